Context: an optimization exercise on an open-source flow, tuned for small area, a short achievable clock period and few clock cycles. The choices shown serve that exercise and are no tape-out recipe. The RTL was checked by simulation tests, not by an equivalence proof against the original design. Order is by start time. A run may have started before the one above it ended, and the first run may already hold edits. Not every run is shown, and edits may drop behaviour that the tests do not exercise.

File: design/flow/config.mk
export PLATFORM = sky130hd
export DESIGN_NAME = dcpc
export DESIGN_NICKNAME = dcpc
export VERILOG_FILES = /design/flow/design.v
export SDC_FILE = /design/flow/constraint.sdc
export NUM_CORES = 4
export LEC_CHECK = 0
export CAP_MARGIN = 20
export CORE_MARGIN = 2
export CORE_UTILIZATION = 40
export PLACE_DENSITY = 0.6
export SLEW_MARGIN = 20
File: design/flow/design.v
module dcpc (
    input  wire        clk,
    input  wire        rst,      
    input  wire        req,
    input  wire        we,
    input  wire        wide,     
    input  wire [15:0] addr,
    input  wire [31:0] wdata,
    output wire        ack,
    output wire        err,
    output reg  [31:0] rdata
);
    localparam RXBUF_SIZE   = 128;
    localparam TXBUF_SIZE   = 34;
    localparam XID_IDENTIFY = 32'h0000_0001;
    localparam XID_FLASHLED = 32'h0000_0002;
    localparam R_OK          = 8'h00;
    localparam R_TRUNC_ETH   = 8'h01;
    localparam R_TRUNC_VLAN  = 8'h02;
    localparam R_TRUNC_PN    = 8'h03;
    localparam R_TRUNC_DCP   = 8'h04;
    localparam R_ADDR_MM     = 8'h05;
    localparam R_PROTO_MM    = 8'h06;
    localparam R_FID_MM      = 8'h07;
    localparam R_DLEN        = 8'h08;
    localparam R_NO_VIEW     = 8'h10;
    localparam R_ILLEGAL     = 8'h11;
    localparam S_IDLE     = 4'd0;
    localparam S_ENC      = 4'd1;
    localparam S_VAL_RD   = 4'd2;
    localparam S_VAL_EVAL = 4'd3;
    localparam S_P_INIT   = 4'd4;
    localparam S_P_LOOP   = 4'd5;
    localparam S_P_HDR    = 4'd6;
    localparam S_P_CHK    = 4'd7;
    localparam S_P_BODY   = 4'd8;
    localparam S_P_NEXT   = 4'd9;
    localparam S_DONE     = 4'd10;
    localparam K_CUSTOM = 3'd0;
    localparam K_NAME   = 3'd1;
    localparam K_ID     = 3'd2;
    localparam K_ROLE   = 3'd3;
    localparam K_IP     = 3'd4;
    reg  [7:0]  rx [0:RXBUF_SIZE-1];
    reg  [7:0]  tx [0:TXBUF_SIZE-1];
    reg  [7:0]  d_name   [0:62];
    reg  [7:0]  d_vendor [0:62];
    reg  [7:0]  st_result;
    reg         st_view_valid;
    reg         st_vlan;
    reg         st_overrun;
    reg         ctrl_en;
    reg  [15:0] exp_fid;
    reg  [47:0] src_mac;
    reg  [47:0] dst_mac;
    reg  [47:0] exp_mac;
    reg  [7:0]  rx_len;
    reg  [5:0]  tx_len;
    reg  [15:0] view_svc;
    reg  [31:0] view_xid;
    reg  [15:0] view_delay;
    reg  [15:0] view_dlen;
    reg  [4:0]  view_poff;
    reg  [15:0] view_fid;
    reg  [47:0] rx_src_mac;
    reg  [15:0] d_vendor_id;
    reg  [15:0] d_device_id;
    reg  [7:0]  d_role;
    reg  [31:0] d_ip_addr;
    reg  [31:0] d_ip_mask;
    reg  [31:0] d_ip_gw;
    reg  [15:0] d_ip_status;
    reg  [5:0]  d_name_len;
    reg  [5:0]  d_vendor_len;
    reg  [3:0]  state;
    reg         enc_flash;           
    reg  [5:0]  idx;                 
    reg  [7:0]  hdr [0:29];          
    reg  [16:0] cur;                 
    reg  [7:0]  blk_opt;
    reg  [7:0]  blk_sub;
    reg  [15:0] blk_len;
    reg  [2:0]  blk_kind;
    reg  [5:0]  body_len;            
    reg  [2:0]  body_off;            
    integer i;
    wire in_regs   = (addr[15:7] == 9'd0);
    wire in_name   = (addr >= 16'h0100) && (addr <= 16'h013E);
    wire in_vendor = (addr >= 16'h0140) && (addr <= 16'h017E);
    wire in_rx     = (addr >= 16'h4000) && (addr < 16'h4000 + RXBUF_SIZE);
    wire in_tx     = (addr >= 16'h8000) && (addr < 16'h8000 + TXBUF_SIZE);
    wire acc_ok = in_regs ? (wide && addr[1:0] == 2'b00)
                          : ((in_name || in_vendor || in_rx || in_tx) && !wide);
    wire bus_err = !acc_ok;
    wire is_cmd_wr = we && acc_ok && in_regs && (addr[6:2] == 5'd0);
    wire cmd_enc   = (wdata == 32'd1) || (wdata == 32'd2);
    wire cmd_val   = (wdata == 32'd3);
    wire cmd_parse = (wdata == 32'd4);
    wire cmd_nop   = (wdata == 32'd0);
    wire starts_cmd = is_cmd_wr && (cmd_enc || cmd_val || (cmd_parse && st_view_valid));
    wire idle_take = req && (state == S_IDLE);
    assign ack = req && ((state == S_IDLE && !starts_cmd) || state == S_DONE);
    assign err = ack && (state == S_IDLE) && bus_err;
    always @* begin
        rdata = 32'd0;
        if (in_regs) begin
            case (addr[6:2])
                5'h01: rdata = {21'd0, st_overrun, st_vlan, st_view_valid, st_result};
                5'h02: rdata = {31'd0, ctrl_en};
                5'h03: rdata = {16'd0, exp_fid};
                5'h04: rdata = {16'd0, src_mac[47:32]};
                5'h05: rdata = src_mac[31:0];
                5'h06: rdata = {16'd0, dst_mac[47:32]};
                5'h07: rdata = dst_mac[31:0];
                5'h08: rdata = {16'd0, exp_mac[47:32]};
                5'h09: rdata = exp_mac[31:0];
                5'h0A: rdata = {24'd0, rx_len};
                5'h0B: rdata = {26'd0, tx_len};
                5'h0C: rdata = {16'd0, view_svc};
                5'h0D: rdata = view_xid;
                5'h0E: rdata = {16'd0, view_delay};
                5'h0F: rdata = {16'd0, view_dlen};
                5'h10: rdata = {27'd0, view_poff};
                5'h11: rdata = {16'd0, view_fid};
                5'h12: rdata = {16'd0, rx_src_mac[47:32]};
                5'h13: rdata = rx_src_mac[31:0];
                5'h14: rdata = {16'd0, d_vendor_id};
                5'h15: rdata = {16'd0, d_device_id};
                5'h16: rdata = {24'd0, d_role};
                5'h17: rdata = d_ip_addr;
                5'h18: rdata = d_ip_mask;
                5'h19: rdata = d_ip_gw;
                5'h1A: rdata = {16'd0, d_ip_status};
                5'h1B: rdata = {26'd0, d_name_len};
                5'h1C: rdata = {26'd0, d_vendor_len};
                5'h1D: rdata = {TXBUF_SIZE[15:0], RXBUF_SIZE[15:0]};
                5'h1E: rdata = XID_IDENTIFY;
                5'h1F: rdata = XID_FLASHLED;
                default: rdata = 32'd0;
            endcase
        end else if (in_name) begin
            rdata = {24'd0, d_name[addr[5:0]]};
        end else if (in_vendor) begin
            rdata = {24'd0, d_vendor[addr[5:0]]};
        end else if (in_rx) begin
            rdata = {24'd0, rx[addr[6:0]]};
        end else if (in_tx) begin
            rdata = {24'd0, tx[addr[5:0]]};
        end
    end
    reg [7:0] enc_byte;
    always @* begin
        case (idx)
            6'd0:  enc_byte = enc_flash ? dst_mac[47:40] : 8'h01;
            6'd1:  enc_byte = enc_flash ? dst_mac[39:32] : 8'h0E;
            6'd2:  enc_byte = enc_flash ? dst_mac[31:24] : 8'hCF;
            6'd3:  enc_byte = enc_flash ? dst_mac[23:16] : 8'h00;
            6'd4:  enc_byte = enc_flash ? dst_mac[15:8]  : 8'h00;
            6'd5:  enc_byte = enc_flash ? dst_mac[7:0]   : 8'h00;
            6'd6:  enc_byte = src_mac[47:40];
            6'd7:  enc_byte = src_mac[39:32];
            6'd8:  enc_byte = src_mac[31:24];
            6'd9:  enc_byte = src_mac[23:16];
            6'd10: enc_byte = src_mac[15:8];
            6'd11: enc_byte = src_mac[7:0];
            6'd12: enc_byte = 8'h88;
            6'd13: enc_byte = 8'h92;
            6'd14: enc_byte = 8'hFE;
            6'd15: enc_byte = enc_flash ? 8'hFD : 8'hFE;
            6'd16: enc_byte = enc_flash ? 8'h04 : 8'h05;
            6'd17: enc_byte = 8'h00;
            6'd18: enc_byte = enc_flash ? XID_FLASHLED[31:24] : XID_IDENTIFY[31:24];
            6'd19: enc_byte = enc_flash ? XID_FLASHLED[23:16] : XID_IDENTIFY[23:16];
            6'd20: enc_byte = enc_flash ? XID_FLASHLED[15:8]  : XID_IDENTIFY[15:8];
            6'd21: enc_byte = enc_flash ? XID_FLASHLED[7:0]   : XID_IDENTIFY[7:0];
            6'd22: enc_byte = 8'h00;
            6'd23: enc_byte = enc_flash ? 8'h00 : 8'h80;
            6'd24: enc_byte = 8'h00;
            6'd25: enc_byte = enc_flash ? 8'h08 : 8'h04;
            6'd26: enc_byte = enc_flash ? 8'h05 : 8'hFF;
            6'd27: enc_byte = enc_flash ? 8'h03 : 8'hFF;
            6'd28: enc_byte = 8'h00;
            6'd29: enc_byte = enc_flash ? 8'h04 : 8'h00;
            6'd30: enc_byte = 8'h00;
            6'd31: enc_byte = 8'h00;
            6'd32: enc_byte = 8'h01;
            6'd33: enc_byte = 8'h00;
            default: enc_byte = 8'h00;
        endcase
    end
    wire [5:0] enc_last = enc_flash ? 6'd33 : 6'd29;
    wire [17:0] blk_base = {13'd0, view_poff} + {1'b0, cur};           
    wire [17:0] p_addr   = (state == S_P_HDR) ? blk_base + {12'd0, idx}
                                              : blk_base + {15'd0, body_off} + {12'd0, idx};
    wire [6:0]  eng_idx  = (state == S_VAL_RD) ? {1'b0, idx} : p_addr[6:0];
    wire [7:0]  eng_byte = rx[eng_idx];
    wire [47:0] v_dst    = {hdr[0], hdr[1], hdr[2], hdr[3], hdr[4], hdr[5]};
    wire [47:0] v_src    = {hdr[6], hdr[7], hdr[8], hdr[9], hdr[10], hdr[11]};
    wire [15:0] v_et     = {hdr[12], hdr[13]};
    wire [15:0] v_et_in  = {hdr[16], hdr[17]};
    wire        v_tag    = (v_et == 16'h8100);
    wire [15:0] v_fid    = v_tag ? {hdr[18], hdr[19]} : {hdr[14], hdr[15]};
    wire [7:0]  v_sid    = v_tag ? hdr[20] : hdr[16];
    wire [7:0]  v_styp   = v_tag ? hdr[21] : hdr[17];
    wire [31:0] v_xid    = v_tag ? {hdr[22], hdr[23], hdr[24], hdr[25]}
                                 : {hdr[18], hdr[19], hdr[20], hdr[21]};
    wire [15:0] v_dly    = v_tag ? {hdr[26], hdr[27]} : {hdr[22], hdr[23]};
    wire [15:0] v_dlen   = v_tag ? {hdr[28], hdr[29]} : {hdr[24], hdr[25]};
    wire [4:0]  v_poff   = v_tag ? 5'd30 : 5'd26;       
    wire [15:0] v_avail  = {8'd0, rx_len} - {11'd0, v_poff};
    reg  [7:0]  v_result;
    always @* begin
        if (rx_len < 8'd14)
            v_result = R_TRUNC_ETH;
        else if (ctrl_en && v_dst != exp_mac && v_dst != 48'hFFFF_FFFF_FFFF
                 && v_dst != 48'h010E_CF00_0000)
            v_result = R_ADDR_MM;
        else if (v_tag && rx_len < 8'd18)
            v_result = R_TRUNC_VLAN;
        else if ((v_tag ? v_et_in : v_et) != 16'h8892)
            v_result = R_PROTO_MM;
        else if (rx_len < (v_tag ? 8'd20 : 8'd16))
            v_result = R_TRUNC_PN;
        else if (exp_fid != 16'd0 && v_fid != exp_fid)
            v_result = R_FID_MM;
        else if (rx_len < {3'd0, v_poff})
            v_result = R_TRUNC_DCP;
        else if (v_dlen > v_avail)
            v_result = R_DLEN;
        else
            v_result = R_OK;
    end
    wire [16:0] p_rem_left = {1'b0, view_dlen} - cur;                  
    wire [17:0] p_need     = 18'd4 + {2'd0, blk_len} + {17'd0, blk_len[0]};
    wire        p_overrun  = p_need > {1'b0, p_rem_left};
    wire [15:0] blk_key    = {blk_opt, blk_sub};
    always @(posedge clk) begin
        if (rst) begin
            state         <= S_IDLE;
            st_result     <= R_OK;
            st_view_valid <= 1'b0;
            st_vlan       <= 1'b0;
            st_overrun    <= 1'b0;
            ctrl_en       <= 1'b0;
            exp_fid       <= 16'd0;
            src_mac       <= 48'd0;
            dst_mac       <= 48'd0;
            exp_mac       <= 48'd0;
            rx_len        <= 8'd0;
            tx_len        <= 6'd0;
            view_svc      <= 16'd0;
            view_xid      <= 32'd0;
            view_delay    <= 16'd0;
            view_dlen     <= 16'd0;
            view_poff     <= 5'd0;
            view_fid      <= 16'd0;
            rx_src_mac    <= 48'd0;
            d_vendor_id   <= 16'd0;
            d_device_id   <= 16'd0;
            d_role        <= 8'd0;
            d_ip_addr     <= 32'd0;
            d_ip_mask     <= 32'd0;
            d_ip_gw       <= 32'd0;
            d_ip_status   <= 16'd0;
            d_name_len    <= 6'd0;
            d_vendor_len  <= 6'd0;
            for (i = 0; i < 63; i = i + 1) begin
                d_name[i]   <= 8'd0;
                d_vendor[i] <= 8'd0;
            end
        end else begin
            case (state)
            S_IDLE: if (idle_take && !bus_err && we) begin
                if (in_regs) begin
                    case (addr[6:2])
                        5'h00: begin
                            if (cmd_enc) begin
                                enc_flash <= (wdata == 32'd2);
                                idx       <= 6'd0;
                                state     <= S_ENC;
                            end else if (cmd_val) begin
                                idx   <= 6'd0;
                                state <= S_VAL_RD;
                            end else if (cmd_parse) begin
                                if (st_view_valid)
                                    state <= S_P_INIT;
                                else
                                    st_result <= R_NO_VIEW;
                            end else if (!cmd_nop) begin
                                st_result <= R_ILLEGAL;
                            end
                        end
                        5'h02: ctrl_en <= wdata[0];
                        5'h03: exp_fid <= wdata[15:0];
                        5'h04: src_mac[47:32] <= wdata[15:0];
                        5'h05: src_mac[31:0]  <= wdata;
                        5'h06: dst_mac[47:32] <= wdata[15:0];
                        5'h07: dst_mac[31:0]  <= wdata;
                        5'h08: exp_mac[47:32] <= wdata[15:0];
                        5'h09: exp_mac[31:0]  <= wdata;
                        5'h0A: begin
                            rx_len        <= (wdata > RXBUF_SIZE) ? RXBUF_SIZE[7:0] : wdata[7:0];
                            st_view_valid <= 1'b0;
                        end
                        default: ;
                    endcase
                end else if (in_rx) begin
                    rx[addr[6:0]] <= wdata[7:0];
                    st_view_valid <= 1'b0;
                end
            end
            S_ENC: begin
                tx[idx] <= enc_byte;
                idx     <= idx + 6'd1;
                if (idx == enc_last) begin
                    tx_len    <= enc_flash ? 6'd34 : 6'd30;
                    st_result <= R_OK;
                    state     <= S_DONE;
                end
            end
            S_VAL_RD: begin
                hdr[idx[4:0]] <= eng_byte;
                idx      <= idx + 6'd1;
                if (idx == 6'd29)
                    state <= S_VAL_EVAL;
            end
            S_VAL_EVAL: begin
                st_result <= v_result;
                if (v_result == R_OK) begin
                    view_svc      <= {v_styp, v_sid};
                    view_xid      <= v_xid;
                    view_delay    <= v_dly;
                    view_dlen     <= v_dlen;
                    view_poff     <= v_poff;
                    view_fid      <= v_fid;
                    rx_src_mac    <= v_src;
                    st_vlan       <= v_tag;
                    st_view_valid <= 1'b1;
                end else begin
                    view_svc      <= 16'd0;
                    view_xid      <= 32'd0;
                    view_delay    <= 16'd0;
                    view_dlen     <= 16'd0;
                    view_poff     <= 5'd0;
                    view_fid      <= 16'd0;
                    rx_src_mac    <= 48'd0;
                    st_vlan       <= 1'b0;
                    st_view_valid <= 1'b0;
                end
                state <= S_DONE;
            end
            S_P_INIT: begin
                d_vendor_id  <= 16'd0;
                d_device_id  <= 16'd0;
                d_role       <= 8'd0;
                d_ip_addr    <= 32'd0;
                d_ip_mask    <= 32'd0;
                d_ip_gw      <= 32'd0;
                d_ip_status  <= 16'd0;
                d_name_len   <= 6'd0;
                d_vendor_len <= 6'd0;
                for (i = 0; i < 63; i = i + 1) begin
                    d_name[i]   <= 8'd0;
                    d_vendor[i] <= 8'd0;
                end
                cur   <= 17'd0;
                state <= S_P_LOOP;
            end
            S_P_LOOP: begin
                if (p_rem_left > 17'd4) begin
                    idx   <= 6'd0;
                    state <= S_P_HDR;
                end else begin
                    st_overrun <= 1'b0;
                    st_result  <= R_OK;
                    state      <= S_DONE;
                end
            end
            S_P_HDR: begin
                case (idx[1:0])
                    2'd0: blk_opt        <= eng_byte;
                    2'd1: blk_sub        <= eng_byte;
                    2'd2: blk_len[15:8]  <= eng_byte;
                    2'd3: blk_len[7:0]   <= eng_byte;
                endcase
                idx <= idx + 6'd1;
                if (idx == 6'd3)
                    state <= S_P_CHK;
            end
            S_P_CHK: begin
                idx <= 6'd0;
                if (p_overrun) begin
                    st_overrun <= 1'b1;
                    st_result  <= R_OK;
                    state      <= S_DONE;
                end else if ((blk_key == 16'h0201 || blk_key == 16'h0202)
                             && blk_len >= 16'd2 && blk_len <= 16'd63) begin
                    if (blk_key == 16'h0201) begin
                        for (i = 0; i < 63; i = i + 1) d_vendor[i] <= 8'd0;
                        d_vendor_len <= blk_len[5:0] - 6'd2;
                        blk_kind     <= K_CUSTOM;
                    end else begin
                        for (i = 0; i < 63; i = i + 1) d_name[i] <= 8'd0;
                        d_name_len   <= blk_len[5:0] - 6'd2;
                        blk_kind     <= K_NAME;
                    end
                    body_off <= 3'd6;
                    body_len <= blk_len[5:0] - 6'd2;
                    state    <= (blk_len == 16'd2) ? S_P_NEXT : S_P_BODY;
                end else if (blk_key == 16'h0203 && blk_len >= 16'd6) begin
                    blk_kind <= K_ID;
                    body_off <= 3'd6;
                    body_len <= 6'd4;
                    state    <= S_P_BODY;
                end else if (blk_key == 16'h0204 && blk_len >= 16'd3) begin
                    blk_kind <= K_ROLE;
                    body_off <= 3'd6;
                    body_len <= 6'd1;
                    state    <= S_P_BODY;
                end else if (blk_key == 16'h0102 && blk_len >= 16'd14) begin
                    blk_kind <= K_IP;
                    body_off <= 3'd4;
                    body_len <= 6'd14;
                    state    <= S_P_BODY;
                end else begin
                    state <= S_P_NEXT;
                end
            end
            S_P_BODY: begin
                case (blk_kind)
                    K_CUSTOM: d_vendor[idx] <= eng_byte;
                    K_NAME:   d_name[idx]   <= eng_byte;
                    K_ID: case (idx[1:0])
                        2'd0: d_vendor_id[15:8] <= eng_byte;
                        2'd1: d_vendor_id[7:0]  <= eng_byte;
                        2'd2: d_device_id[15:8] <= eng_byte;
                        2'd3: d_device_id[7:0]  <= eng_byte;
                    endcase
                    K_ROLE: d_role <= eng_byte;
                    K_IP: case (idx[3:0])
                        4'd0:  d_ip_status[15:8] <= eng_byte;
                        4'd1:  d_ip_status[7:0]  <= eng_byte;
                        4'd2:  d_ip_addr[31:24]  <= eng_byte;
                        4'd3:  d_ip_addr[23:16]  <= eng_byte;
                        4'd4:  d_ip_addr[15:8]   <= eng_byte;
                        4'd5:  d_ip_addr[7:0]    <= eng_byte;
                        4'd6:  d_ip_mask[31:24]  <= eng_byte;
                        4'd7:  d_ip_mask[23:16]  <= eng_byte;
                        4'd8:  d_ip_mask[15:8]   <= eng_byte;
                        4'd9:  d_ip_mask[7:0]    <= eng_byte;
                        4'd10: d_ip_gw[31:24]    <= eng_byte;
                        4'd11: d_ip_gw[23:16]    <= eng_byte;
                        4'd12: d_ip_gw[15:8]     <= eng_byte;
                        4'd13: d_ip_gw[7:0]      <= eng_byte;
                        default: ;
                    endcase
                    default: ;
                endcase
                idx <= idx + 6'd1;
                if (idx == body_len - 6'd1)
                    state <= S_P_NEXT;
            end
            S_P_NEXT: begin
                cur   <= cur + p_need[16:0];
                state <= S_P_LOOP;
            end
            S_DONE: state <= S_IDLE;
            default: state <= S_IDLE;
            endcase
        end
    end
endmodule
File: design/flow/constraint.sdc
create_clock -name core_clock -period 10.0 [get_ports {clk}]
set_input_delay 2.0000 -clock core_clock [delete_from_list [all_inputs] [get_ports {clk}]]
set_output_delay 2.0000 -clock core_clock [all_outputs]
set_load 0.01 [all_outputs]
File: design/flow/run.sh
#!/bin/bash
# synth_recipe.tcl (not shown) runs the flow's synth.tcl, then flattens the netlist and writes it again
# the make line also repeats each setting of config.mk as NAME=value (left out here)
make -C /OpenROAD-flow-scripts/flow DESIGN_CONFIG=/design/flow/config.mk WORK_HOME=/design/flow/orfs CLKGATE_MAP_FILE= SYNTH_SCRIPT=/design/flow/synth_recipe.tcl finish
==> out/results.ini, run 1 <==
[synthesis]
syn_inst = 11610
syn_nets = 11760
synthArstFlopShare_pct = 0
synth_edf_count = 2625
synthAdderAreaFrac_pct = 0.8756
synth_comb_area_leader = compound AO/OA/AOI/OAI gates
synth_area_um2 = 138300
synth-compound-area-share_pct = 13.48
synth_area_leader_cell = edfxtp_1
yosysSeqAreaShare_pct = 64.12
synth-xor-area-share_pct = 0.8865
synthTopCellsByArea = edfxtp_1, dfxtp_1, nand2_1, nor2_1, a22oi_1
synth.top_cell.area_share_pct = 56.99
syn_area_per_cell_um2 = 11.91
muxShareOfSynthArea_pct = 4.191
ys.flop_type = edfxtp_1
synth_cell_type_count = 97
yosys.area_share.simple_pct = 13.03
synth-warning-count = 1
ys_ff_latch = 3118

[grt]
antenna_found_initial = 37
track_usage_pct = 31.00
grt_pass1_vias = 101200
grt_overflow_total = 0
grt_max_degree = 202
grt_first_pass_wirelength_um = 779200

[final_layout]
drive_gt1_share_pct = 11.16
syn2layout_area_growth_pct = 12.69
fin_nets = 11680
fillers = 30860

[clock_network]
htreeDepth = 5
cts_tree = built
root_buffer = clkbuf_16
clk_pin_slew_worst_paths_ns = 0.06
postCtsSetupBuffers = 0
clockBufferDepth = 4
worstSkewPairLatency_ns = 1.00
numCtsBuffers = 340
cts-resized-gates = 0
cts-hold-fix-buffers = 0
cts_sinks = 3118

[worst_setup_path]
cp_slowest_cell = nor2_4
cp_max_fo = 31
crit_type = primary input to primary output
ff2ff_path_depth = 17
regToRegStartpoint = view_poff[3]
start_kind = primary input
worstPathRequired_ns = 8.00
critical_path.cell_chain = buf_4 > nand2b_1 > nor2_4 > buf_4 > a22oi_1 > nand4_1 > a21oi_1 > mux4_2 > o21ai_0 > buf_4 > or3_1 > clkdlybuf4s50_1
end_kind = primary output
max_stage_delay_ns = 0.98
rrSetupSlack_ns = 2.34
crit_arrival_ns = 7.37
cpMostUsedCell = buf_4
worstReg2RegEnd = hdr[1][7]

[floorplanning]
io_pins = 87
initial_core_util_pct = 40.26
dieArea_um2 = 350500
coreArea_um2 = 343500
rows = 215
die_h_um = 592.0
die_x_um = 592.0

[timing]
fmaxAchievable_ghz = 0.1068
layout_worst_path_cycle_share_pct = 93.67
fin_crit_ns = 9.367
slew-limit-headroom_pct = 12.68
finClkSkew_ns = 0.1003
setup_violations = 0
finalSetupTns_ns = 0
grt_setup_unrepaired = no
worstMarginPinSlew_ns = 1.305
finalHoldViolCount = 0
slew_violations = 0

[placed_design]
gp_congestion = 0.9960
dp.final_hpwl_um = 366700
io_buffers = 86

[job]
cap_violations = 0

[worst_hold_path]
worstHoldEndpoint = rx_src_mac[28]
hold_path_depth = 2
worst_hold_path_type = register to register
min_from = rx_src_mac[28]

[route]
drc_errors = 0
antenna_left = 0
num_vias = 107900
drt_pass1_iterations = 10
vias_per_cell = 6.584
wl_um = 560800
wl_per_cell_um = 34.21
first_iter_violations = 19490

[outcome]
status = complete, no violations

## registers in the layout (all words and copies together) (netlist names), 48 cells and up
| signal | count |
|---|---|
| d_name | 512 |
| d_vendor | 512 |
| dst_mac | 48 |
| exp_mac | 48 |
| hdr | 240 |
| rx | 1024 |
| rx_src_mac | 48 |
| src_mac | 48 |
| tx | 272 |
## cell type report
type | instances | area [um^2] | area share [%]
antenna | 22 | 55.05 | 0.03532
clock buffer | 437 | 9099 | 5.838
clock inverter | 185 | 1979 | 1.270
inverter | 146 | 550.5 | 0.3532
multi-input combinational | 7465 | 45570 | 29.24
sequential | 3118 | 88700 | 56.90
tap | 4557 | 5702 | 3.658
timing repair buffer | 462 | 4215 | 2.704
## metrics by stage
stage	setup WS (ns)	area [um^2]	std cells	hold WS, ns	util [%]
floorplan	3.170	138300	11610	0.4165	-
global placement	0.7759	144600	15740	0.4352	42.08
detailed placement	0.8357	144700	15750	0.4424	42.11
CTS	0.8224	155700	16370	0.4536	45.34
global route	0.8265	155800	16380	0.4728	45.36
finish	0.6327	155900	16390	0.4504	45.37
## routing by layer
metal / part of all wire (%) / wire [um] / track usage, %
met5: 0.038 / 214 / 0
met1: 37 / 206400 / 40.96
met2: 43 / 241100 / 45.79
met3: 14 / 75950 / 8.530
met4: 6.6 / 37100 / 17.89
## cell usage in the layout, fill, tap and decap left out, drive strengths merged, types with 125 or more instances in the layout
| cell | count |
|---|---|
| edfxtp | 2625 |
| nor2 | 1572 |
| nand2 | 1504 |
| a22oi | 693 |
| nand3 | 493 |
| dfxtp | 493 |
| clkbuf | 440 |
| buf | 390 |
| a21oi | 389 |
| mux2i | 302 |
| o21ai | 290 |
| a221oi | 226 |
| a22o | 200 |
| nand4 | 187 |
| a211oi | 164 |
| inv | 158 |
| a31oi | 141 |
| clkinv | 132 |
| nor3 | 127 |
| o22ai | 125 |
## worst max path at each step
stage | end | from | depth (start not counted)
2_1_floorplan | rdata[3] | addr[0] | 10
3_3_place_gp | rdata[5] | addr[2] | 12
3_5_place_dp | rdata[7] | addr[2] | 12
4_1_cts | rdata[7] | addr[2] | 12
5_1_grt | rdata[7] | addr[2] | 12
6_report | rdata[7] | addr[1] | 12
## critical path: cells and delay by family
family | cells | cell delay [ns]
compound gates | 3 | 1.13
buf+inv | 4 | 1.72
mux | 1 | 0.69
simple gates | 4 | 1.73
## cells in the mapped netlist (85+ instances only)
| cell type | count |
|---|---|
| a221oi_1 | 226 |
| inv_1 | 141 |
| o21ai_0 | 255 |
| o22ai_1 | 125 |
| buf_1 | 91 |
| mux4_2 | 97 |
| nor3_1 | 127 |
| buf_2 | 127 |
| clkbuf_1 | 544 |
| a31oi_1 | 141 |
| nand2_1 | 1503 |
| dfxtp_1 | 493 |
| a21oi_1 | 383 |
| edfxtp_1 | 2625 |
| nor2_1 | 1471 |
| mux2i_1 | 299 |
| a211oi_1 | 147 |
| xor2_1 | 85 |
| nand4_1 | 187 |
| a22oi_1 | 692 |
| nor2_2 | 101 |
| a22o_1 | 200 |
| nor4_1 | 89 |
| nand3_1 | 493 |
## logic make-up after synthesis
family	after synthesis
multiplexers	450
AO/OA/AOI/OAI	2601
AND/OR/NAND/NOR	4180
other	2
XOR/XNOR	140
flip-flops	3118
buffers and inverters	1031
adder cells (fa/ha/maj)	92
Testbench counts, summed over its fixed seeds: cycles 38,837.
Power of run 1 is not shown: the default activity estimate is doubtful for this run.
==> inputs of run 2 (changes only) <==
==> design/flow/design.v (replaced) <==
module dcpc (
    input  wire        clk,
    input  wire        rst,      
    input  wire        req,
    input  wire        we,
    input  wire        wide,     
    input  wire [15:0] addr,
    input  wire [31:0] wdata,
    output wire        ack,
    output wire        err,
    output reg  [31:0] rdata
);
    localparam R_OK          = 5'h00;
    localparam R_TRUNC_ETH   = 5'h01;
    localparam R_TRUNC_VLAN  = 5'h02;
    localparam R_TRUNC_PN    = 5'h03;
    localparam R_TRUNC_DCP   = 5'h04;
    localparam R_ADDR_MM     = 5'h05;
    localparam R_PROTO_MM    = 5'h06;
    localparam R_FID_MM      = 5'h07;
    localparam R_DLEN        = 5'h08;
    localparam R_NO_VIEW     = 5'h10;
    localparam R_ILLEGAL     = 5'h11;
    localparam W_RESTART = 2'd0;
    localparam W_WALK    = 2'd1;
    localparam W_PARK    = 2'd2;
    localparam W_READY   = 2'd3;
    localparam J_NAME = 3'd0;
    localparam J_VEND = 3'd1;
    localparam J_ID   = 3'd2;
    localparam J_IP0  = 3'd3;
    localparam J_IP1  = 3'd4;
    localparam J_NONE = 3'd5;
    reg  [7:0]  rx [0:127];
    reg  [7:0]  nm [0:60];           
    reg  [7:0]  vd [0:60];           
    reg  [4:0]  st_res;
    reg         st_valid;
    reg         st_vlan;
    reg         st_ovr;
    reg         view_set;            
    reg         ctrl_en;
    reg  [15:0] exp_fid;
    reg  [47:0] src_mac;
    reg  [47:0] dst_mac;
    reg  [47:0] exp_mac;
    reg  [7:0]  rx_len;
    reg         tx_lenv;             
    reg         tx_flash;            
    reg  [47:0] tx_dst;              
    reg  [47:0] tx_src;              
    reg  [15:0] view_svc;
    reg  [31:0] view_xid;
    reg  [15:0] view_dly;
    reg  [6:0]  view_dlen;           
    reg  [15:0] view_fid;
    reg  [47:0] rx_src;
    reg  [15:0] d_vid;
    reg  [15:0] d_did;
    reg  [7:0]  d_role;
    reg  [31:0] d_ip;
    reg  [31:0] d_mask;
    reg  [31:0] d_gw;
    reg  [15:0] d_ipst;
    reg  [5:0]  d_nlen;
    reg  [5:0]  d_vlen;
    reg  [5:0]  ptr;                 
    reg  [6:0]  rem;                 
    reg  [1:0]  ws;                  
    reg  [5:0]  w_nlen, w_vlen;      
    reg  [5:0]  n_hp, v_hp, id_hp, ip_hp;
    reg         id_p, ip_p;
    reg  [7:0]  w_role;
    reg         w_ovr;
    reg  [2:0]  job;                 
    reg  [2:0]  cnt;
    reg         busy_cp;             
    reg         busy_rd;             
    integer i;
    wire in_regs   = (addr[15:7] == 9'd0);
    wire in_name   = (addr[15:6] == 10'h004) && (addr[5:0] != 6'h3F);
    wire in_vendor = (addr[15:6] == 10'h005) && (addr[5:0] != 6'h3F);
    wire in_rx     = (addr[15:7] == 9'h080);
    wire in_tx     = (addr[15:6] == 10'h200) && (addr[5:0] < 6'd34);
    wire acc_ok  = in_regs ? (wide && addr[1:0] == 2'b00)
                           : ((in_name || in_vendor || in_rx || in_tx) && !wide);
    wire bus_err = !acc_ok;
    wire idle    = !busy_cp && !busy_rd;
    wire take    = req && idle && acc_ok;
    wire reg_wr  = take && we && in_regs;
    wire [4:0] ra = addr[6:2];
    wire cmd_wr  = reg_wr && (ra == 5'd0);
    wire c_enc   = (wdata == 32'd1) || (wdata == 32'd2);
    wire c_val   = (wdata == 32'd3);
    wire c_par   = (wdata == 32'd4);
    wire c_nop   = (wdata == 32'd0);
    wire rx_wr   = take && we && in_rx;
    wire rx_rd   = take && !we && in_rx;
    wire par_req = cmd_wr && c_par && st_valid;
    wire ready   = (ws == W_READY);
    wire par_go  = par_req && ready;
    wire cp_last;
    wire stall   = rx_rd || (par_req && !(ready && cp_last));
    assign ack = req && (busy_rd || (busy_cp && cp_last) || (idle && !stall));
    assign err = req && idle && bus_err;
    wire [3:0] row0 = ptr[5:2] + {3'd0, ptr[1:0] != 2'd0};
    wire [3:0] row1 = ptr[5:2] + {3'd0, ptr[1]};
    wire [3:0] row2 = ptr[5:2] + {3'd0, ptr[1:0] == 2'd3};
    wire [3:0] row3 = ptr[5:2];
    wire [15:0] bk0 = {rx[{row0, 3'd0}], rx[{row0, 3'd1}]};
    wire [15:0] bk1 = {rx[{row1, 3'd2}], rx[{row1, 3'd3}]};
    wire [15:0] bk2 = {rx[{row2, 3'd4}], rx[{row2, 3'd5}]};
    wire [15:0] bk3 = {rx[{row3, 3'd6}], rx[{row3, 3'd7}]};
    reg  [63:0] win;
    always @* begin
        case (ptr[1:0])
            2'd0: win = {bk0, bk1, bk2, bk3};
            2'd1: win = {bk1, bk2, bk3, bk0};
            2'd2: win = {bk2, bk3, bk0, bk1};
            default: win = {bk3, bk0, bk1, bk2};
        endcase
    end
    wire [7:0] w0 = win[63:56];
    wire [7:0] w1 = win[55:48];
    wire [7:0] w2 = win[47:40];
    wire [7:0] w3 = win[39:32];
    wire [7:0] w4 = win[31:24];
    wire [7:0] w5 = win[23:16];
    wire [7:0] w6 = win[15:8];
    wire [7:0] w7 = win[7:0];
    reg [7:0] txb;
    always @* begin
        case (addr[5:0])
            6'd0:  txb = tx_flash ? tx_dst[47:40] : 8'h01;
            6'd1:  txb = tx_flash ? tx_dst[39:32] : 8'h0E;
            6'd2:  txb = tx_flash ? tx_dst[31:24] : 8'hCF;
            6'd3:  txb = tx_flash ? tx_dst[23:16] : 8'h00;
            6'd4:  txb = tx_flash ? tx_dst[15:8]  : 8'h00;
            6'd5:  txb = tx_flash ? tx_dst[7:0]   : 8'h00;
            6'd6:  txb = tx_src[47:40];
            6'd7:  txb = tx_src[39:32];
            6'd8:  txb = tx_src[31:24];
            6'd9:  txb = tx_src[23:16];
            6'd10: txb = tx_src[15:8];
            6'd11: txb = tx_src[7:0];
            6'd12: txb = 8'h88;
            6'd13: txb = 8'h92;
            6'd14: txb = 8'hFE;
            6'd15: txb = tx_flash ? 8'hFD : 8'hFE;
            6'd16: txb = tx_flash ? 8'h04 : 8'h05;
            6'd21: txb = tx_flash ? 8'h02 : 8'h01;
            6'd23: txb = tx_flash ? 8'h00 : 8'h80;
            6'd25: txb = tx_flash ? 8'h08 : 8'h04;
            6'd26: txb = tx_flash ? 8'h05 : 8'hFF;
            6'd27: txb = tx_flash ? 8'h03 : 8'hFF;
            6'd29: txb = tx_flash ? 8'h04 : 8'h00;
            6'd32: txb = 8'h01;
            default: txb = 8'h00;
        endcase
    end
    wire [7:0] nm_rd = (addr[5:0] < d_nlen) ? nm[addr[5:0]] : 8'h00;
    wire [7:0] vd_rd = (addr[5:0] < d_vlen) ? vd[addr[5:0]] : 8'h00;
    reg [31:0] reg_rd;
    always @* begin
        case (ra)
            5'h01: reg_rd = {21'd0, st_ovr, st_vlan, st_valid, 3'd0, st_res};
            5'h02: reg_rd = {31'd0, ctrl_en};
            5'h03: reg_rd = {16'd0, exp_fid};
            5'h04: reg_rd = {16'd0, src_mac[47:32]};
            5'h05: reg_rd = src_mac[31:0];
            5'h06: reg_rd = {16'd0, dst_mac[47:32]};
            5'h07: reg_rd = dst_mac[31:0];
            5'h08: reg_rd = {16'd0, exp_mac[47:32]};
            5'h09: reg_rd = exp_mac[31:0];
            5'h0A: reg_rd = {24'd0, rx_len};
            5'h0B: reg_rd = !tx_lenv ? 32'd0 : tx_flash ? 32'd34 : 32'd30;
            5'h0C: reg_rd = {16'd0, view_svc};
            5'h0D: reg_rd = view_xid;
            5'h0E: reg_rd = {16'd0, view_dly};
            5'h0F: reg_rd = {25'd0, view_dlen};
            5'h10: reg_rd = {27'd0, view_set, view_set, st_vlan, view_set, 1'b0};
            5'h11: reg_rd = {16'd0, view_fid};
            5'h12: reg_rd = {16'd0, rx_src[47:32]};
            5'h13: reg_rd = rx_src[31:0];
            5'h14: reg_rd = {16'd0, d_vid};
            5'h15: reg_rd = {16'd0, d_did};
            5'h16: reg_rd = {24'd0, d_role};
            5'h17: reg_rd = d_ip;
            5'h18: reg_rd = d_mask;
            5'h19: reg_rd = d_gw;
            5'h1A: reg_rd = {16'd0, d_ipst};
            5'h1B: reg_rd = {26'd0, d_nlen};
            5'h1C: reg_rd = {26'd0, d_vlen};
            5'h1D: reg_rd = 32'h0022_0080;
            5'h1E: reg_rd = 32'h0000_0001;
            5'h1F: reg_rd = 32'h0000_0002;
            default: reg_rd = 32'd0;
        endcase
    end
    always @* begin
        rdata = 32'd0;
        if (addr[15])
            rdata[7:0] = txb;
        else if (addr[14])
            rdata[7:0] = addr[0] ? w1 : w0;
        else if (addr[8])
            rdata[7:0] = addr[6] ? vd_rd : nm_rd;
        else
            rdata = reg_rd;
    end
    wire [47:0] v_dst    = {rx[0], rx[1], rx[2], rx[3], rx[4], rx[5]};
    wire [47:0] v_src    = {rx[6], rx[7], rx[8], rx[9], rx[10], rx[11]};
    wire [15:0] v_et     = {rx[12], rx[13]};
    wire [15:0] v_et_in  = {rx[16], rx[17]};
    wire        v_tag    = (v_et == 16'h8100);
    wire [15:0] v_fid    = v_tag ? {rx[18], rx[19]} : {rx[14], rx[15]};
    wire [7:0]  v_sid    = v_tag ? rx[20] : rx[16];
    wire [7:0]  v_styp   = v_tag ? rx[21] : rx[17];
    wire [31:0] v_xid    = v_tag ? {rx[22], rx[23], rx[24], rx[25]}
                                 : {rx[18], rx[19], rx[20], rx[21]};
    wire [15:0] v_dly    = v_tag ? {rx[26], rx[27]} : {rx[22], rx[23]};
    wire [15:0] v_dlen   = v_tag ? {rx[28], rx[29]} : {rx[24], rx[25]};
    wire [7:0]  v_poff   = v_tag ? 8'd30 : 8'd26;
    wire [7:0]  v_avail  = rx_len - v_poff;
    reg  [4:0]  v_result;
    always @* begin
        if (rx_len < 8'd14)
            v_result = R_TRUNC_ETH;
        else if (ctrl_en && v_dst != exp_mac && v_dst != 48'hFFFF_FFFF_FFFF
                 && v_dst != 48'h010E_CF00_0000)
            v_result = R_ADDR_MM;
        else if (v_tag && rx_len < 8'd18)
            v_result = R_TRUNC_VLAN;
        else if ((v_tag ? v_et_in : v_et) != 16'h8892)
            v_result = R_PROTO_MM;
        else if (rx_len < (v_tag ? 8'd20 : 8'd16))
            v_result = R_TRUNC_PN;
        else if (exp_fid != 16'd0 && v_fid != exp_fid)
            v_result = R_FID_MM;
        else if (rx_len < v_poff)
            v_result = R_TRUNC_DCP;
        else if (v_dlen > {8'd0, v_avail})
            v_result = R_DLEN;
        else
            v_result = R_OK;
    end
    wire v_ok = (v_result == R_OK);
    wire [15:0] k_key  = {w0, w1};
    wire [15:0] k_len  = {w2, w3};
    wire        rem_gt4 = (rem > 7'd4);
    wire [7:0]  need8  = 8'd4 + {1'b0, k_len[6:0]} + {7'd0, k_len[0]};
    wire        k_ovr  = (k_len[15:7] != 9'd0) || (need8 > {1'b0, rem});
    wire [7:0]  rem_n  = {1'b0, rem} - need8;
    wire        k_text = (k_len >= 16'd2) && (k_len <= 16'd63);
    wire [2:0] lastc_n = w_nlen[5:3] - {2'd0, w_nlen[2:0] == 3'd0};    
    wire [2:0] lastc_v = w_vlen[5:3] - {2'd0, w_vlen[2:0] == 3'd0};
    wire [2:0] a_ip_j  = ip_p ? J_IP0 : J_NONE;
    wire [2:0] a_id_j  = id_p ? J_ID : a_ip_j;
    wire [5:0] a_id_p  = id_p ? id_hp : ip_hp;
    wire [2:0] a_vd_j  = (w_vlen != 6'd0) ? J_VEND : a_id_j;
    wire [5:0] a_vd_p  = (w_vlen != 6'd0) ? v_hp : a_id_p;
    wire [2:0] a_nm_j  = (w_nlen != 6'd0) ? J_NAME : a_vd_j;
    wire [5:0] a_nm_p  = (w_nlen != 6'd0) ? n_hp : a_vd_p;
    reg [2:0] nj;
    reg [5:0] nptr;
    reg [2:0] ncnt;
    always @* begin
        ncnt = 3'd0;
        nptr = ptr + 6'd4;
        case (job)
            J_NAME: if (cnt != lastc_n) begin
                        nj = J_NAME; ncnt = cnt + 3'd1;
                    end else begin
                        nj = a_vd_j; nptr = a_vd_p;
                    end
            J_VEND: if (cnt != lastc_v) begin
                        nj = J_VEND; ncnt = cnt + 3'd1;
                    end else begin
                        nj = a_id_j; nptr = a_id_p;
                    end
            J_ID:   begin nj = a_ip_j; nptr = ip_hp; end
            J_IP0:  nj = J_IP1;
            default: nj = J_NONE;
        endcase
    end
    assign cp_last = (nj == J_NONE);
    wire cp_act = par_go || busy_cp;
    always @(posedge clk) begin
        if (rx_wr)
            rx[addr[6:0]] <= wdata[7:0];
    end
    always @(posedge clk) begin
        for (i = 0; i < 61; i = i + 1) begin
            if (cp_act && job == J_NAME && cnt == i / 8)
                nm[i] <= win[63 - 8 * (i % 8) -: 8];
            if (cp_act && job == J_VEND && cnt == i / 8)
                vd[i] <= win[63 - 8 * (i % 8) -: 8];
        end
    end
    always @(posedge clk) begin
        case (ws)
            W_RESTART: begin
                ptr    <= st_vlan ? 6'd15 : 6'd13;
                rem    <= view_dlen;
                w_nlen <= 6'd0;
                w_vlen <= 6'd0;
                id_p   <= 1'b0;
                ip_p   <= 1'b0;
                w_role <= 8'd0;
                w_ovr  <= 1'b0;
                ws     <= W_WALK;
            end
            W_WALK: begin
                if (!rem_gt4) begin
                    ws <= W_PARK;
                end else if (k_ovr) begin
                    w_ovr <= 1'b1;
                    ws    <= W_PARK;
                end else begin
                    if (k_key == 16'h0201 && k_text) begin
                        w_vlen <= k_len[5:0] - 6'd2;
                        v_hp   <= ptr + 6'd3;
                    end
                    if (k_key == 16'h0202 && k_text) begin
                        w_nlen <= k_len[5:0] - 6'd2;
                        n_hp   <= ptr + 6'd3;
                    end
                    if (k_key == 16'h0203 && k_len >= 16'd6) begin
                        id_p  <= 1'b1;
                        id_hp <= ptr + 6'd3;
                    end
                    if (k_key == 16'h0204 && k_len >= 16'd3)
                        w_role <= w6;
                    if (k_key == 16'h0102 && k_len >= 16'd14) begin
                        ip_p  <= 1'b1;
                        ip_hp <= ptr + 6'd2;
                    end
                    rem <= rem_n[6:0];
                    ptr <= ptr + need8[6:1];
                    if (rem_n <= 8'd4)
                        ws <= W_PARK;
                end
            end
            W_PARK: begin
                job <= a_nm_j;
                cnt <= 3'd0;
                ptr <= a_nm_p;
                ws  <= W_READY;
            end
            default: ;
        endcase
        if (par_go) begin
            d_vid  <= 16'd0;
            d_did  <= 16'd0;
            d_ip   <= 32'd0;
            d_mask <= 32'd0;
            d_gw   <= 32'd0;
            d_ipst <= 16'd0;
            d_nlen <= w_nlen;
            d_vlen <= w_vlen;
            d_role <= w_role;
            st_ovr <= w_ovr;
            st_res <= R_OK;
        end
        if (cp_act) begin
            case (job)
                J_ID: begin
                    d_vid <= {w0, w1};
                    d_did <= {w2, w3};
                end
                J_IP0: begin
                    d_ipst        <= {w0, w1};
                    d_ip          <= {w2, w3, w4, w5};
                    d_mask[31:16] <= {w6, w7};
                end
                J_IP1: begin
                    d_mask[15:0] <= {w0, w1};
                    d_gw         <= {w2, w3, w4, w5};
                end
                default: ;
            endcase
            job <= nj;
            cnt <= ncnt;
            ptr <= nptr;
            if (cp_last) begin
                busy_cp <= 1'b0;
                ws      <= W_PARK;
            end else begin
                busy_cp <= 1'b1;
            end
        end
        busy_rd <= rx_rd;
        if (rx_rd) begin
            ptr <= addr[6:1];
            ws  <= W_RESTART;
        end
        if (reg_wr) begin
            case (ra)
                5'h02: ctrl_en <= wdata[0];
                5'h03: exp_fid <= wdata[15:0];
                5'h04: src_mac[47:32] <= wdata[15:0];
                5'h05: src_mac[31:0]  <= wdata;
                5'h06: dst_mac[47:32] <= wdata[15:0];
                5'h07: dst_mac[31:0]  <= wdata;
                5'h08: exp_mac[47:32] <= wdata[15:0];
                5'h09: exp_mac[31:0]  <= wdata;
                5'h0A: begin
                    rx_len   <= (wdata > 32'd128) ? 8'd128 : wdata[7:0];
                    st_valid <= 1'b0;
                end
                default: ;
            endcase
        end
        if (rx_wr)
            st_valid <= 1'b0;
        if (cmd_wr) begin
            if (c_enc) begin
                tx_flash <= (wdata == 32'd2);
                tx_src   <= src_mac;
                if (wdata == 32'd2)
                    tx_dst <= dst_mac;
                tx_lenv  <= 1'b1;
                st_res   <= R_OK;
            end else if (c_val) begin
                st_res    <= v_result;
                view_svc  <= v_ok ? {v_styp, v_sid} : 16'd0;
                view_xid  <= v_ok ? v_xid : 32'd0;
                view_dly  <= v_ok ? v_dly : 16'd0;
                view_dlen <= v_ok ? v_dlen[6:0] : 7'd0;
                view_fid  <= v_ok ? v_fid : 16'd0;
                rx_src    <= v_ok ? v_src : 48'd0;
                st_vlan   <= v_ok && v_tag;
                view_set  <= v_ok;
                st_valid  <= v_ok;
                ws        <= W_RESTART;
            end else if (c_par) begin
                if (!st_valid)
                    st_res <= R_NO_VIEW;
            end else if (!c_nop) begin
                st_res <= R_ILLEGAL;
            end
        end
        if (rst) begin
            st_res   <= R_OK;
            st_valid <= 1'b0;
            st_vlan  <= 1'b0;
            st_ovr   <= 1'b0;
            view_set <= 1'b0;
            ctrl_en  <= 1'b0;
            exp_fid  <= 16'd0;
            src_mac  <= 48'd0;
            dst_mac  <= 48'd0;
            exp_mac  <= 48'd0;
            rx_len   <= 8'd0;
            tx_lenv  <= 1'b0;
            view_svc <= 16'd0;
            view_xid <= 32'd0;
            view_dly <= 16'd0;
            view_dlen <= 7'd0;
            view_fid <= 16'd0;
            rx_src   <= 48'd0;
            d_vid    <= 16'd0;
            d_did    <= 16'd0;
            d_role   <= 8'd0;
            d_ip     <= 32'd0;
            d_mask   <= 32'd0;
            d_gw     <= 32'd0;
            d_ipst   <= 16'd0;
            d_nlen   <= 6'd0;
            d_vlen   <= 6'd0;
            busy_cp  <= 1'b0;
            busy_rd  <= 1'b0;
            ws       <= W_RESTART;
        end
    end
endmodule
==> out/results.ini, run 2 <==
[outcome]
status = complete, no violations

[synthesis]
muxShareOfSynthArea_pct = 7.878
synth_area_leader_cell = edfxtp_1
synthTopCellsByArea = edfxtp_1, dfxtp_1, mux4_2, nand2_1, a22oi_1
synth_area_um2 = 107200
synth_cell_type_count = 97
synthArstFlopShare_pct = 0
yosysSeqAreaShare_pct = 69.68
syn_inst = 7334
synth-warning-count = 3
synth_comb_area_leader = compound AO/OA/AOI/OAI gates
syn_area_per_cell_um2 = 14.61
yosys.area_share.simple_pct = 7.880
synth.top_cell.area_share_pct = 60.60
ys.flop_type = edfxtp_1
synth_most_common_cell = edfxtp_1
synth_edf_count = 2163
ys_top_cells_by_count = edfxtp_1, nand2_1, dfxtp_1
synth-compound-area-share_pct = 10.81
synth-xor-area-share_pct = 0.8931
ys_ff_latch = 2649
synthAdderAreaFrac_pct = 0.7845
syn_nets = 7453

[clock_network]
cts_tree = built
cts-hold-fix-buffers = 0
worstSkewPairLatency_ns = 0.89
htreeDepth = 5
numCtsBuffers = 283
root_buffer = clkbuf_16
clockBufferDepth = 4
clk_pin_slew_worst_paths_ns = 0.06
cts_sinks = 2649

[route]
wl_um = 450500
drc_errors = 0
drt_pass1_iterations = 14
first_iter_violations = 14780
vias_per_cell = 6.749
num_vias = 76240
antenna_left = 0
wl_per_cell_um = 39.88

[final_layout]
fillers = 23310
fin_nets = 7636
instances_no_fill = 11300
drive_gt1_share_pct = 15.61
syn2layout_area_growth_pct = 14.93
largest_reg_flops = 1024
final_cell_mix = edfxtp_1, nand2_1, dfxtp_1
mostFrequentLayoutCell = edfxtp_1

[timing]
final.setup.worst_slack_ns = 0.1963
finalSetupTns_ns = 0
fmaxAchievable_ghz = 0.1020
slew_violations = 0
worstMarginPinSlew_ns = 1.333
slew-limit-headroom_pct = 10.94
setup_violations = 0
finalHoldViolCount = 0
finClkSkew_ns = 0.05076
grt_setup_unrepaired = no
layout_worst_path_cycle_share_pct = 98.04
fin_crit_ns = 9.804
fin_hold_ws_ns = 0.4515

[worst_setup_path]
cp_max_fo = 37
crit_family = multiplexers
crit_type = register to primary output
ff2ff_path_depth = 24
crit_buf_inv = 5
start_kind = register
regToRegStartpoint = ptr[0]
worstReg2RegEnd = w_nlen[1]
end_kind = primary output
rrSetupSlack_ns = 1.88
critical_path.cell_chain = inv_1 > ha_2 > clkinv_1 > ha_4 > ha_4 > buf_4 > mux4_2 > mux4_2 > a222oi_1 > mux2i_2 > buf_4 > mux2i_1 > o221ai_1 > clkdlybuf4s50_1
crit_arrival_ns = 7.80
cp_slowest_cell = mux2i_1
worstPathRequired_ns = 8.00
max_stage_delay_ns = 0.88

[floorplanning]
die_h_um = 521.6
die_x_um = 521.6
io_pins = 87
initial_core_util_pct = 40.11
coreArea_um2 = 267200
dieArea_um2 = 272100
rows = 190

[worst_hold_path]
worst_hold_path_type = register to register
hold_path_depth = 2
worstHoldEndpoint = view_xid[30]
min_from = view_xid[30]

[job]
cap_violations = 0

[placed_design]
placedCellCount = 10780
pre_cts_ws_ns = 0.9969
io_buffers = 86
dp.final_hpwl_um = 297500
gp_congestion = 1.042

[grt]
grt_overflow_total = 0
grt_pass1_vias = 71210
track_usage_pct = 32.23
antenna_found_initial = 40
grt_first_pass_wirelength_um = 603500
grt_max_degree = 189

[run 2: cell types whose count changed after synthesis, moves of 77 or more]
cell | before | now
a211oi_1 | 147 | 10
a22oi_1 | 692 | 336
a31oi_1 | 141 | 59
buf_2 | 127 | 50
clkbuf_1 | 544 | 377
edfxtp_1 | 2625 | 2163
mux2i_1 | 299 | 188
mux4_2 | 97 | 277
nand2_1 | 1503 | 775
nand3_1 | 493 | 214
nor2_1 | 1471 | 379
nor2_2 | 101 | 0
o21ai_0 | 255 | 91
o22ai_1 | 125 | 16
[run 2: cells by family (layout without fill, tap and decap cells)]
kind of cell    count (synthesis)  after routing
compound gates               1621           1621
xor+xnor                      101            101
fa+ha+maj                      66             66
buf+inv                       550            947
flops                        2649           2649
mux                           491            491
other cells                     0             14
simple gates                 1856           1856
[run 2: area by class of cell]
class,count,area [um^2],share of cell area [%]
repair buffers,369,3183,2.584
well taps,3552,4444,3.608
inverters,79,299.0,0.2428
clock inverters,136,1544,1.253
clock buffers,363,7702,6.253
diodes,14,35.03,0.02844
multi-input cells,4135,31280,25.39
flip-flops and latches,2649,74690,60.64
[run 2: what timing repair did]
action,CTS,global route
hold endpoints to repair,0,0
resized for setup,0,0
setup endpoints to repair,0,1
setup buffers,0,2
[run 2: worst min-delay path, cell delays in order, from the launching register on]
cell     delay [ns]
dfxtp_1        0.31
nand2_1        0.05
o21ai_1        0.05
[run 2: worst max-delay path by stage]
| stage | start | end | slack (ns) | cells past startpoint |
|---|---|---|---|---|
| floorplan | addr[2] | tx_dst[0] | 0.93 | 10 |
| global placement | addr[5] | rdata[5] | 1.0 | 11 |
| detailed placement | addr[5] | rdata[5] | 1.0 | 12 |
| CTS | ptr[2] | rdata[3] | 0.33 | 12 |
| global route | ptr[1] | rdata[7] | 0.10 | 14 |
| finish | ptr[1] | rdata[7] | 0.20 | 14 |
[run 2: routing by layer]
metal  GRT usage [%]  wire, um  vias to the layer above
met5               0       117                        -
met1           41.34    158200                    38620
li1                -         -                    29490
met2           47.18    192300                     6595
met3           9.829     62640                     1520
met4           21.36     37260                       18
[run 2: stage by stage]
stage / instance area [um^2] / util, %
detailed placement: 113700 / 42.57
global placement: 113700 / 42.54
finish: 123200 / 46.10
floorplan: 107200 / -
CTS: 123000 / 46.03
global route: 123100 / 46.08
Testbench counts for the RTL of run 2, summed over its fixed seeds: cycles 26,721.
Power of run 2 is not shown: the default activity estimate is doubtful for this run.
==> inputs of run 3 (changes only) <==
--- a/design/flow/config.mk
+++ b/design/flow/config.mk
@@ -9,4 +9,5 @@
 export CORE_MARGIN = 2
 export CORE_UTILIZATION = 40
 export PLACE_DENSITY = 0.6
+export SETUP_SLACK_MARGIN = 4.0
 export SLEW_MARGIN = 20
==> out/results.ini, run 3 <==
[grt]
grt_pass1_vias = 74520
antenna_found_initial = 40
track_usage_pct = 34.59
grt_max_degree = 119
grt_overflow_total = 0
grt_first_pass_wirelength_um = 644300

[synthesis]
synthTopCellsByArea = edfxtp_1, dfxtp_1, mux4_2, nand2_1, a22oi_1
muxShareOfSynthArea_pct = 7.878
syn_nets = 7453
ys.flop_type = edfxtp_1
synth-warning-count = 3
ys_ff_latch = 2649
synth_most_common_cell = edfxtp_1
synth-compound-area-share_pct = 10.81
yosys.area_share.simple_pct = 7.880
synthAdderAreaFrac_pct = 0.7845
synth.top_cell.area_share_pct = 60.60
synthArstFlopShare_pct = 0
yosysSeqAreaShare_pct = 69.68
syn_area_per_cell_um2 = 14.61
syn_inst = 7334
synth_area_um2 = 107200
synth_comb_area_leader = compound AO/OA/AOI/OAI gates
synth-xor-area-share_pct = 0.8931
synth_cell_type_count = 97
synth_area_leader_cell = edfxtp_1
synth_edf_count = 2163
ys_top_cells_by_count = edfxtp_1, nand2_1, dfxtp_1

[clock_network]
root_buffer = clkbuf_16
cts_tree = built
numCtsBuffers = 290
clk_pin_slew_worst_paths_ns = 0.06
cts_sinks = 2649
clockBufferDepth = 4
htreeDepth = 5
worstSkewPairLatency_ns = 0.92

[final_layout]
instances_no_fill = 11790
final_core_util_pct = 48.96
mostFrequentLayoutCell = edfxtp_1
syn2layout_area_growth_pct = 22.06
final_cell_mix = edfxtp_1, nand2_1, buf_4
largest_reg_flops = 1024
fin_nets = 8114
drive_gt1_share_pct = 23.84
fillers = 22530

[placed_design]
dp.final_hpwl_um = 313200
gp_congestion = 1.046
io_buffers = 86
placedCellCount = 10820

[worst_setup_path]
cp-startpoint = ptr[1]
end_kind = register
crit_type = register to register
cp-endpoint = v_hp[3]
worstPathRequired_ns = 10.55
regToRegStartpoint = ptr[1]
rrSetupSlack_ns = 2.57
ff2ff_path_depth = 38
crit_arrival_ns = 7.98
cpMostUsedCell = buf_6
cp_max_fo = 6
start_kind = register
max_stage_delay_ns = 0.69
worstReg2RegEnd = v_hp[3]
cp_slowest_cell = mux4_2

[worst_hold_path]
worst_hold_path_type = register to register

[route]
drc_errors = 0
num_vias = 79520
drt_pass1_iterations = 13
first_iter_violations = 15740
antenna_left = 0
wl_per_cell_um = 41.12
wl_um = 484600
vias_per_cell = 6.747

[timing]
fin_crit_ns = 7.431
layout_worst_path_cycle_share_pct = 74.31
setup_violations = 0
slew_violations = 0
grt_setup_unrepaired = yes
finalHoldViolCount = 0
slew-limit-headroom_pct = 14.57
fmaxAchievable_ghz = 0.1346
finClkSkew_ns = 0.08359
finalSetupTns_ns = 0
worstMarginPinSlew_ns = 1.281

[job]
cap_violations = 0

[floorplanning]
dieArea_um2 = 272100
die_x_um = 521.6
rows = 190
coreArea_um2 = 267200
io_pins = 87
die_h_um = 521.6
initial_core_util_pct = 40.11

[outcome]
status = complete, no violations

run 3: changes by cell type in the layout (fill, tap and decap cells not counted), sizes merged, moves of 5 or more:
| cell | before | now |
|---|---|---|
| clkbuf | 363 | 377 |
| clkinv | 93 | 103 |
| bufbuf | 0 | 9 |
| dlygate4sd2 | 0 | 11 |
| clkdlybuf4s50 | 72 | 24 |
| clkinvlp | 6 | 11 |
| bufinv | 31 | 14 |
| diode | 14 | 24 |
| buf | 297 | 783 |
run 3: logic make-up (layout without fill, tap and decap cells):
group                      Yosys count  after routing
DFF                               2649           2649
adders and majority gates           66             66
and+or+nand+nor                   1856           1861
xor gates and xnor gates           101            101
buffers and inverters              550           1421
other                                0             24
AOI/OAI and AO/OA                 1621           1621
muxes                              491            491
run 3: timing repair:
action                                  4_1_cts  5_1_grt
gates cloned                                 16        6
hold buffers                                  0        0
resized for setup                           662      136
endpoints found under the setup margin     2294      273
pin swaps                                   145       86
setup buffers                               343       72
run 3: worst min path at each step:
stage	startpoint	endpoint	cells after the start
after CTS	d_role[2]	d_role[2]	2
after detailed placement	d_role[2]	d_role[2]	2
after floorplan	view_set	view_set	2
final	d_role[2]	d_role[2]	2
after global routing	d_role[7]	d_role[7]	2
after global placement	src_mac[37]	tx_src[37]	0
run 3: per-stage QoR:
step	cell area, um^2	hold WS [ns]	setup WS [ns]
6_report	130800	0.4581	2.569
5_1_grt	130800	0.4760	2.568
4_1_cts	129300	0.4503	2.921
3_5_place_dp	114600	0.4445	0.9225
3_3_place_gp	114500	0.4353	1.003
2_1_floorplan	108100	0.4155	3.892
run 3: worst max-delay path: cells and delay by family, from the launching register on:
family,cells,cell delay [ns]
buffers and inverters,28,2.88
AO/OA/AOI/OAI,3,1.32
multiplexers,2,1.23
adder cells (fa/ha/maj),2,0.59
AND/OR/NAND/NOR,3,0.55
flip-flops,1,0.48
run 3: layer usage:
metal	track usage (%)	vias to the layer above	share of wire [%]
met2	50.79	7202	43
met4	26.03	18	9.4
met3	10.04	1785	13
met1	43.32	40020	34
li1	-	30500	-
met5	0	-	0.039
run 3: layout make-up:
cell class | count | area [um^2] | area share, %
Antenna cell | 24 | 60.06 | 0.04591
Tap cell | 3552 | 4444 | 3.397
Timing Repair Buffer | 835 | 8668 | 6.626
Clock buffer | 372 | 7729 | 5.908
Clock inverter | 135 | 1267 | 0.9689
Multi-Input combinational cell | 4140 | 33630 | 25.70
Inverter | 79 | 334.1 | 0.2554
Sequential cell | 2649 | 74690 | 57.09
Power of run 3 is not shown: the default activity estimate is doubtful for this run.
==> inputs of run 4 (changes only) <==
--- a/design/flow/design.v
+++ b/design/flow/design.v
@@ -76,6 +76,7 @@
     reg  [2:0]  cnt;
     reg         busy_cp;             
     reg         busy_rd;             
+    reg         busy_rd2;            
     integer i;
     wire in_regs   = (addr[15:7] == 9'd0);
     wire in_name   = (addr[15:6] == 10'h004) && (addr[5:0] != 6'h3F);
@@ -85,7 +86,7 @@
     wire acc_ok  = in_regs ? (wide && addr[1:0] == 2'b00)
                            : ((in_name || in_vendor || in_rx || in_tx) && !wide);
     wire bus_err = !acc_ok;
-    wire idle    = !busy_cp && !busy_rd;
+    wire idle    = !busy_cp && !busy_rd && !busy_rd2;
     wire take    = req && idle && acc_ok;
     wire reg_wr  = take && we && in_regs;
     wire [4:0] ra = addr[6:2];
@@ -101,7 +102,7 @@
     wire par_go  = par_req && ready;
     wire cp_last;
     wire stall   = rx_rd || (par_req && !(ready && cp_last));
-    assign ack = req && (busy_rd || (busy_cp && cp_last) || (idle && !stall));
+    assign ack = req && (busy_rd2 || (busy_cp && cp_last) || (idle && !stall));
     assign err = req && idle && bus_err;
     wire [3:0] row0 = ptr[5:2] + {3'd0, ptr[1:0] != 2'd0};
     wire [3:0] row1 = ptr[5:2] + {3'd0, ptr[1]};
@@ -202,7 +203,7 @@
         if (addr[15])
             rdata[7:0] = txb;
         else if (addr[14])
-            rdata[7:0] = addr[0] ? w1 : w0;
+            rdata[7:0] = w_role;        
         else if (addr[8])
             rdata[7:0] = addr[6] ? vd_rd : nm_rd;
         else
@@ -298,7 +299,7 @@
         end
     end
     always @(posedge clk) begin
-        case (ws)
+        if (!busy_rd && !busy_rd2) case (ws)
             W_RESTART: begin
                 ptr    <= st_vlan ? 6'd15 : 6'd13;
                 rem    <= view_dlen;
@@ -389,7 +390,10 @@
                 busy_cp <= 1'b1;
             end
         end
-        busy_rd <= rx_rd;
+        busy_rd  <= rx_rd;
+        busy_rd2 <= busy_rd;
+        if (busy_rd)
+            w_role <= addr[0] ? w1 : w0;
         if (rx_rd) begin
             ptr <= addr[6:1];
             ws  <= W_RESTART;
@@ -470,6 +474,7 @@
             d_vlen   <= 6'd0;
             busy_cp  <= 1'b0;
             busy_rd  <= 1'b0;
+            busy_rd2 <= 1'b0;
             ws       <= W_RESTART;
         end
     end
==> out/results.ini, run 4 <==
[outcome]
status = complete, no violations

[synthesis]
syn_inst = 7716
synth_cell_type_count = 101
synthArstFlopShare_pct = 0
synth_edf_count = 2163
synthTopCellsByArea = edfxtp_1, dfxtp_1, mux4_2, a22oi_1, nand2_1
yosysSeqAreaShare_pct = 68.91
ys.flop_type = edfxtp_1
ys_ff_latch = 2650
ys_top_cells_by_count = edfxtp_1, nand2_1, a22oi_1
synth_area_um2 = 108400
syn_nets = 7836
synth.top_cell.area_share_pct = 59.92
syn_area_per_cell_um2 = 14.05
synth_area_leader_cell = edfxtp_1
synth_most_common_cell = edfxtp_1
synth-warning-count = 3

[floorplanning]
rows = 191
dieArea_um2 = 275200
initial_core_util_pct = 40.11
coreArea_um2 = 270300
die_h_um = 524.6
io_pins = 87
die_x_um = 524.6

[timing]
slew_violations = 0
fin_hold_ws_ns = 0.4510
finClkSkew_ns = 0.04738
layout_worst_path_cycle_share_pct = 73.50
slew-limit-headroom_pct = 9.408
finalSetupTns_ns = 0
setup_violations = 0
worstMarginPinSlew_ns = 1.330
final.setup.worst_slack_ns = 2.650
fin_crit_ns = 7.350
finalHoldViolCount = 0
grt_setup_unrepaired = yes
fmaxAchievable_ghz = 0.1361

[worst_setup_path]
crit_type = primary input to primary output
worstPathRequired_ns = 8.00
end_kind = primary output
start_kind = primary input
cp_max_fo = 7
crit_arrival_ns = 5.35

[final_layout]
syn2layout_area_growth_pct = 21.36
fin_nets = 8446
mostFrequentLayoutCell = edfxtp_1
largest_reg_flops = 1024
instances_no_fill = 12140
drive_gt1_share_pct = 22.70
fillers = 22790
final_cell_mix = edfxtp_1, nand2_1, a22oi_1
multi_input_comb_area_um2 = 34500
register_area_um2 = 74710

[clock_network]
root_buffer = clkbuf_16
cts_sinks = 2650
worstSkewPairLatency_ns = 0.91
htreeDepth = 5
clk_pin_slew_worst_paths_ns = 0.07
cts_tree = built
cts-hold-fix-buffers = 0
clockBufferDepth = 4
numCtsBuffers = 285

[route]
drt_pass1_iterations = 10
antenna_left = 0
first_iter_violations = 15740
num_vias = 81920
drc_errors = 0
wl_per_cell_um = 40.16
wl_um = 487400
vias_per_cell = 6.749

[job]
cap_violations = 0

[grt]
grt_overflow_total = 0
grt_max_degree = 98
grt_first_pass_wirelength_um = 647100
antenna_found_initial = 53
grt_pass1_vias = 75390
track_usage_pct = 34.06

[placed_design]
dp.final_hpwl_um = 317300
gp_congestion = 1.017
io_buffers = 86
placedCellCount = 11210
pre_cts_ws_ns = 0.9018

[worst_hold_path]
worst_hold_path_type = register to register

run 4: what timing repair did:
| item | CTS | global route |
|---|---|---|
| pin swaps | 173 | 121 |
| setup buffers | 317 | 63 |
| cloned | 14 | 6 |
| endpoints found under the setup margin | 2187 | 298 |
| gates resized for setup | 724 | 141 |
run 4: cell families (layout without fill, tap and decap cells):
family / after synthesis / in the layout / synth area share [%]
xor gates and xnor gates: 104 / 106 / 0.9303
adders and majority gates: 67 / 67 / 0.7872
AOI/OAI and AO/OA: 1728 / 1728 / 10.99
and+or+nand+nor: 2041 / 2051 / 8.527
muxes: 547 / 547 / 7.592
DFF: 2650 / 2650 / 68.91
other: 0 / 20 / 0
buffers and inverters: 579 / 1399 / 2.265
run 4: final cells by class:
| class | count | area share, % |
|---|---|---|
| Inverter | 83 | 0.2672 |
| Clock buffer | 369 | 6.047 |
| Tap cell | 3570 | 3.395 |
| Sequential cell | 2650 | 56.79 |
| Timing Repair Buffer | 806 | 6.094 |
| Timing Repair inverter | 1 | 0.004755 |
| Antenna cell | 20 | 0.03804 |
| Clock inverter | 140 | 1.145 |
| Multi-Input combinational cell | 4499 | 26.22 |
run 4: per-stage QoR:
step	utilization, %	instance area, um^2
2_1_floorplan	-	109200
3_3_place_gp	42.65	115300
3_5_place_dp	42.65	115300
4_1_cts	48.16	130200
5_1_grt	48.66	131500
6_report	48.67	131600
run 4: critical path, stage by stage:
cell	delay, ns
buf_16	0.14
buf_6	0.13
buf_6	0.11
or4b_4	0.58
buf_6	0.16
buf_6	0.11
nor2_4	0.14
buf_6	0.12
buf_12	0.10
buf_8	0.12
a22oi_2	0.06
nand2_1	0.11
nor4_2	0.04
nand4_1	0.35
a32oi_2	0.21
o22ai_2	0.21
mux2i_2	0.12
o21ai_2	0.24
buf_6	0.17
buf_6	0.10
run 4: path summary, 6_finish.rpt:
path / start / endpoint / slack, ns / cells past startpoint
worst max-delay path: addr[3] / rdata[6] / 2.65 / 20
worst max register to register: ptr[0] / w_vlen[1] / 4.06 / 20
worst min register to register: src_mac[4] / tx_src[4] / 0.45 / 0
worst min-delay path: src_mac[4] / tx_src[4] / 0.45 / 0
run 4: routing by layer:
layer  track usage (%)  part of all wire (%)
met1             42.01                    34
met2             50.23                    42
met3             10.31                    14
met4             25.94                   9.8
met5            0.1039                 0.081
Testbench counts for the RTL of run 4, summed over its fixed seeds: cycles 26,721.
Power of run 4 is not shown: the default activity estimate is doubtful for this run.
==> inputs of run 5 (changes only) <==
--- a/design/flow/design.v
+++ b/design/flow/design.v
@@ -8,7 +8,7 @@
     input  wire [31:0] wdata,
     output wire        ack,
     output wire        err,
-    output reg  [31:0] rdata
+    output wire [31:0] rdata
 );
     localparam R_OK          = 5'h00;
     localparam R_TRUNC_ETH   = 5'h01;
@@ -77,6 +77,10 @@
     reg         busy_cp;             
     reg         busy_rd;             
     reg         busy_rd2;            
+    reg  [9:0]  pa;                  
+    reg  [31:0] rd_q;
+    reg         rd_fresh;
+    reg         rd_wait;             
     integer i;
     wire in_regs   = (addr[15:7] == 9'd0);
     wire in_name   = (addr[15:6] == 10'h004) && (addr[5:0] != 6'h3F);
@@ -86,7 +90,7 @@
     wire acc_ok  = in_regs ? (wide && addr[1:0] == 2'b00)
                            : ((in_name || in_vendor || in_rx || in_tx) && !wide);
     wire bus_err = !acc_ok;
-    wire idle    = !busy_cp && !busy_rd && !busy_rd2;
+    wire idle    = !busy_cp && !busy_rd && !busy_rd2 && !rd_wait;
     wire take    = req && idle && acc_ok;
     wire reg_wr  = take && we && in_regs;
     wire [4:0] ra = addr[6:2];
@@ -100,10 +104,15 @@
     wire par_req = cmd_wr && c_par && st_valid;
     wire ready   = (ws == W_READY);
     wire par_go  = par_req && ready;
+    wire [9:0] a_key = {addr[15], addr[14], addr[8], addr[6:0]};
+    wire rd_hit  = rd_fresh && (a_key == pa);
+    wire rd_miss = req && idle && !we && !rd_hit;   
+    wire rd_adv  = rd_wait || (req && idle && !we && rd_hit);
     wire cp_last;
-    wire stall   = rx_rd || (par_req && !(ready && cp_last));
-    assign ack = req && (busy_rd2 || (busy_cp && cp_last) || (idle && !stall));
-    assign err = req && idle && bus_err;
+    wire par_stall = we && wide && (addr == 16'd0) && c_par && st_valid && !(ready && cp_last);
+    assign ack = req && (rd_wait || busy_rd2 || (busy_cp && cp_last)
+                         || (idle && !(!we && !rd_hit) && !par_stall));
+    assign err = req && (idle || rd_wait) && bus_err;
     wire [3:0] row0 = ptr[5:2] + {3'd0, ptr[1:0] != 2'd0};
     wire [3:0] row1 = ptr[5:2] + {3'd0, ptr[1]};
     wire [3:0] row2 = ptr[5:2] + {3'd0, ptr[1:0] == 2'd3};
@@ -129,9 +138,14 @@
     wire [7:0] w5 = win[23:16];
     wire [7:0] w6 = win[15:8];
     wire [7:0] w7 = win[7:0];
+    wire [4:0] pa_ri = pa[6:2] + 5'd1;
+    wire [5:0] pa_wi = pa[5:0] + 6'd1;
+    wire [9:0] pa_seq = (pa[9] || pa[8] || pa[7]) ? {pa[9:6], pa_wi} : {pa[9:7], pa_ri, pa[1:0]};
+    wire st_chg;
+    wire [9:0] sa = rd_miss ? a_key : rd_adv ? pa_seq : st_chg ? 10'h004 : pa;
     reg [7:0] txb;
     always @* begin
-        case (addr[5:0])
+        case (sa[5:0])
             6'd0:  txb = tx_flash ? tx_dst[47:40] : 8'h01;
             6'd1:  txb = tx_flash ? tx_dst[39:32] : 8'h0E;
             6'd2:  txb = tx_flash ? tx_dst[31:24] : 8'hCF;
@@ -159,11 +173,11 @@
             default: txb = 8'h00;
         endcase
     end
-    wire [7:0] nm_rd = (addr[5:0] < d_nlen) ? nm[addr[5:0]] : 8'h00;
-    wire [7:0] vd_rd = (addr[5:0] < d_vlen) ? vd[addr[5:0]] : 8'h00;
+    wire [7:0] nm_rd = (sa[5:0] < d_nlen) ? nm[sa[5:0]] : 8'h00;
+    wire [7:0] vd_rd = (sa[5:0] < d_vlen) ? vd[sa[5:0]] : 8'h00;
     reg [31:0] reg_rd;
     always @* begin
-        case (ra)
+        case (sa[6:2])
             5'h01: reg_rd = {21'd0, st_ovr, st_vlan, st_valid, 3'd0, st_res};
             5'h02: reg_rd = {31'd0, ctrl_en};
             5'h03: reg_rd = {16'd0, exp_fid};
@@ -198,17 +212,21 @@
             default: reg_rd = 32'd0;
         endcase
     end
+    reg [31:0] rd_n;
     always @* begin
-        rdata = 32'd0;
-        if (addr[15])
-            rdata[7:0] = txb;
-        else if (addr[14])
-            rdata[7:0] = w_role;        
-        else if (addr[8])
-            rdata[7:0] = addr[6] ? vd_rd : nm_rd;
+        rd_n = 32'd0;
+        if (sa[9])
+            rd_n[7:0] = txb;
+        else if (sa[7])
+            rd_n[7:0] = sa[6] ? vd_rd : nm_rd;
         else
-            rdata = reg_rd;
+            rd_n = reg_rd;
+        if (busy_rd)                         
+            rd_n = {24'd0, addr[0] ? w1 : w0};
+        if (st_chg)                          
+            rd_n = {21'd0, st_ovr_n, st_vlan_n, st_valid_n, 3'd0, st_res_n};
     end
+    assign rdata = rd_q;
     wire [47:0] v_dst    = {rx[0], rx[1], rx[2], rx[3], rx[4], rx[5]};
     wire [47:0] v_src    = {rx[6], rx[7], rx[8], rx[9], rx[10], rx[11]};
     wire [15:0] v_et     = {rx[12], rx[13]};
@@ -286,6 +304,48 @@
     end
     assign cp_last = (nj == J_NONE);
     wire cp_act = par_go || busy_cp;
+    reg [4:0] st_res_n;
+    reg       st_valid_n, st_vlan_n, st_ovr_n;
+    always @* begin
+        st_res_n   = st_res;
+        st_valid_n = st_valid;
+        st_vlan_n  = st_vlan;
+        st_ovr_n   = st_ovr;
+        if (par_go) begin
+            st_ovr_n = w_ovr;
+            st_res_n = R_OK;
+        end
+        if ((reg_wr && ra == 5'h0A) || rx_wr)
+            st_valid_n = 1'b0;
+        if (cmd_wr) begin
+            if (c_enc) begin
+                st_res_n = R_OK;
+            end else if (c_val) begin
+                st_res_n   = v_result;
+                st_vlan_n  = v_ok && v_tag;
+                st_valid_n = v_ok;
+            end else if (c_par) begin
+                if (!st_valid)
+                    st_res_n = R_NO_VIEW;
+            end else if (!c_nop) begin
+                st_res_n = R_ILLEGAL;
+            end
+        end
+    end
+    assign st_chg = (take && we) || busy_cp;    
+    always @(posedge clk) begin
+        if (rst) begin
+            st_res   <= R_OK;
+            st_valid <= 1'b0;
+            st_vlan  <= 1'b0;
+            st_ovr   <= 1'b0;
+        end else begin
+            st_res   <= st_res_n;
+            st_valid <= st_valid_n;
+            st_vlan  <= st_vlan_n;
+            st_ovr   <= st_ovr_n;
+        end
+    end
     always @(posedge clk) begin
         if (rx_wr)
             rx[addr[6:0]] <= wdata[7:0];
@@ -360,8 +420,6 @@
             d_nlen <= w_nlen;
             d_vlen <= w_vlen;
             d_role <= w_role;
-            st_ovr <= w_ovr;
-            st_res <= R_OK;
         end
         if (cp_act) begin
             case (job)
@@ -392,8 +450,10 @@
         end
         busy_rd  <= rx_rd;
         busy_rd2 <= busy_rd;
-        if (busy_rd)
-            w_role <= addr[0] ? w1 : w0;
+        pa       <= sa;
+        rd_q     <= rd_n;
+        rd_fresh <= !busy_rd && !(sa[8] && !sa[9]);
+        rd_wait  <= rd_miss && !rx_rd;
         if (rx_rd) begin
             ptr <= addr[6:1];
             ws  <= W_RESTART;
@@ -408,15 +468,10 @@
                 5'h07: dst_mac[31:0]  <= wdata;
                 5'h08: exp_mac[47:32] <= wdata[15:0];
                 5'h09: exp_mac[31:0]  <= wdata;
-                5'h0A: begin
-                    rx_len   <= (wdata > 32'd128) ? 8'd128 : wdata[7:0];
-                    st_valid <= 1'b0;
-                end
+                5'h0A: rx_len <= (wdata > 32'd128) ? 8'd128 : wdata[7:0];
                 default: ;
             endcase
         end
-        if (rx_wr)
-            st_valid <= 1'b0;
         if (cmd_wr) begin
             if (c_enc) begin
                 tx_flash <= (wdata == 32'd2);
@@ -424,31 +479,18 @@
                 if (wdata == 32'd2)
                     tx_dst <= dst_mac;
                 tx_lenv  <= 1'b1;
-                st_res   <= R_OK;
             end else if (c_val) begin
-                st_res    <= v_result;
                 view_svc  <= v_ok ? {v_styp, v_sid} : 16'd0;
                 view_xid  <= v_ok ? v_xid : 32'd0;
                 view_dly  <= v_ok ? v_dly : 16'd0;
                 view_dlen <= v_ok ? v_dlen[6:0] : 7'd0;
                 view_fid  <= v_ok ? v_fid : 16'd0;
                 rx_src    <= v_ok ? v_src : 48'd0;
-                st_vlan   <= v_ok && v_tag;
                 view_set  <= v_ok;
-                st_valid  <= v_ok;
                 ws        <= W_RESTART;
-            end else if (c_par) begin
-                if (!st_valid)
-                    st_res <= R_NO_VIEW;
-            end else if (!c_nop) begin
-                st_res <= R_ILLEGAL;
             end
         end
         if (rst) begin
-            st_res   <= R_OK;
-            st_valid <= 1'b0;
-            st_vlan  <= 1'b0;
-            st_ovr   <= 1'b0;
             view_set <= 1'b0;
             ctrl_en  <= 1'b0;
             exp_fid  <= 16'd0;
@@ -475,6 +517,8 @@
             busy_cp  <= 1'b0;
             busy_rd  <= 1'b0;
             busy_rd2 <= 1'b0;
+            rd_fresh <= 1'b0;
+            rd_wait  <= 1'b0;
             ws       <= W_RESTART;
         end
     end
==> out/results.ini, run 5 <==
[worst_hold_path]
hold_path_depth = 2
min_from = d_role[7]
worstHoldEndpoint = d_role[7]
worst_hold_path_type = register to register

[final_layout]
largest_reg_flops = 1024
syn2layout_area_growth_pct = 19.30
fin_nets = 8442
final_cell_mix = edfxtp_1, nand2_1, dfxtp_1
mostFrequentLayoutCell = edfxtp_1
drive_gt1_share_pct = 21.49

[placed_design]
io_buffers = 86
dp.final_hpwl_um = 326500
pre_cts_ws_ns = 1.085
gp_congestion = 1.044

[timing]
worstMarginPinSlew_ns = 1.368
slew-limit-headroom_pct = 8.782
finClkSkew_ns = 0.04452
layout_worst_path_cycle_share_pct = 60.86
final.setup.worst_slack_ns = 3.914
setup_violations = 0
fmaxAchievable_ghz = 0.1643
finalHoldViolCount = 0
grt_setup_unrepaired = yes
finalSetupTns_ns = 0
slew_violations = 0
fin_crit_ns = 6.086

[synthesis]
synth_edf_count = 2163
synthArstFlopShare_pct = 0
synth.top_cell.area_share_pct = 59.02
synth_cell_type_count = 94
synthTopCellsByArea = edfxtp_1, dfxtp_1, mux4_2, nand2_1, a22oi_1
syn_nets = 8010
syn_area_per_cell_um2 = 13.95
ys_top_cells_by_count = edfxtp_1, nand2_1, nor2_1
yosysSeqAreaShare_pct = 68.68
synth_area_um2 = 110000
ys_ff_latch = 2694
synth-warning-count = 3
synth_most_common_cell = edfxtp_1
synth_area_leader_cell = edfxtp_1
syn_inst = 7887
ys.flop_type = edfxtp_1

[floorplanning]
die_h_um = 528.5
io_pins = 87
rows = 192
coreArea_um2 = 273600
initial_core_util_pct = 40.22
die_x_um = 528.5
dieArea_um2 = 279300

[worst_setup_path]
end_kind = primary output
regToRegStartpoint = ptr[0]
start_kind = primary input
crit_arrival_ns = 4.09
crit_type = primary input to primary output
cp_max_fo = 8
rrSetupSlack_ns = 3.92
ff2ff_path_depth = 18
worstReg2RegEnd = id_hp[4]
worstPathRequired_ns = 8.00

[grt]
grt_first_pass_wirelength_um = 659000
grt_max_degree = 155
grt_overflow_total = 0
track_usage_pct = 34.40
grt_pass1_vias = 76530
antenna_found_initial = 56

[route]
antenna_left = 0
drt_pass1_iterations = 11
wl_per_cell_um = 40.65
wl_um = 495100
drc_errors = 0
num_vias = 82410
first_iter_violations = 16980
vias_per_cell = 6.766

[clock_network]
cts_tree = built
htreeDepth = 5
clockBufferDepth = 4
clk_pin_slew_worst_paths_ns = 0.05
cts_sinks = 2694
numCtsBuffers = 291
worstSkewPairLatency_ns = 0.90
cts-hold-fix-buffers = 0
root_buffer = clkbuf_16

[outcome]
status = complete, no violations

[job]
cap_violations = 0

## run 5: layout make-up
| cell class | instances | area [um^2] |
|---|---|---|
| clock buffers | 364 | 7836 |
| diodes | 42 | 105.1 |
| flip-flops and latches | 2694 | 75590 |
| fillers | 23240 | 142300 |
| well taps | 3589 | 4491 |
| multi-input cells | 4599 | 35010 |
| clock inverters | 159 | 1637 |
| repair buffers | 652 | 6232 |
| inverters | 81 | 390.4 |
## run 5: worst max-delay path: stages
cell and delay [ns]:
clkdlybuf4s15_2 0.33, nor4_4 0.33, nand2_4 0.16, nor3_4 0.21
and2_4 0.20, and3_4 0.24, a41oi_1 0.12, o41a_1 0.32
buf_4 0.16
## run 5: cells by family (layout without fill, tap and decap cells)
kind of cell | count (synthesis) | after routing | synth area share, %
buf+inv | 599 | 1256 | 2.214
compound gates | 1710 | 1710 | 10.83
mux | 390 | 390 | 7.229
xor+xnor | 122 | 122 | 0.9710
fa+ha+maj | 70 | 70 | 0.8095
other cells | 0 | 42 | 0
flops | 2694 | 2694 | 68.68
simple gates | 2302 | 2307 | 9.264
## run 5: what timing repair did
action                     4_1_cts  5_1_grt
gates cloned                     8        7
pin swaps                       79       73
setup endpoints to repair     1889      466
setup buffers                  144       81
gates resized for setup        342      227
## run 5: per-layer routing
metal | GRT usage [%] | vias up | part of all wire [%]
met3 | 10.06 | 1995 | 13
met2 | 51.14 | 7513 | 43
met5 | 0.3810 | - | 0.071
li1 | - | 31810 | -
met4 | 25.84 | 32 | 9.4
met1 | 42.42 | 41060 | 34
## run 5: worst max-delay path by stage
stage / start / endpoint / slack (ns) / depth (start not counted)
global placement: addr[8] / rd_q[6] / 1.09 / 17
finish: wdata[13] / ack / 3.91 / 9
floorplan: ptr[1] / v_hp[0] / 3.99 / 25
detailed placement: addr[15] / rd_q[6] / 1.08 / 17
global route: wdata[9] / ack / 3.84 / 10
CTS: w_nlen[1] / ack / 3.79 / 13
## run 5: per-stage QoR
step / hold slack, ns / std cells / cell area [um^2] / util [%]
6_report: 0.4545 / 12180 / 131300 / 47.98
5_1_grt: 0.4756 / 12140 / 131200 / 47.95
4_1_cts: 0.4530 / 12050 / 129600 / 47.36
3_5_place_dp: 0.4394 / 11370 / 117300 / 42.88
3_3_place_gp: 0.4414 / 11370 / 117200 / 42.84
2_1_floorplan: 0.4259 / 7887 / 110400 / -
Testbench counts for the RTL of run 5, summed over its fixed seeds: cycles 27,585.
Power of run 5 is not shown: the default activity estimate is doubtful for this run.
==> inputs of run 6 (changes only) <==
--- a/design/flow/design.v
+++ b/design/flow/design.v
@@ -267,9 +267,20 @@
     wire [15:0] k_key  = {w0, w1};
     wire [15:0] k_len  = {w2, w3};
     wire        rem_gt4 = (rem > 7'd4);
-    wire [7:0]  need8  = 8'd4 + {1'b0, k_len[6:0]} + {7'd0, k_len[0]};
-    wire        k_ovr  = (k_len[15:7] != 9'd0) || (need8 > {1'b0, rem});
-    wire [7:0]  rem_n  = {1'b0, rem} - need8;
+    wire [5:0]  kh     = k_len[6:1];
+    wire        kc     = k_len[0];
+    wire [6:0]  rem_m4 = rem - 7'd4;
+    wire [5:0]  q_ovr  = rem_m4[6:1];                   
+    wire [6:0]  rem_m7 = rem - 7'd7;
+    wire [5:0]  q_fin  = rem_m7[6:1];                   
+    wire [5:0]  q_fin1 = q_fin - 6'd1;
+    wire        rem_le8 = (rem <= 7'd8);
+    wire        ovr_lo = kc ? (kh >= q_ovr) : (kh > q_ovr);
+    wire        k_ovr  = (k_len[15:7] != 9'd0) || ovr_lo;
+    wire        k_fin  = rem_le8 || (kc ? (kh >= q_fin1) : (kh >= q_fin));
+    wire [6:0]  rem_n  = rem_m4 - {kh, 1'b0} - {5'd0, kc, 1'b0};
+    wire [5:0]  ptr_p2 = ptr + 6'd2;
+    wire [5:0]  ptr_n  = ptr_p2 + kh + {5'd0, kc};
     wire        k_text = (k_len >= 16'd2) && (k_len <= 16'd63);
     wire [2:0] lastc_n = w_nlen[5:3] - {2'd0, w_nlen[2:0] == 3'd0};    
     wire [2:0] lastc_v = w_vlen[5:3] - {2'd0, w_vlen[2:0] == 3'd0};
@@ -396,9 +407,9 @@
                         ip_p  <= 1'b1;
                         ip_hp <= ptr + 6'd2;
                     end
-                    rem <= rem_n[6:0];
-                    ptr <= ptr + need8[6:1];
-                    if (rem_n <= 8'd4)
+                    rem <= rem_n;
+                    ptr <= ptr_n;
+                    if (k_fin)
                         ws <= W_PARK;
                 end
             end
==> out/results.ini, run 6 <==
[outcome]
status = complete, no violations

[clock_network]
root_buffer = clkbuf_16
cts_tree = built
numCtsBuffers = 291
worstSkewPairLatency_ns = 0.90
clk_pin_slew_worst_paths_ns = 0.06
htreeDepth = 5
cts_sinks = 2694
cts-hold-fix-buffers = 0
clockBufferDepth = 4

[final_layout]
largest_reg_flops = 1024
drive_gt1_share_pct = 20.31
mostFrequentLayoutCell = edfxtp_1
fillers = 23790
final_cell_mix = edfxtp_1, nand2_1, dfxtp_1
syn2layout_area_growth_pct = 18.07
fin_nets = 8405

[timing]
setup_violations = 0
finClkSkew_ns = 0.05107
slew_violations = 0
worstMarginPinSlew_ns = 1.331
finalSetupTns_ns = 0
grt_setup_unrepaired = yes
finalHoldViolCount = 0
slew-limit-headroom_pct = 11.05
fmaxAchievable_ghz = 0.1614
layout_worst_path_cycle_share_pct = 61.95
final.setup.worst_slack_ns = 3.805
fin_crit_ns = 6.195

[synthesis]
ys_top_cells_by_count = edfxtp_1, nand2_1, a21oi_1
synthArstFlopShare_pct = 0
synth_most_common_cell = edfxtp_1
yosysSeqAreaShare_pct = 68.41
synth_area_leader_cell = edfxtp_1
syn_inst = 7879
synth_edf_count = 2163
synth.top_cell.area_share_pct = 58.79
syn_area_per_cell_um2 = 14.02
ys_ff_latch = 2694
synth_cell_type_count = 106
ys.flop_type = edfxtp_1
synth_area_um2 = 110500
synthTopCellsByArea = edfxtp_1, dfxtp_1, mux4_2, a22oi_1, nand2_1
syn_nets = 8018
synth-warning-count = 3

[route]
drt_pass1_iterations = 12
num_vias = 82430
first_iter_violations = 15490
wl_per_cell_um = 40.55
vias_per_cell = 6.744
antenna_left = 0
drc_errors = 0
wl_um = 495600

[worst_setup_path]
start_kind = primary input
crit_arrival_ns = 6.72
crit_type = primary input to register
worstPathRequired_ns = 10.52
critical_path.cell_chain = clkdlybuf4s50_1 > nor4_4 > buf_6 > nand3_1 > or3_1 > nor3_1 > buf_4 > nand3_4 > nand2_1 > buf_4 > and3_2 > and3_4 > buf_4
cpMostUsedCell = buf_4
max_stage_delay_ns = 0.71
ff2ff_path_depth = 20
cp_max_fo = 23
cp_slowest_cell = and3_4
end_kind = register

[grt]
antenna_found_initial = 57
track_usage_pct = 34.23
grt_overflow_total = 0
grt_pass1_vias = 76830
grt_first_pass_wirelength_um = 657000
busiest_layer = met2
use_met2_pct = 50.20
met1_usage_pct = 41.95
met3_usage_pct = 10.57
grt_max_degree = 215

[floorplanning]
die_x_um = 529.6
coreArea_um2 = 274100
dieArea_um2 = 280400
die_h_um = 529.6
initial_core_util_pct = 40.31
rows = 192
io_pins = 87

[placed_design]
io_buffers = 86
dp.final_hpwl_um = 319600
gp_congestion = 1.008
pre_cts_ws_ns = 1.542

[worst_hold_path]
hold_path_depth = 0
worst_hold_path_type = register to register

[job]
cap_violations = 0

[run 6: cell families (layout without fill, tap and decap cells)]
group,after synthesis,after routing,share of synthesized area (%)
AO/OA/AOI/OAI,1692,1693,10.79
XOR/XNOR,131,131,1.066
adder cells (fa/ha/maj),91,91,1.033
buffers and inverters,612,1213,2.218
flip-flops,2694,2694,68.41
multiplexers,389,389,7.197
other,0,47,0
AND/OR/NAND/NOR,2270,2279,9.292
[run 6: cell type report]
| type | instances | area (um^2) | area share, % |
|---|---|---|---|
| Timing Repair Buffer | 616 | 5837 | 4.474 |
| Antenna cell | 47 | 117.6 | 0.09016 |
| Tap cell | 3686 | 4612 | 3.535 |
| Clock buffer | 389 | 7979 | 6.116 |
| Multi-Input combinational cell | 4583 | 35030 | 26.85 |
| Clock inverter | 128 | 963.4 | 0.7385 |
| Inverter | 80 | 329.1 | 0.2523 |
| Sequential cell | 2694 | 75590 | 57.94 |
[run 6: final timing paths]
kind                                  start         end  slack, ns
worst max-delay path               addr[11]    vd[0][3]       3.80
worst min-delay path            dst_mac[36]  tx_dst[36]       0.45
worst max register to register       ptr[0]    register       4.04
worst min register to register  dst_mac[36]  tx_dst[36]       0.45
[run 6: what timing repair did]
action	CTS	global route
setup endpoints to repair	857	193
pin swaps	51	84
cloned	9	12
setup buffers	79	102
gates resized for setup	308	179
[run 6: critical path, delay by kind of cell]
kind | cells | cell delay, ns
simple gates | 8 | 2.92
buf+inv | 5 | 1.65
[run 6: metal layers]
metal	part of all wire (%)	routed length (um)
met1	34	166400
met5	0.091	451
met4	10	50020
met3	14	67810
met2	43	210900
[run 6: through the flow]
step	cells	util [%]	area [um^2]	hold WS, ns
after floorplan	7879	-	110600	0.4259
after global placement	11450	42.95	117700	0.4447
after detailed placement	11450	43.00	117900	0.4435
after CTS	12060	46.85	128400	0.4390
after global routing	12190	47.57	130400	0.4599
final	12220	47.59	130500	0.4530
Testbench counts for the RTL of run 6, summed over its fixed seeds: cycles 27,585.
Power of run 6 is not shown: the default activity estimate is doubtful for this run.
==> inputs of run 7 (changes only) <==
--- a/design/flow/design.v
+++ b/design/flow/design.v
@@ -74,6 +74,7 @@
     reg         w_ovr;
     reg  [2:0]  job;                 
     reg  [2:0]  cnt;
+    reg         cpl;                 
     reg         busy_cp;             
     reg         busy_rd;             
     reg         busy_rd2;            
@@ -81,6 +82,7 @@
     reg  [31:0] rd_q;
     reg         rd_fresh;
     reg         rd_wait;             
+    reg  [1:0]  last_cmd;            
     integer i;
     wire in_regs   = (addr[15:7] == 9'd0);
     wire in_name   = (addr[15:6] == 10'h004) && (addr[5:0] != 6'h3F);
@@ -108,10 +110,11 @@
     wire rd_hit  = rd_fresh && (a_key == pa);
     wire rd_miss = req && idle && !we && !rd_hit;   
     wire rd_adv  = rd_wait || (req && idle && !we && rd_hit);
-    wire cp_last;
-    wire par_stall = we && wide && (addr == 16'd0) && c_par && st_valid && !(ready && cp_last);
-    assign ack = req && (rd_wait || busy_rd2 || (busy_cp && cp_last)
-                         || (idle && !(!we && !rd_hit) && !par_stall));
+    wire cp_last = cpl;
+    wire ack_busy  = rd_wait || busy_rd2 || (busy_cp && cpl);
+    wire ps_block  = st_valid && !(ready && cpl);   
+    wire par_stall = ps_block && wide && (addr == 16'd0) && c_par;
+    assign ack = req && (ack_busy || (idle && (we ? !par_stall : rd_hit)));
     assign err = req && (idle || rd_wait) && bus_err;
     wire [3:0] row0 = ptr[5:2] + {3'd0, ptr[1:0] != 2'd0};
     wire [3:0] row1 = ptr[5:2] + {3'd0, ptr[1]};
@@ -140,7 +143,22 @@
     wire [7:0] w7 = win[7:0];
     wire [4:0] pa_ri = pa[6:2] + 5'd1;
     wire [5:0] pa_wi = pa[5:0] + 6'd1;
-    wire [9:0] pa_seq = (pa[9] || pa[8] || pa[7]) ? {pa[9:6], pa_wi} : {pa[9:7], pa_ri, pa[1:0]};
+    reg [9:0] pa_seq;
+    always @* begin
+        if (pa == 10'h004)
+            pa_seq = (last_cmd == 2'd2) ? 10'h030 : (last_cmd == 2'd3) ? 10'h050
+                   : (last_cmd == 2'd1) ? 10'h02C : 10'h008;
+        else if (pa == 10'h070)
+            pa_seq = 10'h080;
+        else if (pa == 10'h02C)
+            pa_seq = 10'h200;
+        else if (pa[9:6] == 4'b0010 && pa[5:0] == {2'b0, d_nlen})
+            pa_seq = 10'h0C0;
+        else if (pa[9] || pa[8] || pa[7])
+            pa_seq = {pa[9:6], pa_wi};
+        else
+            pa_seq = {pa[9:7], pa_ri, pa[1:0]};
+    end
     wire st_chg;
     wire [9:0] sa = rd_miss ? a_key : rd_adv ? pa_seq : st_chg ? 10'h004 : pa;
     reg [7:0] txb;
@@ -313,7 +331,15 @@
             default: nj = J_NONE;
         endcase
     end
-    assign cp_last = (nj == J_NONE);
+    function f_last(input [2:0] j, input [2:0] c);
+        case (j)
+            J_NAME:  f_last = (c == lastc_n) && (w_vlen == 6'd0) && !id_p && !ip_p;
+            J_VEND:  f_last = (c == lastc_v) && !id_p && !ip_p;
+            J_ID:    f_last = !ip_p;
+            J_IP0:   f_last = 1'b0;
+            default: f_last = 1'b1;
+        endcase
+    endfunction
     wire cp_act = par_go || busy_cp;
     reg [4:0] st_res_n;
     reg       st_valid_n, st_vlan_n, st_ovr_n;
@@ -416,6 +442,7 @@
             W_PARK: begin
                 job <= a_nm_j;
                 cnt <= 3'd0;
+                cpl <= f_last(a_nm_j, 3'd0);
                 ptr <= a_nm_p;
                 ws  <= W_READY;
             end
@@ -451,6 +478,7 @@
             endcase
             job <= nj;
             cnt <= ncnt;
+            cpl <= f_last(nj, ncnt);
             ptr <= nptr;
             if (cp_last) begin
                 busy_cp <= 1'b0;
@@ -465,6 +493,8 @@
         rd_q     <= rd_n;
         rd_fresh <= !busy_rd && !(sa[8] && !sa[9]);
         rd_wait  <= rd_miss && !rx_rd;
+        if (cmd_wr && (c_enc || c_val || c_par))
+            last_cmd <= c_enc ? 2'd1 : c_val ? 2'd2 : 2'd3;
         if (rx_rd) begin
             ptr <= addr[6:1];
             ws  <= W_RESTART;
@@ -530,6 +560,7 @@
             busy_rd2 <= 1'b0;
             rd_fresh <= 1'b0;
             rd_wait  <= 1'b0;
+            last_cmd <= 2'd0;
             ws       <= W_RESTART;
         end
     end
==> out/results.ini, run 7 <==
[synthesis]
syn_inst = 7725
synth-xor-area-share_pct = 1.156
synth_comb_area_leader = compound AO/OA/AOI/OAI gates
synth_area_um2 = 110600
synth-warning-count = 3
yosys.area_share.simple_pct = 8.717
ys_top_cells_by_count = edfxtp_1, nand2_1, dfxtp_1
synth.top_cell.area_share_pct = 58.75
synth_cell_type_count = 103
synth_area_leader_cell = edfxtp_1
muxShareOfSynthArea_pct = 7.869
synthAdderAreaFrac_pct = 1.104
synthTopCellsByArea = edfxtp_1, dfxtp_1, mux4_2, nand2_1, a21oi_1
ys.flop_type = edfxtp_1
syn_nets = 7872
syn_area_per_cell_um2 = 14.32
synth-compound-area-share_pct = 10.57
synth_most_common_cell = edfxtp_1
synth_edf_count = 2164
synthArstFlopShare_pct = 0
ys_ff_latch = 2697
yosysSeqAreaShare_pct = 68.40

[final_layout]
fin_nets = 8251
largest_reg_flops = 1024
drive_gt1_share_pct = 20.29
final_cell_mix = edfxtp_1, nand2_1, dfxtp_1
mostFrequentLayoutCell = edfxtp_1
fillers = 23990
syn2layout_area_growth_pct = 18.12

[clock_network]
root_buffer = clkbuf_16
cts_sinks = 2697
cts-hold-fix-buffers = 0
htreeDepth = 5
clk_pin_slew_worst_paths_ns = 0.06
clockBufferDepth = 4
numCtsBuffers = 288
worstSkewPairLatency_ns = 0.91
cts_tree = built

[timing]
layout_worst_path_cycle_share_pct = 62.02
grt_setup_unrepaired = yes
slew-limit-headroom_pct = 12.13
finalHoldViolCount = 0
fin_crit_ns = 6.202
slew_violations = 0
fmaxAchievable_ghz = 0.1612
worstMarginPinSlew_ns = 1.315
setup_violations = 0
finalSetupTns_ns = 0
finClkSkew_ns = 0.05906

[floorplanning]
dieArea_um2 = 280700
coreArea_um2 = 275800
rows = 193
die_x_um = 529.8
io_pins = 87
initial_core_util_pct = 40.11
die_h_um = 529.8

[route]
drt_pass1_iterations = 17
first_iter_violations = 16630
antenna_left = 0
vias_per_cell = 6.787
wl_um = 491400
num_vias = 82010
wl_per_cell_um = 40.67
drc_errors = 0

[grt]
antenna_found_initial = 55
track_usage_pct = 33.99
grt_first_pass_wirelength_um = 653700
grt_overflow_total = 0
grt_pass1_vias = 76050
grt_max_degree = 184

[worst_hold_path]
hold_path_depth = 2
worst_hold_path_type = register to register

[worst_setup_path]
rrSetupSlack_ns = 4.00
ff2ff_path_depth = 18
crit_type = primary input to primary output
cp_max_fo = 8
end_kind = primary output
start_kind = primary input
worstPathRequired_ns = 8.00
crit_arrival_ns = 4.20

[placed_design]
gp_congestion = 1.016
dp.final_hpwl_um = 319600
io_buffers = 86

[outcome]
status = complete, no violations

[job]
cap_violations = 0

==> run 7: changes by cell type after synthesis, moves of 23 or more <==
cell,change
nand2_1,-94
nor2_1,-122
a22oi_1,-203
nand3_1,-23
o21ai_0,+68
xnor2_1,+34
mux2i_1,+98
a222oi_1,+33
and3_1,+33
clkbuf_1,-38
nor4_1,+35
a22o_1,+53
==> run 7: final timing paths <==
path               start           to
min reg2reg  view_fid[9]  view_fid[9]
min          view_fid[9]  view_fid[9]
max            wdata[13]          ack
max reg2reg       ptr[1]    w_vlen[3]
==> run 7: metrics by stage <==
| stage | worst slack (ns) | hold slack [ns] | instance area, um^2 | std cells | util (%) |
|---|---|---|---|---|---|
| 2_1_floorplan | 3.876 | 0.4167 | 110800 | 7725 | - |
| 3_5_place_dp | 1.432 | 0.4432 | 117700 | 11320 | 42.69 |
| 3_3_place_gp | 0.02437 | 0.4382 | 117700 | 11320 | 42.67 |
| 6_report | 3.798 | 0.4573 | 130600 | 12080 | 47.37 |
| 5_1_grt | 3.763 | 0.4763 | 130500 | 12050 | 47.34 |
| 4_1_cts | 3.849 | 0.4581 | 129100 | 11960 | 46.81 |
==> run 7: logic make-up (layout without fill, tap and decap cells) <==
| logic type | after synthesis | after routing |
|---|---|---|
| mux | 467 | 467 |
| simple gates | 2081 | 2089 |
| compound gates | 1639 | 1640 |
| xor+xnor | 146 | 146 |
| buf+inv | 598 | 1197 |
| other cells | 0 | 46 |
| fa+ha+maj | 97 | 97 |
| flops | 2697 | 2697 |
==> run 7: metal layers <==
metal	track usage (%)	routed length (um)	vias to the layer above
met2	50.42	211800	7621
li1	-	-	31420
met5	0.1538	230	-
met1	41.94	166900	41020
met4	25.16	44200	22
met3	10.28	68270	1927
==> run 7: layout make-up <==
class	count	area (um^2)	area share (%)
well taps	3705	4636	3.548
repair buffers	594	5678	4.346
inverters	84	364.1	0.2787
clock inverters	127	1287	0.9855
clock buffers	392	8000	6.124
diodes	46	115.1	0.08811
flip-flops and latches	2697	75660	57.91
multi-input cells	4439	34900	26.72
==> run 7: critical path, stage by stage <==
cell and delay, ns:
buf_2 0.22, nor4_4 0.27, nand2_2 0.13, nor3_4 0.19, buf_6 0.19, and3_4 0.19, and2_4 0.19, a31oi_4 0.10
a2111oi_4 0.33, buf_4 0.20, nor2b_1 0.05, buf_2 0.14
==> run 7: what timing repair did <==
item                        CTS  global route
gates resized for setup     347           192
gates cloned                 12             8
setup buffers               111            67
pin swaps                    51            57
setup endpoints to repair  1371           141
Testbench counts for the RTL of run 7, summed over its fixed seeds: cycles 26,909.
Power of run 7 is not shown: the default activity estimate is doubtful for this run.
==> inputs of run 8 (changes only) <==
--- a/design/flow/design.v
+++ b/design/flow/design.v
@@ -82,6 +82,7 @@
     reg  [31:0] rd_q;
     reg         rd_fresh;
     reg         rd_wait;             
+    reg         cmd_wait;            
     reg  [1:0]  last_cmd;            
     integer i;
     wire in_regs   = (addr[15:7] == 9'd0);
@@ -92,7 +93,7 @@
     wire acc_ok  = in_regs ? (wide && addr[1:0] == 2'b00)
                            : ((in_name || in_vendor || in_rx || in_tx) && !wide);
     wire bus_err = !acc_ok;
-    wire idle    = !busy_cp && !busy_rd && !busy_rd2 && !rd_wait;
+    wire idle    = !busy_cp && !busy_rd && !busy_rd2 && !rd_wait && !cmd_wait;
     wire take    = req && idle && acc_ok;
     wire reg_wr  = take && we && in_regs;
     wire [4:0] ra = addr[6:2];
@@ -111,9 +112,9 @@
     wire rd_miss = req && idle && !we && !rd_hit;   
     wire rd_adv  = rd_wait || (req && idle && !we && rd_hit);
     wire cp_last = cpl;
-    wire ack_busy  = rd_wait || busy_rd2 || (busy_cp && cpl);
-    wire ps_block  = st_valid && !(ready && cpl);   
-    wire par_stall = ps_block && wide && (addr == 16'd0) && c_par;
+    wire ack_busy  = rd_wait || cmd_wait || busy_rd2 || (busy_cp && cpl);
+    wire ps_block  = st_valid && !(ready && cpl);
+    wire par_stall = ps_block && wide && (addr == 16'd0) && wdata[2];
     assign ack = req && (ack_busy || (idle && (we ? !par_stall : rd_hit)));
     assign err = req && (idle || rd_wait) && bus_err;
     wire [3:0] row0 = ptr[5:2] + {3'd0, ptr[1:0] != 2'd0};
@@ -493,6 +494,7 @@
         rd_q     <= rd_n;
         rd_fresh <= !busy_rd && !(sa[8] && !sa[9]);
         rd_wait  <= rd_miss && !rx_rd;
+        cmd_wait <= req && idle && we && par_stall && !c_par;
         if (cmd_wr && (c_enc || c_val || c_par))
             last_cmd <= c_enc ? 2'd1 : c_val ? 2'd2 : 2'd3;
         if (rx_rd) begin
@@ -560,6 +562,7 @@
             busy_rd2 <= 1'b0;
             rd_fresh <= 1'b0;
             rd_wait  <= 1'b0;
+            cmd_wait <= 1'b0;
             last_cmd <= 2'd0;
             ws       <= W_RESTART;
         end
==> out/results.ini, run 8 <==
[worst_setup_path]
worstReg2RegEnd = v_hp[3]
max_stage_delay_ns = 1.12
crit_buf_inv = 2
crit_type = primary input to register
ff2ff_path_depth = 19
crit_arrival_ns = 6.89
worstPathRequired_ns = 10.82
regToRegStartpoint = ptr[1]
cp-endpoint = rd_q[0]
cp.depth = 15
cp_slowest_cell = nor4_4
cpMostUsedCell = or4_4
end_kind = register
cp-startpoint = addr[15]
crit_family = simple AND/OR/NAND/NOR gates
rrSetupSlack_ns = 3.93
start_kind = primary input
critical_path.cell_chain = dlygate4sd2_1 > xor2_1 > or3_4 > or4_4 > nand2_8 > a32oi_4 > o21a_4 > buf_16 > nor4_4 > a222oi_1 > o211ai_1 > or4_4 > a2111oi_4 > o2111ai_2 > o221a_2
cp_max_fo = 14

[route]
drc_errors = 0
wl_per_cell_um = 40.07
drt_pass1_iterations = 21
antenna_left = 0
wl_um = 484800
num_vias = 81330
first_iter_violations = 15410
vias_per_cell = 6.722

[grt]
grt_overflow_total = 0
antenna_found_initial = 45
grt_first_pass_wirelength_um = 648600
track_usage_pct = 33.69
grt_max_degree = 167
grt_pass1_vias = 75780

[timing]
finalSetupTns_ns = 0
finalHoldViolCount = 0
setup_violations = 0
slew-limit-headroom_pct = 10.78
worstMarginPinSlew_ns = 1.335
fin_crit_ns = 6.073
layout_worst_path_cycle_share_pct = 60.73
grt_setup_unrepaired = yes
slew_violations = 0
finClkSkew_ns = 0.05890
fmaxAchievable_ghz = 0.1647

[synthesis]
synth_edf_count = 2164
synth-compound-area-share_pct = 10.88
ys_top_cells_by_count = edfxtp_1, nand2_1, a21oi_1
synth.top_cell.area_share_pct = 58.83
synth-warning-count = 3
ys_ff_latch = 2698
ys.flop_type = edfxtp_1
synth_area_leader_cell = edfxtp_1
synthArstFlopShare_pct = 0
muxShareOfSynthArea_pct = 7.826
syn_inst = 7778
syn_nets = 7925
synth-xor-area-share_pct = 1.150
synthAdderAreaFrac_pct = 1.115
yosys.area_share.simple_pct = 8.392
syn_area_per_cell_um2 = 14.20
yosysSeqAreaShare_pct = 68.51
synth_comb_area_leader = compound AO/OA/AOI/OAI gates
synth_area_um2 = 110400
synth_most_common_cell = edfxtp_1
synth_cell_type_count = 93
synthTopCellsByArea = edfxtp_1, dfxtp_1, mux4_2, nand2_1, a21oi_1

[worst_hold_path]
worst_hold_path_type = register to register
hold_path_depth = 2

[clock_network]
htreeDepth = 5
numCtsBuffers = 290
clockBufferDepth = 4
worstSkewPairLatency_ns = 0.90
cts_tree = built
cts-hold-fix-buffers = 0
cts_sinks = 2698
root_buffer = clkbuf_16
clk_pin_slew_worst_paths_ns = 0.06

[floorplanning]
initial_core_util_pct = 40.29
die_x_um = 529.5
coreArea_um2 = 274100
dieArea_um2 = 280300
rows = 192
die_h_um = 529.5
io_pins = 87

[final_layout]
fin_nets = 8304
largest_reg_flops = 1024
instances_no_fill = 12100
final_cell_mix = edfxtp_1, nand2_1, dfxtp_1
drive_gt1_share_pct = 19.67
syn2layout_area_growth_pct = 18.20
mostFrequentLayoutCell = edfxtp_1

[placed_design]
dp.final_hpwl_um = 312900
io_buffers = 86
gp_congestion = 1.016
placedCellCount = 11340

[job]
cap_violations = 0

[outcome]
status = complete, no violations

==> run 8: changes by cell type after synthesis, moves of 25 or more <==
cell      delta
a21oi_1     +37
a222oi_1    -26
a22o_1      +28
a22oi_1     +27
and2_1      -25
and3_1      -29
buf_2       -28
nor2_1      +58
==> run 8: logic make-up (layout without fill, tap and decap cells) <==
kind of cell,after synthesis,count (layout)
adder cells (fa/ha/maj),98,98
flip-flops,2698,2698
AND/OR/NAND/NOR,2059,2072
other,0,28
XOR/XNOR,145,145
AO/OA/AOI/OAI,1724,1724
multiplexers,461,461
buffers and inverters,593,1187
==> run 8: metrics by stage <==
stage | util [%] | setup slack [ns] | hold slack, ns | instance area, um^2
floorplan | - | 4.006 | 0.4168 | 110700
global placement | 42.82 | 1.437 | 0.4384 | 117400
detailed placement | 42.83 | 1.373 | 0.4423 | 117400
CTS | 47.24 | 3.707 | 0.4554 | 129500
global route | 47.61 | 3.831 | 0.4778 | 130500
finish | 47.63 | 3.927 | 0.4548 | 130600
==> run 8: timing repair <==
item,4_1_cts,5_1_grt
pin swaps,51,37
setup endpoints to repair,1339,517
gates cloned,22,3
setup buffers,119,61
gates resized for setup,316,98
==> run 8: how the worst min path moves through the flow <==
stage / to / startpoint / slack, ns
finish: d_role[1] / d_role[1] / 0.45
detailed placement: view_fid[14] / view_fid[14] / 0.44
CTS: d_role[1] / d_role[1] / 0.46
floorplan: view_fid[7] / view_fid[7] / 0.42
global placement: view_fid[14] / view_fid[14] / 0.44
global route: tx_dst[12] / dst_mac[12] / 0.48
==> run 8: routing by layer <==
layer	vias up	global-route usage, %	wire, um
li1	31530	-	-
met3	1799	10.15	64190
met5	-	0	170
met4	24	25.10	43970
met2	7141	50.11	210100
met1	40840	41.39	166400
==> run 8: layout make-up <==
type	instances	area, um^2
clock inverter	129	1116
clock buffer	391	8118
antenna	28	70.07
multi-input combinational	4500	34900
sequential	2698	75680
tap	3686	4612
fill	23570	143500
timing repair buffer	582	5697
timing repair inverter	2	12.51
inverter	83	355.3
==> run 8: worst reg2reg max path, cell delays in order, from the launching register on <==
cell      delay [ns]
edfxtp_1        0.50
buf_6           0.18
ha_4            0.19
ha_4            0.18
ha_4            0.31
buf_12          0.17
mux4_2          0.62
mux4_2          0.69
a222oi_1        0.56
a21oi_4         0.15
buf_12          0.20
or4_4           0.49
nor3_4          0.21
buf_12          0.15
nand3b_1        0.16
a211oi_2        0.32
nand4_1         0.15
buf_6           0.19
nor3_4          0.21
buf_12          0.15
Testbench counts for the RTL of run 8, summed over its fixed seeds: cycles 26,909.
Power of run 8 is not shown: the default activity estimate is doubtful for this run.
==> inputs of run 9 (changes only) <==
==> design/flow/flow/run.sh (new file) <==
#!/bin/bash
# The standard layout (standard.sh, standard synthesis included), with
# the port buffers made as sky130_fd_sc_hd__buf_4 instead of the smallest
# buffer, so that the paths from the inputs to the outputs start and end on
# a faster buffer. Every port is still buffered.
set -euo pipefail
bash standard.sh 'BUFFER_PORTS_ARGS=-buffer_cell sky130_fd_sc_hd__buf_4' finish > run_make.log 2>&1
==> design/flow/standard.sh (new file) <==
#!/bin/bash
# synth_recipe.tcl (not shown) runs the flow's synth.tcl, then flattens the netlist and writes it again
# the make line also repeats each setting of config.mk as NAME=value (left out here)
make -C /OpenROAD-flow-scripts/flow DESIGN_CONFIG=/design/flow/config.mk WORK_HOME=/design/flow/orfs CLKGATE_MAP_FILE= SYNTH_SCRIPT=/design/flow/synth_recipe.tcl "${@:-finish}"
--- a/design/flow/config.mk
+++ b/design/flow/config.mk
@@ -8,6 +8,7 @@
 export CAP_MARGIN = 20
 export CORE_MARGIN = 2
 export CORE_UTILIZATION = 40
+export CTS_BUF_LIST = sky130_fd_sc_hd__clkbuf_4 sky130_fd_sc_hd__clkbuf_8
 export PLACE_DENSITY = 0.6
 export SETUP_SLACK_MARGIN = 4.0
 export SLEW_MARGIN = 20
removed: design/flow/run.sh
==> out/results.ini, run 9 <==
[timing]
setup_violations = 0
finalHoldViolCount = 0
grt_setup_unrepaired = yes
slew-limit-headroom_pct = 11.93
finClkSkew_ns = 0.07451
worstMarginPinSlew_ns = 1.321
final.setup.worst_slack_ns = 3.812
fmaxAchievable_ghz = 0.1616
layout_worst_path_cycle_share_pct = 61.88
finalSetupTns_ns = 0
fin_crit_ns = 6.188
slew_violations = 0

[outcome]
status = complete, no violations

[worst_setup_path]
crit_buf_inv = 6
max_stage_delay_ns = 0.86
crit_type = primary input to register
start_kind = primary input
cp_slowest_cell = and3_4
cpMostUsedCell = buf_4
worstPathRequired_ns = 10.67
crit_family = simple AND/OR/NAND/NOR gates
crit_arrival_ns = 6.86
cp_max_fo = 44
critical_path.cell_chain = buf_4 > or3_1 > nand4b_1 > buf_4 > buf_4 > nor2_1 > nand2_1 > nor2_1 > and4_1 > buf_4 > nor2_1 > buf_4 > nor2_1 > and3_4 > buf_4
end_kind = register

[grt]
grt_max_degree = 167
antenna_found_initial = 46
grt_first_pass_wirelength_um = 633800
grt_pass1_vias = 76060
track_usage_pct = 32.69
grt_overflow_total = 0

[floorplanning]
die_x_um = 529.5
io_pins = 87
initial_core_util_pct = 40.29
dieArea_um2 = 280300
die_h_um = 529.5
coreArea_um2 = 274100
rows = 192

[synthesis]
ys.flop_type = edfxtp_1
yosys.area_share.simple_pct = 8.392
muxShareOfSynthArea_pct = 7.826
ys_ff_latch = 2698
synth.top_cell.area_share_pct = 58.83
synth-warning-count = 3
synth_cell_type_count = 93
syn_nets = 7925
syn_area_per_cell_um2 = 14.20
synth_area_leader_cell = edfxtp_1
synth-compound-area-share_pct = 10.88
yosysSeqAreaShare_pct = 68.51
synthArstFlopShare_pct = 0
synth-xor-area-share_pct = 1.150
synthAdderAreaFrac_pct = 1.115
synthTopCellsByArea = edfxtp_1, dfxtp_1, mux4_2, nand2_1, a21oi_1
synth_comb_area_leader = compound AO/OA/AOI/OAI gates
synth_most_common_cell = edfxtp_1
ys_top_cells_by_count = edfxtp_1, nand2_1, a21oi_1
synth_edf_count = 2164
synth_area_um2 = 110400
syn_inst = 7778

[clock_network]
clk_pin_slew_worst_paths_ns = 0.07
clockBufferDepth = 4
numCtsBuffers = 428
cts_sinks = 2698
htreeDepth = 5
worstSkewPairLatency_ns = 1.09
root_buffer = clkbuf_8
cts_tree = built

[worst_hold_path]
worst_hold_path_type = register to register

[final_layout]
fin_nets = 8347
drive_gt1_share_pct = 21.91
final_cell_mix = edfxtp_1, nand2_1, dfxtp_1
mostFrequentLayoutCell = edfxtp_1
syn2layout_area_growth_pct = 16.32
largest_reg_flops = 1024
fillers = 23900
instances_no_fill = 12260

[placed_design]
io_buffers = 86
placedCellCount = 11340
gp_congestion = 1.047
pre_cts_ws_ns = 1.291
dp.final_hpwl_um = 310500

[route]
drt_pass1_iterations = 13
first_iter_violations = 15390
antenna_left = 0
drc_errors = 0
num_vias = 81180
wl_per_cell_um = 38.83
wl_um = 476000
vias_per_cell = 6.622

[job]
cap_violations = 0

-- run 9: changes by cell type in the layout (fill, tap and decap cells not counted), moves of 28 or more --
cell / change
clkbuf_8: +446
clkbuf_16: -297
clkbuf_4: +174
clkbuf_1: -63
clkdlybuf4s50_1: -55
buf_4: +35
buf_6: -28
-- run 9: path summary, 6_finish.rpt --
path	start	to	slack (ns)	cells past startpoint
max	addr[15]	nm[54][2]	3.81	15
max reg2reg	ptr[1]	v_hp[2]	3.98	18
min	dst_mac[19]	tx_dst[19]	0.46	0
min reg2reg	dst_mac[19]	tx_dst[19]	0.46	0
-- run 9: layout make-up --
| class | instances | area, um^2 | area share, % |
|---|---|---|---|
| multi-input cells | 4495 | 34410 | 26.78 |
| flip-flops and latches | 2698 | 75680 | 58.91 |
| repair buffers | 494 | 4491 | 3.495 |
| inverters | 83 | 350.3 | 0.2727 |
| clock buffers | 647 | 7823 | 6.089 |
| clock inverters | 132 | 1044 | 0.8122 |
| diodes | 24 | 60.06 | 0.04675 |
| well taps | 3686 | 4612 | 3.590 |
-- run 9: per-stage QoR --
step	instance area [um^2]	utilization, %	hold WS [ns]
final	128500	46.87	0.4595
after global routing	128400	46.85	0.4745
after CTS	127500	46.50	0.4556
after detailed placement	117300	42.79	0.4442
after global placement	117100	42.74	0.4363
after floorplan	110700	-	0.4168
-- run 9: cells by family (layout without fill, tap and decap cells) --
kind of cell,count (synthesis),count (layout)
AOI/OAI and AO/OA,1724,1724
and+or+nand+nor,2059,2067
muxes,461,461
adders and majority gates,98,98
buffers and inverters,593,1356
DFF,2698,2698
other,0,24
xor gates and xnor gates,145,145
-- run 9: routing by layer --
metal	global-route usage [%]	vias to the layer above	part of all wire, %
met4	23.05	20	8.8
met5	0	-	0.039
met1	40.24	40520	34
met2	49.63	7199	44
met3	9.167	1812	13
li1	-	31640	-
-- run 9: worst register-to-register path, cell delays in order, from the launching register on --
cell and delay (ns):
edfxtp_1 0.50, inv_2 0.11, buf_4 0.16, ha_4 0.44
buf_12 0.31, mux4_2 0.64, mux4_2 0.57, a222oi_1 0.44
a21oi_2 0.12, buf_6 0.23, or4_4 0.63, nor3_4 0.37
nand3b_1 0.18, buf_4 0.17, a211oi_2 0.22, nand4_1 0.14
buf_4 0.21, nor3_4 0.16, buf_12 0.15
-- run 9: timing repair --
item | in CTS | in global routing
resized for setup | 114 | 92
hold buffers | 0 | 0
gates cloned | 6 | 10
setup buffers | 66 | 34
endpoints found under the setup margin | 835 | 389
pin swaps | 29 | 31
endpoints found under the hold margin | 0 | 0
Power of run 9 is not shown: the default activity estimate is doubtful for this run.
==> inputs of run 10 (changes only) <==
==> design/flow/run.sh (new file) <==
#!/bin/bash
# synth_recipe.tcl (not shown) runs the flow's synth.tcl, then flattens the netlist and writes it again
# the make line also repeats each setting of config.mk as NAME=value (left out here)
make -C /OpenROAD-flow-scripts/flow DESIGN_CONFIG=/design/flow/config.mk WORK_HOME=/design/flow/orfs CLKGATE_MAP_FILE= SYNTH_SCRIPT=/design/flow/synth_recipe.tcl finish
==> design/flow/config.mk (replaced) <==
export PLATFORM = sky130hd
export DESIGN_NAME = dcpc
export DESIGN_NICKNAME = dcpc
export VERILOG_FILES = /design/flow/design.v
export SDC_FILE = /design/flow/constraint.sdc
export NUM_CORES = 4
export LEC_CHECK = 0
export ABC_AREA = 1
export CAP_MARGIN = 20
export CORE_MARGIN = 2
export CORE_UTILIZATION = 40
export PLACE_DENSITY = 0.6
export SETUP_SLACK_MARGIN = 4.0
export SLEW_MARGIN = 20
removed: design/flow/flow/run.sh
removed: design/flow/standard.sh
==> out/results.ini, run 10 <==
[route]
first_iter_violations = 13480
vias_per_cell = 5.987
antenna_left = 0
wl_um = 500300
drt_pass1_iterations = 8
wl_per_cell_um = 32.73
num_vias = 91510
drc_errors = 0

[grt]
met1_usage_pct = 41.60
busiest_layer = met2
grt_first_pass_wirelength_um = 680800
track_usage_pct = 33.31
grt_pass1_vias = 84390
grt_max_degree = 128
antenna_found_initial = 48
met3_usage_pct = 5.587
grt_overflow_total = 0
use_met2_pct = 52.15

[clock_network]
root_buffer = clkbuf_16
cts_tree = built
worstSkewPairLatency_ns = 0.94
numCtsBuffers = 293
clk_pin_slew_worst_paths_ns = 0.06
clockBufferDepth = 4
cts_sinks = 2698
htreeDepth = 5

[worst_setup_path]
rrSetupSlack_ns = 4.15
cp_slowest_cell = o22ai_1
cp_max_fo = 14
crit_type = primary input to register
crit_arrival_ns = 6.81
crit_buf_inv = 6
cpMostUsedCell = nand2_1
end_kind = register
start_kind = primary input
worstPathRequired_ns = 10.87
regToRegStartpoint = ptr[0]
max_stage_delay_ns = 0.68
ff2ff_path_depth = 24
crit_family = simple AND/OR/NAND/NOR gates
cp-startpoint = addr[15]

[synthesis]
synth_comb_area_leader = simple AND/OR/NAND/NOR gates
synthTopCellsByArea = edfxtp_1, dfxtp_1, nand2_1, o21ai_0, nor2_1
synth.top_cell.area_share_pct = 56.48
yosys.area_share.simple_pct = 16.23
synth-warning-count = 3
syn_area_per_cell_um2 = 10.46
ys_ff_latch = 2698
synth-xor-area-share_pct = 0.7602
ys.flop_type = edfxtp_1
syn_inst = 11000
synth_edf_count = 2164
ys_top_cells_by_count = nand2_1, edfxtp_1, nor2_1
synth_most_common_cell = nand2_1
muxShareOfSynthArea_pct = 0.04350
synthAdderAreaFrac_pct = 1.035
synth_area_um2 = 115000
syn_nets = 11140
synth-compound-area-share_pct = 11.42
synth_area_leader_cell = edfxtp_1
synth_cell_type_count = 73
yosysSeqAreaShare_pct = 65.77
synthArstFlopShare_pct = 0

[floorplanning]
dieArea_um2 = 291900
initial_core_util_pct = 40.27
die_x_um = 540.3
io_pins = 87
rows = 196
coreArea_um2 = 285700
die_h_um = 540.3

[timing]
final.setup.worst_slack_ns = 4.053
worstMarginPinSlew_ns = 1.269
fmaxAchievable_ghz = 0.1682
slew_violations = 0
finalHoldViolCount = 0
layout_worst_path_cycle_share_pct = 59.47
fin_crit_ns = 5.947
grt_setup_unrepaired = yes
slew-limit-headroom_pct = 14.48
finClkSkew_ns = 0.05753
setup_violations = 0
finalSetupTns_ns = 0

[final_layout]
mostFrequentLayoutCell = nand2_1
final_cell_mix = nand2_1, edfxtp_1, nor2_1
syn2layout_area_growth_pct = 16.49
final_core_util_pct = 46.91
fin_nets = 11410
largest_reg_flops = 1024
drive_gt1_share_pct = 10.77

[outcome]
status = complete, no violations

[worst_hold_path]
min_from = src_mac[44]
hold_path_depth = 0
worstHoldEndpoint = tx_src[44]
worst_hold_path_type = register to register

[placed_design]
gp_congestion = 1.033
dp.final_hpwl_um = 334600
pre_cts_ws_ns = 1.779
io_buffers = 86

[job]
cap_violations = 0

-- run 10: cell types whose count changed after synthesis, sizes merged, moves of 128 or more --
cell	change
a22oi	-260
mux4	-320
a22o	-152
o21ai	+670
nand3	+162
nand2	+1779
o22ai	+128
inv	+707
nor2	+613
-- run 10: cell families (layout without fill, tap and decap cells) --
logic type / after synthesis / count (layout)
mux: 5 / 5
compound gates: 2195 / 2196
xor+xnor: 99 / 99
simple gates: 4528 / 4529
flops: 2698 / 2698
buf+inv: 1378 / 1879
fa+ha+maj: 94 / 94
other cells: 0 / 23
-- run 10: metal layers --
metal | routed length [um] | up-vias
met5 | 43 | -
met1 | 181800 | 44930
met2 | 224500 | 5926
met4 | 45060 | 4
li1 | - | 39290
met3 | 48870 | 1359
-- run 10: through the flow --
| stage | std cells | area [um^2] | hold WS (ns) |
|---|---|---|---|
| 2_1_floorplan | 11000 | 115200 | 0.4082 |
| 3_3_place_gp | 14540 | 121400 | 0.4181 |
| 3_5_place_dp | 14550 | 121500 | 0.4158 |
| 4_1_cts | 15210 | 133100 | 0.4298 |
| 5_1_grt | 15270 | 134000 | 0.4358 |
| 6_report | 15290 | 134000 | 0.4258 |
-- run 10: how the worst max path moves through the flow --
| stage | end | depth (start not counted) |
|---|---|---|
| after global routing | rd_q[3] | 30 |
| after CTS | ack | 11 |
| after floorplan | vd[32][0] | 15 |
| final | rd_q[1] | 26 |
| after global placement | rd_q[3] | 25 |
| after detailed placement | rd_q[5] | 25 |
-- run 10: timing repair --
item,CTS,global route
hold buffers,0,0
endpoints found under the hold margin,0,0
gates cloned,2,3
gates resized for setup,176,111
setup buffers,123,54
setup endpoints to repair,1385,204
pin swaps,41,23
-- run 10: final cells by class --
type,count,area (um^2)
Fill cell,26060,151700
Sequential cell,2698,75680
Multi-Input combinational cell,6923,35620
Clock buffer,398,8013
Timing Repair Buffer,541,5315
Tap cell,3762,4707
Inverter,801,3158
Clock inverter,137,1460
Antenna cell,23,57.56
Timing Repair inverter,2,10.01
-- run 10: worst register-to-register path: cells and delay by family (launching register included) --
kind | cells | cell delay, ns
buffers and inverters | 5 | 1.41
AO/OA/AOI/OAI | 8 | 1.83
flip-flops | 1 | 0.52
AND/OR/NAND/NOR | 8 | 1.03
adder cells (fa/ha/maj) | 3 | 0.96
Power of run 10 is not shown: the default activity estimate is doubtful for this run.
==> inputs of run 11 (changes only) <==
--- a/design/flow/design.v
+++ b/design/flow/design.v
@@ -65,6 +65,7 @@
     reg  [5:0]  d_nlen;
     reg  [5:0]  d_vlen;
     reg  [5:0]  ptr;                 
+    reg  [3:0]  ptr_r1;              
     reg  [6:0]  rem;                 
     reg  [1:0]  ws;                  
     reg  [5:0]  w_nlen, w_vlen;      
@@ -81,6 +82,7 @@
     reg  [9:0]  pa;                  
     reg  [31:0] rd_q;
     reg         rd_fresh;
+    reg         rd_wait1;            
     reg         rd_wait;             
     reg         cmd_wait;            
     reg  [1:0]  last_cmd;            
@@ -93,7 +95,7 @@
     wire acc_ok  = in_regs ? (wide && addr[1:0] == 2'b00)
                            : ((in_name || in_vendor || in_rx || in_tx) && !wide);
     wire bus_err = !acc_ok;
-    wire idle    = !busy_cp && !busy_rd && !busy_rd2 && !rd_wait && !cmd_wait;
+    wire idle    = !busy_cp && !busy_rd && !busy_rd2 && !rd_wait1 && !rd_wait && !cmd_wait;
     wire take    = req && idle && acc_ok;
     wire reg_wr  = take && we && in_regs;
     wire [4:0] ra = addr[6:2];
@@ -110,16 +112,16 @@
     wire [9:0] a_key = {addr[15], addr[14], addr[8], addr[6:0]};
     wire rd_hit  = rd_fresh && (a_key == pa);
     wire rd_miss = req && idle && !we && !rd_hit;   
-    wire rd_adv  = rd_wait || (req && idle && !we && rd_hit);
+    wire rd_adv  = rd_wait || (req && idle && !we);
     wire cp_last = cpl;
     wire ack_busy  = rd_wait || cmd_wait || busy_rd2 || (busy_cp && cpl);
     wire ps_block  = st_valid && !(ready && cpl);
     wire par_stall = ps_block && wide && (addr == 16'd0) && wdata[2];
     assign ack = req && (ack_busy || (idle && (we ? !par_stall : rd_hit)));
     assign err = req && (idle || rd_wait) && bus_err;
-    wire [3:0] row0 = ptr[5:2] + {3'd0, ptr[1:0] != 2'd0};
-    wire [3:0] row1 = ptr[5:2] + {3'd0, ptr[1]};
-    wire [3:0] row2 = ptr[5:2] + {3'd0, ptr[1:0] == 2'd3};
+    wire [3:0] row0 = (ptr[1:0] != 2'd0) ? ptr_r1 : ptr[5:2];
+    wire [3:0] row1 = ptr[1] ? ptr_r1 : ptr[5:2];
+    wire [3:0] row2 = (ptr[1:0] == 2'd3) ? ptr_r1 : ptr[5:2];
     wire [3:0] row3 = ptr[5:2];
     wire [15:0] bk0 = {rx[{row0, 3'd0}], rx[{row0, 3'd1}]};
     wire [15:0] bk1 = {rx[{row1, 3'd2}], rx[{row1, 3'd3}]};
@@ -161,7 +163,9 @@
             pa_seq = {pa[9:7], pa_ri, pa[1:0]};
     end
     wire st_chg;
-    wire [9:0] sa = rd_miss ? a_key : rd_adv ? pa_seq : st_chg ? 10'h004 : pa;
+    wire [9:0] sa = rd_adv ? pa_seq : pa;
+    wire st_fwd = (req && idle && we) || busy_cp;    
+    wire [9:0] pa_n = rd_miss ? a_key : st_fwd ? 10'h004 : sa;
     reg [7:0] txb;
     always @* begin
         case (sa[5:0])
@@ -242,7 +246,7 @@
             rd_n = reg_rd;
         if (busy_rd)                         
             rd_n = {24'd0, addr[0] ? w1 : w0};
-        if (st_chg)                          
+        if (st_fwd)                          
             rd_n = {21'd0, st_ovr_n, st_vlan_n, st_valid_n, 3'd0, st_res_n};
     end
     assign rdata = rd_q;
@@ -300,6 +304,8 @@
     wire [6:0]  rem_n  = rem_m4 - {kh, 1'b0} - {5'd0, kc, 1'b0};
     wire [5:0]  ptr_p2 = ptr + 6'd2;
     wire [5:0]  ptr_n  = ptr_p2 + kh + {5'd0, kc};
+    wire [5:0]  ptr_p6 = ptr + 6'd6;
+    wire [5:0]  ptr_n4 = ptr_p6 + kh + {5'd0, kc};     
     wire        k_text = (k_len >= 16'd2) && (k_len <= 16'd63);
     wire [2:0] lastc_n = w_nlen[5:3] - {2'd0, w_nlen[2:0] == 3'd0};    
     wire [2:0] lastc_v = w_vlen[5:3] - {2'd0, w_vlen[2:0] == 3'd0};
@@ -400,6 +406,7 @@
         if (!busy_rd && !busy_rd2) case (ws)
             W_RESTART: begin
                 ptr    <= st_vlan ? 6'd15 : 6'd13;
+                ptr_r1 <= 4'd4;
                 rem    <= view_dlen;
                 w_nlen <= 6'd0;
                 w_vlen <= 6'd0;
@@ -436,6 +443,7 @@
                     end
                     rem <= rem_n;
                     ptr <= ptr_n;
+                    ptr_r1 <= ptr_n4[5:2];
                     if (k_fin)
                         ws <= W_PARK;
                 end
@@ -445,6 +453,7 @@
                 cnt <= 3'd0;
                 cpl <= f_last(a_nm_j, 3'd0);
                 ptr <= a_nm_p;
+                ptr_r1 <= a_nm_p[5:2] + 4'd1;
                 ws  <= W_READY;
             end
             default: ;
@@ -481,6 +490,7 @@
             cnt <= ncnt;
             cpl <= f_last(nj, ncnt);
             ptr <= nptr;
+            ptr_r1 <= nptr[5:2] + 4'd1;
             if (cp_last) begin
                 busy_cp <= 1'b0;
                 ws      <= W_PARK;
@@ -490,15 +500,17 @@
         end
         busy_rd  <= rx_rd;
         busy_rd2 <= busy_rd;
-        pa       <= sa;
+        pa       <= pa_n;
         rd_q     <= rd_n;
-        rd_fresh <= !busy_rd && !(sa[8] && !sa[9]);
-        rd_wait  <= rd_miss && !rx_rd;
+        rd_fresh <= !rd_miss && !busy_rd && !(pa_n[8] && !pa_n[9]);
+        rd_wait1 <= rd_miss && !rx_rd;
+        rd_wait  <= rd_wait1;
         cmd_wait <= req && idle && we && par_stall && !c_par;
         if (cmd_wr && (c_enc || c_val || c_par))
             last_cmd <= c_enc ? 2'd1 : c_val ? 2'd2 : 2'd3;
         if (rx_rd) begin
             ptr <= addr[6:1];
+            ptr_r1 <= addr[6:3] + 4'd1;
             ws  <= W_RESTART;
         end
         if (reg_wr) begin
@@ -562,6 +574,7 @@
             busy_rd2 <= 1'b0;
             rd_fresh <= 1'b0;
             rd_wait  <= 1'b0;
+            rd_wait1 <= 1'b0;
             cmd_wait <= 1'b0;
             last_cmd <= 2'd0;
             ws       <= W_RESTART;
==> design/flow/flow/run.sh (new file) <==
#!/bin/bash
# The standard layout (standard.sh, standard synthesis included), with
# the port buffers made as sky130_fd_sc_hd__buf_4 instead of the smallest
# buffer, so that the paths from the inputs to the outputs start and end on
# a faster buffer. Every port is still buffered.
set -euo pipefail
bash standard.sh 'BUFFER_PORTS_ARGS=-buffer_cell sky130_fd_sc_hd__buf_4' finish > run_make.log 2>&1
==> design/flow/standard.sh (new file) <==
#!/bin/bash
# synth_recipe.tcl (not shown) runs the flow's synth.tcl, then flattens the netlist and writes it again
# the make line also repeats each setting of config.mk as NAME=value (left out here)
make -C /OpenROAD-flow-scripts/flow DESIGN_CONFIG=/design/flow/config.mk WORK_HOME=/design/flow/orfs CLKGATE_MAP_FILE= SYNTH_SCRIPT=/design/flow/synth_recipe.tcl "${@:-finish}"
--- a/design/flow/config.mk
+++ b/design/flow/config.mk
@@ -5,10 +5,10 @@
 export SDC_FILE = /design/flow/constraint.sdc
 export NUM_CORES = 4
 export LEC_CHECK = 0
-export ABC_AREA = 1
 export CAP_MARGIN = 20
 export CORE_MARGIN = 2
 export CORE_UTILIZATION = 40
+export CTS_BUF_LIST = sky130_fd_sc_hd__clkbuf_4 sky130_fd_sc_hd__clkbuf_8
 export PLACE_DENSITY = 0.6
 export SETUP_SLACK_MARGIN = 4.0
 export SLEW_MARGIN = 20
removed: design/flow/run.sh
==> out/results.ini, run 11 <==
[route]
drt_pass1_iterations = 13
wl_um = 497700
drc_errors = 0
vias_per_cell = 6.602
first_iter_violations = 16040
num_vias = 84160
wl_per_cell_um = 39.04
antenna_left = 0

[final_layout]
fillers = 25050
largest_reg_flops = 1024
drive_gt1_share_pct = 18.46
fin_nets = 8772
final_core_util_pct = 46.04
multi_input_comb_area_um2 = 36070
register_area_um2 = 75820
mostFrequentLayoutCell = edfxtp_1
design_area_um2 = 129600
syn2layout_area_growth_pct = 14.77
final_cell_mix = edfxtp_1, nand2_1, dfxtp_1

[grt]
track_usage_pct = 33.66
grt_overflow_total = 0
grt_max_degree = 137
antenna_found_initial = 42
grt_first_pass_wirelength_um = 665800
grt_pass1_vias = 79390

[floorplanning]
initial_core_util_pct = 40.12
io_pins = 87
dieArea_um2 = 286700
rows = 195
die_h_um = 535.4
coreArea_um2 = 281600
die_x_um = 535.4

[worst_hold_path]
hold_path_depth = 2
worst_hold_path_type = register to register

[timing]
finalHoldViolCount = 0
worstMarginPinSlew_ns = 1.331
slew-limit-headroom_pct = 11.09
finClkSkew_ns = 0.1342
finalSetupTns_ns = 0
grt_setup_unrepaired = yes
slew_violations = 0
setup_violations = 0
fin_crit_ns = 6.155
layout_worst_path_cycle_share_pct = 61.55
final.setup.worst_slack_ns = 3.845
fmaxAchievable_ghz = 0.1625

[job]
cap_violations = 0

[worst_setup_path]
ff2ff_path_depth = 16
crit_arrival_ns = 7.22
cp-startpoint = we
worstPathRequired_ns = 11.06
cp_slowest_cell = nand2_2
critical_path.cell_chain = buf_4 > nor4b_4 > a21oi_1 > buf_4 > a21oi_1 > o21a_1 > a21oi_4 > buf_4 > nand2_2 > buf_4 > nor2_1 > a32oi_1 > nand4_1 > o41ai_1 > o2111ai_1 > o31a_1
start_kind = primary input
regToRegStartpoint = pa[3]
cpMostUsedCell = buf_4
end_kind = register
worstReg2RegEnd = rd_q[4]
crit_buf_inv = 4
crit_family = compound AO/OA/AOI/OAI gates
cp_max_fo = 24
rrSetupSlack_ns = 3.86
cp-endpoint = rd_q[4]
max_stage_delay_ns = 0.62
crit_type = primary input to register
cp.depth = 16

[placed_design]
io_buffers = 86
dp.final_hpwl_um = 328000
pre_cts_ws_ns = 2.006
gp_congestion = 0.9970
dpl-instance-area_um2 = 119500

[clock_network]
cts-hold-fix-buffers = 0
cts_sinks = 2703
numCtsBuffers = 435
cts_tree = built
clk_pin_slew_worst_paths_ns = 0.06
htreeDepth = 5
root_buffer = clkbuf_8
worstSkewPairLatency_ns = 1.19
clockBufferDepth = 4

[synthesis]
synth.top_cell.area_share_pct = 57.64
synth_edf_count = 2168
synthTopCellsByArea = edfxtp_1, dfxtp_1, mux4_2, nand2_1, mux2i_1
yosysSeqAreaShare_pct = 67.12
synth_cell_type_count = 118
synth_area_um2 = 113000
syn_nets = 8417
synth-warning-count = 3
synthArstFlopShare_pct = 0
syn_inst = 8263
synth_area_leader_cell = edfxtp_1
ys_top_cells_by_count = edfxtp_1, nand2_1, dfxtp_1
syn_area_per_cell_um2 = 13.67
ys_ff_latch = 2703
synth_most_common_cell = edfxtp_1
ys.flop_type = edfxtp_1

[outcome]
status = complete, no violations

==> run 11: through the flow <==
| step | std cells | hold slack (ns) |
|---|---|---|
| after floorplan | 8263 | 0.4240 |
| after global placement | 11860 | 0.4349 |
| after detailed placement | 11860 | 0.4456 |
| after CTS | 12720 | 0.4514 |
| after global routing | 12730 | 0.4753 |
| final | 12750 | 0.4593 |
==> run 11: worst min-delay path by stage <==
| stage | start | to | slack (ns) |
|---|---|---|---|
| global placement | view_fid[10] | view_fid[10] | 0.43 |
| CTS | rx[10][7] | rx_src[15] | 0.45 |
| detailed placement | view_xid[31] | view_xid[31] | 0.45 |
| floorplan | view_dly[12] | view_dly[12] | 0.42 |
| finish | view_fid[4] | view_fid[4] | 0.46 |
| global route | view_xid[31] | view_xid[31] | 0.48 |
==> run 11: logic make-up (layout without fill, tap and decap cells) <==
| family | Yosys count | in the layout | share of synthesized area, % |
|---|---|---|---|
| flip-flops | 2703 | 2703 | 67.12 |
| AND/OR/NAND/NOR | 2156 | 2168 | 8.699 |
| AO/OA/AOI/OAI | 1939 | 1939 | 12.12 |
| buffers and inverters | 644 | 1354 | 2.461 |
| multiplexers | 567 | 568 | 7.248 |
| XOR/XNOR | 146 | 146 | 1.152 |
| adder cells (fa/ha/maj) | 108 | 108 | 1.201 |
| other | 0 | 20 | 0 |
==> run 11: routing by layer <==
layer	part of all wire [%]	GRT usage [%]	vias up	wire length, um
met1	35	41.77	42000	172000
met3	14	10.22	1730	68050
met2	43	49.69	7308	212700
met4	9.0	24.78	18	44850
met5	0.027	0	-	134
li1	-	-	33110	-
==> run 11: worst reg2reg max path, delay by kind of cell, from the launching register on <==
| family | cells | cell delay, ns |
|---|---|---|
| compound gates | 8 | 2.71 |
| simple gates | 4 | 1.29 |
| buf+inv | 3 | 1.08 |
| flops | 1 | 0.67 |
| fa+ha+maj | 1 | 0.25 |
==> run 11: area by class of cell <==
| type | count | share of cell area (%) |
|---|---|---|
| inverter | 109 | 0.3204 |
| clock inverter | 191 | 1.020 |
| tap | 3743 | 3.613 |
| antenna | 20 | 0.03861 |
| sequential | 2703 | 58.49 |
| clock buffer | 614 | 5.887 |
| timing repair buffer | 440 | 2.809 |
| multi-input combinational | 4929 | 27.83 |
==> run 11: timing repair <==
item / in CTS / in global routing
hold endpoints to repair: 0 / 0
setup buffers: 38 / 13
resized for setup: 68 / 53
setup endpoints to repair: 1330 / 246
gates cloned: 15 / 0
pin swaps: 17 / 9
Testbench counts for the RTL of run 11, summed over its fixed seeds: cycles 27,097.
Power of run 11 is not shown: the default activity estimate is doubtful for this run.
==> inputs of run 12 (changes only) <==
--- a/design/flow/design.v
+++ b/design/flow/design.v
@@ -77,6 +77,7 @@
     reg  [2:0]  cnt;
     reg         cpl;                 
     reg         busy_cp;             
+    reg         cp_first;            
     reg         busy_rd;             
     reg         busy_rd2;            
     reg  [9:0]  pa;                  
@@ -115,7 +116,7 @@
     wire rd_adv  = rd_wait || (req && idle && !we);
     wire cp_last = cpl;
     wire ack_busy  = rd_wait || cmd_wait || busy_rd2 || (busy_cp && cpl);
-    wire ps_block  = st_valid && !(ready && cpl);
+    wire ps_block  = st_valid;           
     wire par_stall = ps_block && wide && (addr == 16'd0) && wdata[2];
     assign ack = req && (ack_busy || (idle && (we ? !par_stall : rd_hit)));
     assign err = req && (idle || rd_wait) && bus_err;
@@ -347,7 +348,8 @@
             default: f_last = 1'b1;
         endcase
     endfunction
-    wire cp_act = par_go || busy_cp;
+    wire cp_act = busy_cp;               
+    wire cp_clr = busy_cp && cp_first;
     reg [4:0] st_res_n;
     reg       st_valid_n, st_vlan_n, st_ovr_n;
     always @* begin
@@ -355,7 +357,7 @@
         st_valid_n = st_valid;
         st_vlan_n  = st_vlan;
         st_ovr_n   = st_ovr;
-        if (par_go) begin
+        if (cp_clr) begin
             st_ovr_n = w_ovr;
             st_res_n = R_OK;
         end
@@ -458,7 +460,7 @@
             end
             default: ;
         endcase
-        if (par_go) begin
+        if (cp_clr) begin
             d_vid  <= 16'd0;
             d_did  <= 16'd0;
             d_ip   <= 32'd0;
@@ -491,13 +493,16 @@
             cpl <= f_last(nj, ncnt);
             ptr <= nptr;
             ptr_r1 <= nptr[5:2] + 4'd1;
+            cp_first <= 1'b0;
             if (cp_last) begin
                 busy_cp <= 1'b0;
                 ws      <= W_PARK;
-            end else begin
-                busy_cp <= 1'b1;
             end
         end
+        if (par_go) begin
+            busy_cp  <= 1'b1;
+            cp_first <= 1'b1;
+        end
         busy_rd  <= rx_rd;
         busy_rd2 <= busy_rd;
         pa       <= pa_n;
==> out/results.ini, run 12 <==
[clock_network]
root_buffer = clkbuf_8
cts_tree = built
clockBufferDepth = 4
cts-hold-fix-buffers = 0
numCtsBuffers = 436
cts_sinks = 2704
worstSkewPairLatency_ns = 1.11
clk_pin_slew_worst_paths_ns = 0.06
htreeDepth = 5

[synthesis]
synth_area_leader_cell = edfxtp_1
ys_top_cells_by_count = edfxtp_1, nand2_1, a21oi_1
synth_cell_type_count = 110
yosysSeqAreaShare_pct = 66.43
synthAdderAreaFrac_pct = 1.188
synth-compound-area-share_pct = 11.70
syn_nets = 8654
synth_edf_count = 2168
ys.flop_type = edfxtp_1
syn_area_per_cell_um2 = 13.43
muxShareOfSynthArea_pct = 7.707
synth_area_um2 = 114200
synth_most_common_cell = edfxtp_1
ys_ff_latch = 2704
synthArstFlopShare_pct = 0
yosys.area_share.simple_pct = 9.288
synth.top_cell.area_share_pct = 57.03
synth_comb_area_leader = compound AO/OA/AOI/OAI gates
syn_inst = 8500
synthTopCellsByArea = edfxtp_1, dfxtp_1, mux4_2, nand2_1, mux2i_1
synth-xor-area-share_pct = 1.212
synth-warning-count = 3

[route]
wl_per_cell_um = 40.74
vias_per_cell = 6.731
num_vias = 87530
drt_pass1_iterations = 9
first_iter_violations = 16760
antenna_left = 0
wl_um = 529700
drc_errors = 0

[floorplanning]
coreArea_um2 = 284500
initial_core_util_pct = 40.13
rows = 196
dieArea_um2 = 289700
die_x_um = 538.2
die_h_um = 538.2
io_pins = 87

[placed_design]
io_buffers = 86
gp_congestion = 1.031
dp.final_hpwl_um = 347700

[timing]
finalSetupTns_ns = 0
slew-limit-headroom_pct = 11.46
slew_violations = 0
fmaxAchievable_ghz = 0.1625
worstMarginPinSlew_ns = 1.318
grt_setup_unrepaired = yes
finClkSkew_ns = 0.09534
setup_violations = 0
fin_crit_ns = 6.155
layout_worst_path_cycle_share_pct = 61.55
finalHoldViolCount = 0

[final_layout]
final_cell_mix = edfxtp_1, nand2_1, a21oi_1
drive_gt1_share_pct = 19.06
largest_reg_flops = 1024
mostFrequentLayoutCell = edfxtp_1
fin_nets = 9011
syn2layout_area_growth_pct = 14.96

[worst_setup_path]
start_kind = primary input
crit_type = primary input to register
crit_arrival_ns = 7.08
worstPathRequired_ns = 10.93
rrSetupSlack_ns = 4.06
cp_max_fo = 21
worstReg2RegEnd = v_hp[1]
cp-startpoint = we
end_kind = register
regToRegStartpoint = ptr[1]
ff2ff_path_depth = 17

[job]
cap_violations = 0

[outcome]
status = complete, no violations

[grt]
grt_pass1_vias = 81470
antenna_found_initial = 51
grt_overflow_total = 0
grt_first_pass_wirelength_um = 707400
track_usage_pct = 35.43
grt_max_degree = 108

[worst_hold_path]
worstHoldEndpoint = tx_dst[6]
worst_hold_path_type = register to register
min_from = dst_mac[6]
hold_path_depth = 0

## run 12: changes by cell type in the layout (fill, tap and decap cells not counted), moves of 31 or more
cell,previous run,this run
a21oi_1,462,543
buf_4,401,432
xnor2_1,77,115
a221oi_1,131,98
a22oi_1,400,276
nand2_1,987,1040
nand3_1,243,282
## run 12: final cells by class
class | instances | area [um^2]
Multi-Input combinational cell | 5120 | 37320
Fill cell | 25220 | 153200
Inverter | 116 | 471.7
Timing Repair Buffer | 479 | 3976
Sequential cell | 2704 | 75840
Clock inverter | 162 | 1162
Tap cell | 3762 | 4707
Antenna cell | 41 | 102.6
Clock buffer | 620 | 7651
## run 12: critical path, stage by stage
cell       delay (ns)
buf_4            0.14
or4b_4           0.58
o21ba_4          0.30
or4_4            0.59
o211ai_4         0.22
buf_6            0.43
nor3_2           0.17
buf_4            0.28
a22oi_1          0.60
o2111ai_1        0.45
o41ai_1          0.61
o211ai_1         0.16
nor3_1           0.35
a21oi_1          0.13
## run 12: worst max-delay path by stage
| stage | end | cells after the start |
|---|---|---|
| floorplan | rd_q[1] | 21 |
| detailed placement | rd_q[5] | 15 |
| global placement | rd_q[8] | 13 |
| finish | rd_q[1] | 14 |
| global route | rd_q[6] | 17 |
| CTS | rd_q[3] | 15 |
## run 12: through the flow
stage / instances / setup slack [ns] / utilization, % / cell area, um^2 / hold slack [ns]
global route: 12970 / 3.919 / 46.10 / 131100 / 0.4790
finish: 13000 / 3.845 / 46.13 / 131200 / 0.4584
detailed placement: 12110 / 2.053 / 42.52 / 121000 / 0.4447
floorplan: 8500 / 4.001 / - / 114300 / 0.4227
global placement: 12100 / 1.773 / 42.49 / 120900 / 0.4450
CTS: 12930 / 4.004 / 45.90 / 130600 / 0.4547
## run 12: per-layer routing
layer,global-route usage [%],part of all wire (%),vias up
met4,27.93,9.6,28
li1,-,-,33940
met3,11.24,14,2035
met1,43.46,34,43630
met2,51.68,42,7895
met5,0,0.040,-
## run 12: cells by family (layout without fill, tap and decap cells)
kind of cell               count (synthesis)  count (layout)
AOI/OAI and AO/OA                       1924            1924
adders and majority gates                108             108
muxes                                    616             619
DFF                                     2704            2704
and+or+nand+nor                         2311            2311
buffers and inverters                    679            1377
other                                      0              41
xor gates and xnor gates                 158             158
## run 12: what timing repair did
action,CTS,global route
setup buffers,34,30
cloned,5,0
gates resized for setup,95,54
setup endpoints to repair,268,207
pin swaps,9,9
Testbench counts for the RTL of run 12, summed over its fixed seeds: cycles 27,169.
Power of run 12 is not shown: the default activity estimate is doubtful for this run.
==> inputs of run 13 (changes only) <==
--- a/design/flow/config.mk
+++ b/design/flow/config.mk
@@ -10,5 +10,5 @@
 export CORE_UTILIZATION = 40
 export CTS_BUF_LIST = sky130_fd_sc_hd__clkbuf_4 sky130_fd_sc_hd__clkbuf_8
 export PLACE_DENSITY = 0.6
-export SETUP_SLACK_MARGIN = 4.0
+export SETUP_SLACK_MARGIN = 5.0
 export SLEW_MARGIN = 20
==> out/results.ini, run 13 <==
[clock_network]
cts-hold-fix-buffers = 0
numCtsBuffers = 438
cts_tree = built
htreeDepth = 5
clk_pin_slew_worst_paths_ns = 0.06
cts_sinks = 2704
worstSkewPairLatency_ns = 1.10
clockBufferDepth = 4
root_buffer = clkbuf_8

[synthesis]
ys.flop_type = edfxtp_1
synth_edf_count = 2168
ys_ff_latch = 2704
synth.top_cell.area_share_pct = 57.03
synth_most_common_cell = edfxtp_1
ys_top_cells_by_count = edfxtp_1, nand2_1, a21oi_1
synth-warning-count = 3
synth_cell_type_count = 110
synthArstFlopShare_pct = 0
syn_inst = 8500
synth_area_um2 = 114200
synthTopCellsByArea = edfxtp_1, dfxtp_1, mux4_2, nand2_1, mux2i_1
synth_area_leader_cell = edfxtp_1
syn_area_per_cell_um2 = 13.43
yosysSeqAreaShare_pct = 66.43
syn_nets = 8654

[final_layout]
mostFrequentLayoutCell = edfxtp_1
largest_reg_flops = 1024
fin_nets = 9356
design_area_um2 = 139700
final_cell_mix = edfxtp_1, nand2_1, buf_4
multi_input_comb_area_um2 = 40600
syn2layout_area_growth_pct = 22.40
fillers = 24270
drive_gt1_share_pct = 26.57
register_area_um2 = 75840

[grt]
grt_max_degree = 190
met3_usage_pct = 15.12
busiest_layer = met2
grt_overflow_total = 0
use_met2_pct = 53.68
grt_pass1_vias = 85290
grt_first_pass_wirelength_um = 748500
antenna_found_initial = 66
track_usage_pct = 37.79
met1_usage_pct = 44.44

[route]
num_vias = 92280
first_iter_violations = 18100
drt_pass1_iterations = 14
antenna_left = 0
wl_um = 565000
vias_per_cell = 6.888
drc_errors = 0
wl_per_cell_um = 42.17

[placed_design]
gp_congestion = 1.042
io_buffers = 86
dpl-instance-area_um2 = 121200
dp.final_hpwl_um = 349000

[floorplanning]
rows = 196
dieArea_um2 = 289700
io_pins = 87
initial_core_util_pct = 40.13
die_h_um = 538.2
coreArea_um2 = 284500
die_x_um = 538.2

[timing]
slew-limit-headroom_pct = 4.619
layout_worst_path_cycle_share_pct = 59.87
finClkSkew_ns = 0.07630
finalHoldViolCount = 0
fmaxAchievable_ghz = 0.1670
worstMarginPinSlew_ns = 1.431
grt_setup_unrepaired = yes
fin_hold_ws_ns = 0.4665
finalSetupTns_ns = 0
fin_crit_ns = 5.987
slew_violations = 0
setup_violations = 0

[worst_setup_path]
end_kind = primary output
crit_type = primary input to primary output
crit_arrival_ns = 3.99
cp_max_fo = 15
start_kind = primary input
worstPathRequired_ns = 8.00

[outcome]
status = complete, no violations

[worst_hold_path]
worst_hold_path_type = register to register

[job]
cap_violations = 0

==> run 13: cell counts after synthesis <==
No cell type changed its count.
==> run 13: per-stage QoR <==
| step | cells | util [%] | setup WS (ns) |
|---|---|---|---|
| after floorplan | 8500 | - | 4.024 |
| after global placement | 12090 | 42.58 | 1.970 |
| after detailed placement | 12100 | 42.61 | 1.892 |
| after CTS | 13240 | 48.41 | 3.881 |
| after global routing | 13330 | 49.06 | 3.987 |
| final | 13400 | 49.12 | 4.013 |
==> run 13: critical path: stages <==
cell	delay, ns
buf_4	0.24
nor3_1	0.68
nand4b_1	0.36
o21a_1	0.29
o21ai_2	0.15
a21boi_4	0.09
buf_6	0.15
==> run 13: cells by family (layout without fill, tap and decap cells) <==
family	after synthesis	in the layout	share of synthesized area (%)
flip-flops	2704	2704	66.43
adder cells (fa/ha/maj)	108	108	1.188
XOR/XNOR	158	158	1.212
buffers and inverters	679	1733	2.475
multiplexers	616	619	7.707
AND/OR/NAND/NOR	2311	2312	9.288
AO/OA/AOI/OAI	1924	1926	11.70
other	0	75	0
==> run 13: area by class of cell <==
cell class	count	area share, %
sequential	2704	54.28
multi-input combinational	5123	29.06
timing repair buffer	817	6.352
clock buffer	613	5.398
tap	3762	3.369
clock inverter	185	1.006
inverter	116	0.3869
antenna	75	0.1343
timing repair inverter	2	0.01254
==> run 13: worst paths after layout <==
path / startpoint / to / slack [ns] / depth (start not counted)
worst min register to register: d_vlen[0] / d_vlen[0] / 0.47 / 2
worst max register to register: busy_rd / rd_q[5] / 4.43 / 19
worst max-delay path: addr[6] / ack / 4.01 / 7
worst min-delay path: d_vlen[0] / d_vlen[0] / 0.47 / 2
==> run 13: repair_timing <==
| action | 4_1_cts | 5_1_grt |
|---|---|---|
| pin swaps | 145 | 117 |
| resized for setup | 844 | 221 |
| setup endpoints to repair | 2248 | 1292 |
| setup buffers | 303 | 73 |
| gates cloned | 45 | 2 |
==> run 13: per-layer routing <==
layer | part of all wire (%) | vias to the layer above
met4 | 11 | 34
met1 | 33 | 45590
met2 | 42 | 9266
met3 | 15 | 2639
met5 | 0.067 | -
li1 | - | 34750
Power of run 13 is not shown: the default activity estimate is doubtful for this run.
==> inputs of run 14 (changes only) <==
--- a/design/flow/design.v
+++ b/design/flow/design.v
@@ -164,9 +164,10 @@
             pa_seq = {pa[9:7], pa_ri, pa[1:0]};
     end
     wire st_chg;
-    wire [9:0] sa = rd_adv ? pa_seq : pa;
+    wire [9:0] sa = rd_wait1 ? pa : pa_seq;
     wire st_fwd = (req && idle && we) || busy_cp;    
-    wire [9:0] pa_n = rd_miss ? a_key : st_fwd ? 10'h004 : sa;
+    wire rd_keep = !rd_adv && !rd_wait1;             
+    wire [9:0] pa_n = rd_miss ? a_key : st_fwd ? 10'h004 : rd_adv ? pa_seq : pa;
     reg [7:0] txb;
     always @* begin
         case (sa[5:0])
@@ -245,6 +246,8 @@
             rd_n[7:0] = sa[6] ? vd_rd : nm_rd;
         else
             rd_n = reg_rd;
+        if (rd_keep)
+            rd_n = rd_q;
         if (busy_rd)                         
             rd_n = {24'd0, addr[0] ? w1 : w0};
         if (st_fwd)                          
@@ -507,7 +510,8 @@
         busy_rd2 <= busy_rd;
         pa       <= pa_n;
         rd_q     <= rd_n;
-        rd_fresh <= !rd_miss && !busy_rd && !(pa_n[8] && !pa_n[9]);
+        rd_fresh <= !rd_miss && !busy_rd && !(pa_n[8] && !pa_n[9])
+                    && (rd_fresh || !rd_keep || st_fwd);
         rd_wait1 <= rd_miss && !rx_rd;
         rd_wait  <= rd_wait1;
         cmd_wait <= req && idle && we && par_stall && !c_par;
--- a/design/flow/config.mk
+++ b/design/flow/config.mk
@@ -10,5 +10,5 @@
 export CORE_UTILIZATION = 40
 export CTS_BUF_LIST = sky130_fd_sc_hd__clkbuf_4 sky130_fd_sc_hd__clkbuf_8
 export PLACE_DENSITY = 0.6
-export SETUP_SLACK_MARGIN = 5.0
+export SETUP_SLACK_MARGIN = 4.0
 export SLEW_MARGIN = 20
==> out/results.ini, run 14 <==
[outcome]
status = complete, no violations

[clock_network]
cts_tree = built
htreeDepth = 5
clk_pin_slew_worst_paths_ns = 0.06
cts_sinks = 2704
clockBufferDepth = 4
worstSkewPairLatency_ns = 1.12
numCtsBuffers = 438
root_buffer = clkbuf_8

[synthesis]
yosysSeqAreaShare_pct = 66.95
ys_ff_latch = 2704
synthTopCellsByArea = edfxtp_1, dfxtp_1, mux4_2, mux2i_1, nand2_1
syn_area_per_cell_um2 = 13.46
syn_inst = 8432
synth-warning-count = 3
synth_cell_type_count = 103
syn_nets = 8586
synth_area_leader_cell = edfxtp_1
synth_area_um2 = 113500
synthArstFlopShare_pct = 0
ys_top_cells_by_count = edfxtp_1, nand2_1, dfxtp_1
ys.flop_type = edfxtp_1
synth_edf_count = 2184
synth_most_common_cell = edfxtp_1
synth.top_cell.area_share_pct = 57.78

[final_layout]
largest_reg_flops = 1024
fin_nets = 8934
final_cell_mix = edfxtp_1, nand2_1, dfxtp_1
syn2layout_area_growth_pct = 14.71
drive_gt1_share_pct = 17.92
mostFrequentLayoutCell = edfxtp_1
instances_no_fill = 12910

[floorplanning]
io_pins = 87
die_h_um = 536.7
coreArea_um2 = 282300
rows = 195
initial_core_util_pct = 40.21
dieArea_um2 = 288100
die_x_um = 536.7

[worst_setup_path]
crit_type = register to register
max_stage_delay_ns = 0.82
worstReg2RegEnd = rd_q[3]
cp_slowest_cell = mux2i_1
worstPathRequired_ns = 10.88
end_kind = register
regToRegStartpoint = rx[12][5]
crit_buf_inv = 1
crit_family = compound AO/OA/AOI/OAI gates
start_kind = register
critical_path.cell_chain = nor4_1 > nand3_2 > nor2_4 > buf_4 > mux2i_1 > xor2_1 > nand4_1 > o31a_1 > a21oi_1 > nand2_1 > o31ai_1 > o22ai_1 > a31oi_1
ff2ff_path_depth = 13
crit_arrival_ns = 7.03
rrSetupSlack_ns = 3.85
cp_max_fo = 10

[placed_design]
gp_congestion = 1.033
dp.final_hpwl_um = 339600
pre_cts_ws_ns = 2.433
placedCellCount = 12030
io_buffers = 86

[grt]
grt_overflow_total = 0
grt_first_pass_wirelength_um = 679300
grt_pass1_vias = 80060
antenna_found_initial = 29
track_usage_pct = 34.26
grt_max_degree = 131

[timing]
worstMarginPinSlew_ns = 1.312
slew_violations = 0
finalHoldViolCount = 0
slew-limit-headroom_pct = 12.33
grt_setup_unrepaired = yes
final.setup.worst_slack_ns = 3.853
fmaxAchievable_ghz = 0.1627
setup_violations = 0
fin_crit_ns = 6.147
layout_worst_path_cycle_share_pct = 61.47
finalSetupTns_ns = 0
finClkSkew_ns = 0.07200
fin_hold_ws_ns = 0.4551

[route]
drt_pass1_iterations = 9
wl_per_cell_um = 39.40
vias_per_cell = 6.620
wl_met1_um = 176900
met3WireLength_um = 65250
drc_errors = 0
wl_met2_um = 216700
wl_um = 508700
routed.top_layer = met5
antenna_left = 0
num_vias = 85470
first_iter_violations = 15230

[worst_hold_path]
worstHoldEndpoint = view_svc[11]
min_from = view_svc[11]
worst_hold_path_type = register to register
hold_path_depth = 2

[job]
cap_violations = 0

run 14: cell count changes after synthesis, sizes merged, moves of 26 or more:
cell    before  now
a222oi      53   27
xor2        42   78
a221oi     104  138
a22o       138  178
xnor2      116   69
a21oi      579  517
a31oi       84   58
nor2       400  436
mux2i      372  398
buf        196  169
a22oi      280  395
run 14: worst max path at each step:
| stage | startpoint | to | slack [ns] | depth (start not counted) |
|---|---|---|---|---|
| CTS | ptr[1] | v_hp[3] | 3.99 | 18 |
| global route | pa[3] | rd_q[7] | 3.88 | 17 |
| global placement | ptr[1] | w_role[7] | 2.54 | 20 |
| detailed placement | ptr[1] | w_role[1] | 2.43 | 20 |
| finish | rx[12][5] | rd_q[3] | 3.85 | 13 |
| floorplan | ptr[1] | w_role[0] | 4.03 | 24 |
run 14: area by class of cell:
cell class | count | area, um^2
multi-input cells | 5085 | 36420
diodes | 20 | 50.05
well taps | 3743 | 4683
clock inverters | 192 | 1346
clock buffers | 616 | 7546
inverters | 107 | 415.4
fillers | 24850 | 152100
repair buffers | 444 | 3747
flip-flops and latches | 2704 | 76000
run 14: metrics by stage:
stage	util, %	instance area [um^2]
floorplan	-	113600
global placement	42.52	120000
finish	46.13	130200
detailed placement	42.53	120100
global route	46.11	130200
CTS	45.91	129600
run 14: timing repair:
action,4_1_cts,5_1_grt
cloned,1,6
hold buffers,0,0
resized for setup,82,52
setup buffers,27,18
pin swaps,5,6
setup endpoints to repair,222,207
run 14: cells by family (layout without fill, tap and decap cells):
group	after synthesis	in the layout	synth area share (%)
other	0	20	0
and+or+nand+nor	2335	2336	9.314
DFF	2704	2704	66.95
muxes	610	610	7.458
xor gates and xnor gates	147	147	1.134
adders and majority gates	105	105	1.168
buffers and inverters	644	1359	2.361
AOI/OAI and AO/OA	1887	1887	11.62
run 14: worst reg2reg max path: cells and delay by family (launching register included):
kind                      cells  cell delay [ns]
AOI/OAI and AO/OA             5             2.26
xor gates and xnor gates      1             0.20
buffers and inverters         1             0.35
DFF                           1             0.44
muxes                         1             0.84
and+or+nand+nor               5             1.89
run 14: routing by layer:
metal | global-route usage [%] | vias to the layer above
li1 | - | 33690
met1 | 42.79 | 42640
met2 | 50.14 | 7359
met3 | 9.175 | 1772
met4 | 27.64 | 16
met5 | 0 | -
Testbench counts for the RTL of run 14, summed over its fixed seeds: cycles 27,169.
Power of run 14 is not shown: the default activity estimate is doubtful for this run.
==> inputs of run 15 (changes only) <==
--- a/design/flow/design.v
+++ b/design/flow/design.v
@@ -117,9 +117,9 @@
     wire cp_last = cpl;
     wire ack_busy  = rd_wait || cmd_wait || busy_rd2 || (busy_cp && cpl);
     wire ps_block  = st_valid;           
-    wire par_stall = ps_block && wide && (addr == 16'd0) && wdata[2];
+    wire par_stall = ps_block && wide && wdata[2];
     assign ack = req && (ack_busy || (idle && (we ? !par_stall : rd_hit)));
-    assign err = req && (idle || rd_wait) && bus_err;
+    assign err = req && (idle || rd_wait || cmd_wait) && bus_err;
     wire [3:0] row0 = (ptr[1:0] != 2'd0) ? ptr_r1 : ptr[5:2];
     wire [3:0] row1 = ptr[1] ? ptr_r1 : ptr[5:2];
     wire [3:0] row2 = (ptr[1:0] == 2'd3) ? ptr_r1 : ptr[5:2];
@@ -156,7 +156,7 @@
             pa_seq = 10'h080;
         else if (pa == 10'h02C)
             pa_seq = 10'h200;
-        else if (pa[9:6] == 4'b0010 && pa[5:0] == {2'b0, d_nlen})
+        else if (pa[9:6] == 4'b0010 && pa[5:0] == {2'b0, d_nlen} && d_nlen != 6'd0)
             pa_seq = 10'h0C0;
         else if (pa[9] || pa[8] || pa[7])
             pa_seq = {pa[9:6], pa_wi};
@@ -514,7 +514,7 @@
                     && (rd_fresh || !rd_keep || st_fwd);
         rd_wait1 <= rd_miss && !rx_rd;
         rd_wait  <= rd_wait1;
-        cmd_wait <= req && idle && we && par_stall && !c_par;
+        cmd_wait <= req && idle && we && par_stall && !(cmd_wr && c_par);
         if (cmd_wr && (c_enc || c_val || c_par))
             last_cmd <= c_enc ? 2'd1 : c_val ? 2'd2 : 2'd3;
         if (rx_rd) begin
==> out/results.ini, run 15 <==
[final_layout]
final_core_util_pct = 45.96
final_cell_mix = edfxtp_1, nand2_1, dfxtp_1
drive_gt1_share_pct = 18.04
mostFrequentLayoutCell = edfxtp_1
fillers = 25060
register_area_um2 = 76000
largest_reg_flops = 1024
syn2layout_area_growth_pct = 14.41
multi_input_comb_area_um2 = 35840
fin_nets = 8868

[clock_network]
cts-hold-fix-buffers = 0
root_buffer = clkbuf_8
worstSkewPairLatency_ns = 1.09
clk_pin_slew_worst_paths_ns = 0.06
cts_tree = built
htreeDepth = 5
clockBufferDepth = 4
cts_sinks = 2704
numCtsBuffers = 437

[timing]
layout_worst_path_cycle_share_pct = 60.86
finalSetupTns_ns = 0
grt_setup_unrepaired = yes
setup_violations = 0
finalHoldViolCount = 0
slew_violations = 0
slew-limit-headroom_pct = 11.60
final.setup.worst_slack_ns = 3.914
fmaxAchievable_ghz = 0.1643
fin_crit_ns = 6.086
finClkSkew_ns = 0.1011
worstMarginPinSlew_ns = 1.326

[synthesis]
synth_area_um2 = 113200
ys_ff_latch = 2704
syn_area_per_cell_um2 = 13.53
synth_edf_count = 2184
ys.flop_type = edfxtp_1
synthArstFlopShare_pct = 0
syn_inst = 8367
synth_most_common_cell = edfxtp_1
syn_nets = 8521
synthTopCellsByArea = edfxtp_1, dfxtp_1, mux4_2, nand2_1, mux2i_1
synth_cell_type_count = 109
yosysSeqAreaShare_pct = 67.13
synth_area_leader_cell = edfxtp_1
ys_top_cells_by_count = edfxtp_1, nand2_1, dfxtp_1
synth-warning-count = 3
synth.top_cell.area_share_pct = 57.93

[floorplanning]
io_pins = 87
die_x_um = 536.0
initial_core_util_pct = 40.17
coreArea_um2 = 281800
die_h_um = 536.0
rows = 195
dieArea_um2 = 287300

[worst_hold_path]
worst_hold_path_type = register to register
hold_path_depth = 1

[worst_setup_path]
end_kind = register
cp_slowest_cell = a221oi_1
cp_max_fo = 38
crit_arrival_ns = 6.92
critical_path.cell_chain = inv_1 > ha_1 > or3b_2 > o2bb2ai_1 > and2_4 > o41a_2 > buf_12 > clkinv_8 > nand2_2 > nor4_2 > buf_4 > a22o_1 > a221oi_1 > and3_1 > a31oi_1 > o311a_1 > a2111o_1
ff2ff_path_depth = 17
worstPathRequired_ns = 10.83
start_kind = register
crit_type = register to register
max_stage_delay_ns = 0.66

[route]
wl_um = 496400
num_vias = 84130
vias_per_cell = 6.559
first_iter_violations = 14840
drc_errors = 0
wl_per_cell_um = 38.70
antenna_left = 0
drt_pass1_iterations = 9

[grt]
grt_overflow_total = 0
antenna_found_initial = 41
track_usage_pct = 33.64
grt_first_pass_wirelength_um = 665700
grt_max_degree = 134
grt_pass1_vias = 78750

[placed_design]
io_buffers = 86
gp_congestion = 1.048
pre_cts_ws_ns = 2.500
dp.final_hpwl_um = 332200

[outcome]
status = complete, no violations

[job]
cap_violations = 0

## run 15: critical path, delay by kind of cell (launching register included)
| kind | cells | cell delay [ns] |
|---|---|---|
| buf+inv | 4 | 1.00 |
| fa+ha+maj | 1 | 0.25 |
| simple gates | 5 | 1.60 |
| compound gates | 7 | 2.32 |
| flops | 1 | 0.56 |
## run 15: final timing paths
kind / startpoint / end / slack [ns]
max reg2reg: pa[0] / rd_q[3] / 3.91
max: pa[0] / rd_q[3] / 3.91
min: rd_q[30] / rd_q[30] / 0.46
min reg2reg: rd_q[30] / rd_q[30] / 0.46
## run 15: cell type report
type / instances / area share (%)
tap: 3743 / 3.616
timing repair buffer: 451 / 2.912
multi-input combinational: 5012 / 27.68
clock inverter: 177 / 0.9342
sequential: 2704 / 58.68
inverter: 108 / 0.3410
antenna: 21 / 0.04058
clock buffer: 610 / 5.801
## run 15: metrics by stage
stage / cells / hold WS, ns / cell area [um^2]
6_report: 12830 / 0.4585 / 129500
3_5_place_dp: 11960 / 0.4445 / 119500
4_1_cts: 12790 / 0.4597 / 129000
2_1_floorplan: 8367 / 0.4199 / 113300
5_1_grt: 12810 / 0.4761 / 129500
3_3_place_gp: 11960 / 0.4388 / 119500
## run 15: cell families (layout without fill, tap and decap cells)
| group | Yosys count | after routing | share of synthesized area [%] |
|---|---|---|---|
| DFF | 2704 | 2704 | 67.13 |
| and+or+nand+nor | 2377 | 2377 | 9.636 |
| AOI/OAI and AO/OA | 1815 | 1815 | 11.38 |
| buffers and inverters | 655 | 1346 | 2.460 |
| muxes | 565 | 569 | 7.081 |
| xor gates and xnor gates | 146 | 146 | 1.143 |
| adders and majority gates | 105 | 105 | 1.172 |
| other | 0 | 21 | 0 |
## run 15: what timing repair did
item                                    4_1_cts  5_1_grt
pin swaps                                     7        7
setup buffers                                31       17
resized for setup                            85       60
endpoints found under the setup margin      231      197
gates cloned                                  3        2
## run 15: layer usage
metal,vias to the layer above,share of wire [%],track usage [%]
met5,-,0.022,0
li1,33380,-,-
met3,1624,12,8.562
met1,42210,35,42.54
met2,6901,43,50.25
met4,16,8.7,24.18
Testbench counts for the RTL of run 15, summed over its fixed seeds: cycles 27,139.
Power of run 15 is not shown: the default activity estimate is doubtful for this run.
==> inputs of run 16 (changes only) <==
--- a/design/flow/design.v
+++ b/design/flow/design.v
@@ -73,6 +73,8 @@
     reg         id_p, ip_p;
     reg  [7:0]  w_role;
     reg         w_ovr;
+    reg         wph;                 
+    reg  [39:0] hdr;                 
     reg  [2:0]  job;                 
     reg  [2:0]  cnt;
     reg         cpl;                 
@@ -291,8 +293,8 @@
             v_result = R_OK;
     end
     wire v_ok = (v_result == R_OK);
-    wire [15:0] k_key  = {w0, w1};
-    wire [15:0] k_len  = {w2, w3};
+    wire [15:0] k_key  = hdr[39:24];
+    wire [15:0] k_len  = hdr[23:8];
     wire        rem_gt4 = (rem > 7'd4);
     wire [5:0]  kh     = k_len[6:1];
     wire        kc     = k_len[0];
@@ -419,9 +421,14 @@
                 ip_p   <= 1'b0;
                 w_role <= 8'd0;
                 w_ovr  <= 1'b0;
+                wph    <= 1'b0;
                 ws     <= W_WALK;
             end
-            W_WALK: begin
+            W_WALK: if (!wph) begin
+                hdr <= {w0, w1, w2, w3, w6};
+                wph <= 1'b1;
+            end else begin
+                wph <= 1'b0;
                 if (!rem_gt4) begin
                     ws <= W_PARK;
                 end else if (k_ovr) begin
@@ -441,7 +448,7 @@
                         id_hp <= ptr + 6'd3;
                     end
                     if (k_key == 16'h0204 && k_len >= 16'd3)
-                        w_role <= w6;
+                        w_role <= hdr[7:0];
                     if (k_key == 16'h0102 && k_len >= 16'd14) begin
                         ip_p  <= 1'b1;
                         ip_hp <= ptr + 6'd2;
==> out/results.ini, run 16 <==
[route]
drt_pass1_iterations = 14
wl_per_cell_um = 38.73
num_vias = 84550
wl_um = 494600
drc_errors = 0
vias_per_cell = 6.620
antenna_left = 0
first_iter_violations = 15820

[clock_network]
cts_sinks = 2745
htreeDepth = 5
worstSkewPairLatency_ns = 1.10
root_buffer = clkbuf_8
clockBufferDepth = 4
numCtsBuffers = 436
clk_pin_slew_worst_paths_ns = 0.07
cts-hold-fix-buffers = 0
cts_tree = built

[final_layout]
fin_nets = 8792
syn2layout_area_growth_pct = 14.42
largest_reg_flops = 1024
final_cell_mix = edfxtp_1, nand2_1, dfxtp_1
mostFrequentLayoutCell = edfxtp_1
instances_no_fill = 12770
drive_gt1_share_pct = 18.60

[synthesis]
synth-warning-count = 3
yosysSeqAreaShare_pct = 67.60
synth_area_um2 = 114200
ys_top_cells_by_count = edfxtp_1, nand2_1, dfxtp_1
syn_nets = 8464
synth.top_cell.area_share_pct = 58.49
syn_area_per_cell_um2 = 13.76
synthArstFlopShare_pct = 0
ys.flop_type = edfxtp_1
synthTopCellsByArea = edfxtp_1, dfxtp_1, mux4_2, nand2_1, a22oi_1
syn_inst = 8303
synth_cell_type_count = 100
synth_edf_count = 2225
synth_area_leader_cell = edfxtp_1
ys_ff_latch = 2745
synth_most_common_cell = edfxtp_1

[worst_setup_path]
critical_path.cell_chain = inv_1 > ha_1 > nor3b_2 > and3_1 > nor2_2 > a311o_2 > nand2_4 > buf_4 > nor3_1 > buf_4 > a22o_1 > a221oi_1 > nand3_1 > o21ai_0 > nand2_1
worstReg2RegEnd = rd_q[9]
ff2ff_path_depth = 15
rrSetupSlack_ns = 3.91
cp_max_fo = 33
max_stage_delay_ns = 1.05
crit_arrival_ns = 6.83
cp_slowest_cell = o21ai_0
start_kind = register
crit_family = compound AO/OA/AOI/OAI gates
crit_type = register to register
end_kind = register
regToRegStartpoint = pa[0]
cpMostUsedCell = buf_4
crit_buf_inv = 3
worstPathRequired_ns = 10.74

[grt]
grt_first_pass_wirelength_um = 666800
grt_overflow_total = 0
antenna_found_initial = 40
grt_pass1_vias = 79040
track_usage_pct = 33.07
grt_max_degree = 208

[timing]
slew_violations = 0
slew-limit-headroom_pct = 9.751
finalHoldViolCount = 0
finalSetupTns_ns = 0
layout_worst_path_cycle_share_pct = 60.88
worstMarginPinSlew_ns = 1.349
setup_violations = 0
fin_hold_ws_ns = 0.4550
fin_crit_ns = 6.088
grt_setup_unrepaired = yes
finClkSkew_ns = 0.09603
fmaxAchievable_ghz = 0.1643

[floorplanning]
dieArea_um2 = 289900
initial_core_util_pct = 40.12
die_x_um = 538.4
rows = 196
coreArea_um2 = 284700
die_h_um = 538.4
io_pins = 87

[worst_hold_path]
hold_path_depth = 1
worst_hold_path_type = register to register
min_from = rd_q[17]
worstHoldEndpoint = rd_q[17]

[placed_design]
dp.final_hpwl_um = 326800
placedCellCount = 11930
io_buffers = 86
gp_congestion = 1.036

[job]
cap_violations = 0

[outcome]
status = complete, no violations

-- run 16: cell families after synthesis --
| family | Yosys count | share of synthesized area, % |
|---|---|---|
| buf+inv | 630 | 2.255 |
| mux | 448 | 6.944 |
| compound gates | 1827 | 11.26 |
| xor+xnor | 137 | 1.050 |
| simple gates | 2406 | 9.653 |
| fa+ha+maj | 110 | 1.233 |
| flops | 2745 | 67.60 |
-- run 16: final cells by class --
cell class                 count  area [um^2]
fill                       25040       154000
sequential                  2745        77230
multi-input combinational   4928        35960
clock buffer                 606         7427
tap                         3762         4707
timing repair buffer         424         3496
clock inverter               187         1463
inverter                      96        376.6
antenna                       23        57.56
-- run 16: per-stage QoR --
stage	setup slack, ns	area, um^2	utilization, %
4_1_cts	3.907	130300	45.75
2_1_floorplan	4.193	114200	-
3_5_place_dp	3.287	121300	42.59
6_report	3.912	130700	45.91
3_3_place_gp	3.474	121100	42.53
5_1_grt	3.946	130700	45.90
-- run 16: how the worst max path moves through the flow --
stage,from,endpoint,cells after the start
final,pa[0],rd_q[9],15
after global routing,ptr[1],rd_q[0],16
after CTS,pa[6],rd_q[2],14
after detailed placement,pa[0],rd_q[4],15
after global placement,pa[0],rd_q[2],15
after floorplan,addr[2],tx_dst[0],7
-- run 16: metal layers --
metal	global-route usage [%]	part of all wire, %	wire, um
met5	0.01644	0.019	92
met4	24.92	9.2	45360
met3	10.08	13	65400
met2	48.44	43	210700
met1	41.17	35	173100
-- run 16: repair_timing --
action,4_1_cts,5_1_grt
pin swaps,0,2
endpoints found under the setup margin,47,27
resized for setup,16,28
setup buffers,5,16
Testbench counts for the RTL of run 16, summed over its fixed seeds: cycles 27,308.
Power of run 16 is not shown: the default activity estimate is doubtful for this run.
==> inputs of run 17 (changes only) <==
--- a/design/flow/design.v
+++ b/design/flow/design.v
@@ -73,8 +73,6 @@
     reg         id_p, ip_p;
     reg  [7:0]  w_role;
     reg         w_ovr;
-    reg         wph;                 
-    reg  [39:0] hdr;                 
     reg  [2:0]  job;                 
     reg  [2:0]  cnt;
     reg         cpl;                 
@@ -293,8 +291,8 @@
             v_result = R_OK;
     end
     wire v_ok = (v_result == R_OK);
-    wire [15:0] k_key  = hdr[39:24];
-    wire [15:0] k_len  = hdr[23:8];
+    wire [15:0] k_key  = {w0, w1};
+    wire [15:0] k_len  = {w2, w3};
     wire        rem_gt4 = (rem > 7'd4);
     wire [5:0]  kh     = k_len[6:1];
     wire        kc     = k_len[0];
@@ -421,14 +419,9 @@
                 ip_p   <= 1'b0;
                 w_role <= 8'd0;
                 w_ovr  <= 1'b0;
-                wph    <= 1'b0;
                 ws     <= W_WALK;
             end
-            W_WALK: if (!wph) begin
-                hdr <= {w0, w1, w2, w3, w6};
-                wph <= 1'b1;
-            end else begin
-                wph <= 1'b0;
+            W_WALK: begin
                 if (!rem_gt4) begin
                     ws <= W_PARK;
                 end else if (k_ovr) begin
@@ -448,7 +441,7 @@
                         id_hp <= ptr + 6'd3;
                     end
                     if (k_key == 16'h0204 && k_len >= 16'd3)
-                        w_role <= hdr[7:0];
+                        w_role <= w6;
                     if (k_key == 16'h0102 && k_len >= 16'd14) begin
                         ip_p  <= 1'b1;
                         ip_hp <= ptr + 6'd2;
--- a/design/flow/config.mk
+++ b/design/flow/config.mk
@@ -10,5 +10,5 @@
 export CORE_UTILIZATION = 40
 export CTS_BUF_LIST = sky130_fd_sc_hd__clkbuf_4 sky130_fd_sc_hd__clkbuf_8
 export PLACE_DENSITY = 0.6
-export SETUP_SLACK_MARGIN = 4.0
+export SETUP_SLACK_MARGIN = 3.5
 export SLEW_MARGIN = 20
==> out/results.ini, run 17 <==
[route]
first_iter_violations = 15010
drc_errors = 0
num_vias = 83860
drt_pass1_iterations = 10
wl_um = 493600
vias_per_cell = 6.569
wl_per_cell_um = 38.66
antenna_left = 0

[grt]
grt_max_degree = 118
track_usage_pct = 33.45
grt_pass1_vias = 78520
grt_first_pass_wirelength_um = 663600
grt_overflow_total = 0
antenna_found_initial = 33

[final_layout]
mostFrequentLayoutCell = edfxtp_1
syn2layout_area_growth_pct = 13.63
largest_reg_flops = 1024
final_cell_mix = edfxtp_1, nand2_1, dfxtp_1
fillers = 25110
fin_nets = 8825
drive_gt1_share_pct = 17.12

[synthesis]
ys_top_cells_by_count = edfxtp_1, nand2_1, dfxtp_1
ys_ff_latch = 2704
muxShareOfSynthArea_pct = 7.081
synthArstFlopShare_pct = 0
synth_most_common_cell = edfxtp_1
syn_nets = 8521
synth_area_um2 = 113200
ys.flop_type = edfxtp_1
synth_cell_type_count = 109
synth_area_leader_cell = edfxtp_1
yosys.area_share.simple_pct = 9.636
syn_area_per_cell_um2 = 13.53
syn_inst = 8367
synth-compound-area-share_pct = 11.38
yosysSeqAreaShare_pct = 67.13
synth-xor-area-share_pct = 1.143
synth_comb_area_leader = compound AO/OA/AOI/OAI gates
synth_edf_count = 2184
synth.top_cell.area_share_pct = 57.93
synth-warning-count = 3
synthTopCellsByArea = edfxtp_1, dfxtp_1, mux4_2, nand2_1, mux2i_1
synthAdderAreaFrac_pct = 1.172

[placed_design]
io_buffers = 86
dp.final_hpwl_um = 329600
gp_congestion = 1.055

[job]
cap_violations = 0

[clock_network]
cts_tree = built
cts_sinks = 2704
htreeDepth = 5
numCtsBuffers = 434
worstSkewPairLatency_ns = 1.09
clockBufferDepth = 4
root_buffer = clkbuf_8
clk_pin_slew_worst_paths_ns = 0.07

[worst_setup_path]
rrSetupSlack_ns = 3.45
crit_arrival_ns = 7.41
worstPathRequired_ns = 10.87
ff2ff_path_depth = 16
end_kind = register
start_kind = register
cp_max_fo = 35
crit_type = register to register

[timing]
finalHoldViolCount = 0
finClkSkew_ns = 0.1017
fin_crit_ns = 6.545
grt_setup_unrepaired = yes
setup_violations = 0
fmaxAchievable_ghz = 0.1528
slew_violations = 0
finalSetupTns_ns = 0
layout_worst_path_cycle_share_pct = 65.45
worstMarginPinSlew_ns = 1.386
slew-limit-headroom_pct = 7.575

[floorplanning]
rows = 195
die_h_um = 536.0
dieArea_um2 = 287300
io_pins = 87
coreArea_um2 = 281800
die_x_um = 536.0
initial_core_util_pct = 40.17

[worst_hold_path]
hold_path_depth = 2
worst_hold_path_type = register to register

[outcome]
status = complete, no violations

## run 17: cell count changes after synthesis, moves of 36 or more
| cell | previous run | this run |
|---|---|---|
| a21oi_1 | 486 | 448 |
| a221oi_1 | 126 | 162 |
| a2bb2oi_1 | 48 | 4 |
| and3_1 | 57 | 99 |
| edfxtp_1 | 2225 | 2184 |
| mux2i_1 | 151 | 346 |
| mux4_2 | 273 | 181 |
| nand2_1 | 1071 | 981 |
| nor2_1 | 385 | 494 |
| nor3_1 | 153 | 104 |
## run 17: per-layer routing
metal	global-route usage (%)	vias up	wire, um	share of wire (%)
met5	0	-	137	0.028
met4	24.34	20	43360	8.8
met3	9.504	1598	64500	13
met2	49.67	6966	212700	43
met1	41.81	42030	172900	35
li1	-	33250	-	-
## run 17: timing repair
action | 4_1_cts | 5_1_grt
resized for setup | 31 | 31
hold buffers | 0 | 0
pin swaps | 1 | 5
setup buffers | 7 | 20
setup endpoints to repair | 91 | 126
cloned | 4 | 0
## run 17: final cells by class
class | instances | area [um^2] | share of cell area, %
Tap cell | 3743 | 4683 | 3.641
Clock buffer | 619 | 7543 | 5.864
Inverter | 108 | 447.9 | 0.3482
Sequential cell | 2704 | 76000 | 59.08
Timing Repair Buffer | 412 | 3337 | 2.594
Multi-Input combinational cell | 5011 | 35590 | 27.67
Antenna cell | 25 | 62.56 | 0.04863
Clock inverter | 145 | 974.7 | 0.7577
## run 17: metrics by stage
step | util [%] | setup slack (ns) | cells | instance area [um^2] | hold slack (ns)
finish | 45.65 | 3.455 | 12770 | 128600 | 0.4550
global route | 45.63 | 3.430 | 12750 | 128600 | 0.4791
CTS | 45.47 | 3.508 | 12720 | 128100 | 0.4556
detailed placement | 42.34 | 2.542 | 11940 | 119300 | 0.4425
global placement | 42.32 | 2.559 | 11940 | 119300 | 0.4366
floorplan | - | 3.537 | 8367 | 113200 | 0.4199
## run 17: cell families (layout without fill, tap and decap cells)
family / count (synthesis) / count (layout)
flops: 2704 / 2704
simple gates: 2377 / 2377
compound gates: 1815 / 1815
buf+inv: 655 / 1284
mux: 565 / 568
xor+xnor: 146 / 146
fa+ha+maj: 105 / 105
other cells: 0 / 25
## run 17: worst max-delay path, cell delays in order, from the launching register on
cell	delay [ns]
edfxtp_1	0.56
inv_1	0.16
ha_1	0.26
or3b_2	0.49
o2bb2ai_1	0.24
and2_2	0.37
o41a_2	0.17
buf_4	0.53
nand2_2	0.51
nor3_2	0.79
buf_4	0.49
a22oi_1	0.27
nand4_1	0.16
nor2_1	0.05
a211oi_1	0.93
nor2_1	0.08
a21oi_1	0.21
## run 17: final timing paths
path                      from            to
hold / removal    view_fid[14]  view_fid[14]
hold reg to reg   view_fid[14]  view_fid[14]
setup / recovery         pa[0]       rd_q[8]
setup reg to reg         pa[0]       rd_q[8]
Testbench counts for the RTL of run 17, summed over its fixed seeds: cycles 27,139.
Power of run 17 is not shown: the default activity estimate is doubtful for this run.
==> inputs of run 18 (changes only) <==
--- a/design/flow/config.mk
+++ b/design/flow/config.mk
@@ -7,8 +7,8 @@
 export LEC_CHECK = 0
 export CAP_MARGIN = 20
 export CORE_MARGIN = 2
-export CORE_UTILIZATION = 40
+export CORE_UTILIZATION = 48
 export CTS_BUF_LIST = sky130_fd_sc_hd__clkbuf_4 sky130_fd_sc_hd__clkbuf_8
-export PLACE_DENSITY = 0.6
-export SETUP_SLACK_MARGIN = 3.5
+export PLACE_DENSITY = 0.65
+export SETUP_SLACK_MARGIN = 4.0
 export SLEW_MARGIN = 20
==> out/results.ini, run 18 <==
[final_layout]
drive_gt1_share_pct = 17.83
final_cell_mix = edfxtp_1, nand2_1, dfxtp_1
design_area_um2 = 128800
fillers = 19280
instances_no_fill = 12240
register_area_um2 = 76000
mostFrequentLayoutCell = edfxtp_1
multi_input_comb_area_um2 = 35710
syn2layout_area_growth_pct = 13.75
fin_nets = 8878
largest_reg_flops = 1024

[route]
drt_pass1_iterations = 10
wl_per_cell_um = 40.01
vias_per_cell = 6.858
num_vias = 83950
wl_um = 489800
antenna_left = 0
drc_errors = 0
first_iter_violations = 15240

[clock_network]
clockBufferDepth = 4
root_buffer = clkbuf_8
htreeDepth = 5
cts_tree = built
numCtsBuffers = 444
clk_pin_slew_worst_paths_ns = 0.06
cts_sinks = 2704
worstSkewPairLatency_ns = 1.19

[placed_design]
io_buffers = 86
placedCellCount = 11370
gp_congestion = 1.023
dp.final_hpwl_um = 328600
dpl-instance-area_um2 = 118800
pre_cts_ws_ns = 3.121

[worst_setup_path]
ff2ff_path_depth = 17
worstPathRequired_ns = 10.84
max_stage_delay_ns = 0.50
regToRegStartpoint = pa[0]
cp_slowest_cell = or3b_2
crit_type = register to register
rrSetupSlack_ns = 4.09
cp_max_fo = 29
cp-startpoint = pa[0]
cpMostUsedCell = buf_4
critical_path.cell_chain = inv_1 > ha_1 > or3b_2 > o2bb2ai_1 > and2_4 > o41a_4 > buf_6 > a2111oi_4 > buf_4 > and2_2 > buf_4 > a22oi_1 > nand4_1 > a221o_1 > a2111oi_1 > a41oi_2 > a2111o_1
start_kind = register
crit_arrival_ns = 6.75
worstReg2RegEnd = rd_q[3]
end_kind = register

[timing]
finalHoldViolCount = 0
grt_setup_unrepaired = yes
setup_violations = 0
slew-limit-headroom_pct = 5.773
layout_worst_path_cycle_share_pct = 59.15
worstMarginPinSlew_ns = 1.394
finClkSkew_ns = 0.1174
fin_crit_ns = 5.915
finalSetupTns_ns = 0
slew_violations = 0
fmaxAchievable_ghz = 0.1691
final.setup.worst_slack_ns = 4.085

[grt]
grt_pass1_vias = 78740
track_usage_pct = 40.16
grt_overflow_total = 0
grt_first_pass_wirelength_um = 658900
antenna_found_initial = 50
grt_max_degree = 189

[synthesis]
ys.flop_type = edfxtp_1
syn_area_per_cell_um2 = 13.53
yosysSeqAreaShare_pct = 67.13
syn_inst = 8367
synthArstFlopShare_pct = 0
ys_top_cells_by_count = edfxtp_1, nand2_1, dfxtp_1
synth_edf_count = 2184
syn_nets = 8521
synth_area_um2 = 113200
synth_most_common_cell = edfxtp_1
ys_ff_latch = 2704
synth.top_cell.area_share_pct = 57.93
synth-warning-count = 3
synth_area_leader_cell = edfxtp_1
synthTopCellsByArea = edfxtp_1, dfxtp_1, mux4_2, nand2_1, mux2i_1
synth_cell_type_count = 109

[worst_hold_path]
hold_path_depth = 0
worst_hold_path_type = register to register
worstHoldEndpoint = tx_dst[17]
min_from = dst_mac[17]

[floorplanning]
die_x_um = 489.6
die_h_um = 489.6
io_pins = 87
dieArea_um2 = 239700
initial_core_util_pct = 48.18
rows = 178
coreArea_um2 = 235000

[job]
cap_violations = 0

[outcome]
status = complete, no violations

## run 18: cell types whose count changed in the layout (fill, tap and decap cells not counted), moves of 7 or more
cell	previous run	this run
nor3_2	39	46
buf_4	390	412
bufinv_16	9	23
clkinv_1	83	111
buf_6	7	18
diode_2	25	16
a21oi_2	17	26
clkbuf_4	156	122
clkinv_2	32	62
## run 18: stage by stage
step	util, %	hold WS (ns)
floorplan	-	0.4199
global placement	50.50	0.4358
detailed placement	50.55	0.4410
CTS	54.54	0.3914
global route	54.79	0.4239
finish	54.80	0.4263
## run 18: how the worst max path moves through the flow
stage / cells past startpoint / slack [ns] / to
2_1_floorplan: 24 / 4.01 / w_nlen[0]
3_3_place_gp: 14 / 2.90 / n_hp[4]
3_5_place_dp: 17 / 3.12 / n_hp[5]
4_1_cts: 19 / 4.00 / ip_hp[5]
5_1_grt: 21 / 3.97 / ws[0]
6_report: 17 / 4.09 / rd_q[3]
## run 18: worst max-delay path: cells and delay by family (launching register included)
family          cells  cell delay (ns)
compound gates      8             2.46
fa+ha+maj           1             0.27
buf+inv             4             1.01
flops               1             0.49
simple gates        4             1.31
## run 18: cell families (layout without fill, tap and decap cells)
logic type | after synthesis | after routing | synth area share [%]
flops | 2704 | 2704 | 67.13
simple gates | 2377 | 2379 | 9.636
compound gates | 1815 | 1815 | 11.38
buf+inv | 655 | 1361 | 2.460
mux | 565 | 566 | 7.081
xor+xnor | 146 | 146 | 1.143
fa+ha+maj | 105 | 105 | 1.172
other cells | 0 | 16 | 0
## run 18: final cells by class
cell class                 instances  area share [%]
inverter                         108          0.3411
clock buffer                     587           5.681
sequential                      2704           59.02
clock inverter                   211           1.210
multi-input combinational       5011           27.73
antenna                           16         0.03109
tap                             3150           3.061
timing repair buffer             455           2.925
## run 18: timing repair
action	CTS	global route
setup buffers	25	25
pin swaps	8	9
gates resized for setup	58	53
gates cloned	3	0
hold buffers	0	0
setup endpoints to repair	226	106
## run 18: per-layer routing
| layer | global-route usage, % | wire length, um |
|---|---|---|
| met2 | 58.36 | 207500 |
| met1 | 49.75 | 168200 |
| met4 | 32.52 | 49920 |
| met5 | 0 | 226 |
| met3 | 12.05 | 63960 |
Power of run 18 is not shown: the default activity estimate is doubtful for this run.
==> inputs of run 19 (changes only) <==
--- a/design/flow/config.mk
+++ b/design/flow/config.mk
@@ -7,8 +7,8 @@
 export LEC_CHECK = 0
 export CAP_MARGIN = 20
 export CORE_MARGIN = 2
-export CORE_UTILIZATION = 48
+export CORE_UTILIZATION = 52
 export CTS_BUF_LIST = sky130_fd_sc_hd__clkbuf_4 sky130_fd_sc_hd__clkbuf_8
-export PLACE_DENSITY = 0.65
+export PLACE_DENSITY = 0.69
 export SETUP_SLACK_MARGIN = 4.0
 export SLEW_MARGIN = 20
==> out/results.ini, run 19 <==
[worst_setup_path]
end_kind = register
worstReg2RegEnd = rd_q[7]
ff2ff_path_depth = 14
max_stage_delay_ns = 1.22
cp_slowest_cell = a221oi_1
crit_arrival_ns = 7.02
cp-startpoint = d_nlen[5]
cp-endpoint = rd_q[7]
crit_type = register to register
rrSetupSlack_ns = 3.96
cp.depth = 14
worstPathRequired_ns = 10.97
start_kind = register
cp_max_fo = 19
crit_buf_inv = 3
critical_path.cell_chain = or4_1 > o311ai_2 > nor4_4 > buf_4 > o31a_2 > inv_2 > buf_4 > nor2_1 > and2_1 > a221oi_1 > nand4_1 > o21ai_0 > o211ai_1 > o2bb2ai_1
crit_family = compound AO/OA/AOI/OAI gates
regToRegStartpoint = d_nlen[5]
cpMostUsedCell = buf_4

[timing]
final.setup.worst_slack_ns = 3.955
finalHoldViolCount = 0
setup_violations = 0
grt_setup_unrepaired = no
layout_worst_path_cycle_share_pct = 60.45
finClkSkew_ns = 0.1035
slew-limit-headroom_pct = 10.03
slew_violations = 0
finalSetupTns_ns = 0
fmaxAchievable_ghz = 0.1654
worstMarginPinSlew_ns = 1.350
fin_crit_ns = 6.045
fin_hold_ws_ns = 0.4544

[placed_design]
pre_cts_ws_ns = 2.719
dp.final_hpwl_um = 325500
io_buffers = 86
gp_congestion = 1.057
dpl-instance-area_um2 = 118200

[grt]
grt_first_pass_wirelength_um = 652300
grt_max_degree = 123
grt_overflow_total = 0
grt_pass1_vias = 79220
track_usage_pct = 42.66
antenna_found_initial = 38

[clock_network]
cts-hold-fix-buffers = 0
cts_sinks = 2704
htreeDepth = 5
root_buffer = clkbuf_8
worstSkewPairLatency_ns = 1.19
clockBufferDepth = 4
cts_tree = built
clk_pin_slew_worst_paths_ns = 0.07
numCtsBuffers = 437

[outcome]
status = complete, no violations

[route]
drt_pass1_iterations = 9
vias_per_cell = 7.115
antenna_left = 0
num_vias = 85060
drc_errors = 0
first_iter_violations = 16400
wl_um = 482600
wl_per_cell_um = 40.36

[final_layout]
largest_reg_flops = 1024
syn2layout_area_growth_pct = 13.35
fillers = 16820
mostFrequentLayoutCell = edfxtp_1
design_area_um2 = 128300
fin_nets = 8880
final_cell_mix = edfxtp_1, nand2_1, dfxtp_1
drive_gt1_share_pct = 18.00

[synthesis]
synthTopCellsByArea = edfxtp_1, dfxtp_1, mux4_2, nand2_1, mux2i_1
synth.top_cell.area_share_pct = 57.93
synth_area_um2 = 113200
synth_area_leader_cell = edfxtp_1
ys_ff_latch = 2704
synth-warning-count = 3
yosysSeqAreaShare_pct = 67.13
synthArstFlopShare_pct = 0
synth_cell_type_count = 109
ys_top_cells_by_count = edfxtp_1, nand2_1, dfxtp_1
synth_most_common_cell = edfxtp_1
syn_nets = 8521
syn_inst = 8367
syn_area_per_cell_um2 = 13.53
ys.flop_type = edfxtp_1
synth_edf_count = 2184

[floorplanning]
coreArea_um2 = 216700
rows = 171
io_pins = 87
initial_core_util_pct = 52.23
dieArea_um2 = 221500
die_x_um = 470.6
die_h_um = 470.6

[worst_hold_path]
worst_hold_path_type = register to register
hold_path_depth = 1

[job]
cap_violations = 0

-- run 19: cell count changes in the layout (fill, tap and decap cells not counted), sizes merged --
cell          delta
mux2             +2
dlymetal6s2s     -1
clkbuf          +25
clkinv          -28
bufbuf           +1
clkinvlp         +1
diode           +20
bufinv          -10
inv              -7
buf              +7
-- run 19: how the worst min path moves through the flow --
stage                             from           end  slack [ns]
after floorplan           view_xid[21]  view_xid[21]        0.42
after detailed placement      rd_q[27]      rd_q[27]        0.45
after global routing      view_xid[26]  view_xid[26]        0.47
after global placement     view_svc[2]   view_svc[2]        0.44
final                        rx[10][4]    rx_src[12]        0.45
after CTS                    d_role[0]     d_role[0]        0.46
-- run 19: kinds of logic after synthesis --
| group | share of synthesized area (%) |
|---|---|
| flops | 67.13 |
| mux | 7.081 |
| fa+ha+maj | 1.172 |
| buf+inv | 2.460 |
| simple gates | 9.636 |
| compound gates | 11.38 |
| xor+xnor | 1.143 |
-- run 19: final cells by class --
cell class | count | area [um^2] | area share [%]
well taps | 2854 | 3571 | 2.783
diodes | 36 | 90.09 | 0.07020
clock inverters | 167 | 1080 | 0.8415
flip-flops and latches | 2704 | 76000 | 59.22
inverters | 108 | 441.7 | 0.3442
clock buffers | 612 | 7572 | 5.901
repair buffers | 462 | 3842 | 2.994
multi-input cells | 5013 | 35730 | 27.84
-- run 19: layer usage --
layer  global-route usage, %  share of wire (%)
met5                  0.2596              0.042
met4                   35.19                 10
met1                   52.29                 34
met2                   62.36                 43
met3                   12.89                 13
-- run 19: worst register-to-register path: stages, from the launching register on --
cell       delay, ns
dfxtp_1         0.46
or4_1           0.59
o311ai_2        0.30
nor4_4          0.05
buf_4           0.22
o31a_2          0.48
inv_2           0.31
buf_4           0.41
nor2_1          0.25
and2_1          0.54
a221oi_1        1.23
nand4_1         0.20
o21ai_0         0.24
o211ai_1        0.36
o2bb2ai_1       0.25
-- run 19: what timing repair did --
item | 4_1_cts | 5_1_grt
pin swaps | 5 | 10
resized for setup | 77 | 58
setup buffers | 27 | 42
setup endpoints to repair | 155 | 117
gates cloned | 5 | 1
-- run 19: metrics by stage --
stage / std cells / util (%)
finish: 11960 / 59.21
global route: 11930 / 59.17
CTS: 11880 / 58.85
detailed placement: 11060 / 54.55
global placement: 11060 / 54.54
floorplan: 8367 / -
Power of run 19 is not shown: the default activity estimate is doubtful for this run.
==> inputs of run 20 (changes only) <==
--- a/design/flow/config.mk
+++ b/design/flow/config.mk
@@ -7,8 +7,8 @@
 export LEC_CHECK = 0
 export CAP_MARGIN = 20
 export CORE_MARGIN = 2
-export CORE_UTILIZATION = 52
+export CORE_UTILIZATION = 56
 export CTS_BUF_LIST = sky130_fd_sc_hd__clkbuf_4 sky130_fd_sc_hd__clkbuf_8
-export PLACE_DENSITY = 0.69
+export PLACE_DENSITY = 0.73
 export SETUP_SLACK_MARGIN = 4.0
 export SLEW_MARGIN = 20
==> out/results.ini, run 20 <==
[placed_design]
io_buffers = 86
dp.final_hpwl_um = 320700
gp_congestion = 1.089

[worst_setup_path]
cpMostUsedCell = buf_4
worstPathRequired_ns = 10.76
crit_arrival_ns = 6.80
crit_type = register to register
regToRegStartpoint = ptr[1]
end_kind = register
rrSetupSlack_ns = 3.96
cp_slowest_cell = nor4_1
critical_path.cell_chain = buf_8 > inv_4 > ha_4 > mux2i_4 > buf_12 > buf_4 > bufbuf_16 > mux4_2 > and2_0 > a211oi_1 > a21oi_1 > buf_4 > a222oi_1 > a21oi_2 > buf_4 > nor3_1 > nand3b_1 > nor4_1 > and2_1
max_stage_delay_ns = 0.53
crit_family = simple AND/OR/NAND/NOR gates
cp_max_fo = 47
ff2ff_path_depth = 19
crit_buf_inv = 7
worstReg2RegEnd = id_hp[0]
start_kind = register

[final_layout]
multi_input_comb_area_um2 = 35720
largest_reg_flops = 1024
mostFrequentLayoutCell = edfxtp_1
fin_nets = 8867
syn2layout_area_growth_pct = 12.99
final_cell_mix = edfxtp_1, nand2_1, dfxtp_1
fillers = 14990
register_area_um2 = 76000
drive_gt1_share_pct = 17.79

[route]
drt_pass1_iterations = 11
wl_per_cell_um = 40.81
drc_errors = 0
vias_per_cell = 7.277
num_vias = 85410
first_iter_violations = 17560
wl_um = 479000
antenna_left = 0

[synthesis]
synthAdderAreaFrac_pct = 1.172
syn_area_per_cell_um2 = 13.53
syn_nets = 8521
syn_inst = 8367
synthArstFlopShare_pct = 0
synth_most_common_cell = edfxtp_1
yosysSeqAreaShare_pct = 67.13
synth_comb_area_leader = compound AO/OA/AOI/OAI gates
ys_ff_latch = 2704
muxShareOfSynthArea_pct = 7.081
synth_cell_type_count = 109
synth-xor-area-share_pct = 1.143
synthTopCellsByArea = edfxtp_1, dfxtp_1, mux4_2, nand2_1, mux2i_1
ys_top_cells_by_count = edfxtp_1, nand2_1, dfxtp_1
synth_area_leader_cell = edfxtp_1
yosys.area_share.simple_pct = 9.636
ys.flop_type = edfxtp_1
synth.top_cell.area_share_pct = 57.93
synth_edf_count = 2184
synth-warning-count = 3
synth-compound-area-share_pct = 11.38
synth_area_um2 = 113200

[timing]
slew-limit-headroom_pct = 7.653
finClkSkew_ns = 0.1489
slew_violations = 0
fmaxAchievable_ghz = 0.1656
grt_setup_unrepaired = yes
fin_crit_ns = 6.038
layout_worst_path_cycle_share_pct = 60.38
finalSetupTns_ns = 0
finalHoldViolCount = 0
worstMarginPinSlew_ns = 1.374
setup_violations = 0

[grt]
grt_first_pass_wirelength_um = 648100
grt_overflow_total = 0
grt_pass1_vias = 79850
antenna_found_initial = 45
grt_max_degree = 130
track_usage_pct = 45.95

[floorplanning]
die_x_um = 453.6
coreArea_um2 = 201500
dieArea_um2 = 205800
io_pins = 87
rows = 165
initial_core_util_pct = 56.18
die_h_um = 453.6

[clock_network]
clk_pin_slew_worst_paths_ns = 0.06
cts_tree = built
cts_sinks = 2704
root_buffer = clkbuf_8
htreeDepth = 5
worstSkewPairLatency_ns = 1.23
clockBufferDepth = 4
numCtsBuffers = 434

[worst_hold_path]
min_from = dst_mac[18]
hold_path_depth = 0
worstHoldEndpoint = tx_dst[18]
worst_hold_path_type = register to register

[job]
cap_violations = 0

[outcome]
status = complete, no violations

[run 20: cell counts after synthesis]
Identical to the previous run, type by type.
[run 20: per-layer routing]
metal / vias to the layer above / wire, um / part of all wire, % / GRT usage [%]
met5: - / 288 / 0.060 / 0.2565
met4: 24 / 53740 / 11 / 40.53
met3: 2251 / 69130 / 14 / 15.18
met2: 8325 / 200300 / 42 / 65.18
met1: 41470 / 155500 / 32 / 56.23
li1: 33340 / - / - / -
[run 20: what timing repair did]
item | 4_1_cts | 5_1_grt
hold buffers | 0 | 0
gates resized for setup | 66 | 66
setup buffers | 34 | 22
setup endpoints to repair | 202 | 167
gates cloned | 3 | 2
pin swaps | 5 | 6
[run 20: cells by family after synthesis]
| kind of cell | count (synthesis) |
|---|---|
| xor gates and xnor gates | 146 |
| adders and majority gates | 105 |
| AOI/OAI and AO/OA | 1815 |
| buffers and inverters | 655 |
| DFF | 2704 |
| and+or+nand+nor | 2377 |
| muxes | 565 |
[run 20: worst reg2reg max path, stage by stage (launching register included)]
cell       delay, ns
edfxtp_1        0.39
buf_8           0.20
inv_4           0.13
ha_4            0.28
mux2i_4         0.30
buf_12          0.15
buf_4           0.16
bufbuf_16       0.44
mux4_2          0.41
and2_0          0.17
a211oi_1        0.41
a21oi_1         0.09
buf_4           0.23
a222oi_1        0.34
a21oi_2         0.10
buf_4           0.35
nor3_1          0.34
nand3b_1        0.27
nor4_1          0.53
and2_1          0.42
[run 20: cell type report]
type	instances	share of cell area, %
sequential	2704	59.42
multi-input combinational	5009	27.93
clock buffer	617	5.906
timing repair buffer	456	3.072
tap	2672	2.614
clock inverter	141	0.6456
inverter	108	0.3590
antenna	29	0.05674
[run 20: per-stage QoR]
step	setup slack (ns)	instance area, um^2	instances	hold WS (ns)	utilization, %
after floorplan	4.006	113300	8367	0.4199	-
after global placement	2.756	118000	10880	0.4391	58.56
after detailed placement	2.954	118100	10890	0.4408	58.61
after CTS	4.002	127200	11680	0.4436	63.13
after global routing	3.941	127800	11710	0.4540	63.44
final	3.962	127900	11740	0.4336	63.48
[run 20: how the worst max path moves through the flow]
| stage | start | end | slack [ns] | cells past startpoint |
|---|---|---|---|---|
| final | ptr[1] | id_hp[0] | 3.96 | 19 |
| after global routing | ptr[1] | id_hp[0] | 3.94 | 19 |
| after CTS | ptr_r1[1] | v_hp[5] | 4.00 | 13 |
| after detailed placement | addr[10] | rx_src[3] | 2.95 | 13 |
| after global placement | ptr[1] | n_hp[3] | 2.76 | 15 |
| after floorplan | ptr[1] | w_nlen[0] | 4.01 | 24 |
Power of run 20 is not shown: the default activity estimate is doubtful for this run.

-- static timing again, ports no longer ideal --
The results above use ideal ports. As a check the final layouts listed here were re-extracted and re-timed, cells and wires unchanged. Step 1 sets driving cells, clkbuf_16 on the clock port and buf_2 on the other inputs (assumed; they add their load-dependent delay and slew). Step 2 times the ports against the registers' clock, not the clock port: input delays grow and output delays shrink by t, the midpoint of the rising clock arrivals with the driver on. Three values: ideal ports, drivers, drivers and shift; two values: the first two.
run	shift t [ns]	slack for setup (ns)	hold WS [ns]	worst setup path after step 2	worst data-port slew with drivers (ns)
run 1	1.067	0.633 / 0.484 / 0.484	0.450 / 0.450 / 0.450	input to output	0.24
run 2	0.957	0.196 / 0.102 / 0.678	0.452 / 0.452 / 0.452	input to output	0.16
run 3	0.978	2.569 / 2.558 / 2.569	0.458 / 0.458 / 0.458	register to register	0.30
run 4	0.975	2.650 / 2.439 / 2.439	0.451 / 0.451 / 0.451	input to output	0.36
run 5	0.970	3.914 / 3.893 / 2.985	0.454 / 0.454 / 0.454	input to register	0.08
run 6	0.970	3.805 / 3.849 / 2.879	0.453 / 0.453 / 0.453	input to register	0.11
run 7	0.981	3.798 / 3.766 / 2.951	0.457 / 0.457 / 0.457	input to register	0.11
run 8	0.980	3.927 / 3.930 / 2.977	0.455 / 0.455 / 0.455	input to register	0.13
run 9	1.156	3.812 / 3.840 / 2.684	0.459 / 0.459 / 0.459	input to register	0.17
run 10	1.011	4.053 / 4.026 / 3.047	0.426 / 0.426 / 0.426	input to register	0.25
run 11	1.232	3.845 / 3.861 / 2.655	0.459 / 0.459 / 0.459	input to register	0.23
run 12	1.163	3.845 / 3.853 / 2.689	0.458 / 0.458 / 0.458	input to register	0.15
run 13	1.160	4.013 / 3.982 / 3.056	0.466 / 0.466 / 0.466	input to register	0.14
run 14	1.167	3.853 / 3.853 / 3.523	0.455 / 0.455 / 0.455	input to register	0.20
run 15	1.138	3.914 / 3.914 / 3.414	0.458 / 0.458 / 0.458	input to register	0.25
run 16	1.143	3.912 / 3.912 / 3.484	0.455 / 0.455 / 0.455	input to register	0.16
run 17	1.131	3.455 / 3.455 / 3.170	0.455 / 0.455 / 0.455	input to register	0.22
run 18	1.227	4.085 / 4.085 / 3.438	0.426 / 0.426 / 0.426	input to register	0.20
run 19	1.241	3.955 / 3.955 / 3.372	0.454 / 0.454 / 0.454	input to register	0.21
run 20	1.242	3.962 / 3.962 / 3.675	0.434 / 0.434 / 0.434	input to register	0.18
After both steps every run listed still meets setup and hold. For run 11, which loses most, drivers alone change the setup slack by +0.016 ns; drivers and shift together by -1.190 ns.
